What follows belongs to an exercise in optimizing a design on an open flow for small area, a short achievable clock period and few clock cycles per item; a production flow would make more cautious choices. Where RTL was checked, it was by simulation tests only, not by an equivalence proof against the original. Runs are listed by start time; runs that overlapped did not see each other's results, and the first one shown may already differ from the original design. Not every run is shown, and edits may drop behaviour that the tests do not exercise. For runs 1 to 6, 8 to 15 and 22, only the layout was checked, not whether the RTL still works. Power and IR drop assume default switching activity.

--- flow/design.v ---
module bdgr_dec (
    input  wire        clk,
    input  wire        rst,
    input  wire        start,
    input  wire [15:0] width,
    input  wire [15:0] height,
    input  wire        pred_med,
    output wire        busy,
    output wire        mismatch,
    input  wire        in_valid,
    input  wire [63:0] in_word,
    output wire        in_ready,
    output wire        out_valid,
    output wire [7:0]  out_pix,
    output wire        out_last,
    input  wire        out_ready,
    input  wire [7:0]  up_pix
);
    localparam [1:0] S_IDLE = 2'd0, S_HDR = 2'd1, S_CHECK = 2'd2, S_PIX = 2'd3;
    reg [1:0]  state;
    reg        mism_r;
    reg        med_r;
    reg [15:0] w_r, h_r;
    reg [15:0] x_r, y_r;
    reg [7:0]  prev;          
    reg [7:0]  up_prev;       
    reg [2:0]  k_r;
    reg [83:0] rb;
    reg [6:0]  rc;
    reg [3:0] z;              
    integer i;
    always @(*) begin
        z = 4'd11;
        for (i = 10; i >= 0; i = i - 1)
            if (rb[i]) z = i[3:0];
    end
    wire        esc = (z == 4'd11);
    wire [83:0] rest = rb >> (z + 4'd1);                   
    wire [7:0]  m    = rest[7:0] & ((8'd1 << k_r) - 8'd1);
    wire [14:0] rq   = ({11'd0, z} << k_r) | {7'd0, m};
    wire [7:0]  r    = esc ? rest[7:0] : rq[7:0];
    wire [4:0]  len  = esc ? 5'd20 : ({1'b0, z} + 5'd1 + {2'd0, k_r});
    wire        have = ({2'd0, len} <= rc);
    reg [2:0] k_next;
    always @(*) begin
        if      (r <= 8'd1)   k_next = 3'd0;
        else if (r <= 8'd4)   k_next = 3'd1;
        else if (r <= 8'd8)   k_next = 3'd2;
        else if (r <= 8'd16)  k_next = 3'd3;
        else if (r <= 8'd32)  k_next = 3'd4;
        else if (r <= 8'd64)  k_next = 3'd5;
        else if (r <= 8'd128) k_next = 3'd6;
        else                  k_next = 3'd7;
    end
    wire first_col = (x_r == 16'd0);
    wire first_row = (y_r == 16'd0);
    wire [7:0] na = first_col               ? 8'd0 : prev;
    wire [7:0] nb = first_row               ? 8'd0 : up_pix;
    wire [7:0] nc = (first_col | first_row) ? 8'd0 : up_prev;
    wire [7:0] mn = (na < nb) ? na : nb;
    wire [7:0] mx = (na < nb) ? nb : na;
    reg [7:0] med;
    always @(*) begin
        if (nc >= mx)
            med = mn;
        else if (nc <= mn)
            med = mx;
        else
            med = na + nb - nc;
    end
    wire [7:0] pred = med_r ? med : prev;
    wire [7:0] d    = r[0] ? ~{1'b0, r[7:1]} : {1'b0, r[7:1]};    
    wire [7:0] v    = pred + d;
    wire last_col = (x_r == w_r - 16'd1);
    wire last_row = (y_r == h_r - 16'd1);
    assign busy      = (state != S_IDLE);
    assign mismatch  = mism_r;
    assign in_ready  = (state == S_HDR) | ((state == S_PIX) & ~have);
    assign out_valid = (state == S_PIX) & have;
    assign out_pix   = v;
    assign out_last  = last_col & last_row;
    wire in_fire  = in_valid & in_ready;
    wire out_fire = out_valid & out_ready;
    wire hdr_ok = (rb[15:0] == w_r) & (rb[31:16] == h_r);
    always @(posedge clk) begin
        if (rst) begin
            state  <= S_IDLE;
            mism_r <= 1'b0;
        end else begin
            case (state)
                S_IDLE: begin
                    if (start) begin
                        state   <= S_HDR;
                        mism_r  <= 1'b0;
                        med_r   <= pred_med;
                        w_r     <= width;
                        h_r     <= height;
                        x_r     <= 16'd0;
                        y_r     <= 16'd0;
                        prev    <= 8'd0;
                        up_prev <= 8'd0;
                        k_r     <= 3'd7;
                        rb      <= 84'd0;
                        rc      <= 7'd0;
                    end
                end
                S_HDR: begin
                    if (in_fire) begin
                        rb    <= {20'd0, in_word};
                        rc    <= 7'd64;
                        state <= S_CHECK;
                    end
                end
                S_CHECK: begin
                    if (hdr_ok) begin
                        rb    <= rb >> 32;
                        rc    <= 7'd32;
                        state <= S_PIX;
                    end else begin
                        mism_r <= 1'b1;
                        state  <= S_IDLE;
                    end
                end
                S_PIX: begin
                    if (in_fire) begin
                        rb <= rb | ({20'd0, in_word} << rc);
                        rc <= rc + 7'd64;
                    end else if (out_fire) begin
                        rb      <= rb >> len;
                        rc      <= rc - {2'd0, len};
                        k_r     <= k_next;
                        prev    <= v;
                        up_prev <= up_pix;
                        if (last_col) begin
                            x_r <= 16'd0;
                            y_r <= y_r + 16'd1;
                            if (last_row)
                                state <= S_IDLE;
                        end else begin
                            x_r <= x_r + 16'd1;
                        end
                    end
                end
            endcase
        end
    end
endmodule
--- flow/run.sh ---
#!/bin/bash
# synth_recipe.tcl (not shown) runs the flow's synth.tcl, then flattens the netlist and writes it again
# the make line also repeats each setting of config.mk as NAME=value (left out here)
make -C /OpenROAD-flow-scripts/flow DESIGN_CONFIG=/design/flow/config.mk WORK_HOME=/design/flow/orfs CLKGATE_MAP_FILE= SYNTH_SCRIPT=/design/flow/synth_recipe.tcl finish
--- flow/config.mk ---
export PLATFORM = sky130hd
export DESIGN_NAME = bdgr_dec
export DESIGN_NICKNAME = bdgr_dec
export VERILOG_FILES = /design/flow/design.v
export SDC_FILE = /design/flow/constraint.sdc
export NUM_CORES = 4
export LEC_CHECK = 0
export CAP_MARGIN = 20
export CORE_MARGIN = 2
export CORE_UTILIZATION = 40
export SLEW_MARGIN = 20
--- flow/constraint.sdc ---
create_clock -name core_clock -period 12.0 [get_ports {clk}]
set_input_delay 2.4000 -clock core_clock [delete_from_list [all_inputs] [get_ports {clk}]]
set_output_delay 2.4000 -clock core_clock [all_outputs]
set_load 0.01 [all_outputs]
==> impl_metrics.env, run 1 <==
export IMPL_clock_path_buffers=2
export IMPL_p_leak_uw=0.00905
export IMPL_drive_above_1_share=0.129
export IMPL_r2r_end="prev[7]"
export IMPL_syn_avg_cell_area_um2=9.17
export IMPL_cts_sinks=178
export IMPL_die_x_um=241
export IMPL_wirelength_mm=97.9
export IMPL_rows=86
export IMPL_yosys_warnings=1
export IMPL_p_total_uw=2970
export IMPL_pwr_share_seq=0.278
export IMPL_via_count=22117
export IMPL_report_final_setup_viol=0
export IMPL_status="complete, no violations"
export IMPL_fin_crit_sh=0.923
export IMPL_cp_top_family="compound AO/OA/AOI/OAI gates"
export IMPL_detail_route_wl_per_cell_um=30.8
export IMPL_grt_pass1_vias=21079
export IMPL_pwr_share_clk=0.218
export IMPL_reg2reg_slack_ps=4310
export IMPL_cpPeakStageDelay_ps=570
export IMPL_grt_util_all_layers=0.336
export IMPL_clk_pin_slew_ps=70
export IMPL_async_flop_share=0
export IMPL_crit_start="up_pix[4]"
export IMPL_hpwl_mm=72.6
export IMPL_ir_worst_vdd_mv=0.125
export IMPL_grt_pass1_wl_mm=142
export IMPL_critPathLaunchType="input pin"
export IMPL_synthCells=2444
export IMPL_synth_edf_count=175
export IMPL_hold_viol=0
export IMPL_switchingPower_uw=1290
export IMPL_grt_setup_unrepaired="false"
export IMPL_drt_iter0_drc=3078
export IMPL_pin_count=123
export IMPL_cts_htree_levels=4
export IMPL_slew_violations=0
export IMPL_relSlewSlack=0.143
export IMPL_ys_ff_latch=178
export IMPL_synth_ff_type="edfxtp_1"
export IMPL_netlist_area_um2=22400
export IMPL_area_delta_synth_final_pct=10.6
export IMPL_ys_seq_area_frac=0.237
export IMPL_port_buffers=122
export IMPL_intPower_uw=1680
export IMPL_cp_arrival_ps=8670
export IMPL_cts_resized=0
export IMPL_grt_ovfl_total=0
export IMPL_cp_num_buf_inv=3
export IMPL_syn_num_nets=2620
export IMPL_cts_buffers=17
export IMPL_holdBufCountCts=0
export IMPL_path_depth=25
export IMPL_start_util=0.406
export IMPL_worstSetupPathType="in2out"
export IMPL_p_comb_frac=0.505
export IMPL_clock_latency_ps=510
export IMPL_fin_setup_tns_ps=0
export IMPL_vias_per_cell=6.96
export IMPL_die_area_um2=57900
export IMPL_cts_tree="built"
export IMPL_grt_antenna_before_repair=1
export IMPL_ff2ff_path_depth=28
export IMPL_core_area_um2=55200
export IMPL_cellPowerDensity_nw_per_um2=120
export IMPL_sw_frac_of_total=0.434
export IMPL_ant_nets=0
export IMPL_clock_skew_ps=12.9
export IMPL_cp_end_kind="output port"
export IMPL_fp_dieH_um=241
export IMPL_post_cts_buffers=0
export IMPL_max_freq_ghz=0.0903
export IMPL_reg2reg_from="x_r[0]"
export IMPL_cap_violations=0
export IMPL_utilization=0.449
export IMPL_cp_data_required_time_ps=9600
export IMPL_drt_first_pass_iters=6
export IMPL_fill_cells=5325
export IMPL_hold_ws_ps=605
export IMPL_num_nets_final=2593
export IMPL_yosysUniqueCellTypes=96
export IMPL_grt_start_max_net_pins=74
export IMPL_worstPathMaxFanout=17
export IMPL_hold_path_class="reg2reg"
export IMPL_crit_path_end="out_pix[7]"
export IMPL_drc=0
export IMPL_routabilityCongestion=1.01
export IMPL_fin_crit_ps=11070
export IMPL_root_buffer="clkbuf_16"
export IMPL_min_path_cells=4
export IMPL_worst_slew_pin_transition_ps=1280
export IMPL_cpMaxStageDelayCell="clkdlybuf4s50_1"
## power by group through the flow
stage	clock, uW	sequential, uW	combinational (uW)
floorplan	0	777	989
global placement	0	832	1450
detailed placement	0	831	1450
CTS	650	818	1460
global route	668	823	1590
finish	646	825	1500
## cell families after synthesis
logic type,share of synthesized area
and+or+nand+nor,0.151
AOI/OAI and AO/OA,0.196
muxes,0.276
buffers and inverters,0.0545
DFF,0.237
xor gates and xnor gates,0.0452
adders and majority gates,0.0399
## metal layers
metal / vias up / share of wire / track usage
met4: 0 / 0.091 / 0.259
met2: 1561 / 0.44 / 0.526
met5: - / 0 / 0
met1: 10764 / 0.38 / 0.416
met3: 382 / 0.091 / 0.0510
li1: 9410 / - / -
## worst min-delay path, delay by kind of cell (launching register included)
kind | cells | cell delay [ps]
AOI/OAI and AO/OA | 2 | 150
DFF | 1 | 310
and+or+nand+nor | 1 | 50
buffers and inverters | 1 | 60
## flip-flops by register name (all words and copies together) (netlist names)
signal	cells
w_r	16
x_r	16
y_r	16
med_r	1
state	2
k_r	3
rc	7
rb	84
prev	8
up_prev	8
mism_r	1
h_r	16
## cell type report
type	count	area, um2	share of cell area
diodes	1	2.50	0.000101
clock buffers	17	425	0.0172
repair buffers	169	1590	0.0644
inverters	79	297	0.0120
clock inverters	15	218	0.00879
well taps	748	936	0.0378
multi-input cells	1972	16000	0.645
flip-flops and latches	178	5320	0.215
## cells in the mapped netlist, types with 27 or more instances
cell        n  area [um2]
inv_1      72         270
mux4_2    129        2910
a211oi_1   70         526
nor3_1     47         235
nand3_1    50         250
a22oi_1    41         308
o21ai_0   128         641
edfxtp_1  175        5260
mux2_2     55         619
buf_1      30         113
o211ai_1   35         263
and3_1     45         282
nand2_1   251         942
buf_2      46         230
mux2i_1   265        2650
a21oi_1   108         541
xor2_1     71         622
a221o_1    31         310
xnor2_1    42         368
ha_1       57         713
a31oi_1    27         169
nor2_1    171         642
clkbuf_1  128         480
## cells in the final DEF (no fill, tap or decap), types with 15 or more instances in the layout
cell,instances
mux4_2,129
nand4_1,15
a211oi_1,70
a31oi_1,25
mux2_2,55
nor2b_1,19
edfxtp_1,175
ha_1,57
buf_4,46
xor2_1,71
o31ai_1,19
and3_1,45
nand2_1,249
inv_1,71
mux2i_1,265
nor3_1,46
or3_1,17
o22ai_1,22
nor2_1,165
and2_1,18
a21oi_1,106
nand3_1,50
clkbuf_16,17
a22oi_1,41
xnor2_1,42
o21ai_0,128
clkdlybuf4s50_1,122
a221o_1,31
nor4_1,26
o211ai_1,35
## worst min-delay path by stage
stage,from,to,slack (ps)
2_1_floorplan,rb[83],rb[51],600
3_3_place_gp,mism_r,mism_r,600
3_5_place_dp,mism_r,mism_r,600
4_1_cts,mism_r,mism_r,610
5_1_grt,mism_r,mism_r,670
6_report,mism_r,mism_r,600
## through the flow
step,setup slack (ps),instances,area (um2)
3_3_place_gp,1050,3145,24100
5_1_grt,487,3178,24800
6_report,927,3179,24800
2_1_floorplan,2190,2444,22400
3_5_place_dp,992,3145,24100
4_1_cts,994,3177,24700
==> run 2: changes to the inputs <==
==> flow/design.v (replaced) <==
module bdgr_dec (
    input  wire        clk,
    input  wire        rst,
    input  wire        start,
    input  wire [15:0] width,
    input  wire [15:0] height,
    input  wire        pred_med,
    output wire        busy,
    output wire        mismatch,
    input  wire        in_valid,
    input  wire [63:0] in_word,
    output wire        in_ready,
    output wire        out_valid,
    output wire [7:0]  out_pix,
    output wire        out_last,
    input  wire        out_ready,
    input  wire [7:0]  up_pix
);
    localparam [2:0] S_IDLE = 3'd0, S_HDR = 3'd1, S_DEC = 3'd2, S_MISM = 3'd3,
                     S_FLUSH = 3'd4, S_TAIL = 3'd5;
    reg [2:0]  state;
    reg        mism_r;
    reg        med_r;
    reg [15:0] w_r;
    reg [15:0] cx, cy;        
    reg        dfc, dfr;      
    reg [2:0]  k_r;
    reg [19:0] t_r;           
    reg [6:0]  q;             
    reg        pv;            
    reg [7:0]  pd;            
    reg [1:0]  pcls;          
    reg        plast;
    reg [7:0]  prev;          
    reg [7:0]  up_prev;       
    wire [83:0] s   = {in_word, t_r};
    wire [83:0] sh  = s >> q;
    wire [19:0] win = sh[19:0];
    reg [3:0] z;              
    integer i;
    always @(*) begin
        z = 4'd11;
        for (i = 10; i >= 0; i = i - 1)
            if (win[i]) z = i[3:0];
    end
    wire        esc  = (z == 4'd11);
    wire [19:0] rest = win >> (z + 4'd1);
    wire [7:0]  m    = rest[7:0] & ((8'd1 << k_r) - 8'd1);
    wire [14:0] rq   = ({11'd0, z} << k_r) | {7'd0, m};
    wire [7:0]  r    = esc ? win[19:12] : rq[7:0];
    wire [4:0]  len  = esc ? 5'd20 : ({1'b0, z} + 5'd1 + {2'd0, k_r});
    wire [6:0]  qn   = q + {2'd0, len};
    wire        have = in_valid ? (qn <= 7'd84) : (qn <= 7'd20);
    reg [2:0] k_next;
    always @(*) begin
        if      (r <= 8'd1)   k_next = 3'd0;
        else if (r <= 8'd4)   k_next = 3'd1;
        else if (r <= 8'd8)   k_next = 3'd2;
        else if (r <= 8'd16)  k_next = 3'd3;
        else if (r <= 8'd32)  k_next = 3'd4;
        else if (r <= 8'd64)  k_next = 3'd5;
        else if (r <= 8'd128) k_next = 3'd6;
        else                  k_next = 3'd7;
    end
    wire [7:0] d = r[0] ? ~{1'b0, r[7:1]} : {1'b0, r[7:1]};    
    wire last_col = (cx == 16'd1);
    wire last_row = (cy == 16'd1);
    wire last_sym = last_col & last_row;
    wire [7:0] na = prev;
    wire [7:0] nb = up_pix;
    wire [7:0] nc = up_prev;
    wire [7:0] va = na + pd;
    wire [7:0] e  = na - nc + pd;
    wire [7:0] vb = nb + pd;
    wire [7:0] vc = nb + e;
    wire lt   = (na < nb);
    wire ge_a = (nc >= na);
    wire ge_b = (nc >= nb);
    wire le_a = (nc <= na);
    wire le_b = (nc <= nb);
    reg [7:0] v;
    always @(*) begin
        if (pcls == 2'd0)
            v = va;
        else if (pcls == 2'd1)
            v = vb;
        else if (ge_a & ge_b)
            v = lt ? va : vb;
        else if (le_a & le_b)
            v = lt ? vb : va;
        else
            v = vc;
    end
    assign busy      = (state != S_IDLE);
    assign mismatch  = mism_r;
    assign in_ready  = ((state == S_DEC) & q[6]) | (state == S_FLUSH) | (state == S_MISM);
    assign out_valid = pv & ((state != S_FLUSH) | in_valid);
    assign out_pix   = v;
    assign out_last  = plast;
    wire take     = in_valid & in_ready;
    wire out_fire = out_valid & out_ready;
    wire dec_fire = (state == S_DEC) & have & (~pv | out_ready);
    wire hdr_ok = (in_word[15:0] == w_r) & (in_word[31:16] == cy);
    wire [6:0] qa = dec_fire ? qn : q;
    wire [6:0] q_next = {qa[6] & ~take, qa[5:0]};
    always @(posedge clk) begin
        if (rst) begin
            state  <= S_IDLE;
            mism_r <= 1'b0;
            pv     <= 1'b0;
        end else begin
            if (dec_fire) begin
                pv    <= 1'b1;
                pd    <= d;
                pcls  <= (~med_r | dfr) ? 2'd0 : (dfc ? 2'd1 : 2'd2);
                plast <= last_sym;
            end else if (out_fire) begin
                pv    <= 1'b0;
            end
            if (out_fire) begin
                prev    <= v;
                up_prev <= up_pix;
            end
            if (dec_fire) begin
                k_r <= k_next;
                if (last_col) begin
                    cx  <= w_r;
                    cy  <= cy - 16'd1;
                    dfc <= 1'b1;
                    dfr <= 1'b0;
                end else begin
                    cx  <= cx - 16'd1;
                    dfc <= 1'b0;
                end
            end
            if (state == S_DEC)
                q <= q_next;
            if (take)
                t_r <= in_word[63:44];
            case (state)
                S_IDLE: begin
                    if (start) begin
                        state  <= S_HDR;
                        mism_r <= 1'b0;
                        med_r  <= pred_med;
                        w_r    <= width;
                        cx     <= width;
                        cy     <= height;
                        dfc    <= 1'b1;
                        dfr    <= 1'b1;
                        prev   <= 8'd0;
                        k_r    <= 3'd7;
                        q      <= 7'd52;
                    end
                end
                S_HDR: begin
                    if (in_valid)
                        state <= hdr_ok ? S_DEC : S_MISM;
                end
                S_MISM: begin
                    if (in_valid) begin
                        mism_r <= 1'b1;
                        state  <= S_IDLE;
                    end
                end
                S_DEC: begin
                    if (dec_fire & last_sym)
                        state <= (q_next > 7'd20) ? S_FLUSH : S_TAIL;
                end
                S_FLUSH: begin
                    if (in_valid)
                        state <= (out_fire & plast) ? S_IDLE : S_TAIL;
                end
                S_TAIL: begin
                    if (out_fire & plast)
                        state <= S_IDLE;
                end
                default: state <= S_IDLE;
            endcase
        end
    end
endmodule
==> impl_metrics.env, run 2 <==
export IMPL_utilization=0.450
export IMPL_ys_ff_latch=113
export IMPL_clock_path_buffers=2
export IMPL_hold_path_startpoint="pv"
export IMPL_crit_path_end="pd[3]"
export IMPL_pwr_share_clk=0.149
export IMPL_cap_violations=0
export IMPL_grt_ovfl_total=0
export IMPL_post_cts_buffers=0
export IMPL_pwr_share_seq=0.171
export IMPL_hold_path_class="reg2reg"
export IMPL_root_buffer="clkbuf_16"
export IMPL_fin_crit_sh=0.852
export IMPL_worstPathMaxFanout=39
export IMPL_ir_worst_vdd_mv=0.102
export IMPL_ant_nets=0
export IMPL_synth_top_cell_by_area="edfxtp_1"
export IMPL_rows=75
export IMPL_clk_pin_slew_ps=60
export IMPL_via_count=16370
export IMPL_yosys_warnings=1
export IMPL_layout_common_cells="nand2_1 (188), nor2_1 (141), mux2i_1 (131), clkdlybuf4s50_1 (122), edfxtp_1 (108)"
export IMPL_port_buffers=122
export IMPL_drt_iter0_drc=2111
export IMPL_reg2reg_from="q[1]"
export IMPL_synthTopCellsByArea="edfxtp_1 (19%), mux4_2 (13%), mux2i_1 (7.8%)"
export IMPL_ys_seq_area_frac=0.198
export IMPL_drive_above_1_share=0.132
export IMPL_synth_edf_count=108
export IMPL_synth_common_cells="nand2_1 (188), nor2_1 (142), mux2i_1 (131)"
export IMPL_layout_commonest_cell="nand2_1"
export IMPL_grt_util_all_layers=0.300
export IMPL_grt_setup_unrepaired="false"
export IMPL_wirelength_mm=66.3
export IMPL_max_freq_ghz=0.0978
export IMPL_critPathLaunchType="input pin"
export IMPL_num_nets_final=2080
export IMPL_relSlewSlack=0.272
export IMPL_cts_sinks=113
export IMPL_grt_antenna_before_repair=1
export IMPL_fin_setup_tns_ps=0
export IMPL_reg2reg_slack_ps=2460
export IMPL_synthCells=1855
export IMPL_yosysUniqueCellTypes=116
export IMPL_hold_ws_ps=482
export IMPL_netlist_area_um2=16900
export IMPL_hold_viol=0
export IMPL_drt_first_pass_iters=6
export IMPL_ff2ff_path_depth=23
export IMPL_async_flop_share=0
export IMPL_grt_pass1_wl_mm=100
export IMPL_largest_reg_flops=20
export IMPL_fill_cells=4035
export IMPL_cts_buffers=17
export IMPL_clock_skew_ps=10.7
export IMPL_clock_latency_ps=470
export IMPL_report_final_setup_viol=0
export IMPL_die_area_um2=43800
export IMPL_r2r_end="pd[3]"
export IMPL_core_area_um2=41800
export IMPL_grt_start_max_net_pins=101
export IMPL_area_delta_synth_final_pct=11.3
export IMPL_crit_start="in_word[10]"
export IMPL_p_comb_frac=0.680
export IMPL_hpwl_mm=50.7
export IMPL_worst_slew_pin_transition_ps=1090
export IMPL_cts_resized=0
export IMPL_slew_violations=0
export IMPL_syn_num_nets=2045
export IMPL_grt_pass1_vias=15604
export IMPL_synth_top_cell_area_share=0.192
export IMPL_cp_arrival_ps=10310
export IMPL_intPower_uw=1740
export IMPL_detail_route_wl_per_cell_um=27.2
export IMPL_status="complete, no violations"
export IMPL_synth_ff_type="edfxtp_1"
export IMPL_cts_htree_levels=4
export IMPL_pin_count=123
export IMPL_cellPowerDensity_nw_per_um2=181
export IMPL_cp_data_required_time_ps=12080
export IMPL_vias_per_cell=6.70
export IMPL_switchingPower_uw=1650
export IMPL_start_util=0.404
export IMPL_sw_frac_of_total=0.487
export IMPL_fp_dieH_um=209
export IMPL_fin_crit_ps=10230
export IMPL_max_flop_register="t_r"
export IMPL_die_x_um=209
export IMPL_routabilityCongestion=1.08
export IMPL_yosysMostFrequentCell="nand2_1"
export IMPL_holdBufCountCts=0
export IMPL_worstSetupPathType="in2reg"
export IMPL_drc=0
export IMPL_p_leak_uw=0.00692
export IMPL_cp_end_kind="flip-flop"
export IMPL_cts_tree="built"
export IMPL_syn_avg_cell_area_um2=9.09
==> run 2: cell types whose count changed after synthesis, sizes merged, moves of 17 or more <==
cell | before | now
mux2i | 265 | 131
xnor2 | 42 | 65
xor2 | 71 | 23
a22oi | 41 | 23
a221o | 31 | 3
a211oi | 70 | 24
o21ai | 132 | 84
clkbuf | 128 | 62
nand2 | 251 | 191
nor2 | 171 | 146
and3 | 45 | 17
edfxtp | 175 | 108
mux4 | 129 | 95
nand3 | 50 | 33
==> run 2: final cells by class <==
cell class	instances	area [um2]	area share
Antenna cell	1	2.50	0.000133
Clock buffer	25	505	0.0269
Clock inverter	7	76.3	0.00406
Inverter	89	337	0.0179
Multi-Input combinational cell	1518	12400	0.659
Sequential cell	113	3340	0.178
Tap cell	539	674	0.0359
Timing Repair Buffer	151	1460	0.0779
==> run 2: worst min path at each step <==
stage / endpoint / slack [ps] / cells after the start
final: pv / 480 / 2
after global routing: pv / 510 / 2
after CTS: pv / 470 / 2
after detailed placement: pv / 470 / 2
after global placement: pv / 460 / 2
after floorplan: pv / 450 / 2
==> run 2: critical path, stage by stage <==
cell             delay [ps]
clkdlybuf4s50_1         690
mux4_2                  620
and3_1                  200
a41oi_1                 180
a41oi_1                 320
a2111oi_2               750
o211ai_2                290
a21oi_4                 310
nor2_4                  110
inv_4                   140
ha_1                    270
inv_1                   160
or2_0                   410
and2_1                  280
fa_1                    430
a21oi_1                 150
nor2_1                   50
nor2_1                  160
nor2b_1                  70
o21ai_0                 270
xor2_1                  200
maj3_1                  230
nand3_2                 580
nor2_1                 1010
==> run 2: power groups by stage <==
stage	Combinational, uW	Sequential [uW]	Clock (uW)
after floorplan	1690	552	0
after global placement	2250	586	0
after detailed placement	2240	586	0
after CTS	2260	579	517
after global routing	2480	585	525
final	2310	581	506
==> run 2: layer usage <==
layer	global-route usage	vias up	routed length, um
li1	-	7204	-
met1	0.412	7966	28000
met2	0.458	1002	29100
met3	0.0649	198	6460
met4	0.125	0	2790
met5	0	-	0
==> run 2: cells by family after synthesis <==
kind of cell / share of synthesized area
DFF: 0.198
AOI/OAI and AO/OA: 0.217
and+or+nand+nor: 0.167
buffers and inverters: 0.0688
xor gates and xnor gates: 0.0457
muxes: 0.235
adders and majority gates: 0.0679
==> run 2: per-stage QoR <==
step           area (um2)  total power [uW]  instances  setup WS [ps]
6_report            18800              3400       2443           1770
5_1_grt             18800              3590       2442           1240
4_1_cts             18800              3350       2442           1950
3_5_place_dp        18200              2830       2410           1460
3_3_place_gp        18200              2830       2410           1700
2_1_floorplan       16900              2240       1855           3500
==> run 3: changes to the inputs <==
==> flow/design.v (replaced) <==
module bdgr_dec (
    input  wire        clk,
    input  wire        rst,
    input  wire        start,
    input  wire [15:0] width,
    input  wire [15:0] height,
    input  wire        pred_med,
    output wire        busy,
    output wire        mismatch,
    input  wire        in_valid,
    input  wire [63:0] in_word,
    output wire        in_ready,
    output wire        out_valid,
    output wire [7:0]  out_pix,
    output wire        out_last,
    input  wire        out_ready,
    input  wire [7:0]  up_pix
);
    localparam [2:0] S_IDLE = 3'd0, S_HDR = 3'd1, S_DEC = 3'd2, S_MISM = 3'd3,
                     S_FLUSH = 3'd4;
    reg [2:0]  state;
    reg        mism_r;
    reg        med_r;
    reg [15:0] w_r;
    reg [15:0] cx, cy;        
    reg        dfc, dfr;      
    reg [19:0] t_r;           
    reg [6:0]  qb;            
    reg [3:0]  zr;
    reg        pv;            
    reg [7:0]  pr;            
    reg [1:0]  pcls;          
    reg        plast;
    reg [7:0]  prev;          
    reg [7:0]  up_prev;       
    wire [6:0] q = qb + {3'd0, zr};
    reg [2:0] k;              
    always @(*) begin
        if      (pr <= 8'd1)   k = 3'd0;
        else if (pr <= 8'd4)   k = 3'd1;
        else if (pr <= 8'd8)   k = 3'd2;
        else if (pr <= 8'd16)  k = 3'd3;
        else if (pr <= 8'd32)  k = 3'd4;
        else if (pr <= 8'd64)  k = 3'd5;
        else if (pr <= 8'd128) k = 3'd6;
        else                   k = 3'd7;
    end
    wire [6:0] qk = q + 7'd1 + {4'd0, k};     
    wire [6:0] qe = q + 7'd20;                
    reg [10:0] fit84, fit20;
    integer j;
    always @(*) begin
        for (j = 0; j <= 10; j = j + 1) begin
            fit84[j] = (qk <= 84 - j);
            fit20[j] = (qk <= 20 - j);
        end
    end
    wire esc84 = (q <= 7'd64);
    wire esc20 = (q == 7'd0);
    wire [83:0] s  = {in_word, t_r};
    wire [82:0] s6 = q[6] ? {63'd0, s[83:64]} : s[82:0];
    wire [50:0] s5 = q[5] ? s6[82:32] : s6[50:0];
    wire [34:0] s4 = q[4] ? s5[50:16] : s5[34:0];
    wire [26:0] s3 = q[3] ? s4[34:8]  : s4[26:0];
    wire [22:0] s2 = q[2] ? s3[26:4]  : s3[22:0];
    wire [20:0] s1 = q[1] ? s2[22:2]  : s2[20:0];
    wire [19:0] win = q[0] ? s1[20:1] : s1[19:0];
    reg [3:0] z;              
    integer i;
    always @(*) begin
        z = 4'd11;
        for (i = 10; i >= 0; i = i - 1)
            if (win[i]) z = i[3:0];
    end
    wire esc = ~|win[10:0];
    wire [14:0] u3   = z[3] ? {4'd0, win[19:9]} : win[15:1];
    wire [10:0] u2   = z[2] ? u3[14:4] : u3[10:0];
    wire [8:0]  u1   = z[1] ? u2[10:2] : u2[8:0];
    wire [7:0]  rest = z[0] ? u1[8:1]  : u1[7:0];
    wire [7:0]  m    = rest & ((8'd1 << k) - 8'd1);
    wire [14:0] rq   = ({11'd0, z} << k) | {7'd0, m};
    wire [7:0]  r    = esc ? win[19:12] : rq[7:0];
    wire have = in_valid ? (|(win[10:0] & fit84) | (esc & esc84))
                         : (|(win[10:0] & fit20) | (esc & esc20));
    wire last_col = (cx == 16'd1);
    wire last_row = (cy == 16'd1);
    wire last_sym = last_col & last_row;
    wire [7:0] d  = pr[0] ? ~{1'b0, pr[7:1]} : {1'b0, pr[7:1]};    
    wire [7:0] na = prev;
    wire [7:0] nb = up_pix;
    wire [7:0] nc = up_prev;
    wire [7:0] va = na + d;
    wire [7:0] e  = na - nc + d;
    wire [7:0] vb = nb + d;
    wire [7:0] vc = nb + e;
    wire lt   = (na < nb);
    wire ge_a = (nc >= na);
    wire ge_b = (nc >= nb);
    wire le_a = (nc <= na);
    wire le_b = (nc <= nb);
    reg [7:0] v;
    always @(*) begin
        if (pcls == 2'd0)
            v = va;
        else if (pcls == 2'd1)
            v = vb;
        else if (ge_a & ge_b)
            v = lt ? va : vb;
        else if (le_a & le_b)
            v = lt ? vb : va;
        else
            v = vc;
    end
    wire flush_word = (q > 7'd20);            
    assign busy      = (state != S_IDLE);
    assign mismatch  = mism_r;
    assign in_ready  = ((state == S_DEC) & q[6]) | (state == S_MISM) |
                       ((state == S_FLUSH) & flush_word);
    assign out_valid = pv & ((state != S_FLUSH) | ~flush_word | in_valid);
    assign out_pix   = v;
    assign out_last  = plast;
    wire hdr_ok   = (in_word[15:0] == cx) & (in_word[31:16] == cy);
    wire dec_on   = (state == S_DEC) | ((state == S_HDR) & hdr_ok);
    wire take     = in_valid & in_ready;
    wire out_fire = out_valid & out_ready;
    wire dec_fire = dec_on & have & (~pv | out_ready);
    wire [6:0] qb_a = dec_fire ? (esc ? qe : qk) : q;
    always @(posedge clk) begin
        if (rst) begin
            state  <= S_IDLE;
            mism_r <= 1'b0;
            pv     <= 1'b0;
        end else begin
            if (dec_fire) begin
                pv    <= 1'b1;
                pr    <= r;
                pcls  <= (~med_r | dfr) ? 2'd0 : (dfc ? 2'd1 : 2'd2);
                plast <= last_sym;
            end else if (out_fire) begin
                pv    <= 1'b0;
            end
            if (out_fire) begin
                prev    <= v;
                up_prev <= up_pix;
            end
            if (dec_fire) begin
                if (last_col) begin
                    cx  <= w_r;
                    cy  <= cy - 16'd1;
                    dfc <= 1'b1;
                    dfr <= 1'b0;
                end else begin
                    cx  <= cx - 16'd1;
                    dfc <= 1'b0;
                end
            end
            if (state == S_DEC) begin
                qb <= {qb_a[6] & ~take, qb_a[5:0]};
                zr <= (dec_fire & ~esc) ? z : 4'd0;
            end else if (state == S_HDR) begin
                qb <= dec_fire ? (esc ? qe : qk) : qb;
                zr <= (dec_fire & ~esc) ? z : 4'd0;
            end else if (take) begin
                qb <= 7'd0;
                zr <= 4'd0;
            end
            if (take)
                t_r <= in_word[63:44];
            case (state)
                S_IDLE: begin
                    if (start) begin
                        state  <= S_HDR;
                        mism_r <= 1'b0;
                        med_r  <= pred_med;
                        w_r    <= width;
                        cx     <= width;
                        cy     <= height;
                        dfc    <= 1'b1;
                        dfr    <= 1'b1;
                        prev   <= 8'd0;
                        pr     <= 8'd255;
                        qb     <= 7'd52;
                        zr     <= 4'd0;
                    end
                end
                S_HDR: begin
                    if (dec_fire & last_sym)
                        state <= S_FLUSH;
                    else if (in_valid)
                        state <= hdr_ok ? S_DEC : S_MISM;
                end
                S_MISM: begin
                    if (in_valid) begin
                        mism_r <= 1'b1;
                        state  <= S_IDLE;
                    end
                end
                S_DEC: begin
                    if (dec_fire & last_sym)
                        state <= S_FLUSH;
                end
                S_FLUSH: begin
                    if (out_fire & plast)
                        state <= S_IDLE;
                end
                default: state <= S_IDLE;
            endcase
        end
    end
endmodule
--- a/flow/config.mk
+++ b/flow/config.mk
@@ -6,4 +6,5 @@
 export NUM_CORES = 4
 export LEC_CHECK = 0
+export ABC_AREA = 1
 export CAP_MARGIN = 20
 export CORE_MARGIN = 2
==> impl_metrics.env, run 3 <==
export IMPL_fill_cells=3526
export IMPL_grt_start_max_net_pins=64
export IMPL_report_final_setup_viol=0
export IMPL_hpwl_mm=36.1
export IMPL_root_buffer="clkbuf_16"
export IMPL_cap_violations=0
export IMPL_drc=0
export IMPL_via_count=14450
export IMPL_cts_htree_levels=4
export IMPL_grt_antenna_before_repair=0
export IMPL_die_area_um2=35100
export IMPL_hold_viol=0
export IMPL_vias_per_cell=5.48
export IMPL_drt_first_pass_iters=6
export IMPL_yosysUniqueCellTypes=56
export IMPL_clk_pin_slew_ps=60
export IMPL_routabilityCongestion=0.923
export IMPL_slew_violations=0
export IMPL_status="complete, no violations"
export IMPL_detail_route_wl_per_cell_um=17.8
export IMPL_yosysMostFrequentCell="nand2_1"
export IMPL_clock_latency_ps=440
export IMPL_drt_iter0_drc=1349
export IMPL_worstSetupPathType="in2out"
export IMPL_yosys_warnings=1
export IMPL_rows=67
export IMPL_holdBufCountCts=0
export IMPL_die_x_um=187
export IMPL_cts_tree="built"
export IMPL_multi_input_area_um2=8700
export IMPL_ant_nets=0
export IMPL_cp_end_kind="output port"
export IMPL_port_buffers=122
export IMPL_syn_avg_cell_area_um2=6.41
export IMPL_cp_data_required_time_ps=9600
export IMPL_max_flop_register="t_r"
export IMPL_synth_top_cell_area_share=0.243
export IMPL_synth_edf_count=109
export IMPL_register_area_um2=3370
export IMPL_fin_crit_ps=8980
export IMPL_cp_arrival_ps=6580
export IMPL_ys_seq_area_frac=0.251
export IMPL_wirelength_mm=46.8
export IMPL_area_delta_synth_final_pct=15.2
export IMPL_post_cts_buffers=0
export IMPL_utilization=0.465
export IMPL_netlist_area_um2=13400
export IMPL_num_nets_final=2361
export IMPL_synth_ff_type="edfxtp_1"
export IMPL_layout_common_cells="nand2_1 (633), nand3_1 (271), inv_1 (235), nor2_1 (190), clkdlybuf4s50_1 (122)"
export IMPL_worst_slew_pin_transition_ps=1060
export IMPL_cts_sinks=114
export IMPL_syn_num_nets=2285
export IMPL_clock_skew_ps=9.75
export IMPL_fin_setup_tns_ps=0
export IMPL_synthCells=2098
export IMPL_pin_count=123
export IMPL_diodes=0
export IMPL_largest_reg_flops=20
export IMPL_hold_ws_ps=471
export IMPL_fin_crit_sh=0.748
export IMPL_grt_util_all_layers=0.265
export IMPL_max_freq_ghz=0.111
export IMPL_layout_commonest_cell="nand2_1"
export IMPL_hold_path_class="reg2reg"
export IMPL_synth_top_cell_by_area="edfxtp_1"
export IMPL_grt_pass1_vias=13362
export IMPL_cts_resized=0
export IMPL_finalWorstSetupSlack_ps=3020
export IMPL_start_util=0.404
export IMPL_grt_pass1_wl_mm=73.8
export IMPL_cts_buffers=17
export IMPL_grt_ovfl_total=0
export IMPL_critPathLaunchType="input pin"
export IMPL_fp_dieH_um=187
export IMPL_synthTopCellsByArea="edfxtp_1 (24%), nand2_1 (18%), nand3_1 (10%)"
export IMPL_clock_path_buffers=2
export IMPL_synth_common_cells="nand2_1 (633), nand3_1 (271), inv_1 (236)"
export IMPL_drive_above_1_share=0.0562
export IMPL_grt_setup_unrepaired="false"
export IMPL_pre_cts_ws_ps=3030
export IMPL_core_area_um2=33300
export IMPL_relSlewSlack=0.289
export IMPL_ys_ff_latch=114
export IMPL_async_flop_share=0
export IMPL_worstPathMaxFanout=4
-- run 3: cell count changes in the layout (fill, tap and decap cells not counted), sizes merged, moves of 57 or more --
cell	before	now
mux2i	131	1
nand3	33	276
inv	85	249
nor2	146	203
nand2	191	653
mux4	95	0
-- run 3: layout make-up --
class | count | share of cell area
Clock buffer | 19 | 0.0280
Clock inverter | 13 | 0.00881
Inverter | 252 | 0.0611
Multi-Input combinational cell | 1652 | 0.562
Sequential cell | 114 | 0.218
Tap cell | 448 | 0.0362
Timing Repair Buffer | 137 | 0.0861
-- run 3: worst paths after layout --
check / from / to / slack, ps / cells past startpoint
worst max-delay path: up_pix[1] / out_pix[7] / 3020 / 18
worst min-delay path: pv / pv / 470 / 2
worst max register to register: qb[0] / cx[12] / 5990 / 27
worst min register to register: pv / pv / 470 / 2
-- run 3: metrics by stage --
stage / cell area [um2] / cells
2_1_floorplan: 13400 / 2098
3_3_place_gp: 14900 / 2603
3_5_place_dp: 14900 / 2603
4_1_cts: 15500 / 2635
5_1_grt: 15500 / 2635
6_report: 15500 / 2635
-- run 3: worst max-delay path, stage by stage --
cell	delay (ps)
clkdlybuf4s50_1	570
inv_1	140
fa_1	550
inv_1	50
fa_1	540
ha_1	160
inv_1	60
fa_1	390
o21ai_0	300
a21oi_1	110
nor2_1	90
nor2_1	50
xnor2_1	110
o21ai_0	140
nand2_1	70
a21oi_1	130
a221o_1	150
clkdlybuf4s50_1	540
-- run 3: kinds of logic (layout without fill, tap and decap cells) --
kind of cell / Yosys count / in the layout / synth area share
fa+ha+maj: 77 / 77 / 0.0812
mux: 1 / 1 / 0.000745
xor+xnor: 64 / 64 / 0.0417
compound gates: 296 / 296 / 0.131
simple gates: 1214 / 1214 / 0.390
buf+inv: 332 / 421 / 0.104
flops: 114 / 114 / 0.251
-- run 3: routing by layer --
metal | routed length, um | global-route usage
met4 | 1190 | 0.0769
met5 | 0 | 0
met3 | 2900 | 0.0343
met2 | 20900 | 0.415
met1 | 21800 | 0.381
Power of run 3 is not shown: default switching activity piles up to over one toggle a cycle in this logic, so the estimate is an artifact.
==> run 4: changes to the inputs <==
--- a/flow/config.mk
+++ b/flow/config.mk
@@ -10,3 +10,4 @@
 export CORE_MARGIN = 2
 export CORE_UTILIZATION = 40
+export SETUP_SLACK_MARGIN = 5
 export SLEW_MARGIN = 20
==> impl_metrics.env, run 4 <==
export IMPL_holdBufCountCts=0
export IMPL_cts_htree_levels=4
export IMPL_synth_top_cell_by_area="edfxtp_1"
export IMPL_wl_met1_mm=22.0
export IMPL_hold_viol=0
export IMPL_root_buffer="clkbuf_16"
export IMPL_via_count=14597
export IMPL_layout_common_cells="nand2_1 (628), nand3_1 (267), inv_1 (222), nor2_1 (189), edfxtp_1 (109)"
export IMPL_fin_crit_ps=7720
export IMPL_core_area_um2=33300
export IMPL_relSlewSlack=0.257
export IMPL_reg2reg_slack_ps=6020
export IMPL_clk_pin_slew_ps=60
export IMPL_critPathLaunchType="input pin"
export IMPL_port_buffers=122
export IMPL_slew_violations=0
export IMPL_pin_count=123
export IMPL_status="complete, no violations"
export IMPL_fin_setup_tns_ps=0
export IMPL_grt_antenna_before_repair=0
export IMPL_grt_setup_unrepaired="true"
export IMPL_die_area_um2=35100
export IMPL_grt_pass1_wl_mm=75.0
export IMPL_cts_sinks=114
export IMPL_cts_buffers=17
export IMPL_clock_path_buffers=2
export IMPL_netlist_area_um2=13400
export IMPL_max_flop_register="t_r"
export IMPL_start_util=0.404
export IMPL_drt_iter0_drc=1441
export IMPL_synth_common_cells="nand2_1 (633), nand3_1 (271), inv_1 (236)"
export IMPL_worstSetupPathType="in2out"
export IMPL_top_layer="met4"
export IMPL_synth_edf_count=109
export IMPL_layout_commonest_cell="nand2_1"
export IMPL_worst_slew_pin_transition_ps=1110
export IMPL_max_freq_ghz=0.130
export IMPL_fin_crit_sh=0.643
export IMPL_cp_end_kind="output port"
export IMPL_cp_arrival_ps=5320
export IMPL_fp_dieH_um=187
export IMPL_ant_nets=0
export IMPL_ys_ff_latch=114
export IMPL_synthTopCellsByArea="edfxtp_1 (24%), nand2_1 (18%), nand3_1 (10%)"
export IMPL_route_met2_wl_mm=21.1
export IMPL_diodes=0
export IMPL_synthCells=2098
export IMPL_hpwl_mm=36.2
export IMPL_rows=67
export IMPL_worstPathMaxFanout=2
export IMPL_grt_util_all_layers=0.269
export IMPL_syn_avg_cell_area_um2=6.41
export IMPL_fill_cells=3519
export IMPL_detail_route_wl_per_cell_um=17.8
export IMPL_drt_first_pass_iters=5
export IMPL_multi_input_area_um2=8920
export IMPL_area_delta_synth_final_pct=18.8
export IMPL_dr_wl_met3_mm=2.83
export IMPL_num_nets_final=2387
export IMPL_ys_seq_area_frac=0.251
export IMPL_cp_data_required_time_ps=9600
export IMPL_r2r_end="cx[2]"
export IMPL_synth_top_cell_area_share=0.243
export IMPL_clock_latency_ps=440
export IMPL_register_area_um2=3370
export IMPL_yosysUniqueCellTypes=56
export IMPL_yosysMostFrequentCell="nand2_1"
export IMPL_yosys_warnings=1
export IMPL_ff2ff_path_depth=27
export IMPL_async_flop_share=0
export IMPL_vias_per_cell=5.49
export IMPL_cts_tree="built"
export IMPL_cap_violations=0
export IMPL_wirelength_mm=47.4
export IMPL_drc=0
export IMPL_die_x_um=187
export IMPL_routabilityCongestion=0.912
export IMPL_clock_skew_ps=9.85
export IMPL_drive_above_1_share=0.0963
export IMPL_grt_pass1_vias=13469
export IMPL_reg2reg_from="qb[0]"
export IMPL_syn_num_nets=2285
export IMPL_min_to="pv"
export IMPL_grt_start_max_net_pins=62
export IMPL_hold_path_startpoint="pv"
export IMPL_largest_reg_flops=20
export IMPL_report_final_setup_viol=0
export IMPL_grt_ovfl_total=0
export IMPL_min_path_cells=2
export IMPL_hold_path_class="reg2reg"
export IMPL_synth_ff_type="edfxtp_1"
-- run 4: cell counts after synthesis --
No cell type changed its count.
-- run 4: per-layer routing --
metal	global-route usage	vias to the layer above
met5	0	-
met4	0.0873	0
li1	-	7175
met1	0.387	6752
met3	0.0291	87
met2	0.422	583
-- run 4: worst max path at each step --
| stage | from | endpoint | slack (ps) | cells past startpoint |
|---|---|---|---|---|
| 3_3_place_gp | up_pix[1] | out_pix[7] | 3190 | 18 |
| 3_5_place_dp | up_pix[1] | out_pix[7] | 3200 | 18 |
| 6_report | up_pix[1] | out_pix[7] | 4280 | 18 |
| 5_1_grt | up_pix[1] | out_pix[7] | 4140 | 18 |
| 4_1_cts | up_pix[1] | out_pix[7] | 4210 | 18 |
| 2_1_floorplan | up_pix[1] | out_pix[7] | 4610 | 16 |
-- run 4: worst max-delay path, stage by stage --
cell	delay, ps
buf_12	90
inv_12	30
fa_1	490
inv_2	40
fa_1	530
ha_2	190
inv_2	40
fa_2	340
o21ai_2	150
a21oi_1	80
nor2_1	90
nor2_1	50
xnor2_1	170
o21ai_1	80
nand2_1	60
a21oi_1	50
a221o_1	290
buf_2	150
-- run 4: kinds of logic after synthesis --
| group | Yosys count | share of synthesized area |
|---|---|---|
| xor gates and xnor gates | 64 | 0.0417 |
| muxes | 1 | 0.000745 |
| AOI/OAI and AO/OA | 296 | 0.131 |
| DFF | 114 | 0.251 |
| buffers and inverters | 332 | 0.104 |
| and+or+nand+nor | 1214 | 0.390 |
| adders and majority gates | 77 | 0.0812 |
-- run 4: final cells by class --
class                      instances  share of cell area
multi-input combinational       1652               0.559
inverter                         252              0.0615
timing repair buffer             163              0.0954
tap                              448              0.0351
sequential                       114               0.211
clock inverter                    14              0.0114
clock buffer                      17              0.0266
-- run 4: through the flow --
step / util / std cells / hold WS (ps) / setup slack (ps) / area, um2
after global placement: 0.449 / 2603 / 452 / 3190 / 15000
after detailed placement: 0.449 / 2603 / 458 / 3200 / 15000
after CTS: 0.477 / 2651 / 467 / 4210 / 15900
final: 0.480 / 2660 / 465 / 4280 / 16000
after global routing: 0.480 / 2660 / 516 / 4140 / 16000
after floorplan: - / 2098 / 445 / 4610 / 13500
-- run 4: what timing repair did --
item                       in CTS  in global routing
setup endpoints to repair       8                  8
setup buffers                  17                  9
gates resized for setup       120                  6
pin swaps                      43                 31
Power of run 4 is left out for the same reason.
==> run 5: changes to the inputs <==
--- a/flow/design.v
+++ b/flow/design.v
@@ -26,6 +26,5 @@
     reg        dfc, dfr;      
     reg [19:0] t_r;           
-    reg [6:0]  qb;            
-    reg [3:0]  zr;
+    reg [6:0]  q;             
     reg        pv;            
     reg [7:0]  pr;            
@@ -34,5 +33,4 @@
     reg [7:0]  prev;          
     reg [7:0]  up_prev;       
-    wire [6:0] q = qb + {3'd0, zr};
     reg [2:0] k;              
     always @(*) begin
@@ -90,12 +88,29 @@
     wire [7:0] nb = up_pix;
     wire [7:0] nc = up_prev;
-    wire [7:0] va = na + d;
-    wire [7:0] e  = na - nc + d;
-    wire [7:0] vb = nb + d;
-    wire [7:0] vc = nb + e;
+    function [7:0] padd(input [7:0] a, input [7:0] b, input ci);
+        reg [7:0] g, p, gg, pp;
+        integer i, l;
+        begin
+            g = a & b;
+            p = a ^ b;
+            gg = g; pp = p;
+            for (l = 1; l < 8; l = l * 2)
+                for (i = 7; i >= l; i = i - 1) begin
+                    gg[i] = gg[i] | (pp[i] & gg[i-l]);
+                    pp[i] = pp[i] & pp[i-l];
+                end
+            padd[0] = p[0] ^ ci;
+            for (i = 1; i < 8; i = i + 1)
+                padd[i] = p[i] ^ (gg[i-1] | (pp[i-1] & ci));
+        end
+    endfunction
+    wire [7:0] va = na + d;                   
+    wire [7:0] e  = padd(va, ~nc, 1'b1);      
+    wire [7:0] vb = nb + d;                   
+    wire [7:0] vc = nb + e;                   
+    wire c_gt = (nc > na);
+    wire c_eq = (nc == na);
     wire lt   = (na < nb);
-    wire ge_a = (nc >= na);
     wire ge_b = (nc >= nb);
-    wire le_a = (nc <= na);
     wire le_b = (nc <= nb);
     reg [7:0] v;
@@ -103,12 +118,12 @@
         if (pcls == 2'd0)
             v = va;
-        else if (pcls == 2'd1)
+        else if ((pcls == 2'd1) | c_eq)
             v = vb;
-        else if (ge_a & ge_b)
-            v = lt ? va : vb;
-        else if (le_a & le_b)
-            v = lt ? vb : va;
+        else if (c_gt ? ~ge_b : ~le_b)
+            v = vc;
+        else if (c_gt ^ lt)
+            v = vb;
         else
-            v = vc;
+            v = va;
     end
     wire flush_word = (q > 7'd20);            
@@ -125,5 +140,5 @@
     wire out_fire = out_valid & out_ready;
     wire dec_fire = dec_on & have & (~pv | out_ready);
-    wire [6:0] qb_a = dec_fire ? (esc ? qe : qk) : q;
+    wire [6:0] qa = dec_fire ? (esc ? qe : qk + {3'd0, z}) : q;
     always @(posedge clk) begin
         if (rst) begin
@@ -155,14 +170,8 @@
                 end
             end
-            if (state == S_DEC) begin
-                qb <= {qb_a[6] & ~take, qb_a[5:0]};
-                zr <= (dec_fire & ~esc) ? z : 4'd0;
-            end else if (state == S_HDR) begin
-                qb <= dec_fire ? (esc ? qe : qk) : qb;
-                zr <= (dec_fire & ~esc) ? z : 4'd0;
-            end else if (take) begin
-                qb <= 7'd0;
-                zr <= 4'd0;
-            end
+            if ((state == S_DEC) | (state == S_HDR))
+                q <= {qa[6] & ~take, qa[5:0]};
+            else if (take)
+                q <= 7'd0;
             if (take)
                 t_r <= in_word[63:44];
@@ -180,6 +189,5 @@
                         prev   <= 8'd0;
                         pr     <= 8'd255;
-                        qb     <= 7'd52;
-                        zr     <= 4'd0;
+                        q      <= 7'd52;
                     end
                 end
==> impl_metrics.env, run 5 <==
export IMPL_status="complete, no violations"
export IMPL_netlist_area_um2=12800
export IMPL_clock_skew_ps=7.00
export IMPL_yosysMostFrequentCell="nand2_1"
export IMPL_grt_antenna_before_repair=1
export IMPL_cp_arrival_ps=4610
export IMPL_synth_common_cells="nand2_1 (558), nand3_1 (232), inv_1 (221)"
export IMPL_met3_usage=0.0395
export IMPL_die_area_um2=33400
export IMPL_drt_iter0_drc=1309
export IMPL_ir_worst_vdd_mv=0.0980
export IMPL_synth_ff_type="edfxtp_1"
export IMPL_cts_tree="built"
export IMPL_cp_common_cell="nand2_1"
export IMPL_fin_crit_ps=7010
export IMPL_cpMaxStageDelayCell="fa_2"
export IMPL_via_count=13645
export IMPL_wirelength_mm=47.2
export IMPL_clock_latency_ps=370
export IMPL_async_flop_share=0
export IMPL_cts_sinks=110
export IMPL_clk_pin_slew_ps=80
export IMPL_slew_violations=0
export IMPL_report_final_setup_viol=0
export IMPL_hold_path_class="reg2reg"
export IMPL_layout_commonest_cell="nand2_1"
export IMPL_cts_htree_levels=3
export IMPL_cp_end_kind="output port"
export IMPL_num_nets_final=2240
export IMPL_vias_per_cell=5.53
export IMPL_drt_first_pass_iters=5
export IMPL_cap_violations=0
export IMPL_finalNonFillerCells=2467
export IMPL_synthTopCellsByArea="edfxtp_1 (25%), nand2_1 (16%), nand3_1 (9.1%)"
export IMPL_fill_cells=3266
export IMPL_rows=65
export IMPL_root_buffer="clkbuf_16"
export IMPL_syn_avg_cell_area_um2=6.49
export IMPL_synthCells=1970
export IMPL_yosysUniqueCellTypes=54
export IMPL_die_x_um=183
export IMPL_cellPowerDensity_nw_per_um2=253
export IMPL_fp_dieH_um=183
export IMPL_grt_util_all_layers=0.284
export IMPL_top_usage_layer="met2"
export IMPL_core_area_um2=31600
export IMPL_worstPathMaxFanout=10
export IMPL_hold_viol=0
export IMPL_grt_ovfl_total=0
export IMPL_synth_edf_count=105
export IMPL_worst_slew_pin_transition_ps=1060
export IMPL_worstSetupPathType="reg2out"
export IMPL_relSlewSlack=0.286
export IMPL_yosys_warnings=1
export IMPL_gr_usage_met2=0.483
export IMPL_start_util=0.405
export IMPL_max_freq_ghz=0.143
export IMPL_met1_usage=0.374
export IMPL_syn_num_nets=2151
export IMPL_routabilityCongestion=0.979
export IMPL_port_buffers=122
export IMPL_grt_pass1_wl_mm=73.6
export IMPL_fin_setup_tns_ps=0
export IMPL_area_delta_synth_final_pct=17.9
export IMPL_max_flop_register="t_r"
export IMPL_ys_ff_latch=110
export IMPL_drive_above_1_share=0.108
export IMPL_ys_seq_area_frac=0.254
export IMPL_p_leak_uw=0.00667
export IMPL_synth_top_cell_area_share=0.247
export IMPL_grt_pass1_vias=12989
export IMPL_fin_crit_sh=0.584
export IMPL_hpwl_mm=36.4
export IMPL_cp_num_buf_inv=5
export IMPL_detail_route_wl_per_cell_um=19.1
export IMPL_grt_setup_unrepaired="true"
export IMPL_clock_path_buffers=2
export IMPL_cp_data_required_time_ps=9600
export IMPL_synth_top_cell_by_area="edfxtp_1"
export IMPL_layout_common_cells="nand2_1 (553), nand3_1 (232), inv_1 (209), nor2_1 (149), o21ai_0 (119)"
export IMPL_cp_top_family="compound AO/OA/AOI/OAI gates"
export IMPL_pin_count=123
export IMPL_drc=0
export IMPL_cpPeakStageDelay_ps=550
export IMPL_grt_start_max_net_pins=59
export IMPL_critPathLaunchType="flip-flop"
export IMPL_placedCellCount=2422
export IMPL_ant_nets=0
export IMPL_cts_buffers=9
export IMPL_largest_reg_flops=20
[run 5: cell types whose count changed after synthesis, sizes merged, moves of 8 or more]
cell / change
a211oi: -8
buf: -10
clkbuf: +15
fa: -13
inv: -10
nand2: -70
nand3: -38
nand4: -9
nor2: -32
o21ai: +34
xnor2: +14
[run 5: per-layer routing]
layer / part of all wire / wire length, um / vias to the layer above
li1: - / - / 6713
met1: 0.43 / 20300 / 6286
met2: 0.47 / 22000 / 568
met3: 0.075 / 3540 / 78
met4: 0.030 / 1400 / 0
met5: 0 / 0 / -
[run 5: worst paths after layout]
path | slack, ps | from | endpoint | cells past startpoint
setup / recovery | 4990 | pr[0] | out_pix[7] | 25
hold / removal | 500 | mism_r | mism_r | 2
setup reg to reg | 6300 | pr[0] | cy[1] | 28
hold reg to reg | 500 | mism_r | mism_r | 2
[run 5: metrics by stage]
stage / total power, uW / utilization / hold slack (ps) / cell area (um2) / setup slack [ps]
after floorplan: 2490 / - / 459 / 12800 / 5190
after CTS: 3670 / 0.472 / 506 / 14900 / 5000
after detailed placement: 3180 / 0.449 / 485 / 14200 / 3410
final: 3820 / 0.478 / 502 / 15100 / 4990
after global routing: 4170 / 0.478 / 531 / 15100 / 4780
after global placement: 3180 / 0.449 / 483 / 14200 / 3390
[run 5: cell type report]
cell class / count / area [um2] / share of cell area
sequential: 110 / 3250 / 0.216
tap: 402 / 503 / 0.0334
antenna: 1 / 2.50 / 0.000166
inverter: 242 / 922 / 0.0612
clock buffer: 11 / 243 / 0.0161
multi-input combinational: 1534 / 8600 / 0.570
timing repair buffer: 162 / 1480 / 0.0982
clock inverter: 5 / 75.1 / 0.00498
[run 5: worst register-to-register path: cells and delay by family (launching register included)]
kind | cells | cell delay (ps)
AOI/OAI and AO/OA | 6 | 1470
buffers and inverters | 7 | 1460
and+or+nand+nor | 12 | 1310
adders and majority gates | 3 | 790
DFF | 1 | 450
[run 5: power by group]
part | total (uW) | internal [uW] | switching [uW]
Sequential | 615 | 516 | 99.4
Combinational | 2860 | 1010 | 1850
Clock | 337 | 173 | 164
Total | 3820 | 1700 | 2120
[run 5: cell families after synthesis]
family,synth area share
flops,0.254
compound gates,0.147
mux,0.00391
xor+xnor,0.0521
fa+ha+maj,0.0718
simple gates,0.364
buf+inv,0.107
[run 5: what timing repair did]
item | in CTS | in global routing
pin swaps | 35 | 26
setup endpoints to repair | 8 | 8
gates cloned | 1 | 0
hold buffers | 0 | 0
setup buffers | 19 | 8
gates resized for setup | 143 | 26
==> run 6: changes to the inputs <==
--- a/flow/config.mk
+++ b/flow/config.mk
@@ -9,5 +9,5 @@
 export CAP_MARGIN = 20
 export CORE_MARGIN = 2
-export CORE_UTILIZATION = 40
+export CORE_UTILIZATION = 65
 export SETUP_SLACK_MARGIN = 5
 export SLEW_MARGIN = 20
==> impl_metrics.env, run 6 <==
export IMPL_cp_arrival_ps=5250
export IMPL_syn_num_nets=2151
export IMPL_ant_nets=0
export IMPL_netlist_area_um2=12800
export IMPL_slew_violations=0
export IMPL_drive_above_1_share=0.126
export IMPL_drt_first_pass_iters=10
export IMPL_crit_path_end="out_pix[6]"
export IMPL_root_buffer="clkbuf_16"
export IMPL_grt_ovfl_total=0
export IMPL_detail_route_wl_per_cell_um=20.8
export IMPL_drt_iter0_drc=2123
export IMPL_port_buffers=122
export IMPL_worstSetupPathType="in2out"
export IMPL_synthTopCellsByArea="edfxtp_1 (25%), nand2_1 (16%), nand3_1 (9.1%)"
export IMPL_max_flop_register="t_r"
export IMPL_yosys_warnings=1
export IMPL_switchingPower_uw=2250
export IMPL_reg2reg_slack_ps=6390
export IMPL_num_nets_final=2248
export IMPL_async_flop_share=0
export IMPL_synth_common_cells="nand2_1 (558), nand3_1 (232), inv_1 (221)"
export IMPL_report_final_setup_viol=0
export IMPL_fp_dieH_um=144
export IMPL_cp_data_required_time_ps=9600
export IMPL_worstPathMaxFanout=4
export IMPL_cts_tree="built"
export IMPL_register_area_um2=3250
export IMPL_clock_skew_ps=15.8
export IMPL_synth_ff_type="edfxtp_1"
export IMPL_p_total_uw=4010
export IMPL_r2r_end="q[3]"
export IMPL_reg2reg_from="pr[0]"
export IMPL_fin_crit_ps=7650
export IMPL_hold_path_class="reg2reg"
export IMPL_via_count=14988
export IMPL_cellPowerDensity_nw_per_um2=262
export IMPL_p_comb_frac=0.762
export IMPL_die_area_um2=20800
export IMPL_hold_ws_ps=508
export IMPL_grt_start_max_net_pins=59
export IMPL_core_area_um2=19400
export IMPL_layout_commonest_cell="nand2_1"
export IMPL_vias_per_cell=6.41
export IMPL_hpwl_mm=33.0
export IMPL_clock_latency_ps=390
export IMPL_status="complete, no violations"
export IMPL_yosysMostFrequentCell="nand2_1"
export IMPL_synth_top_cell_by_area="edfxtp_1"
export IMPL_start_util=0.659
export IMPL_ys_ff_latch=110
export IMPL_synth_edf_count=105
export IMPL_ir_worst_vdd_mv=0.144
export IMPL_fill_cells=1377
export IMPL_largest_reg_flops=20
export IMPL_fin_setup_tns_ps=0
export IMPL_grt_setup_unrepaired="true"
export IMPL_grt_pass1_wl_mm=70.1
export IMPL_multi_input_area_um2=8850
export IMPL_max_freq_ghz=0.131
export IMPL_intPower_uw=1750
export IMPL_cts_sinks=110
export IMPL_area_delta_synth_final_pct=19.7
export IMPL_critPathLaunchType="input pin"
export IMPL_cts_buffers=9
export IMPL_pwr_share_seq=0.154
export IMPL_grt_util_all_layers=0.439
export IMPL_relSlewSlack=0.198
export IMPL_routabilityCongestion=1.02
export IMPL_yosysUniqueCellTypes=54
export IMPL_syn_avg_cell_area_um2=6.49
export IMPL_ys_seq_area_frac=0.254
export IMPL_clock_path_buffers=2
export IMPL_diodes=0
export IMPL_pin_count=123
export IMPL_fin_crit_sh=0.638
export IMPL_cp_end_kind="output port"
export IMPL_p_leak_uw=0.00677
export IMPL_hold_viol=0
export IMPL_grt_pass1_vias=13402
export IMPL_die_x_um=144
export IMPL_synthCells=1970
export IMPL_rows=51
export IMPL_grt_antenna_before_repair=0
export IMPL_cts_htree_levels=3
export IMPL_drc=0
export IMPL_worst_slew_pin_transition_ps=1190
export IMPL_final_cell_area_um2=15300
export IMPL_wirelength_mm=48.7
export IMPL_pwr_share_clk=0.084
export IMPL_crit_start="up_pix[3]"
export IMPL_place_area_um2=14000
export IMPL_clk_pin_slew_ps=90
export IMPL_cap_violations=0
export IMPL_sw_frac_of_total=0.563
export IMPL_ff2ff_path_depth=31
export IMPL_layout_common_cells="nand2_1 (548), nand3_1 (232), inv_1 (203), nor2_1 (147), o21ai_0 (114)"
export IMPL_utilization=0.789
export IMPL_synth_top_cell_area_share=0.247
run 6: area by class of cell:
type	instances	share of cell area
Clock inverter	7	0.00629
Tap cell	265	0.0217
Timing Repair Buffer	169	0.106
Inverter	242	0.0616
Multi-Input combinational cell	1535	0.578
Clock buffer	9	0.0147
Sequential cell	110	0.212
run 6: worst max-delay path: stages:
cell and delay [ps]:
buf_6 110, ha_1 430, a21oi_1 120, inv_1 130
a31oi_4 50, o21ai_0 710, a21oi_1 200, xor2_1 260
nand2_1 120, o211ai_1 130, o211ai_1 140, nand3_1 190
o21ai_2 80, buf_2 160
run 6: cell families after synthesis:
kind of cell	count (synthesis)	share of synthesized area
mux	5	0.00391
fa+ha+maj	71	0.0718
flops	110	0.254
buf+inv	327	0.107
xor+xnor	76	0.0521
simple gates	1053	0.364
compound gates	328	0.147
run 6: per-stage QoR:
| stage | cells | setup slack, ps |
|---|---|---|
| 6_report | 2337 | 4350 |
| 5_1_grt | 2337 | 4190 |
| 4_1_cts | 2322 | 4950 |
| 3_5_place_dp | 2285 | 3620 |
| 3_3_place_gp | 2285 | 3600 |
| 2_1_floorplan | 1970 | 5190 |
run 6: what timing repair did:
item / in CTS / in global routing
hold buffers: 0 / 0
endpoints found under the setup margin: 8 / 8
setup buffers: 19 / 15
cloned: 2 / 0
resized for setup: 143 / 103
pin swaps: 41 / 53
run 6: how the worst min path moves through the flow:
stage	cells past startpoint	slack [ps]	to	start
final	2	510	mism_r	mism_r
after global routing	2	540	mism_r	mism_r
after CTS	2	510	mism_r	mism_r
after detailed placement	2	490	mism_r	mism_r
after global placement	2	450	mism_r	mism_r
after floorplan	2	460	pv	pv
run 6: routing by layer:
layer / up-vias / wire (um) / GRT usage
met5: - / 30 / 0
met4: 2 / 3660 / 0.245
met3: 306 / 6600 / 0.0858
met2: 1228 / 21600 / 0.701
met1: 6712 / 16800 / 0.560
li1: 6740 / - / -
run 6: power groups by stage:
stage	clock network (uW)	registers (uW)	logic, uW
2_1_floorplan	0	562	1930
4_1_cts	335	607	2690
3_3_place_gp	0	613	2460
6_report	337	618	3050
5_1_grt	349	623	3310
3_5_place_dp	0	615	2510
==> run 7: changes to the inputs <==
--- a/flow/design.v
+++ b/flow/design.v
@@ -28,9 +28,10 @@
     reg [6:0]  q;             
     reg        pv;            
-    reg [7:0]  pr;            
+    reg [7:0]  pd;            
     reg [1:0]  pcls;          
     reg        plast;
     reg [7:0]  prev;          
     reg [7:0]  up_prev;       
+    wire [7:0] pr = {pd[6:0] ^ {7{pd[7]}}, pd[7]};
     reg [2:0] k;              
     always @(*) begin
@@ -79,4 +80,5 @@
     wire [14:0] rq   = ({11'd0, z} << k) | {7'd0, m};
     wire [7:0]  r    = esc ? win[19:12] : rq[7:0];
+    wire [7:0]  rd   = r[0] ? ~{1'b0, r[7:1]} : {1'b0, r[7:1]};    
     wire have = in_valid ? (|(win[10:0] & fit84) | (esc & esc84))
                          : (|(win[10:0] & fit20) | (esc & esc20));
@@ -84,5 +86,5 @@
     wire last_row = (cy == 16'd1);
     wire last_sym = last_col & last_row;
-    wire [7:0] d  = pr[0] ? ~{1'b0, pr[7:1]} : {1'b0, pr[7:1]};    
+    wire [7:0] d  = pd;
     wire [7:0] na = prev;
     wire [7:0] nb = up_pix;
@@ -106,5 +108,7 @@
     endfunction
     wire [7:0] va = na + d;                   
-    wire [7:0] e  = padd(va, ~nc, 1'b1);      
+    wire [7:0] cs = na ^ ~nc ^ d;             
+    wire [7:0] cc = (na & ~nc) | (na & d) | (~nc & d);
+    wire [7:0] e  = padd(cs, {cc[6:0], 1'b1}, 1'b0);
     wire [7:0] vb = nb + d;                   
     wire [7:0] vc = nb + e;                   
@@ -149,5 +153,5 @@
             if (dec_fire) begin
                 pv    <= 1'b1;
-                pr    <= r;
+                pd    <= rd;
                 pcls  <= (~med_r | dfr) ? 2'd0 : (dfc ? 2'd1 : 2'd2);
                 plast <= last_sym;
@@ -188,5 +192,5 @@
                         dfr    <= 1'b1;
                         prev   <= 8'd0;
-                        pr     <= 8'd255;
+                        pd     <= 8'd128;
                         q      <= 7'd52;
                     end
==> flow/flow/run.sh (new file) <==
#!/bin/bash
# The standard layout, with plain buf_1 cells as the port buffers (the
# resizer still upsizes them where timing needs it).
set -euo pipefail
export BUFFER_PORTS_ARGS="-buffer_cell sky130_fd_sc_hd__buf_1"
bash standard.sh > standard.log 2>&1
==> flow/standard.sh (new file) <==
#!/bin/bash
# synth_recipe.tcl (not shown) runs the flow's synth.tcl, then flattens the netlist and writes it again
# the make line also repeats each setting of config.mk as NAME=value (left out here)
make -C /OpenROAD-flow-scripts/flow DESIGN_CONFIG=/design/flow/config.mk WORK_HOME=/design/flow/orfs CLKGATE_MAP_FILE= SYNTH_SCRIPT=/design/flow/synth_recipe.tcl "${@:-finish}"
--- a/flow/config.mk
+++ b/flow/config.mk
@@ -9,5 +9,5 @@
 export CAP_MARGIN = 20
 export CORE_MARGIN = 2
-export CORE_UTILIZATION = 65
+export CORE_UTILIZATION = 40
 export SETUP_SLACK_MARGIN = 5
 export SLEW_MARGIN = 20
removed: flow/run.sh
==> impl_metrics.env, run 7 <==
export IMPL_status="complete, no violations"
export IMPL_fp_dieH_um=182
export IMPL_root_buffer="clkbuf_16"
export IMPL_cp_arrival_ps=4500
export IMPL_syn_num_nets=2127
export IMPL_hpwl_mm=34.1
export IMPL_p_leak_uw=0.00631
export IMPL_routabilityCongestion=0.972
export IMPL_detail_route_wl_per_cell_um=18.2
export IMPL_pin_count=123
export IMPL_grt_pass1_vias=12561
export IMPL_cp_data_required_time_ps=9600
export IMPL_grt_util_all_layers=0.266
export IMPL_area_delta_synth_final_pct=10.2
export IMPL_clock_skew_ps=11.8
export IMPL_via_count=13524
export IMPL_cap_violations=0
export IMPL_slew_violations=0
export IMPL_worstSetupPathType="in2out"
export IMPL_layout_common_cells="nand2_1 (545), nand3_1 (262), inv_1 (201), nor2_1 (149), buf_1 (107)"
export IMPL_cts_buffers=9
export IMPL_die_area_um2=33200
export IMPL_register_area_um2=3250
export IMPL_drt_iter0_drc=1182
export IMPL_start_util=0.405
export IMPL_max_freq_ghz=0.145
export IMPL_cellPowerDensity_nw_per_um2=240
export IMPL_cts_sinks=110
export IMPL_fill_cells=3347
export IMPL_yosysUniqueCellTypes=58
export IMPL_clock_path_buffers=2
export IMPL_ys_seq_area_frac=0.256
export IMPL_vias_per_cell=5.57
export IMPL_drc=0
export IMPL_layout_commonest_cell="nand2_1"
export IMPL_critPathLaunchType="input pin"
export IMPL_fin_setup_tns_ps=0
export IMPL_synth_top_cell_area_share=0.248
export IMPL_wirelength_mm=44.2
export IMPL_cts_tree="built"
export IMPL_hold_path_class="reg2reg"
export IMPL_drive_above_1_share=0.0825
export IMPL_rows=65
export IMPL_core_area_um2=31400
export IMPL_netlist_area_um2=12700
export IMPL_ant_nets=0
export IMPL_synth_top_cell_by_area="edfxtp_1"
export IMPL_drt_first_pass_iters=6
export IMPL_die_x_um=182
export IMPL_ir_worst_vdd_mv=0.118
export IMPL_cts_htree_levels=3
export IMPL_relSlewSlack=0.326
export IMPL_hold_viol=0
export IMPL_wl_met1_mm=19.7
export IMPL_largest_reg_flops=20
export IMPL_clk_pin_slew_ps=80
export IMPL_yosys_warnings=1
export IMPL_ys_ff_latch=110
export IMPL_port_buffers=122
export IMPL_grt_pass1_wl_mm=69.5
export IMPL_dr_wl_met3_mm=3.02
export IMPL_fin_crit_ps=6900
export IMPL_route_met2_wl_mm=20.3
export IMPL_worstPathMaxFanout=7
export IMPL_grt_start_max_net_pins=59
export IMPL_async_flop_share=0
export IMPL_grt_setup_unrepaired="true"
export IMPL_syn_avg_cell_area_um2=6.55
export IMPL_report_final_setup_viol=0
export IMPL_synth_ff_type="edfxtp_1"
export IMPL_synth_common_cells="nand2_1 (548), nand3_1 (262), inv_1 (206)"
export IMPL_top_layer="met4"
export IMPL_diodes=0
export IMPL_synthCells=1940
export IMPL_grt_antenna_before_repair=0
export IMPL_worst_slew_pin_transition_ps=1010
export IMPL_p_total_uw=3350
export IMPL_num_nets_final=2206
export IMPL_clock_latency_ps=390
export IMPL_yosysMostFrequentCell="nand2_1"
export IMPL_max_flop_register="t_r"
export IMPL_fin_crit_sh=0.575
export IMPL_utilization=0.446
export IMPL_multi_input_area_um2=8370
export IMPL_hold_ws_ps=496
export IMPL_synthTopCellsByArea="edfxtp_1 (25%), nand2_1 (16%), nand3_1 (10%)"
export IMPL_synth_edf_count=105
export IMPL_cp_end_kind="output port"
export IMPL_grt_ovfl_total=0
-- run 7: cell types whose count changed in the layout (fill, tap and decap cells not counted), sizes merged, moves of 6 or more --
cell and delta:
nor2 -6, nand2 -19, o21ai -46, inv -12, buf +80, clkdlybuf4s50 -106
fa +9, a21oi +13, nand3 +32
-- run 7: layer usage --
layer	track usage	up-vias
met4	0.0774	0
met3	0.0391	74
met5	0	-
met1	0.362	6261
met2	0.439	556
li1	-	6633
-- run 7: stage by stage --
step / cell area, um2 / std cells / worst slack, ps
detailed placement: 13300 / 2396 / 4510
global placement: 13300 / 2396 / 4560
CTS: 13700 / 2417 / 5000
finish: 14000 / 2426 / 5100
global route: 14000 / 2426 / 4940
floorplan: 12700 / 1940 / 5350
-- run 7: cell families (layout without fill, tap and decap cells) --
kind of cell,after synthesis,after routing,synth area share
and+or+nand+nor,1068,1068,0.368
buffers and inverters,309,393,0.102
AOI/OAI and AO/OA,298,298,0.136
DFF,110,110,0.256
xor gates and xnor gates,78,78,0.0544
adders and majority gates,77,77,0.0835
-- run 7: timing repair --
action | 4_1_cts | 5_1_grt
endpoints found under the setup margin | 8 | 37
hold buffers | 0 | 0
resized for setup | 29 | 51
setup buffers | 4 | 9
pin swaps | 7 | 22
gates cloned | 1 | 0
-- run 7: cell type report --
cell class	count	share of cell area
clock buffer	10	0.0164
clock inverter	6	0.00635
sequential	110	0.232
inverter	230	0.0627
tap	402	0.0359
timing repair buffer	146	0.0476
multi-input combinational	1521	0.598
timing repair inverter	1	0.000626
-- run 7: worst paths after layout --
check             from          to  slack, ps  depth (start not counted)
max reg2reg      pd[7]        q[0]       5670                         28
min                 pv          pv        500                          2
min reg2reg         pv          pv        500                          2
max          up_pix[5]  out_pix[0]       5100                         12
-- run 7: power by group --
group	leakage, uW	switching, uW	internal, uW
Clock	0.000156	174	170
Sequential	0.00104	79.1	507
Combinational	0.00512	1640	784
-- run 7: worst max-delay path: stages --
cell,delay [ps]
buf_4,110
inv_1,80
ha_1,320
a21o_1,180
a221oi_2,300
nand2_1,130
nand2_4,150
clkinv_4,90
o211ai_1,180
o211ai_1,150
a22oi_2,230
buf_2,160
Testbench counts for the RTL of run 7, summed over its fixed seeds: cycles 34,277, items 34,030.
==> run 8: changes to the inputs <==
--- a/flow/design.v
+++ b/flow/design.v
@@ -113,9 +113,31 @@
     wire [7:0] vb = nb + d;                   
     wire [7:0] vc = nb + e;                   
-    wire c_gt = (nc > na);
-    wire c_eq = (nc == na);
-    wire lt   = (na < nb);
-    wire ge_b = (nc >= nb);
-    wire le_b = (nc <= nb);
+    function [1:0] cmp8(input [7:0] a, input [7:0] b);
+        reg [7:0] l, q;
+        reg [3:0] l2, q2;
+        reg [1:0] l4, q4;
+        integer i;
+        begin
+            l = ~a & b;
+            q = ~(a ^ b);
+            for (i = 0; i < 4; i = i + 1) begin
+                l2[i] = l[2*i+1] | (q[2*i+1] & l[2*i]);
+                q2[i] = q[2*i+1] & q[2*i];
+            end
+            for (i = 0; i < 2; i = i + 1) begin
+                l4[i] = l2[2*i+1] | (q2[2*i+1] & l2[2*i]);
+                q4[i] = q2[2*i+1] & q2[2*i];
+            end
+            cmp8 = {l4[1] | (q4[1] & l4[0]), q4[1] & q4[0]};
+        end
+    endfunction
+    wire [1:0] cca = cmp8(na, nc);            
+    wire [1:0] cab = cmp8(na, nb);
+    wire [1:0] ccb = cmp8(nc, nb);
+    wire c_gt = cca[1];                       
+    wire c_eq = cca[0];
+    wire lt   = cab[1];                       
+    wire c_lt_b = ccb[1];                     
+    wire c_le_b = ccb[1] | ccb[0];            
     reg [7:0] v;
     always @(*) begin
@@ -124,5 +146,5 @@
         else if ((pcls == 2'd1) | c_eq)
             v = vb;
-        else if (c_gt ? ~ge_b : ~le_b)
+        else if (c_gt ? c_lt_b : ~c_le_b)
             v = vc;
         else if (c_gt ^ lt)
==> flow/flow/run.sh (replaced) <==
#!/bin/bash
# The standard layout, with plain buf_1 cells as the port buffers (the
# resizer still upsizes them where timing needs it), and timing repair
# aiming 6 ns below the clock period.
set -euo pipefail
export BUFFER_PORTS_ARGS="-buffer_cell sky130_fd_sc_hd__buf_1"
bash standard.sh SETUP_SLACK_MARGIN=6 finish > standard.log 2>&1
==> impl_metrics.env, run 8 <==
export IMPL_fin_crit_sh=0.562
export IMPL_slew_violations=0
export IMPL_ir_worst_vdd_mv=0.103
export IMPL_clock_latency_ps=390
export IMPL_synthCells=1925
export IMPL_grt_ovfl_total=0
export IMPL_via_count=13606
export IMPL_hpwl_mm=34.1
export IMPL_synth_ff_type="edfxtp_1"
export IMPL_drive_above_1_share=0.171
export IMPL_worstPathMaxFanout=4
export IMPL_pin_count=123
export IMPL_area_delta_synth_final_pct=19.0
export IMPL_start_util=0.404
export IMPL_diodes=0
export IMPL_rows=65
export IMPL_fin_crit_ps=6740
export IMPL_netlist_area_um2=12700
export IMPL_report_final_setup_viol=0
export IMPL_cp_end_kind="output port"
export IMPL_syn_num_nets=2112
export IMPL_p_leak_uw=0.00667
export IMPL_synthTopCellsByArea="edfxtp_1 (25%), nand2_1 (15%), nand3_1 (9.4%)"
export IMPL_fin_setup_tns_ps=0
export IMPL_wirelength_mm=45.1
export IMPL_grt_setup_unrepaired="true"
export IMPL_hold_viol=0
export IMPL_fp_dieH_um=182
export IMPL_drt_iter0_drc=1103
export IMPL_die_area_um2=33200
export IMPL_cap_violations=0
export IMPL_core_area_um2=31400
export IMPL_num_nets_final=2238
export IMPL_hold_path_class="reg2reg"
export IMPL_drt_first_pass_iters=6
export IMPL_largest_reg_flops=20
export IMPL_layout_common_cells="nand2_1 (488), inv_1 (216), nand3_1 (195), nor2_1 (133), edfxtp_1 (105)"
export IMPL_clk_pin_slew_ps=80
export IMPL_worst_slew_pin_transition_ps=1090
export IMPL_max_freq_ghz=0.148
export IMPL_synth_common_cells="nand2_1 (522), nand3_1 (239), inv_1 (228)"
export IMPL_synth_top_cell_area_share=0.248
export IMPL_grt_antenna_before_repair=0
export IMPL_cellPowerDensity_nw_per_um2=225
export IMPL_grt_pass1_wl_mm=69.4
export IMPL_detail_route_wl_per_cell_um=18.3
export IMPL_ant_nets=0
export IMPL_critPathLaunchType="input pin"
export IMPL_clock_skew_ps=14.4
export IMPL_worstSetupPathType="in2out"
export IMPL_grt_start_max_net_pins=57
export IMPL_cts_tree="built"
export IMPL_yosysMostFrequentCell="nand2_1"
export IMPL_vias_per_cell=5.54
export IMPL_cts_htree_levels=3
export IMPL_register_area_um2=3250
export IMPL_cts_sinks=110
export IMPL_async_flop_share=0
export IMPL_synth_edf_count=105
export IMPL_cp_arrival_ps=4340
export IMPL_ys_ff_latch=110
export IMPL_yosys_warnings=1
export IMPL_hold_ws_ps=492
export IMPL_die_x_um=182
export IMPL_syn_avg_cell_area_um2=6.59
export IMPL_yosysUniqueCellTypes=60
export IMPL_cts_buffers=9
export IMPL_cp_data_required_time_ps=9600
export IMPL_clock_path_buffers=2
export IMPL_routabilityCongestion=0.958
export IMPL_root_buffer="clkbuf_16"
export IMPL_relSlewSlack=0.271
export IMPL_port_buffers=122
export IMPL_utilization=0.481
export IMPL_grt_util_all_layers=0.267
export IMPL_drc=0
export IMPL_fill_cells=3269
export IMPL_synth_top_cell_by_area="edfxtp_1"
export IMPL_max_flop_register="t_r"
export IMPL_ys_seq_area_frac=0.256
export IMPL_grt_pass1_vias=12579
export IMPL_multi_input_area_um2=8970
export IMPL_layout_commonest_cell="nand2_1"
export IMPL_status="complete, no violations"
==> run 8: cell count changes after synthesis, moves of 5 or more <==
cell / before / now
nand3_2: 7 / 2
nand3_1: 262 / 239
nor3_1: 14 / 19
nand2_1: 548 / 522
a31oi_1: 15 / 7
inv_1: 206 / 228
o211ai_1: 26 / 44
o21ai_0: 68 / 96
o21ai_1: 48 / 36
==> run 8: worst max-delay path, stage by stage <==
cell and delay [ps]:
buf_12 110, ha_4 260, a21oi_1 120, nand2_1 100, a21oi_2 170, nor2_1 60
nor2_1 80, inv_1 70, nand2_1 60, nand2_1 50, a21oi_1 170, a21oi_1 90
o21ai_0 80, nand2_1 70, o221ai_1 170, o21ai_1 120, buf_2 160
==> run 8: metrics by stage <==
step / setup slack, ps / instances / cell area [um2] / total power [uW]
2_1_floorplan: 5640 / 1925 / 12800 / 2180
3_3_place_gp: 4870 / 2383 / 13500 / 2700
3_5_place_dp: 4830 / 2383 / 13500 / 2720
4_1_cts: 5270 / 2420 / 14200 / 3160
5_1_grt: 5000 / 2458 / 15100 / 3690
6_report: 5260 / 2458 / 15100 / 3400
==> run 8: cell families (layout without fill, tap and decap cells) <==
kind of cell    after synthesis  count (layout)  synth area share
simple gates               1013            1015             0.349
buf+inv                     323             452             0.106
compound gates              322             322             0.149
flops                       110             110             0.256
xor+xnor                     78              78            0.0544
fa+ha+maj                    77              77            0.0836
mux                           2               2           0.00158
==> run 8: layer usage <==
metal / vias to the layer above / global-route usage / part of all wire
met2: 538 / 0.421 / 0.45
met3: 79 / 0.0393 / 0.063
met4: 0 / 0.0929 / 0.030
met5: - / 0 / 0
li1: 6692 / - / -
met1: 6297 / 0.373 / 0.45
==> run 8: final timing paths <==
check / start / end / slack (ps) / depth (start not counted)
worst max-delay path: up_pix[2] / out_pix[7] / 5260 / 17
worst min-delay path: pv / pv / 490 / 2
worst max register to register: pd[7] / cy[3] / 6340 / 31
worst min register to register: pv / pv / 490 / 2
==> run 8: repair_timing <==
item / 4_1_cts / 5_1_grt
resized for setup: 80 / 148
cloned: 1 / 1
pin swaps: 29 / 51
setup endpoints to repair: 44 / 60
setup buffers: 20 / 37
hold buffers: 0 / 0
==> run 8: report_power, final <==
| group | switching, uW | leakage (uW) | internal, uW | total (uW) |
|---|---|---|---|---|
| clock | 171 | 0.000152 | 168 | 339 |
| sequential | 76.7 | 0.00104 | 505 | 582 |
| combinational | 1620 | 0.00548 | 867 | 2480 |
| total | 1860 | 0.00667 | 1540 | 3400 |
==> run 8: area by class of cell <==
cell class,count,area share
Multi-Input combinational cell,1494,0.594
Inverter,247,0.0635
Clock buffer,9,0.0149
Sequential cell,110,0.215
Clock inverter,7,0.00605
Timing Repair Buffer,189,0.0728
Tap cell,402,0.0333
==> run 9: changes to the inputs <==
==> flow/flow/run.sh (replaced) <==
#!/bin/bash
# The standard layout, with plain buf_1 cells as the port buffers (the
# resizer still upsizes them where timing needs it).
set -euo pipefail
export BUFFER_PORTS_ARGS="-buffer_cell sky130_fd_sc_hd__buf_1"
bash standard.sh > standard.log 2>&1
==> impl_metrics.env, run 9 <==
export IMPL_status="complete, no violations"
export IMPL_clock_latency_ps=380
export IMPL_cellPowerDensity_nw_per_um2=222
export IMPL_fin_setup_tns_ps=0
export IMPL_clk_pin_slew_ps=80
export IMPL_cp_end_kind="output port"
export IMPL_largest_reg_flops=20
export IMPL_layout_commonest_cell="nand2_1"
export IMPL_hold_viol=0
export IMPL_grt_util_all_layers=0.263
export IMPL_synth_top_cell_by_area="edfxtp_1"
export IMPL_die_area_um2=33200
export IMPL_vias_per_cell=5.54
export IMPL_cts_tree="built"
export IMPL_max_freq_ghz=0.145
export IMPL_worst_slew_pin_transition_ps=919
export IMPL_cts_sinks=110
export IMPL_synth_edf_count=105
export IMPL_holdBufCountCts=0
export IMPL_grt_ovfl_total=0
export IMPL_fin_crit_sh=0.577
export IMPL_synth_top_cell_area_share=0.248
export IMPL_synthCells=1925
export IMPL_drive_above_1_share=0.0656
export IMPL_drt_iter0_drc=1301
export IMPL_die_x_um=182
export IMPL_layout_common_cells="nand2_1 (519), nand3_1 (238), inv_1 (226), nor2_1 (148), buf_1 (115)"
export IMPL_yosysMostFrequentCell="nand2_1"
export IMPL_root_buffer="clkbuf_16"
export IMPL_fin_crit_ps=6920
export IMPL_yosysUniqueCellTypes=60
export IMPL_cts_buffers=9
export IMPL_ys_seq_area_frac=0.256
export IMPL_drt_first_pass_iters=5
export IMPL_grt_antenna_before_repair=0
export IMPL_synthTopCellsByArea="edfxtp_1 (25%), nand2_1 (15%), nand3_1 (9.4%)"
export IMPL_ys_ff_latch=110
export IMPL_num_nets_final=2193
export IMPL_drc=0
export IMPL_hold_path_class="reg2reg"
export IMPL_place_area_um2=13400
export IMPL_slew_violations=0
export IMPL_hpwl_mm=33.7
export IMPL_grt_setup_unrepaired="true"
export IMPL_crit_start="up_pix[0]"
export IMPL_diodes=0
export IMPL_gr_usage_met2=0.418
export IMPL_core_area_um2=31400
export IMPL_top_usage_layer="met2"
export IMPL_cts_htree_levels=3
export IMPL_fp_dieH_um=182
export IMPL_grt_pass1_wl_mm=68.4
export IMPL_clock_path_buffers=2
export IMPL_routabilityCongestion=0.935
export IMPL_netlist_area_um2=12700
export IMPL_min_path_cells=2
export IMPL_cap_violations=0
export IMPL_rows=65
export IMPL_worstPathMaxFanout=5
export IMPL_met1_usage=0.371
export IMPL_hold_path_startpoint="pv"
export IMPL_syn_avg_cell_area_um2=6.59
export IMPL_yosys_warnings=1
export IMPL_critPathLaunchType="input pin"
export IMPL_met3_usage=0.0275
export IMPL_p_leak_uw=0.00618
export IMPL_synth_common_cells="nand2_1 (522), nand3_1 (239), inv_1 (228)"
export IMPL_pin_count=123
export IMPL_area_delta_synth_final_pct=8.85
export IMPL_grt_pass1_vias=12512
export IMPL_final_cell_area_um2=13800
export IMPL_via_count=13376
export IMPL_report_final_setup_viol=0
export IMPL_utilization=0.440
export IMPL_cp_data_required_time_ps=9600
export IMPL_relSlewSlack=0.387
export IMPL_worstSetupPathType="in2out"
export IMPL_ff2ff_path_depth=27
export IMPL_ant_nets=0
export IMPL_syn_num_nets=2112
export IMPL_synth_ff_type="edfxtp_1"
export IMPL_p_total_uw=3070
export IMPL_max_flop_register="t_r"
export IMPL_start_util=0.404
export IMPL_ir_worst_vdd_mv=0.0969
export IMPL_port_buffers=122
export IMPL_detail_route_wl_per_cell_um=18.0
export IMPL_reg2reg_from="pd[7]"
export IMPL_async_flop_share=0
export IMPL_grt_start_max_net_pins=57
export IMPL_wirelength_mm=43.5
export IMPL_cp_arrival_ps=4520
export IMPL_clock_skew_ps=14.8
==> run 9: through the flow <==
stage               hold WS [ps]  instances  setup slack (ps)
floorplan                    458       1925              5470
global placement             475       2387              4820
detailed placement           477       2387              4800
CTS                          489       2403              5010
global route                 514       2413              4940
finish                       491       2413              5080
==> run 9: final timing paths <==
check	end	slack, ps
max	out_pix[6]	5080
min	pv	490
max reg2reg	pd[6]	5640
min reg2reg	pv	490
==> run 9: report_power, final <==
group          internal, uW  switching [uW]  total [uW]
clock                   143             162         305
sequential              505            71.2         576
combinational           707            1480        2190
total                  1360            1720        3070
==> run 9: what timing repair did <==
action / in CTS / in global routing
resized for setup: 6 / 31
pin swaps: 0 / 9
setup buffers: 0 / 10
endpoints found under the setup margin: 8 / 38
cloned: 0 / 0
==> run 9: final cells by class <==
type | instances | area, um2
clock inverters | 6 | 45.0
repair buffers | 146 | 652
inverters | 247 | 935
multi-input cells | 1492 | 8200
fillers | 3421 | 17600
well taps | 402 | 503
clock buffers | 10 | 229
flip-flops and latches | 110 | 3250
==> run 9: routing by layer <==
metal  vias to the layer above  part of all wire
li1                       6595                 -
met1                      6193              0.45
met2                       509              0.45
met3                        79             0.065
met4                         0             0.034
met5                         -                 0
==> run 9: logic make-up (layout without fill, tap and decap cells) <==
group	count (synthesis)	count (layout)	synth area share
simple gates	1013	1013	0.349
fa+ha+maj	77	77	0.0836
mux	2	2	0.00158
compound gates	322	322	0.149
flops	110	110	0.256
xor+xnor	78	78	0.0544
buf+inv	323	409	0.106
==> run 9: critical path, cell delays in order <==
cell and delay, ps:
buf_2 140, ha_1 200, inv_1 70, fa_1 420, o21ai_2 200, a21oi_1 90, nor2_1 90, nor2_1 60
xor2_1 150, o211ai_1 180, o211ai_1 110, o211ai_1 100, o21ai_0 160, clkbuf_2 160
==> run 10: changes to the inputs <==
==> flow/flow/run.sh (replaced) <==
#!/bin/bash
# The standard layout, with plain buf_1 cells as the port buffers (the
# resizer still upsizes them where timing needs it), and power recovery
# after global routing, which downsizes cells off the critical paths.
set -euo pipefail
export BUFFER_PORTS_ARGS="-buffer_cell sky130_fd_sc_hd__buf_1"
bash standard.sh RECOVER_POWER=100 finish > standard.log 2>&1
==> impl_metrics.env, run 10 <==
export IMPL_so_faults="max-capacitance violations, max-slew violations"
export IMPL_slew_violations=135
export IMPL_worst_slew_pin_transition_ps=3290
export IMPL_clock_path_buffers=2
export IMPL_cp_arrival_ps=8010
export IMPL_grt_start_max_net_pins=57
export IMPL_hold_path_class="reg2reg"
export IMPL_detail_route_wl_per_cell_um=18.0
export IMPL_cpMaxStageDelayCell="nor2_1"
export IMPL_reg2reg_from="pd[7]"
export IMPL_start_util=0.404
export IMPL_netlist_area_um2=12700
export IMPL_drt_first_pass_iters=7
export IMPL_status="finished with violations"
export IMPL_grt_ovfl_total=0
export IMPL_grt_util_all_layers=0.263
export IMPL_grt_pass1_vias=12512
export IMPL_num_nets_final=2193
export IMPL_port_buffers=122
export IMPL_die_area_um2=33200
export IMPL_synth_edf_count=105
export IMPL_fin_crit_ps=7770
export IMPL_drt_iter0_drc=1276
export IMPL_hpwl_mm=33.7
export IMPL_fin_crit_sh=0.647
export IMPL_yosys_warnings=1
export IMPL_ant_nets=0
export IMPL_ys_ff_latch=110
export IMPL_ir_worst_vdd_mv=0.0969
export IMPL_crit_start="pd[7]"
export IMPL_min_path_cells=2
export IMPL_max_freq_ghz=0.129
export IMPL_syn_num_nets=2112
export IMPL_cp_end_kind="flip-flop"
export IMPL_worstSetupPathType="reg2reg"
export IMPL_max_flop_register="t_r"
export IMPL_clk_pin_slew_ps=80
export IMPL_report_final_setup_viol=0
export IMPL_grt_setup_unrepaired="true"
export IMPL_cap_violations=3
export IMPL_holdBufCountCts=0
export IMPL_worstPathMaxFanout=21
export IMPL_synth_common_cells="nand2_1 (522), nand3_1 (239), inv_1 (228)"
export IMPL_routabilityCongestion=0.935
export IMPL_diodes=0
export IMPL_cts_tree="built"
export IMPL_synthCells=1925
export IMPL_grt_antenna_before_repair=0
export IMPL_core_area_um2=31400
export IMPL_cts_buffers=9
export IMPL_fin_setup_tns_ps=0
export IMPL_yosysUniqueCellTypes=60
export IMPL_layout_common_cells="nand2_1 (521), nand3_1 (240), inv_1 (228), nor2_1 (151), o21ai_0 (120)"
export IMPL_syn_avg_cell_area_um2=6.59
export IMPL_hold_viol=0
export IMPL_cp_common_cell="nand2_1"
export IMPL_rows=65
export IMPL_root_buffer="clkbuf_16"
export IMPL_ys_seq_area_frac=0.256
export IMPL_vias_per_cell=5.51
export IMPL_critPathLaunchType="flip-flop"
export IMPL_ff2ff_path_depth=29
export IMPL_synth_ff_type="edfxtp_1"
export IMPL_clock_skew_ps=14.1
export IMPL_hold_ws_ps=488
export IMPL_synthTopCellsByArea="edfxtp_1 (25%), nand2_1 (15%), nand3_1 (9.4%)"
export IMPL_async_flop_share=0
export IMPL_cellPowerDensity_nw_per_um2=223
export IMPL_r2r_end="cy[4]"
export IMPL_clock_latency_ps=380
export IMPL_cts_htree_levels=3
export IMPL_yosysMostFrequentCell="nand2_1"
export IMPL_p_leak_uw=0.00610
export IMPL_synth_top_cell_area_share=0.248
export IMPL_die_x_um=182
export IMPL_hold_path_startpoint="pv"
export IMPL_drive_above_1_share=0.0537
export IMPL_via_count=13301
export IMPL_cp_data_required_time_ps=12250
export IMPL_layout_commonest_cell="nand2_1"
export IMPL_wirelength_mm=43.5
export IMPL_pin_count=123
export IMPL_cpPeakStageDelay_ps=980
export IMPL_synth_top_cell_by_area="edfxtp_1"
export IMPL_utilization=0.437
export IMPL_cts_sinks=110
export IMPL_area_delta_synth_final_pct=8.01
export IMPL_drc=0
export IMPL_grt_pass1_wl_mm=68.4
export IMPL_relSlewSlack=-1.19
export IMPL_reg2reg_slack_ps=4230
export IMPL_largest_reg_flops=20
export IMPL_p_total_uw=3050
export IMPL_crit_path_end="cy[4]"
export IMPL_fp_dieH_um=182
==> run 10: cell counts after synthesis <==
Identical to the previous run, type by type.
==> run 10: where the power goes <==
| group | internal (uW) | switching [uW] |
|---|---|---|
| combinational | 697 | 1470 |
| sequential | 506 | 71.2 |
| clock | 143 | 163 |
| total | 1350 | 1700 |
==> run 10: layer usage <==
metal,vias up,GRT usage,routed length (um)
li1,6587,-,-
met1,6147,0.371,19700
met2,488,0.418,19500
met3,79,0.0275,2890
met4,0,0.0942,1400
met5,-,0,0
==> run 10: per-stage QoR <==
stage	instance area [um2]	instances	setup slack (ps)
after floorplan	12700	1925	5470
after global placement	13400	2387	4820
after detailed placement	13400	2387	4800
after CTS	13600	2403	5010
after global routing	13700	2413	3630
final	13700	2413	4230
==> run 10: cell families (layout without fill, tap and decap cells) <==
group                      count (synthesis)  in the layout  synth area share
and+or+nand+nor                         1013           1013             0.349
xor gates and xnor gates                  78             78            0.0544
AOI/OAI and AO/OA                        322            322             0.149
muxes                                      2              2           0.00158
adders and majority gates                 77             77            0.0836
buffers and inverters                    323            409             0.106
DFF                                      110            110             0.256
==> run 10: layout make-up <==
class                           count  area, um2
Sequential cell                   110       3250
Fill cell                        3435      17700
Tap cell                          402        503
Inverter                          247        935
Timing Repair Buffer              146        613
Clock inverter                      6       45.0
Multi-Input combinational cell   1492       8130
Clock buffer                       10        229
==> run 10: what timing repair did <==
item | 4_1_cts | 5_1_grt
setup buffers | 0 | 10
setup endpoints to repair | 8 | 38
resized for setup | 6 | 31
pin swaps | 0 | 9
==> run 10: worst min-delay path by stage <==
stage | to | slack, ps
final | pv | 490
after global routing | pv | 510
after CTS | pv | 490
after detailed placement | pv | 480
after global placement | pv | 480
after floorplan | pv | 460
==> run 10: worst max-delay path: cells and delay by family (launching register included) <==
family / cells / cell delay (ps)
compound gates: 3 / 850
xor+xnor: 3 / 720
fa+ha+maj: 1 / 490
buf+inv: 5 / 1000
flops: 1 / 720
simple gates: 17 / 3850
==> run 11: changes to the inputs <==
--- a/flow/design.v
+++ b/flow/design.v
@@ -111,6 +111,6 @@
     wire [7:0] cc = (na & ~nc) | (na & d) | (~nc & d);
     wire [7:0] e  = padd(cs, {cc[6:0], 1'b1}, 1'b0);
-    wire [7:0] vb = nb + d;                   
-    wire [7:0] vc = nb + e;                   
+    wire [7:0] vb = padd(nb, d, 1'b0);        
+    wire [7:0] vc = padd(nb, e, 1'b0);        
     function [1:0] cmp8(input [7:0] a, input [7:0] b);
         reg [7:0] l, q;
@@ -132,25 +132,16 @@
         end
     endfunction
-    wire [1:0] cca = cmp8(na, nc);            
     wire [1:0] cab = cmp8(na, nb);
     wire [1:0] ccb = cmp8(nc, nb);
-    wire c_gt = cca[1];                       
-    wire c_eq = cca[0];
-    wire lt   = cab[1];                       
+    wire [1:0] cca = cmp8(nc, na);
+    wire le_a   = ~cca[1];                    
+    wire lt     = cab[1];                     
     wire c_lt_b = ccb[1];                     
     wire c_le_b = ccb[1] | ccb[0];            
-    reg [7:0] v;
-    always @(*) begin
-        if (pcls == 2'd0)
-            v = va;
-        else if ((pcls == 2'd1) | c_eq)
-            v = vb;
-        else if (c_gt ? c_lt_b : ~c_le_b)
-            v = vc;
-        else if (c_gt ^ lt)
-            v = vb;
-        else
-            v = va;
-    end
+    wire med    = pcls[1];
+    wire sel_b  = (pcls == 2'd1) | (med & (le_a ^ lt));
+    wire sel_c  = med & (le_a ? c_lt_b : ~c_le_b);
+    wire sel_a  = ~sel_b & ~sel_c;
+    wire [7:0] v = ({8{sel_a}} & va) | ({8{sel_b}} & vb) | ({8{sel_c}} & vc);
     wire flush_word = (q > 7'd20);            
     assign busy      = (state != S_IDLE);
==> flow/flow/run.sh (replaced) <==
#!/bin/bash
# The standard layout, with plain buf_1 cells as the port buffers (the
# resizer still upsizes them where timing needs it).
set -euo pipefail
export BUFFER_PORTS_ARGS="-buffer_cell sky130_fd_sc_hd__buf_1"
bash standard.sh > standard.log 2>&1
==> impl_metrics.env, run 11 <==
export IMPL_status="complete, no violations"
export IMPL_synth_top_cell_area_share=0.252
export IMPL_top_usage_layer="met2"
export IMPL_grt_pass1_wl_mm=67.6
export IMPL_ir_worst_vdd_mv=0.135
export IMPL_hold_path_class="reg2reg"
export IMPL_ant_nets=0
export IMPL_p_total_uw=3240
export IMPL_clock_skew_ps=23.6
export IMPL_slew_violations=0
export IMPL_cp_arrival_ps=4500
export IMPL_synthCells=1918
export IMPL_place_area_um2=13200
export IMPL_drc=0
export IMPL_p_leak_uw=0.00619
export IMPL_critPathLaunchType="input pin"
export IMPL_hpwl_mm=33.3
export IMPL_worstSetupPathType="in2out"
export IMPL_diodes=0
export IMPL_fin_setup_tns_ps=0
export IMPL_utilization=0.446
export IMPL_crit_chain="buf_6 -> ha_4 -> a31o_4 -> nand3_2 -> nand2_2 -> a21o_1 -> a21oi_2 -> o21ai_2 -> or2_4 -> a31oi_4 -> buf_6 -> nand3_2 -> o211ai_1 -> buf_2"
export IMPL_async_flop_share=0
export IMPL_drive_above_1_share=0.0667
export IMPL_cp_data_required_time_ps=9600
export IMPL_num_nets_final=2176
export IMPL_syn_avg_cell_area_um2=6.54
export IMPL_synthTopCellsByArea="edfxtp_1 (25%), nand2_1 (17%), nand3_1 (9.9%)"
export IMPL_die_area_um2=32800
export IMPL_routabilityCongestion=0.937
export IMPL_gr_usage_met2=0.417
export IMPL_worst_slew_pin_transition_ps=1030
export IMPL_yosysUniqueCellTypes=58
export IMPL_layout_commonest_cell="nand2_1"
export IMPL_largest_reg_flops=20
export IMPL_grt_setup_unrepaired="true"
export IMPL_vias_per_cell=5.49
export IMPL_cts_tree="built"
export IMPL_yosysMostFrequentCell="nand2_1"
export IMPL_met1_usage=0.358
export IMPL_cap_violations=0
export IMPL_reg2reg_from="pd[7]"
export IMPL_ys_ff_latch=110
export IMPL_max_freq_ghz=0.145
export IMPL_ys_seq_area_frac=0.260
export IMPL_fp_dieH_um=181
export IMPL_drt_iter0_drc=1119
export IMPL_fin_crit_ps=6900
export IMPL_port_buffers=122
export IMPL_cts_htree_levels=3
export IMPL_grt_util_all_layers=0.261
export IMPL_grt_ovfl_total=0
export IMPL_final_cell_area_um2=13700
export IMPL_relSlewSlack=0.313
export IMPL_cellPowerDensity_nw_per_um2=236
export IMPL_rows=64
export IMPL_wirelength_mm=42.9
export IMPL_synth_ff_type="edfxtp_1"
export IMPL_cts_sinks=110
export IMPL_fin_crit_sh=0.575
export IMPL_hold_path_startpoint="pv"
export IMPL_detail_route_wl_per_cell_um=18.0
export IMPL_pin_count=123
export IMPL_yosys_warnings=1
export IMPL_clock_path_buffers=2
export IMPL_core_area_um2=30700
export IMPL_synth_edf_count=105
export IMPL_worstPathMaxFanout=8
export IMPL_report_final_setup_viol=0
export IMPL_start_util=0.408
export IMPL_cpPeakStageDelay_ps=240
export IMPL_syn_num_nets=2105
export IMPL_cp_end_kind="output port"
export IMPL_grt_antenna_before_repair=0
export IMPL_synth_top_cell_by_area="edfxtp_1"
export IMPL_clock_latency_ps=390
export IMPL_area_delta_synth_final_pct=9.41
export IMPL_grt_pass1_vias=12367
export IMPL_root_buffer="clkbuf_16"
export IMPL_clk_pin_slew_ps=90
export IMPL_crit_start="up_pix[1]"
export IMPL_synth_common_cells="nand2_1 (562), nand3_1 (249), inv_1 (223)"
export IMPL_hold_viol=0
export IMPL_die_x_um=181
export IMPL_netlist_area_um2=12500
export IMPL_holdBufCountCts=0
export IMPL_cpMaxStageDelayCell="a31o_4"
export IMPL_cts_buffers=9
export IMPL_layout_common_cells="nand2_1 (561), nand3_1 (246), inv_1 (222), nor2_1 (123), buf_1 (113)"
export IMPL_max_flop_register="t_r"
export IMPL_via_count=13124
export IMPL_grt_start_max_net_pins=58
export IMPL_met3_usage=0.0385
export IMPL_drt_first_pass_iters=8
## run 11: critical path, delay by kind of cell
kind	cells	cell delay [ps]
compound gates	6	970
fa+ha+maj	1	230
buf+inv	3	490
simple gates	4	430
## run 11: layout make-up
type / instances / area [um2]
well taps: 396 / 495
flip-flops and latches: 110 / 3250
clock buffers: 10 / 239
clock inverters: 6 / 105
inverters: 236 / 891
multi-input cells: 1496 / 8150
repair buffers: 136 / 584
fillers: 3365 / 17000
## run 11: cells by family (layout without fill, tap and decap cells)
group | after synthesis | in the layout | share of synthesized area
flops | 110 | 110 | 0.260
compound gates | 278 | 278 | 0.126
xor+xnor | 71 | 71 | 0.0508
fa+ha+maj | 77 | 77 | 0.0846
mux | 1 | 1 | 0.000799
simple gates | 1069 | 1069 | 0.376
buf+inv | 312 | 388 | 0.103
## run 11: worst paths after layout
path         slack (ps)          to  depth (start not counted)
min reg2reg         490          pv                          2
max reg2reg        5810      cy[14]                         27
min                 490          pv                          2
max                5100  out_pix[3]                         14
## run 11: where the power goes
part	internal [uW]	total [uW]	switching [uW]
combinational	726	2280	1550
sequential	513	599	85.8
clock	193	363	169
total	1430	3240	1810
## run 11: what timing repair did
item | CTS | global route
resized for setup | 21 | 16
pin swaps | 6 | 7
setup endpoints to repair | 8 | 8
setup buffers | 1 | 1
## run 11: metrics by stage
step                hold slack (ps)  instances  setup slack, ps
floorplan                       458       1918             5090
global placement                473       2372             4120
detailed placement              478       2372             3960
CTS                             490       2389             5030
global route                    521       2390             4990
finish                          495       2390             5100
## run 11: metal layers
metal	wire length (um)	share of wire
met1	19700	0.46
met2	19100	0.45
met3	2780	0.065
met4	1380	0.032
met5	0	0
==> run 12: changes to the inputs <==
--- a/flow/design.v
+++ b/flow/design.v
@@ -111,6 +111,6 @@
     wire [7:0] cc = (na & ~nc) | (na & d) | (~nc & d);
     wire [7:0] e  = padd(cs, {cc[6:0], 1'b1}, 1'b0);
-    wire [7:0] vb = padd(nb, d, 1'b0);        
-    wire [7:0] vc = padd(nb, e, 1'b0);        
+    wire [7:0] vb = nb + d;                   
+    wire [7:0] vc = nb + e;                   
     function [1:0] cmp8(input [7:0] a, input [7:0] b);
         reg [7:0] l, q;
@@ -132,16 +132,25 @@
         end
     endfunction
+    wire [1:0] cca = cmp8(na, nc);            
     wire [1:0] cab = cmp8(na, nb);
     wire [1:0] ccb = cmp8(nc, nb);
-    wire [1:0] cca = cmp8(nc, na);
-    wire le_a   = ~cca[1];                    
-    wire lt     = cab[1];                     
+    wire c_gt = cca[1];                       
+    wire c_eq = cca[0];
+    wire lt   = cab[1];                       
     wire c_lt_b = ccb[1];                     
     wire c_le_b = ccb[1] | ccb[0];            
-    wire med    = pcls[1];
-    wire sel_b  = (pcls == 2'd1) | (med & (le_a ^ lt));
-    wire sel_c  = med & (le_a ? c_lt_b : ~c_le_b);
-    wire sel_a  = ~sel_b & ~sel_c;
-    wire [7:0] v = ({8{sel_a}} & va) | ({8{sel_b}} & vb) | ({8{sel_c}} & vc);
+    reg [7:0] v;
+    always @(*) begin
+        if (pcls == 2'd0)
+            v = va;
+        else if ((pcls == 2'd1) | c_eq)
+            v = vb;
+        else if (c_gt ? c_lt_b : ~c_le_b)
+            v = vc;
+        else if (c_gt ^ lt)
+            v = vb;
+        else
+            v = va;
+    end
     wire flush_word = (q > 7'd20);            
     assign busy      = (state != S_IDLE);
--- a/flow/config.mk
+++ b/flow/config.mk
@@ -10,4 +10,5 @@
 export CORE_MARGIN = 2
 export CORE_UTILIZATION = 40
+export CTS_BUF_LIST = sky130_fd_sc_hd__clkbuf_8
 export SETUP_SLACK_MARGIN = 5
 export SLEW_MARGIN = 20
==> impl_metrics.env, run 12 <==
export IMPL_status="complete, no violations"
export IMPL_cp_data_required_time_ps=9600
export IMPL_worstSetupPathType="in2out"
export IMPL_grt_setup_unrepaired="true"
export IMPL_drive_above_1_share=0.0627
export IMPL_ys_seq_area_frac=0.256
export IMPL_reg2reg_from="pd[7]"
export IMPL_reg2reg_slack_ps=5660
export IMPL_drt_iter0_drc=1255
export IMPL_hold_path_class="reg2reg"
export IMPL_root_buffer="clkbuf_8"
export IMPL_ant_nets=0
export IMPL_ys_ff_latch=110
export IMPL_cts_sinks=110
export IMPL_cp_end_kind="output port"
export IMPL_ir_worst_vdd_mv=0.0738
export IMPL_cp_arrival_ps=4540
export IMPL_critPathLaunchType="input pin"
export IMPL_fin_crit_sh=0.578
export IMPL_synth_edf_count=105
export IMPL_grt_antenna_before_repair=0
export IMPL_syn_avg_cell_area_um2=6.59
export IMPL_r2r_end="pd[6]"
export IMPL_switchingPower_uw=1700
export IMPL_fin_crit_ps=6940
export IMPL_synth_ff_type="edfxtp_1"
export IMPL_worstPathMaxFanout=5
export IMPL_grt_pass1_wl_mm=68.4
export IMPL_pre_cts_ws_ps=4800
export IMPL_max_freq_ghz=0.144
export IMPL_cap_violations=0
export IMPL_p_comb_frac=0.729
export IMPL_synth_common_cells="nand2_1 (522), nand3_1 (239), inv_1 (228)"
export IMPL_report_final_setup_viol=0
export IMPL_intPower_uw=1280
export IMPL_synthTopCellsByArea="edfxtp_1 (25%), nand2_1 (15%), nand3_1 (9.4%)"
export IMPL_worst_slew_pin_transition_ps=919
export IMPL_largest_reg_flops=20
export IMPL_num_nets_final=2192
export IMPL_yosysMostFrequentCell="nand2_1"
export IMPL_slew_violations=0
export IMPL_clock_latency_ps=440
export IMPL_area_delta_synth_final_pct=7.86
export IMPL_fp_dieH_um=182
export IMPL_drc=0
export IMPL_grt_util_all_layers=0.263
export IMPL_grt_ovfl_total=0
export IMPL_relSlewSlack=0.387
export IMPL_crit_path_end="out_pix[6]"
export IMPL_max_flop_register="t_r"
export IMPL_netlist_area_um2=12700
export IMPL_hpwl_mm=33.7
export IMPL_vias_per_cell=5.54
export IMPL_cts_tree="built"
export IMPL_die_x_um=182
export IMPL_hold_viol=0
export IMPL_grt_start_max_net_pins=57
export IMPL_via_count=13373
export IMPL_rows=65
export IMPL_pwr_share_clk=0.078
export IMPL_yosys_warnings=1
export IMPL_core_area_um2=31400
export IMPL_cts_buffers=9
export IMPL_layout_common_cells="nand2_1 (519), nand3_1 (238), inv_1 (227), nor2_1 (148), buf_1 (118)"
export IMPL_routabilityCongestion=0.935
export IMPL_cts_htree_levels=3
export IMPL_clk_pin_slew_ps=120
export IMPL_synthCells=1925
export IMPL_fin_setup_tns_ps=0
export IMPL_grt_pass1_vias=12493
export IMPL_cellPowerDensity_nw_per_um2=218
export IMPL_crit_start="up_pix[0]"
export IMPL_detail_route_wl_per_cell_um=18.0
export IMPL_port_buffers=122
export IMPL_drt_first_pass_iters=6
export IMPL_holdBufCountCts=0
export IMPL_pin_count=123
export IMPL_p_leak_uw=0.00612
export IMPL_layout_commonest_cell="nand2_1"
export IMPL_pwr_share_seq=0.193
export IMPL_async_flop_share=0
export IMPL_ff2ff_path_depth=27
export IMPL_wirelength_mm=43.4
export IMPL_synth_top_cell_by_area="edfxtp_1"
export IMPL_syn_num_nets=2112
export IMPL_die_area_um2=33200
export IMPL_clock_skew_ps=19.6
export IMPL_clock_path_buffers=2
export IMPL_start_util=0.404
export IMPL_hold_path_startpoint="pv"
export IMPL_finalWorstSetupSlack_ps=5060
export IMPL_diodes=0
export IMPL_yosysUniqueCellTypes=60
export IMPL_synth_top_cell_area_share=0.248
export IMPL_sw_frac_of_total=0.570
run 12: layer usage:
layer / vias to the layer above / wire length (um) / global-route usage
met2: 493 / 19400 / 0.421
met4: 0 / 1370 / 0.0890
met1: 6218 / 19800 / 0.369
li1: 6592 / - / -
met5: - / 0 / 0
met3: 70 / 2750 / 0.0295
run 12: cell type report:
cell class | instances | area (um2)
Timing Repair Buffer | 145 | 641
Clock buffer | 9 | 124
Clock inverter | 7 | 48.8
Fill cell | 3433 | 17700
Inverter | 247 | 935
Multi-Input combinational cell | 1492 | 8180
Tap cell | 402 | 503
Sequential cell | 110 | 3250
run 12: worst min-delay path by stage:
stage,endpoint,cells past startpoint
5_1_grt,pv,2
3_3_place_gp,pv,2
6_report,pv,2
4_1_cts,pv,2
2_1_floorplan,pv,2
3_5_place_dp,pv,2
run 12: per-stage QoR:
step | hold WS, ps | utilization | std cells | power (uW) | cell area, um2
floorplan | 458 | - | 1925 | 2160 | 12700
global placement | 475 | 0.425 | 2387 | 2690 | 13400
detailed placement | 477 | 0.425 | 2387 | 2700 | 13400
CTS | 494 | 0.431 | 2403 | 2940 | 13500
global route | 520 | 0.436 | 2412 | 3290 | 13700
finish | 497 | 0.436 | 2412 | 2980 | 13700
run 12: power by group through the flow:
| stage | logic, uW | registers (uW) | clock network (uW) |
|---|---|---|---|
| final | 2170 | 576 | 232 |
| after global routing | 2450 | 584 | 247 |
| after detailed placement | 2110 | 585 | 0 |
| after global placement | 2100 | 585 | 0 |
| after floorplan | 1610 | 551 | 0 |
| after CTS | 2120 | 577 | 237 |
run 12: timing repair:
| action | in CTS | in global routing |
|---|---|---|
| setup endpoints to repair | 8 | 38 |
| setup buffers | 0 | 9 |
| gates resized for setup | 6 | 25 |
| pin swaps | 0 | 9 |
| cloned | 0 | 0 |
run 12: kinds of logic after synthesis:
| group | after synthesis | share of synthesized area |
|---|---|---|
| and+or+nand+nor | 1013 | 0.349 |
| buffers and inverters | 323 | 0.106 |
| AOI/OAI and AO/OA | 322 | 0.149 |
| DFF | 110 | 0.256 |
| xor gates and xnor gates | 78 | 0.0544 |
| adders and majority gates | 77 | 0.0836 |
| muxes | 2 | 0.00158 |
run 12: worst max-delay path, stage by stage:
cell      delay (ps)
buf_2            140
ha_1             230
fa_1             410
a31oi_1          280
nor2_1           100
o21ai_0          170
nand2_1           80
xnor2_1          130
o211ai_1         150
o211ai_1         120
o21ai_0          140
buf_1            190
==> run 13: changes to the inputs <==
--- a/flow/design.v
+++ b/flow/design.v
@@ -28,10 +28,9 @@
     reg [6:0]  q;             
     reg        pv;            
-    reg [7:0]  pd;            
+    reg [7:0]  pr;            
     reg [1:0]  pcls;          
     reg        plast;
     reg [7:0]  prev;          
     reg [7:0]  up_prev;       
-    wire [7:0] pr = {pd[6:0] ^ {7{pd[7]}}, pd[7]};
     reg [2:0] k;              
     always @(*) begin
@@ -47,12 +46,16 @@
     wire [6:0] qk = q + 7'd1 + {4'd0, k};     
     wire [6:0] qe = q + 7'd20;                
-    reg [10:0] fit84, fit20;
+    reg [17:0] th84, th20;
     integer j;
     always @(*) begin
-        for (j = 0; j <= 10; j = j + 1) begin
-            fit84[j] = (qk <= 84 - j);
-            fit20[j] = (qk <= 20 - j);
+        for (j = 0; j <= 17; j = j + 1) begin
+            th84[j] = (q <= 83 - j);
+            th20[j] = (q <= 19 - j);
         end
     end
+    wire [17:0] th84s = th84 >> k;
+    wire [17:0] th20s = th20 >> k;
+    wire [10:0] fit84 = th84s[10:0];
+    wire [10:0] fit20 = th20s[10:0];
     wire esc84 = (q <= 7'd64);
     wire esc20 = (q == 7'd0);
@@ -65,11 +68,10 @@
     wire [20:0] s1 = q[1] ? s2[22:2]  : s2[20:0];
     wire [19:0] win = q[0] ? s1[20:1] : s1[19:0];
-    reg [3:0] z;              
-    integer i;
-    always @(*) begin
-        z = 4'd11;
-        for (i = 10; i >= 0; i = i - 1)
-            if (win[i]) z = i[3:0];
-    end
+    wire       lo8  = |win[7:0];
+    wire       lo4  = |win[3:0];
+    wire [3:0] nib  = lo4 ? win[3:0] : win[7:4];
+    wire [1:0] zl   = nib[0] ? 2'd0 : nib[1] ? 2'd1 : nib[2] ? 2'd2 : 2'd3;
+    wire [1:0] zh   = win[8] ? 2'd0 : win[9] ? 2'd1 : win[10] ? 2'd2 : 2'd3;
+    wire [3:0] z    = lo8 ? {1'b0, ~lo4, zl} : {2'b10, zh};
     wire esc = ~|win[10:0];
     wire [14:0] u3   = z[3] ? {4'd0, win[19:9]} : win[15:1];
@@ -80,5 +82,4 @@
     wire [14:0] rq   = ({11'd0, z} << k) | {7'd0, m};
     wire [7:0]  r    = esc ? win[19:12] : rq[7:0];
-    wire [7:0]  rd   = r[0] ? ~{1'b0, r[7:1]} : {1'b0, r[7:1]};    
     wire have = in_valid ? (|(win[10:0] & fit84) | (esc & esc84))
                          : (|(win[10:0] & fit20) | (esc & esc20));
@@ -86,5 +87,5 @@
     wire last_row = (cy == 16'd1);
     wire last_sym = last_col & last_row;
-    wire [7:0] d  = pd;
+    wire [7:0] d  = pr[0] ? ~{1'b0, pr[7:1]} : {1'b0, pr[7:1]};    
     wire [7:0] na = prev;
     wire [7:0] nb = up_pix;
@@ -111,6 +112,6 @@
     wire [7:0] cc = (na & ~nc) | (na & d) | (~nc & d);
     wire [7:0] e  = padd(cs, {cc[6:0], 1'b1}, 1'b0);
-    wire [7:0] vb = nb + d;                   
-    wire [7:0] vc = nb + e;                   
+    wire [7:0] vb = padd(nb, d, 1'b0);        
+    wire [7:0] vc = padd(nb, e, 1'b0);        
     function [1:0] cmp8(input [7:0] a, input [7:0] b);
         reg [7:0] l, q;
@@ -132,25 +133,16 @@
         end
     endfunction
-    wire [1:0] cca = cmp8(na, nc);            
     wire [1:0] cab = cmp8(na, nb);
     wire [1:0] ccb = cmp8(nc, nb);
-    wire c_gt = cca[1];                       
-    wire c_eq = cca[0];
-    wire lt   = cab[1];                       
+    wire [1:0] cca = cmp8(nc, na);
+    wire le_a   = ~cca[1];                    
+    wire lt     = cab[1];                     
     wire c_lt_b = ccb[1];                     
     wire c_le_b = ccb[1] | ccb[0];            
-    reg [7:0] v;
-    always @(*) begin
-        if (pcls == 2'd0)
-            v = va;
-        else if ((pcls == 2'd1) | c_eq)
-            v = vb;
-        else if (c_gt ? c_lt_b : ~c_le_b)
-            v = vc;
-        else if (c_gt ^ lt)
-            v = vb;
-        else
-            v = va;
-    end
+    wire med    = pcls[1];
+    wire sel_b  = (pcls == 2'd1) | (med & (le_a ^ lt));
+    wire sel_c  = med & (le_a ? c_lt_b : ~c_le_b);
+    wire sel_a  = ~sel_b & ~sel_c;
+    wire [7:0] v = ({8{sel_a}} & va) | ({8{sel_b}} & vb) | ({8{sel_c}} & vc);
     wire flush_word = (q > 7'd20);            
     assign busy      = (state != S_IDLE);
@@ -175,5 +167,5 @@
             if (dec_fire) begin
                 pv    <= 1'b1;
-                pd    <= rd;
+                pr    <= r;
                 pcls  <= (~med_r | dfr) ? 2'd0 : (dfc ? 2'd1 : 2'd2);
                 plast <= last_sym;
@@ -214,5 +206,5 @@
                         dfr    <= 1'b1;
                         prev   <= 8'd0;
-                        pd     <= 8'd128;
+                        pr     <= 8'd255;
                         q      <= 7'd52;
                     end
--- a/flow/config.mk
+++ b/flow/config.mk
@@ -10,5 +10,4 @@
 export CORE_MARGIN = 2
 export CORE_UTILIZATION = 40
-export CTS_BUF_LIST = sky130_fd_sc_hd__clkbuf_8
 export SETUP_SLACK_MARGIN = 5
 export SLEW_MARGIN = 20
==> impl_metrics.env, run 13 <==
export IMPL_hold_viol=0
export IMPL_ant_nets=0
export IMPL_relSlewSlack=0.320
export IMPL_clk_pin_slew_ps=90
export IMPL_status="complete, no violations"
export IMPL_hpwl_mm=36.1
export IMPL_synth_compound_area_frac=0.140
export IMPL_netlist_area_um2=13400
export IMPL_fill_cells=3590
export IMPL_ys_ff_latch=110
export IMPL_num_nets_final=2370
export IMPL_holdBufCountCts=0
export IMPL_cts_sinks=110
export IMPL_fp_dieH_um=187
export IMPL_yosys_warnings=1
export IMPL_detail_route_wl_per_cell_um=18.0
export IMPL_reg2reg_from="q[6]"
export IMPL_async_flop_share=0
export IMPL_cp_common_cell="buf_6"
export IMPL_multi_input_area_um2=8960
export IMPL_hold_path_startpoint="mism_r"
export IMPL_grt_pass1_wl_mm=74.5
export IMPL_hold_path_class="reg2reg"
export IMPL_drive_above_1_share=0.0546
export IMPL_synth_edf_count=105
export IMPL_wirelength_mm=47.1
export IMPL_layout_common_cells="nand2_1 (613), nand3_1 (336), inv_1 (205), nor2_1 (161), o21ai_0 (119)"
export IMPL_clock_path_buffers=2
export IMPL_syn_avg_cell_area_um2=6.34
export IMPL_synthCells=2106
export IMPL_worstPathMaxFanout=6
export IMPL_synth_comb_area_leader="simple AND/OR/NAND/NOR gates"
export IMPL_largest_reg_flops=20
export IMPL_port_buffers=122
export IMPL_start_util=0.408
export IMPL_slew_violations=0
export IMPL_report_final_setup_viol=0
export IMPL_max_freq_ghz=0.145
export IMPL_grt_pass1_vias=13464
export IMPL_min_path_cells=2
export IMPL_grt_start_max_net_pins=60
export IMPL_worstSetupPathType="in2out"
export IMPL_yosysUniqueCellTypes=57
export IMPL_r2r_end="q[6]"
export IMPL_drt_iter0_drc=1455
export IMPL_min_to="mism_r"
export IMPL_cpMaxStageDelayCell="or2_4"
export IMPL_fin_crit_sh=0.573
export IMPL_root_buffer="clkbuf_16"
export IMPL_cts_tree="built"
export IMPL_via_count=14646
export IMPL_synth_xor_area_share=0.0420
export IMPL_synthTopCellsByArea="edfxtp_1 (24%), nand2_1 (17%), nand3_1 (13%)"
export IMPL_core_area_um2=32700
export IMPL_drt_first_pass_iters=6
export IMPL_cp_arrival_ps=4480
export IMPL_synth_ff_type="edfxtp_1"
export IMPL_die_x_um=187
export IMPL_grt_util_all_layers=0.268
export IMPL_fin_setup_tns_ps=0
export IMPL_synth_adder_area_share=0.0866
export IMPL_layout_commonest_cell="nand2_1"
export IMPL_cts_htree_levels=3
export IMPL_grt_antenna_before_repair=0
export IMPL_synthSimpleGateAreaFrac=0.391
export IMPL_critPathLaunchType="input pin"
export IMPL_synth_top_cell_by_area="edfxtp_1"
export IMPL_rows=66
export IMPL_cp_end_kind="output port"
export IMPL_worst_slew_pin_transition_ps=1020
export IMPL_cpPeakStageDelay_ps=260
export IMPL_crit_chain="buf_6 -> ha_4 -> a31o_4 -> nand3_2 -> nand2_2 -> a21o_1 -> a21oi_2 -> o21ai_1 -> or2_4 -> a31oi_4 -> buf_6 -> nand3b_1 -> o211ai_1 -> buf_2"
export IMPL_yosysMostFrequentCell="nand2_1"
export IMPL_pin_count=123
export IMPL_area_delta_synth_final_pct=9.29
export IMPL_reg2reg_slack_ps=5800
export IMPL_cap_violations=0
export IMPL_fin_crit_ps=6880
export IMPL_register_area_um2=3250
export IMPL_die_area_um2=34900
export IMPL_synth_common_cells="nand2_1 (614), nand3_1 (338), inv_1 (206)"
export IMPL_drc=0
export IMPL_vias_per_cell=5.58
export IMPL_clock_skew_ps=22.7
export IMPL_grt_ovfl_total=0
export IMPL_cts_buffers=9
export IMPL_ys_seq_area_frac=0.244
export IMPL_cp_data_required_time_ps=9600
export IMPL_synth_top_cell_area_share=0.236
export IMPL_clock_latency_ps=400
export IMPL_routabilityCongestion=0.980
export IMPL_diodes=0
export IMPL_max_flop_register="t_r"
export IMPL_synth_mux_area_frac=0.000750
export IMPL_syn_num_nets=2300
export IMPL_grt_setup_unrepaired="true"
export IMPL_ff2ff_path_depth=29
-- run 13: worst max path at each step --
stage          startpoint          to  cells after the start
2_1_floorplan   up_pix[1]  out_pix[7]                     12
3_3_place_gp    up_pix[1]  out_pix[7]                     14
3_5_place_dp    up_pix[1]  out_pix[7]                     14
4_1_cts         up_pix[1]  out_pix[2]                     14
5_1_grt         up_pix[6]  out_pix[3]                     12
6_report        up_pix[1]  out_pix[2]                     14
-- run 13: metal layers --
metal,vias to the layer above,GRT usage,part of all wire
li1,7224,-,-
met3,86,0.0372,0.069
met5,-,0,0
met4,0,0.0931,0.035
met2,592,0.424,0.45
met1,6744,0.373,0.45
-- run 13: worst max-delay path, delay by kind of cell --
family / cells / cell delay, ps
compound gates: 6 / 980
buf+inv: 3 / 460
simple gates: 4 / 430
fa+ha+maj: 1 / 210
-- run 13: stage by stage --
| step | hold WS [ps] | util | setup slack, ps | instances | instance area [um2] |
|---|---|---|---|---|---|
| after floorplan | 459 | - | 5080 | 2106 | 13400 |
| after global placement | 463 | 0.430 | 4240 | 2599 | 14100 |
| after detailed placement | 476 | 0.430 | 4190 | 2599 | 14100 |
| after CTS | 490 | 0.442 | 5010 | 2620 | 14500 |
| after global routing | 510 | 0.446 | 4980 | 2623 | 14600 |
| final | 490 | 0.446 | 5120 | 2623 | 14600 |
-- run 13: kinds of logic after synthesis --
kind of cell / after synthesis
fa+ha+maj: 84
xor+xnor: 64
simple gates: 1211
flops: 110
buf+inv: 312
compound gates: 324
mux: 1
-- run 13: layout make-up --
| cell class | count | share of cell area |
|---|---|---|
| clock inverters | 7 | 0.00634 |
| clock buffers | 9 | 0.0154 |
| flip-flops and latches | 110 | 0.223 |
| repair buffers | 147 | 0.0456 |
| multi-input cells | 1685 | 0.614 |
| well taps | 442 | 0.0379 |
| inverters | 223 | 0.0575 |
-- run 13: repair_timing --
action / CTS / global route
pin swaps: 3 / 11
cloned: 0 / 1
endpoints found under the setup margin: 8 / 8
gates resized for setup: 14 / 21
setup buffers: 5 / 2
Power of run 13 is not shown: the default activity estimate is doubtful for this run.
==> run 14: changes to the inputs <==
--- a/flow/config.mk
+++ b/flow/config.mk
@@ -7,7 +7,7 @@
 export LEC_CHECK = 0
 export ABC_AREA = 1
-export CAP_MARGIN = 20
+export CAP_MARGIN = 5
 export CORE_MARGIN = 2
 export CORE_UTILIZATION = 40
 export SETUP_SLACK_MARGIN = 5
-export SLEW_MARGIN = 20
+export SLEW_MARGIN = 5
==> impl_metrics.env, run 14 <==
export IMPL_status="complete, no violations"
export IMPL_clk_pin_slew_ps=90
export IMPL_cp_end_kind="output port"
export IMPL_yosysMostFrequentCell="nand2_1"
export IMPL_hold_viol=0
export IMPL_ys_seq_area_frac=0.244
export IMPL_cp_arrival_ps=4480
export IMPL_vias_per_cell=5.58
export IMPL_core_area_um2=32700
export IMPL_start_util=0.408
export IMPL_wirelength_mm=47.1
export IMPL_rows=66
export IMPL_relSlewSlack=0.320
export IMPL_grt_setup_unrepaired="true"
export IMPL_clock_latency_ps=400
export IMPL_via_count=14646
export IMPL_detail_route_wl_per_cell_um=18.0
export IMPL_max_freq_ghz=0.145
export IMPL_hpwl_mm=36.1
export IMPL_async_flop_share=0
export IMPL_grt_pass1_wl_mm=74.5
export IMPL_synth_edf_count=105
export IMPL_area_delta_synth_final_pct=9.29
export IMPL_fin_setup_tns_ps=0
export IMPL_fp_dieH_um=187
export IMPL_slew_violations=0
export IMPL_routabilityCongestion=0.980
export IMPL_critPathLaunchType="input pin"
export IMPL_layout_commonest_cell="nand2_1"
export IMPL_port_buffers=122
export IMPL_cap_violations=0
export IMPL_ant_nets=0
export IMPL_synth_top_cell_by_area="edfxtp_1"
export IMPL_syn_num_nets=2300
export IMPL_grt_antenna_before_repair=0
export IMPL_cp_data_required_time_ps=9600
export IMPL_multi_input_area_um2=8960
export IMPL_worstSetupPathType="in2out"
export IMPL_layout_common_cells="nand2_1 (613), nand3_1 (336), inv_1 (205), nor2_1 (161), o21ai_0 (119)"
export IMPL_register_area_um2=3250
export IMPL_root_buffer="clkbuf_16"
export IMPL_hold_path_class="reg2reg"
export IMPL_drt_first_pass_iters=6
export IMPL_die_area_um2=34900
export IMPL_drt_iter0_drc=1455
export IMPL_fin_crit_ps=6880
export IMPL_yosysUniqueCellTypes=57
export IMPL_yosys_warnings=1
export IMPL_pin_count=123
export IMPL_max_flop_register="t_r"
export IMPL_grt_pass1_vias=13464
export IMPL_fill_cells=3590
export IMPL_grt_util_all_layers=0.268
export IMPL_cts_buffers=9
export IMPL_clock_skew_ps=22.7
export IMPL_netlist_area_um2=13400
export IMPL_synth_top_cell_area_share=0.236
export IMPL_cts_htree_levels=3
export IMPL_synth_common_cells="nand2_1 (614), nand3_1 (338), inv_1 (206)"
export IMPL_syn_avg_cell_area_um2=6.34
export IMPL_fin_crit_sh=0.573
export IMPL_report_final_setup_viol=0
export IMPL_cts_sinks=110
export IMPL_worst_slew_pin_transition_ps=1020
export IMPL_synthTopCellsByArea="edfxtp_1 (24%), nand2_1 (17%), nand3_1 (13%)"
export IMPL_largest_reg_flops=20
export IMPL_clock_path_buffers=2
export IMPL_synthCells=2106
export IMPL_die_x_um=187
export IMPL_synth_ff_type="edfxtp_1"
export IMPL_holdBufCountCts=0
export IMPL_grt_ovfl_total=0
export IMPL_reg2reg_slack_ps=5800
export IMPL_drc=0
export IMPL_diodes=0
export IMPL_cts_tree="built"
export IMPL_num_nets_final=2370
export IMPL_grt_start_max_net_pins=60
export IMPL_drive_above_1_share=0.0546
export IMPL_ys_ff_latch=110
export IMPL_worstPathMaxFanout=6
run 14: cell counts after synthesis:
No cell type changed its count.
run 14: stage by stage:
stage                     area [um2]  cells  setup slack [ps]   util  hold slack, ps
after floorplan                13400   2106              5080      -             459
after global placement         14100   2599              4240  0.430             463
after detailed placement       14100   2599              4190  0.430             476
after CTS                      14500   2620              5010  0.442             490
after global routing           14600   2623              4980  0.446             510
final                          14600   2623              5120  0.446             490
run 14: layout make-up:
type | instances | area share
multi-input combinational | 1685 | 0.614
tap | 442 | 0.0379
sequential | 110 | 0.223
timing repair buffer | 147 | 0.0456
inverter | 223 | 0.0575
clock inverter | 7 | 0.00634
clock buffer | 9 | 0.0154
run 14: logic make-up after synthesis:
logic type / count (synthesis) / share of synthesized area
buffers and inverters: 312 / 0.0965
XOR/XNOR: 64 / 0.0420
adder cells (fa/ha/maj): 84 / 0.0866
AND/OR/NAND/NOR: 1211 / 0.391
flip-flops: 110 / 0.244
multiplexers: 1 / 0.000750
AO/OA/AOI/OAI: 324 / 0.140
run 14: what timing repair did:
action | 4_1_cts | 5_1_grt
pin swaps | 3 | 11
gates resized for setup | 14 | 21
endpoints found under the setup margin | 8 | 8
setup buffers | 5 | 2
cloned | 0 | 1
run 14: worst paths after layout:
path | start | end | cells past startpoint
max reg2reg | q[6] | q[6] | 29
min reg2reg | mism_r | mism_r | 2
min | mism_r | mism_r | 2
max | up_pix[1] | out_pix[2] | 14
run 14: critical path, cell delays in order:
cell	delay [ps]
buf_6	110
ha_4	210
a31o_4	220
nand3_2	60
nand2_2	40
a21o_1	180
a21oi_2	130
o21ai_1	90
or2_4	260
a31oi_4	210
buf_6	160
nand3b_1	70
o211ai_1	150
buf_2	190
run 14: routing by layer:
layer / wire length [um] / GRT usage / up-vias
met5: 0 / 0 / -
met4: 1670 / 0.0931 / 0
met3: 3260 / 0.0372 / 86
met2: 21000 / 0.424 / 592
met1: 21200 / 0.373 / 6744
li1: - / - / 7224
Power of run 14 is not shown: the default activity estimate is doubtful for this run.
==> run 15: changes to the inputs <==
--- a/flow/design.v
+++ b/flow/design.v
@@ -46,16 +46,12 @@
     wire [6:0] qk = q + 7'd1 + {4'd0, k};     
     wire [6:0] qe = q + 7'd20;                
-    reg [17:0] th84, th20;
+    reg [10:0] fit84, fit20;
     integer j;
     always @(*) begin
-        for (j = 0; j <= 17; j = j + 1) begin
-            th84[j] = (q <= 83 - j);
-            th20[j] = (q <= 19 - j);
-        end
-    end
-    wire [17:0] th84s = th84 >> k;
-    wire [17:0] th20s = th20 >> k;
-    wire [10:0] fit84 = th84s[10:0];
-    wire [10:0] fit20 = th20s[10:0];
+        for (j = 0; j <= 10; j = j + 1) begin
+            fit84[j] = (qk <= 84 - j);
+            fit20[j] = (qk <= 20 - j);
+        end
+    end
     wire esc84 = (q <= 7'd64);
     wire esc20 = (q == 7'd0);
@@ -68,10 +64,11 @@
     wire [20:0] s1 = q[1] ? s2[22:2]  : s2[20:0];
     wire [19:0] win = q[0] ? s1[20:1] : s1[19:0];
-    wire       lo8  = |win[7:0];
-    wire       lo4  = |win[3:0];
-    wire [3:0] nib  = lo4 ? win[3:0] : win[7:4];
-    wire [1:0] zl   = nib[0] ? 2'd0 : nib[1] ? 2'd1 : nib[2] ? 2'd2 : 2'd3;
-    wire [1:0] zh   = win[8] ? 2'd0 : win[9] ? 2'd1 : win[10] ? 2'd2 : 2'd3;
-    wire [3:0] z    = lo8 ? {1'b0, ~lo4, zl} : {2'b10, zh};
+    reg [3:0] z;              
+    integer i;
+    always @(*) begin
+        z = 4'd11;
+        for (i = 10; i >= 0; i = i - 1)
+            if (win[i]) z = i[3:0];
+    end
     wire esc = ~|win[10:0];
     wire [14:0] u3   = z[3] ? {4'd0, win[19:9]} : win[15:1];
--- a/flow/config.mk
+++ b/flow/config.mk
@@ -7,7 +7,7 @@
 export LEC_CHECK = 0
 export ABC_AREA = 1
-export CAP_MARGIN = 5
+export CAP_MARGIN = 20
 export CORE_MARGIN = 2
 export CORE_UTILIZATION = 40
 export SETUP_SLACK_MARGIN = 5
-export SLEW_MARGIN = 5
+export SLEW_MARGIN = 20
==> impl_metrics.env, run 15 <==
export IMPL_rows=64
export IMPL_ant_nets=0
export IMPL_crit_path_end="out_pix[2]"
export IMPL_die_x_um=180
export IMPL_r2r_end="cy[3]"
export IMPL_fin_setup_tns_ps=0
export IMPL_cts_buffers=9
export IMPL_hpwl_mm=32.9
export IMPL_synth_top_cell_by_area="edfxtp_1"
export IMPL_clk_pin_slew_ps=90
export IMPL_hold_viol=0
export IMPL_vias_per_cell=5.53
export IMPL_worstSetupPathType="in2out"
export IMPL_synthTopCellsByArea="edfxtp_1 (26%), nand2_1 (17%), nand3_1 (9.8%)"
export IMPL_report_final_setup_viol=0
export IMPL_grt_pass1_wl_mm=68.0
export IMPL_cts_sinks=110
export IMPL_cp_end_kind="output port"
export IMPL_diodes=0
export IMPL_yosys_warnings=1
export IMPL_syn_num_nets=2086
export IMPL_grt_util_all_layers=0.263
export IMPL_drt_iter0_drc=1085
export IMPL_relSlewSlack=0.319
export IMPL_synthCells=1899
export IMPL_synth_ff_type="edfxtp_1"
export IMPL_wirelength_mm=42.7
export IMPL_port_buffers=122
export IMPL_drive_above_1_share=0.0677
export IMPL_synth_top_cell_area_share=0.255
export IMPL_clock_skew_ps=19.6
export IMPL_cpPeakStageDelay_ps=250
export IMPL_core_area_um2=30500
export IMPL_worstPathMaxFanout=7
export IMPL_cp_num_buf_inv=3
export IMPL_largest_reg_flops=20
export IMPL_fin_crit_ps=6870
export IMPL_hold_path_class="reg2reg"
export IMPL_pin_count=123
export IMPL_grt_ovfl_total=0
export IMPL_clock_path_buffers=2
export IMPL_reg2reg_slack_ps=5910
export IMPL_max_freq_ghz=0.146
export IMPL_layout_common_cells="nand2_1 (561), nand3_1 (239), inv_1 (191), nor2_1 (138), buf_1 (112)"
export IMPL_grt_setup_unrepaired="true"
export IMPL_fin_crit_sh=0.572
export IMPL_crit_chain="buf_8 -> ha_4 -> a31o_4 -> nand3_2 -> nand2_2 -> a21o_1 -> a21oi_2 -> o21ai_2 -> or2_4 -> a31oi_4 -> buf_6 -> nand3b_1 -> o211ai_1 -> buf_2"
export IMPL_synth_edf_count=105
export IMPL_worst_slew_pin_transition_ps=1020
export IMPL_routabilityCongestion=0.967
export IMPL_cp_arrival_ps=4470
export IMPL_critPathLaunchType="input pin"
export IMPL_ff2ff_path_depth=35
export IMPL_max_flop_register="t_r"
export IMPL_synth_common_cells="nand2_1 (562), nand3_1 (241), inv_1 (193)"
export IMPL_grt_antenna_before_repair=0
export IMPL_detail_route_wl_per_cell_um=18.0
export IMPL_cpMaxStageDelayCell="a31oi_4"
export IMPL_fp_dieH_um=180
export IMPL_crit_start="up_pix[1]"
export IMPL_slew_violations=0
export IMPL_reg2reg_from="pr[0]"
export IMPL_num_nets_final=2162
export IMPL_ys_seq_area_frac=0.264
export IMPL_area_delta_synth_final_pct=9.72
export IMPL_status="complete, no violations"
export IMPL_cap_violations=0
export IMPL_layout_commonest_cell="nand2_1"
export IMPL_drt_first_pass_iters=6
export IMPL_ys_ff_latch=110
export IMPL_async_flop_share=0
export IMPL_grt_pass1_vias=12400
export IMPL_grt_start_max_net_pins=60
export IMPL_syn_avg_cell_area_um2=6.50
export IMPL_netlist_area_um2=12300
export IMPL_start_util=0.405
export IMPL_cp_top_family="compound AO/OA/AOI/OAI gates"
export IMPL_yosysUniqueCellTypes=54
export IMPL_holdBufCountCts=0
export IMPL_yosysMostFrequentCell="nand2_1"
export IMPL_clock_latency_ps=400
export IMPL_path_depth=14
export IMPL_cts_htree_levels=3
export IMPL_root_buffer="clkbuf_16"
export IMPL_cts_tree="built"
export IMPL_drc=0
export IMPL_cp_data_required_time_ps=9600
export IMPL_via_count=13134
export IMPL_die_area_um2=32300
==> run 15: cell types whose count changed after synthesis, sizes merged, moves of 4 or more <==
cell	before	now
xnor2	35	31
nand3	339	242
nand2	621	578
or2	12	19
ha	70	65
xor2	29	35
o21ai	136	126
nor2	176	156
buf	53	38
inv	219	208
==> run 15: worst reg2reg max path: cells and delay by family (launching register included) <==
| kind | cells | cell delay (ps) |
|---|---|---|
| AND/OR/NAND/NOR | 24 | 3180 |
| AO/OA/AOI/OAI | 3 | 510 |
| buffers and inverters | 5 | 990 |
| adder cells (fa/ha/maj) | 3 | 630 |
| flip-flops | 1 | 540 |
==> run 15: final cells by class <==
| class | instances | area, um2 |
|---|---|---|
| multi-input combinational | 1503 | 8090 |
| fill | 3282 | 17000 |
| timing repair buffer | 140 | 623 |
| tap | 396 | 495 |
| inverter | 211 | 795 |
| clock buffer | 10 | 229 |
| clock inverter | 6 | 62.6 |
| sequential | 110 | 3250 |
==> run 15: worst min-delay path by stage <==
| stage | start | to | slack [ps] | cells past startpoint |
|---|---|---|---|---|
| floorplan | pv | pv | 460 | 2 |
| global placement | mism_r | mism_r | 450 | 2 |
| detailed placement | mism_r | mism_r | 460 | 2 |
| CTS | mism_r | mism_r | 480 | 2 |
| global route | mism_r | mism_r | 510 | 2 |
| finish | mism_r | mism_r | 470 | 2 |
==> run 15: what timing repair did <==
action | 4_1_cts | 5_1_grt
pin swaps | 7 | 10
setup buffers | 4 | 4
setup endpoints to repair | 8 | 11
gates resized for setup | 25 | 17
gates cloned | 0 | 1
==> run 15: metrics by stage <==
stage	area [um2]	util	cells	worst slack, ps	hold slack (ps)
2_1_floorplan	12300	-	1899	5220	458
3_3_place_gp	13000	0.427	2351	4220	451
3_5_place_dp	13000	0.427	2351	4190	465
4_1_cts	13400	0.440	2371	5020	479
5_1_grt	13500	0.444	2376	4870	510
6_report	13500	0.444	2376	5130	474
==> run 15: cell families (layout without fill, tap and decap cells) <==
family                     count (synthesis)  count (layout)  synth area share
and+or+nand+nor                         1055            1056             0.370
adders and majority gates                 77              77            0.0853
DFF                                      110             110             0.264
xor gates and xnor gates                  66              66            0.0468
AOI/OAI and AO/OA                        304             304             0.141
buffers and inverters                    287             367            0.0934
==> run 15: layer usage <==
layer,part of all wire,vias to the layer above,global-route usage
met2,0.47,469,0.445
met3,0.054,58,0.0316
met5,0,-,0
met1,0.44,6102,0.349
li1,-,6505,-
met4,0.031,0,0.0842
Power of run 15 is not shown: the default activity estimate is doubtful for this run.
==> run 16: changes to the inputs <==
--- a/flow/design.v
+++ b/flow/design.v
@@ -57,5 +57,5 @@
     wire esc20 = (q == 7'd0);
     wire [83:0] s  = {in_word, t_r};
-    wire [82:0] s6 = q[6] ? {63'd0, s[83:64]} : s[82:0];
+    wire [82:0] s6 = q[6] ? {s[82:20], s[83:64]} : s[82:0];
     wire [50:0] s5 = q[5] ? s6[82:32] : s6[50:0];
     wire [34:0] s4 = q[4] ? s5[50:16] : s5[34:0];
@@ -72,5 +72,5 @@
     end
     wire esc = ~|win[10:0];
-    wire [14:0] u3   = z[3] ? {4'd0, win[19:9]} : win[15:1];
+    wire [14:0] u3   = {win[15:11], z[3] ? win[18:9] : win[10:1]};
     wire [10:0] u2   = z[2] ? u3[14:4] : u3[10:0];
     wire [8:0]  u1   = z[1] ? u2[10:2] : u2[8:0];
==> flow/flow/run.sh (replaced) <==
#!/bin/bash
# The standard layout, with plain buf_1 cells as the port buffers (the
# resizer still upsizes them where timing needs it), and a clock tree with
# larger sink clusters and no dummy loads.
set -euo pipefail
export BUFFER_PORTS_ARGS="-buffer_cell sky130_fd_sc_hd__buf_1"
export CTS_ARGS="-sink_clustering_enable -repair_clock_nets -dont_use_dummy_load -sink_clustering_size 30"
bash standard.sh > standard.log 2>&1
==> impl_metrics.env, run 16 <==
export IMPL_fin_crit_ps=6900
export IMPL_cts_tree="built"
export IMPL_layout_commonest_cell="nand2_1"
export IMPL_worst_slew_pin_transition_ps=1190
export IMPL_drive_above_1_share=0.0641
export IMPL_fill_cells=3168
export IMPL_async_flop_share=0
export IMPL_wirelength_mm=40.8
export IMPL_grt_setup_unrepaired="true"
export IMPL_pin_count=123
export IMPL_root_buffer="clkbuf_16"
export IMPL_syn_avg_cell_area_um2=6.59
export IMPL_diodes=0
export IMPL_synthTopCellsByArea="edfxtp_1 (26%), nand2_1 (17%), nand3_1 (8.0%)"
export IMPL_status="complete, no violations"
export IMPL_grt_start_max_net_pins=65
export IMPL_cpMaxStageDelayCell="a31o_4"
export IMPL_r2r_end="q[5]"
export IMPL_yosysUniqueCellTypes=52
export IMPL_critPathLaunchType="input pin"
export IMPL_holdBufCountCts=0
export IMPL_die_x_um=178
export IMPL_reg2reg_from="q[5]"
export IMPL_max_freq_ghz=0.145
export IMPL_grt_pass1_wl_mm=64.9
export IMPL_clk_pin_slew_ps=60
export IMPL_worstPathMaxFanout=8
export IMPL_area_delta_synth_final_pct=9.18
export IMPL_fin_setup_tns_ps=0
export IMPL_yosys_warnings=1
export IMPL_cp_data_required_time_ps=9600
export IMPL_relSlewSlack=0.210
export IMPL_synth_common_cells="nand2_1 (561), nand3_1 (193), inv_1 (185)"
export IMPL_fp_dieH_um=178
export IMPL_drc=0
export IMPL_rows=63
export IMPL_synth_top_cell_area_share=0.260
export IMPL_cap_violations=0
export IMPL_clock_skew_ps=26.9
export IMPL_via_count=12633
export IMPL_largest_reg_flops=20
export IMPL_min_path_cells=2
export IMPL_synthCells=1837
export IMPL_grt_pass1_vias=11847
export IMPL_grt_antenna_before_repair=0
export IMPL_grt_util_all_layers=0.262
export IMPL_yosysMostFrequentCell="nand2_1"
export IMPL_detail_route_wl_per_cell_um=17.7
export IMPL_ff2ff_path_depth=28
export IMPL_netlist_area_um2=12100
export IMPL_finalNonFillerCells=2308
export IMPL_vias_per_cell=5.47
export IMPL_cts_sinks=110
export IMPL_placedCellCount=2288
export IMPL_drt_first_pass_iters=5
export IMPL_port_buffers=122
export IMPL_max_flop_register="t_r"
export IMPL_start_util=0.407
export IMPL_finalWorstSetupSlack_ps=5100
export IMPL_clock_path_buffers=2
export IMPL_layout_common_cells="nand2_1 (559), nand3_1 (192), inv_1 (184), nor2_1 (130), buf_1 (114)"
export IMPL_synth_ff_type="edfxtp_1"
export IMPL_hold_path_class="reg2reg"
export IMPL_ant_nets=0
export IMPL_synth_edf_count=105
export IMPL_grt_ovfl_total=0
export IMPL_hold_path_startpoint="mism_r"
export IMPL_crit_chain="buf_6 -> ha_4 -> a31o_4 -> nand3_2 -> nand2_2 -> a21o_1 -> a21oi_2 -> o21ai_2 -> or2_4 -> a31oi_4 -> buf_6 -> nand3_1 -> o311ai_2 -> buf_2"
export IMPL_ys_ff_latch=110
export IMPL_clock_latency_ps=380
export IMPL_cts_buffers=9
export IMPL_ys_seq_area_frac=0.269
export IMPL_cp_arrival_ps=4500
export IMPL_hpwl_mm=31.8
export IMPL_synth_top_cell_by_area="edfxtp_1"
export IMPL_fin_crit_sh=0.575
export IMPL_cts_htree_levels=3
export IMPL_worstSetupPathType="in2out"
export IMPL_cpPeakStageDelay_ps=240
export IMPL_routabilityCongestion=0.971
export IMPL_report_final_setup_viol=0
export IMPL_cp_end_kind="output port"
export IMPL_min_to="mism_r"
export IMPL_die_area_um2=31700
export IMPL_drt_iter0_drc=1092
export IMPL_syn_num_nets=2024
export IMPL_slew_violations=0
export IMPL_reg2reg_slack_ps=6130
export IMPL_num_nets_final=2107
export IMPL_core_area_um2=29700
export IMPL_hold_viol=0
export IMPL_pre_cts_ws_ps=4120
export IMPL_cp_common_cell="buf_6"
run 16: critical path: cells and delay by family:
family	cells	cell delay [ps]
buf+inv	3	480
simple gates	4	460
fa+ha+maj	1	230
compound gates	6	940
run 16: layout make-up:
| class | count | area [um2] | share of cell area |
|---|---|---|---|
| inverters | 204 | 768 | 0.0581 |
| well taps | 390 | 488 | 0.0369 |
| multi-input cells | 1452 | 7840 | 0.593 |
| flip-flops and latches | 110 | 3250 | 0.246 |
| repair buffers | 143 | 639 | 0.0484 |
| clock buffers | 9 | 225 | 0.0170 |
run 16: kinds of logic (layout without fill, tap and decap cells):
family | after synthesis | count (layout) | synth area share
simple gates | 1000 | 1001 | 0.355
compound gates | 309 | 309 | 0.147
xor+xnor | 65 | 65 | 0.0470
flops | 110 | 110 | 0.269
fa+ha+maj | 77 | 77 | 0.0870
buf+inv | 276 | 356 | 0.0947
run 16: through the flow:
step                      cell area (um2)  hold slack [ps]   util
after floorplan                     12100              458      -
after global placement              12800              453  0.430
after detailed placement            12800              458  0.430
after CTS                           13100              468  0.441
after global routing                13200              507  0.445
final                               13200              467  0.445
run 16: routing by layer:
metal | vias to the layer above | wire [um] | global-route usage
met2 | 441 | 19000 | 0.428
met3 | 58 | 2460 | 0.0338
li1 | 6307 | - | -
met4 | 0 | 920 | 0.0758
met1 | 5827 | 18400 | 0.363
met5 | - | 0 | 0
run 16: timing repair:
item / in CTS / in global routing
pin swaps: 8 / 10
setup buffers: 4 / 6
setup endpoints to repair: 8 / 8
gates resized for setup: 16 / 22
gates cloned: 0 / 1
run 16: worst max-delay path by stage:
stage | from | to | slack (ps) | depth (start not counted)
after CTS | up_pix[5] | out_pix[5] | 5000 | 13
after global placement | up_pix[1] | out_pix[7] | 4170 | 14
after floorplan | up_pix[1] | out_pix[7] | 5220 | 12
after detailed placement | up_pix[1] | out_pix[7] | 4120 | 14
after global routing | up_pix[5] | out_pix[5] | 4990 | 13
final | up_pix[1] | out_pix[3] | 5100 | 14
Testbench counts for the RTL of run 16, summed over its fixed seeds: cycles 34,277, items 34,030.
Power of run 16 is not shown: the default activity estimate is doubtful for this run.
==> run 17: changes to the inputs <==
==> flow/flow/run.sh (replaced) <==
#!/bin/bash
# The standard layout, with plain buf_1 cells as the port buffers (the
# resizer still upsizes them where timing needs it).
set -euo pipefail
export BUFFER_PORTS_ARGS="-buffer_cell sky130_fd_sc_hd__buf_1"
bash standard.sh > standard.log 2>&1
==> impl_metrics.env, run 17 <==
export IMPL_status="complete, no violations"
export IMPL_grt_antenna_before_repair=0
export IMPL_netlist_area_um2=12100
export IMPL_die_area_um2=31700
export IMPL_grt_ovfl_total=0
export IMPL_r2r_end="cy[3]"
export IMPL_cp_end_kind="output port"
export IMPL_yosys_warnings=1
export IMPL_detail_route_wl_per_cell_um=17.6
export IMPL_yosysMostFrequentCell="nand2_1"
export IMPL_min_to="mism_r"
export IMPL_clock_path_buffers=2
export IMPL_vias_per_cell=5.47
export IMPL_clock_latency_ps=380
export IMPL_routabilityCongestion=0.971
export IMPL_critPathLaunchType="input pin"
export IMPL_worstPathMaxFanout=8
export IMPL_reg2reg_from="q[5]"
export IMPL_drive_above_1_share=0.0675
export IMPL_fin_setup_tns_ps=0
export IMPL_max_freq_ghz=0.145
export IMPL_start_util=0.407
export IMPL_area_delta_synth_final_pct=9.71
export IMPL_root_buffer="clkbuf_16"
export IMPL_ff2ff_path_depth=25
export IMPL_max_flop_register="t_r"
export IMPL_via_count=12654
export IMPL_ys_ff_latch=110
export IMPL_holdBufCountCts=0
export IMPL_cts_htree_levels=3
export IMPL_synth_common_cells="nand2_1 (561), nand3_1 (193), inv_1 (185)"
export IMPL_diodes=0
export IMPL_layout_commonest_cell="nand2_1"
export IMPL_syn_num_nets=2024
export IMPL_hold_path_class="reg2reg"
export IMPL_clk_pin_slew_ps=70
export IMPL_port_buffers=122
export IMPL_grt_setup_unrepaired="true"
export IMPL_pin_count=123
export IMPL_wirelength_mm=40.8
export IMPL_core_area_um2=29700
export IMPL_synth_ff_type="edfxtp_1"
export IMPL_drt_first_pass_iters=7
export IMPL_hpwl_mm=31.8
export IMPL_worst_slew_pin_transition_ps=1160
export IMPL_clock_skew_ps=15.3
export IMPL_layout_common_cells="nand2_1 (560), nand3_1 (192), inv_1 (184), nor2_1 (130), buf_1 (114)"
export IMPL_async_flop_share=0
export IMPL_fin_crit_ps=6900
export IMPL_ys_seq_area_frac=0.269
export IMPL_cp_data_required_time_ps=9600
export IMPL_reg2reg_slack_ps=6150
export IMPL_ant_nets=0
export IMPL_synthTopCellsByArea="edfxtp_1 (26%), nand2_1 (17%), nand3_1 (8.0%)"
export IMPL_grt_start_max_net_pins=65
export IMPL_worstSetupPathType="in2out"
export IMPL_cp_arrival_ps=4500
export IMPL_grt_pass1_vias=11843
export IMPL_grt_pass1_wl_mm=65.0
export IMPL_slew_violations=0
export IMPL_relSlewSlack=0.226
export IMPL_yosysUniqueCellTypes=52
export IMPL_drt_iter0_drc=1144
export IMPL_drc=0
export IMPL_largest_reg_flops=20
export IMPL_synth_top_cell_by_area="edfxtp_1"
export IMPL_synth_edf_count=105
export IMPL_report_final_setup_viol=0
export IMPL_hold_viol=0
export IMPL_cts_tree="built"
export IMPL_syn_avg_cell_area_um2=6.59
export IMPL_num_nets_final=2107
export IMPL_synthCells=1837
export IMPL_rows=63
export IMPL_grt_util_all_layers=0.263
export IMPL_cap_violations=0
export IMPL_fin_crit_sh=0.575
export IMPL_cts_buffers=9
export IMPL_cts_sinks=110
export IMPL_hold_path_startpoint="mism_r"
export IMPL_die_x_um=178
export IMPL_fp_dieH_um=178
export IMPL_min_path_cells=2
export IMPL_synth_top_cell_area_share=0.260
==> run 17: layout make-up <==
type,count,area [um2]
Fill cell,3167,16400
Multi-Input combinational cell,1452,7840
Inverter,204,768
Clock inverter,7,63.8
Sequential cell,110,3250
Tap cell,390,488
Timing Repair Buffer,143,639
Clock buffer,9,225
==> run 17: logic make-up after synthesis <==
kind of cell	share of synthesized area
AOI/OAI and AO/OA	0.147
DFF	0.269
xor gates and xnor gates	0.0470
buffers and inverters	0.0947
adders and majority gates	0.0870
and+or+nand+nor	0.355
==> run 17: stage by stage <==
| step | instances | utilization | setup WS, ps | hold WS [ps] | cell area [um2] |
|---|---|---|---|---|---|
| floorplan | 1837 | - | 5220 | 458 | 12100 |
| global placement | 2288 | 0.430 | 4170 | 453 | 12800 |
| detailed placement | 2288 | 0.430 | 4120 | 458 | 12800 |
| CTS | 2308 | 0.443 | 5000 | 469 | 13200 |
| global route | 2315 | 0.447 | 4990 | 508 | 13300 |
| finish | 2315 | 0.447 | 5100 | 468 | 13300 |
==> run 17: metal layers <==
metal,global-route usage,wire (um),up-vias,share of wire
met5,0,0,-,0
met4,0.0762,895,0,0.022
met3,0.0343,2280,53,0.056
met2,0.428,19000,426,0.47
met1,0.363,18600,5854,0.46
li1,-,-,6321,-
==> run 17: timing repair <==
action / in CTS / in global routing
gates cloned: 0 / 1
pin swaps: 8 / 9
setup buffers: 4 / 6
gates resized for setup: 16 / 23
setup endpoints to repair: 8 / 8
==> run 17: worst max-delay path, stage by stage <==
cell      delay (ps)
buf_6            110
ha_4             230
a31o_4           240
nand3_2           60
nand2_2           60
a21o_1           160
a21oi_2          160
o21ai_2           70
or2_4            240
a31oi_4          210
buf_6            180
nand3b_1          90
o211ai_1         120
buf_2            180
==> run 17: worst max-delay path by stage <==
stage | from | endpoint | slack [ps] | depth (start not counted)
6_report | up_pix[1] | out_pix[5] | 5100 | 14
5_1_grt | up_pix[5] | out_pix[5] | 4990 | 13
4_1_cts | up_pix[5] | out_pix[5] | 5000 | 13
3_5_place_dp | up_pix[1] | out_pix[7] | 4120 | 14
3_3_place_gp | up_pix[1] | out_pix[7] | 4170 | 14
2_1_floorplan | up_pix[1] | out_pix[7] | 5220 | 12
Power of run 17 is not shown: the default activity estimate is doubtful for this run.
==> run 18: changes to the inputs <==
==> flow/flow/run.sh (replaced) <==
#!/bin/bash
# The standard layout, with plain buf_1 cells as the port buffers (the
# resizer still upsizes them where timing needs it), and a clock tree of
# clkbuf_8 leaves under a clkbuf_16 root, with no dummy loads.
set -euo pipefail
export BUFFER_PORTS_ARGS="-buffer_cell sky130_fd_sc_hd__buf_1"
export CTS_ARGS="-sink_clustering_enable -repair_clock_nets -dont_use_dummy_load -sink_clustering_size 12 -buf_list sky130_fd_sc_hd__clkbuf_8 -root_buf sky130_fd_sc_hd__clkbuf_16"
bash standard.sh > standard.log 2>&1
==> impl_metrics.env, run 18 <==
export IMPL_status="complete, no violations"
export IMPL_worstSetupPathType="in2out"
export IMPL_critPathLaunchType="input pin"
export IMPL_holdBufCountCts=0
export IMPL_root_buffer="clkbuf_16"
export IMPL_synth_edf_count=105
export IMPL_routabilityCongestion=0.971
export IMPL_fp_dieH_um=178
export IMPL_ant_nets=0
export IMPL_core_area_um2=29700
export IMPL_cts_tree="built"
export IMPL_reg2reg_slack_ps=6130
export IMPL_syn_num_nets=2024
export IMPL_fin_crit_ps=6900
export IMPL_cts_sinks=110
export IMPL_report_final_setup_viol=0
export IMPL_wirelength_mm=40.8
export IMPL_place_area_um2=12800
export IMPL_crit_chain="buf_6 -> ha_4 -> a31o_4 -> nand3_2 -> nand2_2 -> a21o_1 -> a21oi_2 -> o21ai_2 -> or2_4 -> a31oi_4 -> buf_6 -> nand3_1 -> o311ai_2 -> buf_2"
export IMPL_max_freq_ghz=0.145
export IMPL_port_buffers=122
export IMPL_die_x_um=178
export IMPL_final_cell_area_um2=13200
export IMPL_largest_reg_flops=20
export IMPL_synth_top_cell_area_share=0.260
export IMPL_grt_antenna_before_repair=0
export IMPL_drive_above_1_share=0.0641
export IMPL_synth_top_cell_by_area="edfxtp_1"
export IMPL_synth_common_cells="nand2_1 (561), nand3_1 (193), inv_1 (185)"
export IMPL_cts_htree_levels=3
export IMPL_max_flop_register="t_r"
export IMPL_yosys_warnings=1
export IMPL_fin_crit_sh=0.575
export IMPL_hold_path_class="reg2reg"
export IMPL_ys_seq_area_frac=0.269
export IMPL_clock_skew_ps=26.9
export IMPL_utilization=0.445
export IMPL_via_count=12633
export IMPL_yosysUniqueCellTypes=52
export IMPL_async_flop_share=0
export IMPL_grt_util_all_layers=0.262
export IMPL_netlist_area_um2=12100
export IMPL_ys_ff_latch=110
export IMPL_min_to="mism_r"
export IMPL_diodes=0
export IMPL_clock_latency_ps=380
export IMPL_drt_first_pass_iters=5
export IMPL_cp_data_required_time_ps=9600
export IMPL_cap_violations=0
export IMPL_drt_iter0_drc=1092
export IMPL_cp_num_buf_inv=3
export IMPL_worstPathMaxFanout=8
export IMPL_pin_count=123
export IMPL_grt_ovfl_total=0
export IMPL_finalNonFillerCells=2308
export IMPL_grt_setup_unrepaired="true"
export IMPL_grt_start_max_net_pins=65
export IMPL_num_nets_final=2107
export IMPL_cp_common_cell="buf_6"
export IMPL_detail_route_wl_per_cell_um=17.7
export IMPL_synth_ff_type="edfxtp_1"
export IMPL_fin_setup_tns_ps=0
export IMPL_ff2ff_path_depth=28
export IMPL_layout_common_cells="nand2_1 (559), nand3_1 (192), inv_1 (184), nor2_1 (130), buf_1 (114)"
export IMPL_cp_end_kind="output port"
export IMPL_vias_per_cell=5.47
export IMPL_cpMaxStageDelayCell="a31o_4"
export IMPL_die_area_um2=31700
export IMPL_placedCellCount=2288
export IMPL_reg2reg_from="q[5]"
export IMPL_cts_buffers=9
export IMPL_hold_viol=0
export IMPL_min_path_cells=2
export IMPL_layout_commonest_cell="nand2_1"
export IMPL_cp_arrival_ps=4500
export IMPL_clk_pin_slew_ps=60
export IMPL_slew_violations=0
export IMPL_r2r_end="q[5]"
export IMPL_synthTopCellsByArea="edfxtp_1 (26%), nand2_1 (17%), nand3_1 (8.0%)"
export IMPL_start_util=0.407
export IMPL_yosysMostFrequentCell="nand2_1"
export IMPL_cpPeakStageDelay_ps=240
export IMPL_hold_path_startpoint="mism_r"
export IMPL_cp_top_family="compound AO/OA/AOI/OAI gates"
export IMPL_syn_avg_cell_area_um2=6.59
export IMPL_grt_pass1_wl_mm=64.9
export IMPL_worst_slew_pin_transition_ps=1190
export IMPL_relSlewSlack=0.210
export IMPL_grt_pass1_vias=11847
export IMPL_clock_path_buffers=2
export IMPL_synthCells=1837
export IMPL_hpwl_mm=31.8
export IMPL_rows=63
export IMPL_drc=0
export IMPL_area_delta_synth_final_pct=9.18
==> run 18: cell counts after synthesis <==
No cell type changed its count.
==> run 18: worst max-delay path by stage <==
stage                     startpoint         end  slack [ps]  depth (start not counted)
after global routing       up_pix[5]  out_pix[5]        4990                         13
after detailed placement   up_pix[1]  out_pix[7]        4120                         14
after floorplan            up_pix[1]  out_pix[7]        5220                         12
after CTS                  up_pix[5]  out_pix[5]        5000                         13
after global placement     up_pix[1]  out_pix[7]        4170                         14
final                      up_pix[1]  out_pix[3]        5100                         14
==> run 18: area by class of cell <==
| class | count | area [um2] |
|---|---|---|
| timing repair buffer | 143 | 639 |
| fill | 3168 | 16500 |
| inverter | 204 | 768 |
| multi-input combinational | 1452 | 7840 |
| sequential | 110 | 3250 |
| tap | 390 | 488 |
| clock buffer | 9 | 225 |
==> run 18: kinds of logic after synthesis <==
logic type / after synthesis / share of synthesized area
flops: 110 / 0.269
buf+inv: 276 / 0.0947
simple gates: 1000 / 0.355
compound gates: 309 / 0.147
xor+xnor: 65 / 0.0470
fa+ha+maj: 77 / 0.0870
==> run 18: timing repair <==
item / in CTS / in global routing
gates cloned: 0 / 1
setup buffers: 4 / 6
pin swaps: 8 / 10
resized for setup: 16 / 22
endpoints found under the setup margin: 8 / 8
==> run 18: per-stage QoR <==
stage	worst slack, ps	hold WS [ps]
final	5100	467
after global routing	4990	507
after CTS	5000	468
after detailed placement	4120	458
after global placement	4170	453
after floorplan	5220	458
==> run 18: tightest hold or removal path, delay by kind of cell (launching register included) <==
family | cells | cell delay, ps
AO/OA/AOI/OAI | 1 | 50
flip-flops | 1 | 310
AND/OR/NAND/NOR | 1 | 60
==> run 18: metal layers <==
layer | up-vias | GRT usage | wire length [um]
li1 | 6307 | - | -
met1 | 5827 | 0.363 | 18400
met2 | 441 | 0.428 | 19000
met3 | 58 | 0.0338 | 2460
met4 | 0 | 0.0758 | 920
met5 | - | 0 | 0
Power of run 18 is not shown: the default activity estimate is doubtful for this run.
==> run 19: changes to the inputs <==
--- a/flow/design.v
+++ b/flow/design.v
@@ -84,62 +84,7 @@
     wire last_row = (cy == 16'd1);
     wire last_sym = last_col & last_row;
-    wire [7:0] d  = pr[0] ? ~{1'b0, pr[7:1]} : {1'b0, pr[7:1]};    
-    wire [7:0] na = prev;
-    wire [7:0] nb = up_pix;
-    wire [7:0] nc = up_prev;
-    function [7:0] padd(input [7:0] a, input [7:0] b, input ci);
-        reg [7:0] g, p, gg, pp;
-        integer i, l;
-        begin
-            g = a & b;
-            p = a ^ b;
-            gg = g; pp = p;
-            for (l = 1; l < 8; l = l * 2)
-                for (i = 7; i >= l; i = i - 1) begin
-                    gg[i] = gg[i] | (pp[i] & gg[i-l]);
-                    pp[i] = pp[i] & pp[i-l];
-                end
-            padd[0] = p[0] ^ ci;
-            for (i = 1; i < 8; i = i + 1)
-                padd[i] = p[i] ^ (gg[i-1] | (pp[i-1] & ci));
-        end
-    endfunction
-    wire [7:0] va = na + d;                   
-    wire [7:0] cs = na ^ ~nc ^ d;             
-    wire [7:0] cc = (na & ~nc) | (na & d) | (~nc & d);
-    wire [7:0] e  = padd(cs, {cc[6:0], 1'b1}, 1'b0);
-    wire [7:0] vb = padd(nb, d, 1'b0);        
-    wire [7:0] vc = padd(nb, e, 1'b0);        
-    function [1:0] cmp8(input [7:0] a, input [7:0] b);
-        reg [7:0] l, q;
-        reg [3:0] l2, q2;
-        reg [1:0] l4, q4;
-        integer i;
-        begin
-            l = ~a & b;
-            q = ~(a ^ b);
-            for (i = 0; i < 4; i = i + 1) begin
-                l2[i] = l[2*i+1] | (q[2*i+1] & l[2*i]);
-                q2[i] = q[2*i+1] & q[2*i];
-            end
-            for (i = 0; i < 2; i = i + 1) begin
-                l4[i] = l2[2*i+1] | (q2[2*i+1] & l2[2*i]);
-                q4[i] = q2[2*i+1] & q2[2*i];
-            end
-            cmp8 = {l4[1] | (q4[1] & l4[0]), q4[1] & q4[0]};
-        end
-    endfunction
-    wire [1:0] cab = cmp8(na, nb);
-    wire [1:0] ccb = cmp8(nc, nb);
-    wire [1:0] cca = cmp8(nc, na);
-    wire le_a   = ~cca[1];                    
-    wire lt     = cab[1];                     
-    wire c_lt_b = ccb[1];                     
-    wire c_le_b = ccb[1] | ccb[0];            
-    wire med    = pcls[1];
-    wire sel_b  = (pcls == 2'd1) | (med & (le_a ^ lt));
-    wire sel_c  = med & (le_a ? c_lt_b : ~c_le_b);
-    wire sel_a  = ~sel_b & ~sel_c;
-    wire [7:0] v = ({8{sel_a}} & va) | ({8{sel_b}} & vb) | ({8{sel_c}} & vc);
+    wire [7:0] v;
+    bdgr_dec_pix u_pix (.pr(pr), .prev(prev), .up_pix(up_pix), .up_prev(up_prev),
+                        .pcls(pcls), .v(v));
     wire flush_word = (q > 7'd20);            
     assign busy      = (state != S_IDLE);
@@ -232,2 +177,69 @@
     end
 endmodule
+module bdgr_dec_pix (
+    input  wire [7:0] pr,         
+    input  wire [7:0] prev,       
+    input  wire [7:0] up_pix,     
+    input  wire [7:0] up_prev,    
+    input  wire [1:0] pcls,       
+    output wire [7:0] v
+);
+    wire [7:0] d  = pr[0] ? ~{1'b0, pr[7:1]} : {1'b0, pr[7:1]};    
+    wire [7:0] na = prev;
+    wire [7:0] nb = up_pix;
+    wire [7:0] nc = up_prev;
+    function [7:0] padd(input [7:0] a, input [7:0] b, input ci);
+        reg [7:0] g, p, gg, pp;
+        integer i, l;
+        begin
+            g = a & b;
+            p = a ^ b;
+            gg = g; pp = p;
+            for (l = 1; l < 8; l = l * 2)
+                for (i = 7; i >= l; i = i - 1) begin
+                    gg[i] = gg[i] | (pp[i] & gg[i-l]);
+                    pp[i] = pp[i] & pp[i-l];
+                end
+            padd[0] = p[0] ^ ci;
+            for (i = 1; i < 8; i = i + 1)
+                padd[i] = p[i] ^ (gg[i-1] | (pp[i-1] & ci));
+        end
+    endfunction
+    wire [7:0] va = na + d;                   
+    wire [7:0] cs = na ^ ~nc ^ d;             
+    wire [7:0] cc = (na & ~nc) | (na & d) | (~nc & d);
+    wire [7:0] e  = padd(cs, {cc[6:0], 1'b1}, 1'b0);
+    wire [7:0] vb = padd(nb, d, 1'b0);        
+    wire [7:0] vc = padd(nb, e, 1'b0);        
+    function [1:0] cmp8(input [7:0] a, input [7:0] b);
+        reg [7:0] l, q;
+        reg [3:0] l2, q2;
+        reg [1:0] l4, q4;
+        integer i;
+        begin
+            l = ~a & b;
+            q = ~(a ^ b);
+            for (i = 0; i < 4; i = i + 1) begin
+                l2[i] = l[2*i+1] | (q[2*i+1] & l[2*i]);
+                q2[i] = q[2*i+1] & q[2*i];
+            end
+            for (i = 0; i < 2; i = i + 1) begin
+                l4[i] = l2[2*i+1] | (q2[2*i+1] & l2[2*i]);
+                q4[i] = q2[2*i+1] & q2[2*i];
+            end
+            cmp8 = {l4[1] | (q4[1] & l4[0]), q4[1] & q4[0]};
+        end
+    endfunction
+    wire [1:0] cab = cmp8(na, nb);
+    wire [1:0] ccb = cmp8(nc, nb);
+    wire [1:0] cca = cmp8(nc, na);
+    wire le_a   = ~cca[1];                    
+    wire lt     = cab[1];                     
+    wire c_lt_b = ccb[1];                     
+    wire c_le_b = ccb[1] | ccb[0];            
+    wire med    = pcls[1];
+    wire sel_b  = (pcls == 2'd1) | (med & (le_a ^ lt));
+    wire sel_c  = med & (le_a ? c_lt_b : ~c_le_b);
+    wire sel_a  = ~sel_b & ~sel_c;
+    assign v = ({8{sel_a}} & va) | ({8{sel_b}} & vb) | ({8{sel_c}} & vc);
+endmodule
==> flow/flow/run.sh (replaced) <==
#!/bin/bash
# The standard layout, with plain buf_1 cells as the port buffers (the
# resizer still upsizes them where timing needs it), and a clock tree with
# larger sink clusters and no dummy loads.
set -euo pipefail
export BUFFER_PORTS_ARGS="-buffer_cell sky130_fd_sc_hd__buf_1"
export CTS_ARGS="-sink_clustering_enable -repair_clock_nets -dont_use_dummy_load -sink_clustering_size 30"
bash standard.sh > standard.log 2>&1
--- a/flow/config.mk
+++ b/flow/config.mk
@@ -12,2 +12,4 @@
 export SETUP_SLACK_MARGIN = 5
 export SLEW_MARGIN = 20
+export SYNTH_HIERARCHICAL = 1
+export SYNTH_MINIMUM_KEEP_SIZE = 0
==> impl_metrics.env, run 19 <==
export IMPL_status="complete, no violations"
export IMPL_yosys_warnings=8
export IMPL_place_area_um2=13300
export IMPL_core_area_um2=31400
export IMPL_ys_ff_latch=110
export IMPL_max_freq_ghz=0.148
export IMPL_vias_per_cell=5.52
export IMPL_syn_avg_cell_area_um2=6.51
export IMPL_grt_start_max_net_pins=65
export IMPL_worst_slew_pin_transition_ps=925
export IMPL_reg2reg_from="pr[0]"
export IMPL_relSlewSlack=0.383
export IMPL_cts_tree="built"
export IMPL_start_util=0.405
export IMPL_fin_setup_tns_ps=0
export IMPL_min_path_cells=2
export IMPL_wirelength_mm=44.4
export IMPL_routabilityCongestion=0.957
export IMPL_worstSetupPathType="in2out"
export IMPL_root_buffer="clkbuf_16"
export IMPL_clock_skew_ps=34.6
export IMPL_synth_edf_count=105
export IMPL_report_final_setup_viol=0
export IMPL_placedCellCount=2405
export IMPL_final_cell_area_um2=13500
export IMPL_cp_data_required_time_ps=9600
export IMPL_via_count=13333
export IMPL_critPathLaunchType="input pin"
export IMPL_grt_util_all_layers=0.267
export IMPL_rows=65
export IMPL_hold_path_startpoint="pv"
export IMPL_pin_count=123
export IMPL_r2r_end="cy[0]"
export IMPL_yosysMostFrequentCell="nand2_1"
export IMPL_cts_buffers=9
export IMPL_register_area_um2=3250
export IMPL_synth_top_cell_by_area="edfxtp_1"
export IMPL_grt_pass1_wl_mm=68.8
export IMPL_ys_seq_area_frac=0.256
export IMPL_ff2ff_path_depth=32
export IMPL_fin_crit_ps=6760
export IMPL_fp_dieH_um=182
export IMPL_diodes=0
export IMPL_die_area_um2=33200
export IMPL_synthTopCellsByArea="edfxtp_1 (25%), nand2_1 (18%), nand3_1 (8.3%)"
export IMPL_largest_reg_flops=20
export IMPL_cp_arrival_ps=4360
export IMPL_drive_above_1_share=0.0531
export IMPL_synth_top_cell_area_share=0.248
export IMPL_die_x_um=182
export IMPL_layout_commonest_cell="nand2_1"
export IMPL_async_flop_share=0
export IMPL_grt_setup_unrepaired="false"
export IMPL_area_delta_synth_final_pct=6.53
export IMPL_fill_cells=3445
export IMPL_hold_path_class="reg2reg"
export IMPL_clock_latency_ps=400
export IMPL_syn_num_nets=2135
export IMPL_multi_input_area_um2=8090
export IMPL_min_to="pv"
export IMPL_synth_common_cells="nand2_1 (597), inv_1 (225), nand3_1 (212)"
export IMPL_grt_pass1_vias=12396
export IMPL_slew_violations=0
export IMPL_drt_iter0_drc=1066
export IMPL_netlist_area_um2=12700
export IMPL_drt_first_pass_iters=6
export IMPL_yosysUniqueCellTypes=56
export IMPL_clock_path_buffers=2
export IMPL_layout_common_cells="nand2_1 (597), inv_1 (224), nand3_1 (212), nor2_1 (128), buf_1 (121)"
export IMPL_detail_route_wl_per_cell_um=18.4
export IMPL_cts_htree_levels=3
export IMPL_hpwl_mm=34.6
export IMPL_finalNonFillerCells=2416
export IMPL_hold_viol=0
export IMPL_port_buffers=122
export IMPL_cap_violations=0
export IMPL_fin_crit_sh=0.564
export IMPL_crit_start="up_pix[6]"
export IMPL_grt_ovfl_total=0
export IMPL_cts_sinks=110
export IMPL_cp_end_kind="output port"
export IMPL_synth_ff_type="edfxtp_1"
export IMPL_num_nets_final=2199
export IMPL_utilization=0.431
export IMPL_drc=0
export IMPL_worstPathMaxFanout=12
export IMPL_synthCells=1952
export IMPL_clk_pin_slew_ps=60
export IMPL_max_flop_register="t_r"
export IMPL_reg2reg_slack_ps=6590
export IMPL_grt_antenna_before_repair=0
export IMPL_ant_nets=0
[run 19: cell types whose count changed after synthesis, sizes merged, moves of 5 or more]
cell	before	now
buf	38	49
o21ai	135	149
nand2	571	619
inv	200	243
nor2	145	138
a21oi	85	76
nand3	196	217
nand4	33	38
xor2	33	40
[run 19: per-stage QoR]
step                      hold slack, ps  setup slack [ps]
after floorplan                      455              5860
after global placement               470              5220
after detailed placement             484              5160
after CTS                            494              5160
after global routing                 514              5090
final                                490              5240
[run 19: routing by layer]
| layer | wire [um] | track usage | up-vias |
|---|---|---|---|
| li1 | - | - | 6596 |
| met1 | 19900 | 0.363 | 6161 |
| met2 | 19900 | 0.428 | 503 |
| met3 | 3060 | 0.0421 | 73 |
| met4 | 1490 | 0.0987 | 0 |
| met5 | 0 | 0 | - |
[run 19: worst max-delay path: stages]
cell      delay [ps]
buf_1            300
ha_1             300
nand2_1           90
inv_1             40
nand2_1           50
nand2_1           60
nand3b_1         150
nand2_1           80
nand3_2          240
inv_1            250
nand3_1          100
nand3_1          120
buf_1            170
[run 19: per-module statistics from Yosys, one instance, submodules excluded]
module,cell area (um2),flops+latches
bdgr_dec_pix,2320,0
bdgr_dec,10400,110
[run 19: cells by family (layout without fill, tap and decap cells)]
| family | count (synthesis) | count (layout) | synth area share |
|---|---|---|---|
| buffers and inverters | 324 | 386 | 0.108 |
| AND/OR/NAND/NOR | 1065 | 1065 | 0.364 |
| XOR/XNOR | 71 | 71 | 0.0510 |
| adder cells (fa/ha/maj) | 73 | 73 | 0.0778 |
| AO/OA/AOI/OAI | 309 | 309 | 0.143 |
| flip-flops | 110 | 110 | 0.256 |
[run 19: what timing repair did]
| action | 4_1_cts | 5_1_grt |
|---|---|---|
| setup buffers | 0 | 2 |
| hold buffers | 0 | 0 |
| gates resized for setup | 0 | 1 |
| endpoints found under the setup margin | 0 | 1 |
[run 19: how the worst max path moves through the flow]
| stage | end | slack [ps] |
|---|---|---|
| after floorplan | out_pix[6] | 5860 |
| final | out_pix[4] | 5240 |
| after CTS | out_pix[4] | 5160 |
| after detailed placement | out_pix[6] | 5160 |
| after global routing | out_pix[6] | 5090 |
| after global placement | out_pix[6] | 5220 |
[run 19: area by class of cell]
class	instances	area share
inverters	244	0.0682
repair buffers	133	0.0400
flip-flops and latches	110	0.240
multi-input cells	1518	0.598
well taps	402	0.0372
clock buffers	9	0.0166
Testbench counts for the RTL of run 19, summed over its fixed seeds: cycles 34,277, items 34,030.
Power of run 19 is not shown: the default activity estimate is doubtful for this run.
==> run 20: changes to the inputs <==
==> flow/flow/run.sh (replaced) <==
#!/bin/bash
# The standard layout, with plain buf_1 cells as the port buffers (the
# resizer still upsizes them where timing needs it), a clock tree with no
# dummy loads, and timing repair aiming 6.0 ns below the clock period.
set -euo pipefail
export BUFFER_PORTS_ARGS="-buffer_cell sky130_fd_sc_hd__buf_1"
export CTS_ARGS="-sink_clustering_enable -repair_clock_nets -dont_use_dummy_load"
bash standard.sh SETUP_SLACK_MARGIN=6.0 finish > standard.log 2>&1
==> impl_metrics.env, run 20 <==
export IMPL_status="complete, no violations"
export IMPL_clock_latency_ps=390
export IMPL_drc=0
export IMPL_synth_top_cell_area_share=0.248
export IMPL_grt_util_all_layers=0.272
export IMPL_synth_adder_area_share=0.0778
export IMPL_cp_arrival_ps=3930
export IMPL_yosysUniqueCellTypes=56
export IMPL_grt_setup_unrepaired="true"
export IMPL_yosysMostFrequentCell="nand2_1"
export IMPL_grt_pass1_wl_mm=70.2
export IMPL_cp_common_cell="nand2_1"
export IMPL_detail_route_wl_per_cell_um=18.5
export IMPL_die_area_um2=33200
export IMPL_synth_top_cell_by_area="edfxtp_1"
export IMPL_ff2ff_path_depth=32
export IMPL_clock_path_buffers=2
export IMPL_cts_buffers=9
export IMPL_root_buffer="clkbuf_16"
export IMPL_fin_crit_ps=6330
export IMPL_cp_top_family="simple AND/OR/NAND/NOR gates"
export IMPL_ys_seq_area_frac=0.256
export IMPL_register_area_um2=3250
export IMPL_synthTopCellsByArea="edfxtp_1 (25%), nand2_1 (18%), nand3_1 (8.3%)"
export IMPL_max_flop_register="t_r"
export IMPL_cts_tree="built"
export IMPL_reg2reg_slack_ps=6560
export IMPL_grt_antenna_before_repair=0
export IMPL_r2r_end="cy[1]"
export IMPL_cts_sinks=110
export IMPL_synth_ff_type="edfxtp_1"
export IMPL_diodes=0
export IMPL_cp_data_required_time_ps=9600
export IMPL_syn_num_nets=2135
export IMPL_yosys_warnings=8
export IMPL_syn_avg_cell_area_um2=6.51
export IMPL_report_final_setup_viol=0
export IMPL_wirelength_mm=45.2
export IMPL_worst_slew_pin_transition_ps=974
export IMPL_cts_htree_levels=3
export IMPL_relSlewSlack=0.350
export IMPL_hpwl_mm=34.5
export IMPL_critPathLaunchType="input pin"
export IMPL_rows=65
export IMPL_synth_compound_area_frac=0.143
export IMPL_layout_common_cells="nand2_1 (572), inv_1 (216), nand3_1 (199), nor2_1 (125), edfxtp_1 (105)"
export IMPL_fin_setup_tns_ps=0
export IMPL_clock_skew_ps=29.1
export IMPL_grt_pass1_vias=12501
export IMPL_fp_dieH_um=182
export IMPL_largest_reg_flops=20
export IMPL_ant_nets=0
export IMPL_core_area_um2=31400
export IMPL_vias_per_cell=5.55
export IMPL_layout_commonest_cell="nand2_1"
export IMPL_pin_count=123
export IMPL_fin_crit_sh=0.527
export IMPL_multi_input_area_um2=8690
export IMPL_drive_above_1_share=0.120
export IMPL_reg2reg_from="pr[0]"
export IMPL_max_freq_ghz=0.158
export IMPL_cp_num_buf_inv=3
export IMPL_port_buffers=122
export IMPL_netlist_area_um2=12700
export IMPL_area_delta_synth_final_pct=14.1
export IMPL_synthCells=1952
export IMPL_via_count=13569
export IMPL_drt_iter0_drc=1133
export IMPL_cpPeakStageDelay_ps=370
export IMPL_drt_first_pass_iters=5
export IMPL_num_nets_final=2226
export IMPL_async_flop_share=0
export IMPL_start_util=0.405
export IMPL_crit_chain="buf_12 -> ha_4 -> inv_2 -> fa_2 -> nand3b_1 -> nand2_1 -> nand2_1 -> nand2_1 -> nand2_1 -> nand2_1 -> nand2_1 -> nand4_1 -> nand3_2 -> buf_6"
export IMPL_cp_end_kind="output port"
export IMPL_synth_comb_area_leader="simple AND/OR/NAND/NOR gates"
export IMPL_cpMaxStageDelayCell="fa_2"
export IMPL_grt_ovfl_total=0
export IMPL_worstPathMaxFanout=5
export IMPL_clk_pin_slew_ps=60
export IMPL_cap_violations=0
export IMPL_crit_start="up_pix[0]"
export IMPL_die_x_um=182
export IMPL_ys_ff_latch=110
export IMPL_routabilityCongestion=0.947
export IMPL_path_depth=14
export IMPL_slew_violations=0
export IMPL_holdBufCountCts=0
export IMPL_hold_path_class="reg2reg"
export IMPL_fill_cells=3333
export IMPL_synth_edf_count=105
export IMPL_synth_xor_area_share=0.0510
export IMPL_worstSetupPathType="in2out"
export IMPL_synthSimpleGateAreaFrac=0.364
export IMPL_synth_common_cells="nand2_1 (597), inv_1 (225), nand3_1 (212)"
export IMPL_grt_start_max_net_pins=65
export IMPL_hold_viol=0
export IMPL_crit_path_end="out_pix[6]"
export IMPL_synth_mux_area_frac=0
-- run 20: routing by layer --
layer,global-route usage,wire (um)
met1,0.366,19700
met2,0.437,20700
met3,0.0547,3420
met4,0.0884,1360
met5,0,0
-- run 20: area by class of cell --
type / instances / area share
inverters: 244 / 0.0645
multi-input cells: 1519 / 0.599
clock buffers: 9 / 0.0155
repair buffers: 159 / 0.0623
well taps: 402 / 0.0347
flip-flops and latches: 110 / 0.224
-- run 20: worst min path at each step --
| stage | startpoint | to | slack, ps | depth (start not counted) |
|---|---|---|---|---|
| floorplan | pv | pv | 450 | 2 |
| global placement | mism_r | mism_r | 470 | 2 |
| detailed placement | pv | pv | 470 | 2 |
| CTS | pv | pv | 480 | 2 |
| global route | mism_r | mism_r | 510 | 2 |
| finish | mism_r | mism_r | 480 | 2 |
-- run 20: through the flow --
stage               std cells  instance area, um2  utilization  hold slack [ps]  worst slack, ps
floorplan                1952               12700            -              455             5980
global placement         2406               13300        0.424              466             5220
detailed placement       2406               13300        0.424              475             5220
CTS                      2424               14000        0.446              485             5630
global route             2443               14500        0.462              507             5570
finish                   2443               14500        0.462              481             5670
-- run 20: Yosys stat by module (local to each module, per instance) --
| module | flops+latches | times used |
|---|---|---|
| bdgr_dec_pix | 0 | 1 |
| bdgr_dec | 110 | 1 |
-- run 20: logic make-up after synthesis --
family / count (synthesis)
buffers and inverters: 324
DFF: 110
adders and majority gates: 73
xor gates and xnor gates: 71
AOI/OAI and AO/OA: 309
and+or+nand+nor: 1065
-- run 20: what timing repair did --
action,4_1_cts,5_1_grt
cloned,1,0
setup endpoints to repair,10,35
pin swaps,20,50
gates resized for setup,82,89
setup buffers,8,19
-- run 20: tightest hold or removal path, cell delays in order (launching register included) --
cell and delay [ps]:
dfxtp_1 310, nand3_1 70, a21oi_1 50
Power of run 20 is not shown: the default activity estimate is doubtful for this run.
==> run 21: changes to the inputs <==
==> flow/flow/run.sh (replaced) <==
#!/bin/bash
# The standard layout, with plain buf_1 cells as the port buffers (the
# resizer still upsizes them where timing needs it), a clock tree with no
# dummy loads, and timing repair aiming 5.5 ns below the clock period.
set -euo pipefail
export BUFFER_PORTS_ARGS="-buffer_cell sky130_fd_sc_hd__buf_1"
export CTS_ARGS="-sink_clustering_enable -repair_clock_nets -dont_use_dummy_load"
bash standard.sh SETUP_SLACK_MARGIN=5.5 finish > standard.log 2>&1
==> impl_metrics.env, run 21 <==
export IMPL_core_area_um2=31400
export IMPL_synthCells=1952
export IMPL_hold_path_startpoint="pv"
export IMPL_yosysMostFrequentCell="nand2_1"
export IMPL_clock_path_buffers=2
export IMPL_fp_dieH_um=182
export IMPL_fill_cells=3390
export IMPL_reg2reg_from="pr[0]"
export IMPL_clock_latency_ps=390
export IMPL_detail_route_wl_per_cell_um=18.5
export IMPL_hpwl_mm=34.6
export IMPL_drt_first_pass_iters=5
export IMPL_largest_reg_flops=20
export IMPL_ys_seq_area_frac=0.256
export IMPL_clock_skew_ps=33.9
export IMPL_r2r_end="cy[0]"
export IMPL_cp_top_family="simple AND/OR/NAND/NOR gates"
export IMPL_die_area_um2=33200
export IMPL_syn_avg_cell_area_um2=6.51
export IMPL_synth_edf_count=105
export IMPL_grt_start_max_net_pins=65
export IMPL_grt_setup_unrepaired="false"
export IMPL_via_count=13426
export IMPL_layout_commonest_cell="nand2_1"
export IMPL_synth_mux_area_frac=0
export IMPL_holdBufCountCts=0
export IMPL_grt_antenna_before_repair=0
export IMPL_synth_comb_area_leader="simple AND/OR/NAND/NOR gates"
export IMPL_synth_xor_area_share=0.0510
export IMPL_vias_per_cell=5.54
export IMPL_num_nets_final=2208
export IMPL_routabilityCongestion=0.957
export IMPL_yosys_warnings=8
export IMPL_synth_compound_area_frac=0.143
export IMPL_grt_pass1_vias=12440
export IMPL_fin_crit_ps=6430
export IMPL_port_buffers=122
export IMPL_async_flop_share=0
export IMPL_synthTopCellsByArea="edfxtp_1 (25%), nand2_1 (18%), nand3_1 (8.3%)"
export IMPL_cap_violations=0
export IMPL_cts_tree="built"
export IMPL_fin_setup_tns_ps=0
export IMPL_syn_num_nets=2135
export IMPL_wirelength_mm=44.8
export IMPL_cp_end_kind="output port"
export IMPL_ant_nets=0
export IMPL_drc=0
export IMPL_cts_sinks=110
export IMPL_cp_arrival_ps=4030
export IMPL_netlist_area_um2=12700
export IMPL_clk_pin_slew_ps=60
export IMPL_worstSetupPathType="in2out"
export IMPL_relSlewSlack=0.372
export IMPL_synth_common_cells="nand2_1 (597), inv_1 (225), nand3_1 (212)"
export IMPL_min_to="pv"
export IMPL_grt_pass1_wl_mm=69.1
export IMPL_synthSimpleGateAreaFrac=0.364
export IMPL_ys_ff_latch=110
export IMPL_start_util=0.405
export IMPL_crit_chain="buf_2 -> ha_4 -> nand2_2 -> inv_1 -> nand2_1 -> nand2_1 -> nand3b_1 -> nand2_2 -> nand3_4 -> or2_0 -> nand3_1 -> buf_2"
export IMPL_cpPeakStageDelay_ps=270
export IMPL_status="complete, no violations"
export IMPL_hold_viol=0
export IMPL_pin_count=123
export IMPL_cts_buffers=9
export IMPL_fin_crit_sh=0.536
export IMPL_report_final_setup_viol=0
export IMPL_synth_top_cell_by_area="edfxtp_1"
export IMPL_max_flop_register="t_r"
export IMPL_grt_ovfl_total=0
export IMPL_synth_top_cell_area_share=0.248
export IMPL_die_x_um=182
export IMPL_critPathLaunchType="input pin"
export IMPL_cts_htree_levels=3
export IMPL_rows=65
export IMPL_synth_adder_area_share=0.0778
export IMPL_drive_above_1_share=0.0835
export IMPL_drt_iter0_drc=1098
export IMPL_root_buffer="clkbuf_16"
export IMPL_min_path_cells=2
export IMPL_hold_path_class="reg2reg"
export IMPL_yosysUniqueCellTypes=56
export IMPL_cp_data_required_time_ps=9600
export IMPL_worstPathMaxFanout=6
export IMPL_diodes=0
export IMPL_ff2ff_path_depth=31
export IMPL_cpMaxStageDelayCell="or2_0"
export IMPL_worst_slew_pin_transition_ps=941
export IMPL_layout_common_cells="nand2_1 (591), inv_1 (220), nand3_1 (207), nor2_1 (127), buf_1 (108)"
export IMPL_cp_num_buf_inv=3
export IMPL_area_delta_synth_final_pct=9.53
export IMPL_grt_util_all_layers=0.267
export IMPL_synth_ff_type="edfxtp_1"
export IMPL_slew_violations=0
export IMPL_reg2reg_slack_ps=6560
export IMPL_max_freq_ghz=0.155
[run 21: worst min-delay path: stages (launching register included)]
cell and delay (ps):
dfxtp_1 320, nand2_1 60, a21oi_1 60
[run 21: per-stage QoR]
step	cells	utilization	setup WS [ps]	hold slack, ps	area, um2
6_report	2425	0.443	5570	490	13900
5_1_grt	2425	0.443	5470	514	13900
4_1_cts	2419	0.433	5500	494	13600
3_5_place_dp	2405	0.423	5160	484	13300
3_3_place_gp	2405	0.423	5220	470	13300
2_1_floorplan	1952	-	5860	455	12700
[run 21: per-module statistics from Yosys, one instance, submodules excluded]
module        area, um2  times used  cells inside
bdgr_dec_pix       2320           1           368
bdgr_dec          10400           1          1584
[run 21: layout make-up]
type	count	area, um2	area share
sequential	110	3250	0.234
clock buffer	9	225	0.0162
timing repair buffer	141	638	0.0458
tap	402	503	0.0361
multi-input combinational	1519	8380	0.602
inverter	244	926	0.0665
[run 21: logic make-up after synthesis]
group                    after synthesis
AND/OR/NAND/NOR                     1065
AO/OA/AOI/OAI                        309
buffers and inverters                324
XOR/XNOR                              71
adder cells (fa/ha/maj)               73
flip-flops                           110
[run 21: how the worst max path moves through the flow]
stage / start / to / depth (start not counted) / slack [ps]
floorplan: up_pix[0] / out_pix[6] / 12 / 5860
global placement: up_pix[7] / out_pix[6] / 13 / 5220
detailed placement: up_pix[7] / out_pix[6] / 13 / 5160
CTS: up_pix[7] / out_pix[1] / 12 / 5500
global route: pr[0] / out_pix[6] / 22 / 5470
finish: up_pix[6] / out_pix[1] / 12 / 5570
[run 21: routing by layer]
layer  vias to the layer above  track usage  part of all wire
met1                      6230        0.364              0.45
li1                       6622            -                 -
met4                         0       0.0987             0.033
met2                       501        0.429              0.45
met3                        73       0.0421             0.070
met5                         -            0                 0
[run 21: timing repair]
action	4_1_cts	5_1_grt
gates resized for setup	18	59
pin swaps	2	16
setup endpoints to repair	8	8
setup buffers	5	5
cloned	0	1
Power of run 21 is not shown: the default activity estimate is doubtful for this run.
==> run 22: changes to the inputs <==
--- a/flow/design.v
+++ b/flow/design.v
@@ -207,7 +207,5 @@
     endfunction
     wire [7:0] va = na + d;                   
-    wire [7:0] cs = na ^ ~nc ^ d;             
-    wire [7:0] cc = (na & ~nc) | (na & d) | (~nc & d);
-    wire [7:0] e  = padd(cs, {cc[6:0], 1'b1}, 1'b0);
+    wire [7:0] e  = padd(va, ~nc, 1'b1);      
     wire [7:0] vb = padd(nb, d, 1'b0);        
     wire [7:0] vc = padd(nb, e, 1'b0);        
==> impl_metrics.env, run 22 <==
export IMPL_final_cell_area_um2=13800
export IMPL_root_buffer="clkbuf_16"
export IMPL_fin_crit_sh=0.548
export IMPL_synth_edf_count=105
export IMPL_cts_buffers=9
export IMPL_core_area_um2=30600
export IMPL_num_nets_final=2162
export IMPL_port_buffers=122
export IMPL_place_area_um2=13000
export IMPL_synth_common_cells="nand2_1 (571), nand3_1 (216), inv_1 (207)"
export IMPL_hpwl_mm=32.8
export IMPL_rows=64
export IMPL_netlist_area_um2=12400
export IMPL_grt_pass1_vias=12273
export IMPL_die_area_um2=32400
export IMPL_diodes=0
export IMPL_hold_viol=0
export IMPL_drt_first_pass_iters=5
export IMPL_hold_path_startpoint="pv"
export IMPL_cts_htree_levels=3
export IMPL_fp_dieH_um=180
export IMPL_cts_sinks=110
export IMPL_clock_skew_ps=20.9
export IMPL_cap_violations=0
export IMPL_routabilityCongestion=0.973
export IMPL_worstSetupPathType="reg2out"
export IMPL_yosysUniqueCellTypes=53
export IMPL_status="complete, no violations"
export IMPL_relSlewSlack=0.323
export IMPL_clk_pin_slew_ps=80
export IMPL_worst_slew_pin_transition_ps=1010
export IMPL_start_util=0.406
export IMPL_drc=0
export IMPL_cp_end_kind="output port"
export IMPL_reg2reg_from="pr[0]"
export IMPL_ys_seq_area_frac=0.262
export IMPL_slew_violations=0
export IMPL_drt_iter0_drc=1171
export IMPL_clock_path_buffers=2
export IMPL_synthTopCellsByArea="edfxtp_1 (25%), nand2_1 (17%), nand3_1 (8.7%)"
export IMPL_vias_per_cell=5.54
export IMPL_drive_above_1_share=0.0848
export IMPL_syn_num_nets=2086
export IMPL_synth_top_cell_area_share=0.254
export IMPL_wirelength_mm=42.7
export IMPL_pin_count=123
export IMPL_cts_tree="built"
export IMPL_layout_commonest_cell="nand2_1"
export IMPL_largest_reg_flops=20
export IMPL_max_flop_register="t_r"
export IMPL_cp_data_required_time_ps=9600
export IMPL_fin_setup_tns_ps=0
export IMPL_yosys_warnings=8
export IMPL_report_final_setup_viol=0
export IMPL_clock_latency_ps=380
export IMPL_holdBufCountCts=0
export IMPL_synthCells=1908
export IMPL_grt_antenna_before_repair=0
export IMPL_critPathLaunchType="flip-flop"
export IMPL_detail_route_wl_per_cell_um=17.9
export IMPL_hold_path_class="reg2reg"
export IMPL_grt_ovfl_total=0
export IMPL_grt_util_all_layers=0.261
export IMPL_grt_start_max_net_pins=61
export IMPL_yosysMostFrequentCell="nand2_1"
export IMPL_die_x_um=180
export IMPL_worstPathMaxFanout=4
export IMPL_synth_ff_type="edfxtp_1"
export IMPL_ant_nets=0
export IMPL_syn_avg_cell_area_um2=6.50
export IMPL_fin_crit_ps=6580
export IMPL_ys_ff_latch=110
export IMPL_grt_setup_unrepaired="true"
export IMPL_via_count=13181
export IMPL_async_flop_share=0
export IMPL_area_delta_synth_final_pct=11.0
export IMPL_synth_top_cell_by_area="edfxtp_1"
export IMPL_max_freq_ghz=0.152
export IMPL_grt_pass1_wl_mm=67.3
export IMPL_layout_common_cells="nand2_1 (564), nand3_1 (206), inv_1 (202), nor2_1 (141), buf_1 (106)"
export IMPL_crit_start="pr[0]"
export IMPL_cp_arrival_ps=4180
==> run 22: worst paths after layout <==
check	end	slack, ps	depth (start not counted)
max	out_pix[7]	5420	22
min	pv	490	2
min reg2reg	pv	490	2
max reg2reg	cy[1]	6320	31
==> run 22: worst max-delay path: stages (launching register included) <==
cell	delay, ps
edfxtp_1	490
xor2_2	220
ha_2	210
inv_2	40
fa_2	410
nand3b_1	190
nand2_2	100
nand2_1	60
a21oi_1	200
nor2_1	70
nand2_1	60
nand2_1	90
ha_1	330
a21oi_1	180
a21boi_0	240
nand2_1	80
nor2_1	240
nand3_1	160
nand2_1	110
nand2_2	60
nand3_2	50
nand3_2	80
buf_6	130
==> run 22: per-module statistics from Yosys (local to each module, per instance) <==
module        area (um2)  copies in the design
bdgr_dec           10300                     1
bdgr_dec_pix        2080                     1
==> run 22: kinds of logic after synthesis <==
logic type,after synthesis,synth area share
adder cells (fa/ha/maj),68,0.0710
AO/OA/AOI/OAI,298,0.139
flip-flops,110,0.262
XOR/XNOR,73,0.0528
AND/OR/NAND/NOR,1058,0.373
buffers and inverters,301,0.102
==> run 22: routing by layer <==
layer / track usage / share of wire / vias to the layer above
met4: 0.109 / 0.042 / 0
met2: 0.411 / 0.45 / 502
li1: - / - / 6519
met5: 0 / 0 / -
met1: 0.356 / 0.45 / 6067
met3: 0.0388 / 0.065 / 93
==> run 22: area by class of cell <==
class	count	area [um2]
well taps	396	495
fillers	3271	16800
clock buffers	9	225
flip-flops and latches	110	3250
multi-input cells	1498	8260
inverters	221	845
repair buffers	144	691
==> run 22: metrics by stage <==
| stage | util | setup slack (ps) | hold WS [ps] | cells |
|---|---|---|---|---|
| floorplan | - | 5910 | 455 | 1908 |
| global placement | 0.426 | 5200 | 472 | 2358 |
| detailed placement | 0.426 | 5170 | 480 | 2358 |
| CTS | 0.442 | 5490 | 491 | 2375 |
| global route | 0.450 | 5180 | 536 | 2378 |
| finish | 0.450 | 5420 | 493 | 2378 |
==> run 22: repair_timing <==
action,CTS,global route
gates cloned,1,0
pin swaps,8,19
gates resized for setup,43,46
setup buffers,7,3
setup endpoints to repair,8,8
Power of run 22 is not shown: the default activity estimate is doubtful for this run.
==> run 23: changes to the inputs <==
--- a/flow/design.v
+++ b/flow/design.v
@@ -207,5 +207,7 @@
     endfunction
     wire [7:0] va = na + d;                   
-    wire [7:0] e  = padd(va, ~nc, 1'b1);      
+    wire [7:0] cs = na ^ ~nc ^ d;             
+    wire [7:0] cc = (na & ~nc) | (na & d) | (~nc & d);
+    wire [7:0] e  = padd(cs, {cc[6:0], 1'b1}, 1'b0);
     wire [7:0] vb = padd(nb, d, 1'b0);        
     wire [7:0] vc = padd(nb, e, 1'b0);        
==> flow/flow/run.sh (replaced) <==
#!/bin/bash
# The standard layout, with plain buf_1 cells as the port buffers (the
# resizer still upsizes them where timing needs it), a clock tree with no
# dummy loads, and timing repair aiming 5.7 ns below the clock period.
set -euo pipefail
export BUFFER_PORTS_ARGS="-buffer_cell sky130_fd_sc_hd__buf_1"
export CTS_ARGS="-sink_clustering_enable -repair_clock_nets -dont_use_dummy_load"
bash standard.sh SETUP_SLACK_MARGIN=5.7 finish > standard.log 2>&1
==> impl_metrics.env, run 23 <==
export IMPL_diodes=0
export IMPL_relSlewSlack=0.375
export IMPL_max_flop_register="t_r"
export IMPL_ys_ff_latch=110
export IMPL_clock_path_buffers=2
export IMPL_cp_arrival_ps=3960
export IMPL_final_cell_area_um2=14300
export IMPL_cts_sinks=110
export IMPL_min_to="pv"
export IMPL_hold_path_startpoint="pv"
export IMPL_ys_seq_area_frac=0.256
export IMPL_yosys_warnings=8
export IMPL_clock_latency_ps=400
export IMPL_critPathLaunchType="input pin"
export IMPL_place_area_um2=13300
export IMPL_wirelength_mm=45.3
export IMPL_area_delta_synth_final_pct=12.2
export IMPL_ant_nets=0
export IMPL_worstPathMaxFanout=5
export IMPL_placedCellCount=2405
export IMPL_port_buffers=122
export IMPL_yosysMostFrequentCell="nand2_1"
export IMPL_layout_common_cells="nand2_1 (580), inv_1 (216), nand3_1 (205), nor2_1 (126), buf_1 (106)"
export IMPL_slew_violations=0
export IMPL_r2r_end="cy[0]"
export IMPL_grt_pass1_wl_mm=69.7
export IMPL_synth_top_cell_by_area="edfxtp_1"
export IMPL_syn_num_nets=2135
export IMPL_hold_viol=0
export IMPL_pin_count=123
export IMPL_drive_above_1_share=0.104
export IMPL_detail_route_wl_per_cell_um=18.6
export IMPL_grt_util_all_layers=0.270
export IMPL_finalNonFillerCells=2437
export IMPL_fp_dieH_um=182
export IMPL_holdBufCountCts=0
export IMPL_layout_commonest_cell="nand2_1"
export IMPL_grt_pass1_vias=12515
export IMPL_ff2ff_path_depth=32
export IMPL_status="complete, no violations"
export IMPL_async_flop_share=0
export IMPL_num_nets_final=2220
export IMPL_netlist_area_um2=12700
export IMPL_grt_ovfl_total=0
export IMPL_yosysUniqueCellTypes=56
export IMPL_cp_end_kind="output port"
export IMPL_via_count=13482
export IMPL_synth_edf_count=105
export IMPL_cts_htree_levels=3
export IMPL_grt_setup_unrepaired="true"
export IMPL_synthTopCellsByArea="edfxtp_1 (25%), nand2_1 (18%), nand3_1 (8.3%)"
export IMPL_core_area_um2=31400
export IMPL_fill_cells=3361
export IMPL_multi_input_area_um2=8520
export IMPL_fin_crit_sh=0.530
export IMPL_fin_crit_ps=6360
export IMPL_fin_setup_tns_ps=0
export IMPL_hpwl_mm=34.6
export IMPL_start_util=0.405
export IMPL_hold_ws_ps=490
export IMPL_cp_data_required_time_ps=9600
export IMPL_rows=65
export IMPL_drt_iter0_drc=1247
export IMPL_die_area_um2=33200
export IMPL_cts_buffers=9
export IMPL_report_final_setup_viol=0
export IMPL_synthCells=1952
export IMPL_cts_tree="built"
export IMPL_max_freq_ghz=0.157
export IMPL_synth_common_cells="nand2_1 (597), inv_1 (225), nand3_1 (212)"
export IMPL_routabilityCongestion=0.957
export IMPL_clock_skew_ps=35.0
export IMPL_die_x_um=182
export IMPL_largest_reg_flops=20
export IMPL_synth_ff_type="edfxtp_1"
export IMPL_syn_avg_cell_area_um2=6.51
export IMPL_grt_antenna_before_repair=0
export IMPL_hold_path_class="reg2reg"
export IMPL_grt_start_max_net_pins=65
export IMPL_reg2reg_from="pr[0]"
export IMPL_drc=0
export IMPL_synth_top_cell_area_share=0.248
export IMPL_min_path_cells=2
export IMPL_worst_slew_pin_transition_ps=936
export IMPL_cap_violations=0
export IMPL_worstSetupPathType="in2out"
export IMPL_vias_per_cell=5.53
export IMPL_clk_pin_slew_ps=60
export IMPL_root_buffer="clkbuf_16"
export IMPL_register_area_um2=3250
export IMPL_reg2reg_slack_ps=6540
export IMPL_drt_first_pass_iters=5
==> run 23: layout make-up <==
type                    count  share of cell area
multi-input cells        1519               0.597
flip-flops and latches    110               0.228
inverters                 244              0.0651
repair buffers            153              0.0585
well taps                 402              0.0353
clock buffers               9              0.0158
==> run 23: modules after synthesis, one instance, submodules excluded <==
module / flip-flops and latches / copies in the design / cells inside
bdgr_dec_pix: 0 / 1 / 368
bdgr_dec: 110 / 1 / 1584
==> run 23: worst max-delay path, stage by stage <==
cell and delay, ps:
buf_12 100, ha_4 140, inv_4 40, fa_2 370, nand3b_1 160, nand2_1 90
nand2_1 70, nand2_1 70, nand2_1 60, nand2_1 70, nand2_1 50, nand4_1 110
nand3_1 100, buf_2 150
==> run 23: how the worst max path moves through the flow <==
| stage | from | to | cells past startpoint |
|---|---|---|---|
| 3_5_place_dp | up_pix[7] | out_pix[6] | 13 |
| 2_1_floorplan | up_pix[0] | out_pix[6] | 12 |
| 6_report | up_pix[0] | out_pix[6] | 14 |
| 4_1_cts | up_pix[0] | out_pix[6] | 14 |
| 3_3_place_gp | up_pix[7] | out_pix[6] | 13 |
| 5_1_grt | pr[0] | out_pix[6] | 22 |
==> run 23: logic make-up (layout without fill, tap and decap cells) <==
family | after synthesis | after routing | share of synthesized area
adder cells (fa/ha/maj) | 73 | 73 | 0.0778
buffers and inverters | 324 | 406 | 0.108
flip-flops | 110 | 110 | 0.256
AND/OR/NAND/NOR | 1065 | 1066 | 0.364
XOR/XNOR | 71 | 71 | 0.0510
AO/OA/AOI/OAI | 309 | 309 | 0.143
==> run 23: stage by stage <==
stage               utilization  setup slack (ps)
floorplan                     -              5860
global placement          0.423              5220
detailed placement        0.423              5160
CTS                       0.443              5650
global route              0.454              5470
finish                    0.454              5640
==> run 23: what timing repair did <==
action                                  CTS  global route
pin swaps                                22            33
cloned                                    1             0
resized for setup                        81            60
endpoints found under the setup margin    8            12
setup buffers                             9            13
==> run 23: metal layers <==
layer / routed length, um / up-vias / GRT usage
met4: 1470 / 0 / 0.0968
met3: 3300 / 71 / 0.0409
li1: - / 6638 / -
met1: 19900 / 6260 / 0.368
met5: 0 / - / 0
met2: 20600 / 513 / 0.435
Testbench counts for the RTL of run 23, summed over its fixed seeds: cycles 34,277, items 34,030.
Power of run 23 is not shown: the default activity estimate is doubtful for this run.
==> run 24: changes to the inputs <==
==> flow/flow/run.sh (replaced) <==
#!/bin/bash
# The standard layout, with plain buf_1 cells as the port buffers (the
# resizer still upsizes them where timing needs it), a clock tree with no
# dummy loads, and timing repair aiming 5.2 ns below the clock period.
set -euo pipefail
export BUFFER_PORTS_ARGS="-buffer_cell sky130_fd_sc_hd__buf_1"
export CTS_ARGS="-sink_clustering_enable -repair_clock_nets -dont_use_dummy_load"
bash standard.sh SETUP_SLACK_MARGIN=5.2 finish > standard.log 2>&1
==> impl_metrics.env, run 24 <==
export IMPL_core_area_um2=31400
export IMPL_syn_avg_cell_area_um2=6.51
export IMPL_netlist_area_um2=12700
export IMPL_grt_util_all_layers=0.267
export IMPL_ys_seq_area_frac=0.256
export IMPL_hpwl_mm=34.6
export IMPL_vias_per_cell=5.51
export IMPL_cts_sinks=110
export IMPL_synth_edf_count=105
export IMPL_detail_route_wl_per_cell_um=18.4
export IMPL_via_count=13324
export IMPL_start_util=0.405
export IMPL_diodes=0
export IMPL_utilization=0.432
export IMPL_synthTopCellsByArea="edfxtp_1 (25%), nand2_1 (18%), nand3_1 (8.3%)"
export IMPL_slew_violations=0
export IMPL_num_nets_final=2199
export IMPL_drt_first_pass_iters=6
export IMPL_relSlewSlack=0.383
export IMPL_clock_latency_ps=400
export IMPL_port_buffers=122
export IMPL_cts_htree_levels=3
export IMPL_yosysUniqueCellTypes=56
export IMPL_die_x_um=182
export IMPL_critPathLaunchType="input pin"
export IMPL_syn_num_nets=2135
export IMPL_pin_count=123
export IMPL_root_buffer="clkbuf_16"
export IMPL_status="complete, no violations"
export IMPL_cp_data_required_time_ps=9600
export IMPL_yosys_warnings=8
export IMPL_max_freq_ghz=0.150
export IMPL_grt_pass1_vias=12396
export IMPL_fin_crit_ps=6660
export IMPL_grt_antenna_before_repair=0
export IMPL_synth_top_cell_by_area="edfxtp_1"
export IMPL_holdBufCountCts=0
export IMPL_largest_reg_flops=20
export IMPL_routabilityCongestion=0.957
export IMPL_cp_end_kind="output port"
export IMPL_cp_arrival_ps=4260
export IMPL_async_flop_share=0
export IMPL_cts_tree="built"
export IMPL_layout_common_cells="nand2_1 (597), inv_1 (224), nand3_1 (212), nor2_1 (128), buf_1 (115)"
export IMPL_worstSetupPathType="in2out"
export IMPL_clock_skew_ps=33.9
export IMPL_ant_nets=0
export IMPL_rows=65
export IMPL_grt_ovfl_total=0
export IMPL_clk_pin_slew_ps=60
export IMPL_max_flop_register="t_r"
export IMPL_cts_buffers=9
export IMPL_fin_crit_sh=0.555
export IMPL_area_delta_synth_final_pct=6.59
export IMPL_wirelength_mm=44.4
export IMPL_fp_dieH_um=182
export IMPL_layout_commonest_cell="nand2_1"
export IMPL_worst_slew_pin_transition_ps=925
export IMPL_ys_ff_latch=110
export IMPL_synthCells=1952
export IMPL_worstPathMaxFanout=12
export IMPL_die_area_um2=33200
export IMPL_drive_above_1_share=0.0561
export IMPL_synth_common_cells="nand2_1 (597), inv_1 (225), nand3_1 (212)"
export IMPL_drc=0
export IMPL_synth_ff_type="edfxtp_1"
export IMPL_cap_violations=0
export IMPL_synth_top_cell_area_share=0.248
export IMPL_hold_viol=0
export IMPL_fin_setup_tns_ps=0
export IMPL_clock_path_buffers=2
export IMPL_grt_pass1_wl_mm=68.8
export IMPL_report_final_setup_viol=0
export IMPL_hold_path_class="reg2reg"
export IMPL_drt_iter0_drc=1066
export IMPL_grt_start_max_net_pins=65
export IMPL_yosysMostFrequentCell="nand2_1"
export IMPL_grt_setup_unrepaired="false"
run 24: cell counts after synthesis:
Identical to the previous run, type by type.
run 24: critical path, stage by stage:
cell      delay [ps]
buf_1            310
ha_1             300
nand2_1           70
nor2_1            60
nand4_1           70
nand3b_1          80
nand2_1           80
nand3_2          240
inv_1            250
nand3_1          100
nand3_1          120
buf_1            170
run 24: worst paths after layout:
check | startpoint | endpoint | slack [ps] | cells after the start
worst max-delay path | up_pix[4] | out_pix[4] | 5340 | 12
worst min-delay path | pv | pv | 490 | 2
worst max register to register | pr[0] | cy[0] | 6590 | 32
worst min register to register | pv | pv | 490 | 2
run 24: stage by stage:
step,instance area [um2],std cells,worst slack (ps),hold slack (ps)
3_3_place_gp,13300,2405,5220,470
6_report,13500,2416,5340,490
5_1_grt,13500,2416,5210,514
4_1_cts,13500,2414,5250,494
2_1_floorplan,12700,1952,5860,455
3_5_place_dp,13300,2405,5160,484
run 24: per-layer routing:
metal	vias up	wire length [um]	global-route usage
li1	6597	-	-
met1	6158	20000	0.363
met2	496	19900	0.428
met3	73	3030	0.0421
met4	0	1490	0.0987
met5	-	0	0
run 24: per-module statistics from Yosys (local to each module, per instance):
module        copies in the design  flip-flops and latches
bdgr_dec                         1                     110
bdgr_dec_pix                     1                       0
run 24: final cells by class:
type,instances,area (um2)
Fill cell,3440,17800
Sequential cell,110,3250
Multi-Input combinational cell,1518,8090
Tap cell,402,503
Timing Repair Buffer,133,549
Clock buffer,9,225
Inverter,244,923
run 24: cell families (layout without fill, tap and decap cells):
kind of cell,Yosys count,in the layout,share of synthesized area
AO/OA/AOI/OAI,309,309,0.143
XOR/XNOR,71,71,0.0510
adder cells (fa/ha/maj),73,73,0.0778
buffers and inverters,324,386,0.108
flip-flops,110,110,0.256
AND/OR/NAND/NOR,1065,1065,0.364
run 24: timing repair:
item / in CTS / in global routing
endpoints found under the setup margin: 4 / 7
resized for setup: 1 / 6
setup buffers: 0 / 2
Power of run 24 is not shown: the default activity estimate is doubtful for this run.
==> run 25: changes to the inputs <==
==> flow/flow/run.sh (replaced) <==
#!/bin/bash
# The standard layout, with plain buf_1 cells as the port buffers (the
# resizer still upsizes them where timing needs it), a clock tree with no
# dummy loads, and timing repair aiming 5.3 ns below the clock period.
set -euo pipefail
export BUFFER_PORTS_ARGS="-buffer_cell sky130_fd_sc_hd__buf_1"
export CTS_ARGS="-sink_clustering_enable -repair_clock_nets -dont_use_dummy_load"
bash standard.sh SETUP_SLACK_MARGIN=5.3 finish > standard.log 2>&1
==> impl_metrics.env, run 25 <==
export IMPL_clock_latency_ps=400
export IMPL_pin_count=123
export IMPL_drive_above_1_share=0.0595
export IMPL_synth_common_cells="nand2_1 (597), inv_1 (225), nand3_1 (212)"
export IMPL_clock_skew_ps=36.1
export IMPL_ys_seq_area_frac=0.256
export IMPL_relSlewSlack=0.385
export IMPL_yosys_warnings=8
export IMPL_fin_crit_ps=6540
export IMPL_critPathLaunchType="input pin"
export IMPL_placedCellCount=2405
export IMPL_ff2ff_path_depth=34
export IMPL_slew_violations=0
export IMPL_core_area_um2=31400
export IMPL_cp_data_required_time_ps=9600
export IMPL_hpwl_mm=34.6
export IMPL_synthCells=1952
export IMPL_ant_nets=0
export IMPL_area_delta_synth_final_pct=6.85
export IMPL_drt_iter0_drc=1124
export IMPL_cts_tree="built"
export IMPL_grt_pass1_wl_mm=68.9
export IMPL_min_path_cells=2
export IMPL_die_x_um=182
export IMPL_worstSetupPathType="in2out"
export IMPL_detail_route_wl_per_cell_um=18.4
export IMPL_hold_path_class="reg2reg"
export IMPL_synth_top_cell_by_area="edfxtp_1"
export IMPL_drc=0
export IMPL_async_flop_share=0
export IMPL_reg2reg_slack_ps=6540
export IMPL_yosysMostFrequentCell="nand2_1"
export IMPL_cap_violations=0
export IMPL_port_buffers=122
export IMPL_synth_top_cell_area_share=0.248
export IMPL_min_to="pv"
export IMPL_worstPathMaxFanout=8
export IMPL_syn_avg_cell_area_um2=6.51
export IMPL_hold_viol=0
export IMPL_fp_dieH_um=182
export IMPL_cts_buffers=9
export IMPL_wirelength_mm=44.4
export IMPL_max_flop_register="t_r"
export IMPL_grt_start_max_net_pins=65
export IMPL_vias_per_cell=5.53
export IMPL_grt_antenna_before_repair=0
export IMPL_cp_arrival_ps=4140
export IMPL_hold_ws_ps=489
export IMPL_synth_ff_type="edfxtp_1"
export IMPL_syn_num_nets=2135
export IMPL_utilization=0.433
export IMPL_yosysUniqueCellTypes=56
export IMPL_drt_first_pass_iters=6
export IMPL_hold_path_startpoint="pv"
export IMPL_cp_end_kind="output port"
export IMPL_cts_sinks=110
export IMPL_clock_path_buffers=2
export IMPL_r2r_end="cy[0]"
export IMPL_fin_crit_sh=0.545
export IMPL_report_final_setup_viol=0
export IMPL_clk_pin_slew_ps=60
export IMPL_holdBufCountCts=0
export IMPL_num_nets_final=2201
export IMPL_status="complete, no violations"
export IMPL_largest_reg_flops=20
export IMPL_grt_pass1_vias=12422
export IMPL_start_util=0.405
export IMPL_routabilityCongestion=0.957
export IMPL_reg2reg_from="pr[0]"
export IMPL_max_freq_ghz=0.153
export IMPL_root_buffer="clkbuf_16"
export IMPL_synth_edf_count=105
export IMPL_via_count=13378
export IMPL_grt_setup_unrepaired="false"
export IMPL_netlist_area_um2=12700
export IMPL_diodes=0
export IMPL_cts_htree_levels=3
export IMPL_grt_util_all_layers=0.267
export IMPL_die_area_um2=33200
export IMPL_grt_ovfl_total=0
export IMPL_rows=65
export IMPL_ys_ff_latch=110
export IMPL_layout_common_cells="nand2_1 (597), inv_1 (223), nand3_1 (211), nor2_1 (128), buf_1 (114)"
export IMPL_fin_setup_tns_ps=0
export IMPL_worst_slew_pin_transition_ps=921
export IMPL_finalNonFillerCells=2418
export IMPL_layout_commonest_cell="nand2_1"
export IMPL_synthTopCellsByArea="edfxtp_1 (25%), nand2_1 (18%), nand3_1 (8.3%)"
[run 25: timing repair]
| item | CTS | global route |
|---|---|---|
| resized for setup | 3 | 10 |
| endpoints found under the setup margin | 8 | 8 |
| setup buffers | 4 | 0 |
[run 25: Yosys stat by module, one instance, submodules excluded]
| module | cells | flip-flops and latches |
|---|---|---|
| bdgr_dec | 1584 | 110 |
| bdgr_dec_pix | 368 | 0 |
[run 25: how the worst max path moves through the flow]
stage / from / end / slack, ps
finish: up_pix[1] / out_pix[7] / 5460
global route: up_pix[3] / out_pix[5] / 5300
CTS: up_pix[3] / out_pix[4] / 5310
detailed placement: up_pix[7] / out_pix[6] / 5160
global placement: up_pix[7] / out_pix[6] / 5220
floorplan: up_pix[0] / out_pix[6] / 5860
[run 25: through the flow]
stage	instance area, um2	setup slack [ps]
after global placement	13300	5220
after CTS	13600	5310
final	13600	5460
after detailed placement	13300	5160
after global routing	13600	5300
after floorplan	12700	5860
[run 25: layout make-up]
cell class              instances  area [um2]
clock buffers                   9         225
fillers                      3434       17800
inverters                     244         923
multi-input cells            1518        8110
flip-flops and latches        110        3250
well taps                     402         503
repair buffers                135         566
[run 25: worst max-delay path, stage by stage]
cell      delay [ps]
clkbuf_2         150
ha_1             300
nand3_1           80
nand2_1           80
nand2_1           50
nand2_1          110
nand2_1          100
nand2_1           90
nand2_1           50
nand3_1          280
nand4_1          170
nand3_1          140
buf_1            160
[run 25: kinds of logic after synthesis]
kind of cell	count (synthesis)	share of synthesized area
compound gates	309	0.143
buf+inv	324	0.108
xor+xnor	71	0.0510
fa+ha+maj	73	0.0778
simple gates	1065	0.364
flops	110	0.256
[run 25: routing by layer]
layer	global-route usage	up-vias	part of all wire
met5	0	-	0
met4	0.0987	0	0.034
met3	0.0421	77	0.066
met2	0.429	475	0.45
met1	0.363	6225	0.45
li1	-	6601	-
Power of run 25 is not shown: the default activity estimate is doubtful for this run.
==> run 26: changes to the inputs <==
==> flow/flow/run.sh (replaced) <==
#!/bin/bash
# The standard layout, with plain buf_1 cells as the port buffers (the
# resizer still upsizes them where timing needs it), a clock tree with no
# dummy loads, and timing repair aiming 5.4 ns below the clock period.
set -euo pipefail
export BUFFER_PORTS_ARGS="-buffer_cell sky130_fd_sc_hd__buf_1"
export CTS_ARGS="-sink_clustering_enable -repair_clock_nets -dont_use_dummy_load"
bash standard.sh SETUP_SLACK_MARGIN=5.4 finish > standard.log 2>&1
==> impl_metrics.env, run 26 <==
export IMPL_fin_setup_tns_ps=0
export IMPL_max_flop_register="t_r"
export IMPL_cts_htree_levels=3
export IMPL_fp_dieH_um=182
export IMPL_synth_top_cell_by_area="edfxtp_1"
export IMPL_ys_ff_latch=110
export IMPL_synth_top_cell_area_share=0.248
export IMPL_critPathLaunchType="input pin"
export IMPL_die_area_um2=33200
export IMPL_cts_buffers=9
export IMPL_cp_end_kind="output port"
export IMPL_drive_above_1_share=0.0645
export IMPL_vias_per_cell=5.54
export IMPL_fin_crit_ps=6480
export IMPL_grt_ovfl_total=0
export IMPL_fin_crit_sh=0.540
export IMPL_cp_common_cell="nand2_1"
export IMPL_grt_util_all_layers=0.267
export IMPL_largest_reg_flops=20
export IMPL_holdBufCountCts=0
export IMPL_hold_viol=0
export IMPL_area_delta_synth_final_pct=7.38
export IMPL_start_util=0.405
export IMPL_relSlewSlack=0.377
export IMPL_hold_path_class="reg2reg"
export IMPL_diodes=0
export IMPL_detail_route_wl_per_cell_um=18.5
export IMPL_slew_violations=0
export IMPL_cp_arrival_ps=4080
export IMPL_report_final_setup_viol=0
export IMPL_cts_sinks=110
export IMPL_crit_chain="buf_2 -> ha_1 -> nand2_1 -> inv_1 -> nand2_1 -> nand2_1 -> nand3b_1 -> nand2_2 -> nand3_4 -> or2_0 -> nand3_1 -> buf_1"
export IMPL_cts_tree="built"
export IMPL_synthCells=1952
export IMPL_max_freq_ghz=0.154
export IMPL_grt_start_max_net_pins=65
export IMPL_cpPeakStageDelay_ps=320
export IMPL_root_buffer="clkbuf_16"
export IMPL_syn_num_nets=2135
export IMPL_synthTopCellsByArea="edfxtp_1 (25%), nand2_1 (18%), nand3_1 (8.3%)"
export IMPL_cp_data_required_time_ps=9600
export IMPL_syn_avg_cell_area_um2=6.51
export IMPL_synth_ff_type="edfxtp_1"
export IMPL_wirelength_mm=44.7
export IMPL_hpwl_mm=34.6
export IMPL_grt_pass1_vias=12433
export IMPL_clk_pin_slew_ps=60
export IMPL_drt_first_pass_iters=7
export IMPL_die_x_um=182
export IMPL_worstPathMaxFanout=6
export IMPL_cap_violations=0
export IMPL_ys_seq_area_frac=0.256
export IMPL_drt_iter0_drc=1078
export IMPL_worstSetupPathType="in2out"
export IMPL_layout_common_cells="nand2_1 (596), inv_1 (223), nand3_1 (210), nor2_1 (128), buf_1 (113)"
export IMPL_fill_cells=3422
export IMPL_port_buffers=122
export IMPL_worst_slew_pin_transition_ps=934
export IMPL_cpMaxStageDelayCell="ha_1"
export IMPL_synth_edf_count=105
export IMPL_synth_common_cells="nand2_1 (597), inv_1 (225), nand3_1 (212)"
export IMPL_routabilityCongestion=0.957
export IMPL_layout_commonest_cell="nand2_1"
export IMPL_rows=65
export IMPL_grt_antenna_before_repair=0
export IMPL_clock_path_buffers=2
export IMPL_grt_pass1_wl_mm=69.0
export IMPL_ant_nets=0
export IMPL_async_flop_share=0
export IMPL_num_nets_final=2202
export IMPL_via_count=13412
export IMPL_clock_latency_ps=390
export IMPL_yosysMostFrequentCell="nand2_1"
export IMPL_status="complete, no violations"
export IMPL_drc=0
export IMPL_clock_skew_ps=36.3
export IMPL_core_area_um2=31400
export IMPL_yosys_warnings=8
export IMPL_yosysUniqueCellTypes=56
export IMPL_grt_setup_unrepaired="true"
export IMPL_pin_count=123
export IMPL_netlist_area_um2=12700
run 26: cells by family (layout without fill, tap and decap cells):
| kind of cell | count (synthesis) | count (layout) | synth area share |
|---|---|---|---|
| compound gates | 309 | 309 | 0.143 |
| xor+xnor | 71 | 71 | 0.0510 |
| fa+ha+maj | 73 | 73 | 0.0778 |
| buf+inv | 324 | 388 | 0.108 |
| flops | 110 | 110 | 0.256 |
| simple gates | 1065 | 1066 | 0.364 |
run 26: stage by stage:
stage | setup WS [ps] | std cells | hold slack (ps) | utilization | instance area [um2]
after floorplan | 5860 | 1952 | 455 | - | 12700
after global placement | 5220 | 2405 | 470 | 0.423 | 13300
after CTS | 5440 | 2418 | 494 | 0.432 | 13600
final | 5520 | 2419 | 489 | 0.435 | 13600
after detailed placement | 5160 | 2405 | 484 | 0.423 | 13300
after global routing | 5390 | 2419 | 514 | 0.435 | 13600
run 26: modules after synthesis (local to each module, per instance):
module        flip-flops and latches  cell area (um2)
bdgr_dec                         110            10400
bdgr_dec_pix                       0             2320
run 26: final cells by class:
cell class,instances,area (um2),area share
well taps,402,503,0.0369
flip-flops and latches,110,3250,0.238
clock buffers,9,225,0.0165
multi-input cells,1519,8170,0.599
repair buffers,135,569,0.0417
inverters,244,923,0.0677
run 26: final timing paths:
check | startpoint | endpoint | slack [ps] | depth (start not counted)
max | up_pix[7] | out_pix[1] | 5520 | 12
min reg2reg | pv | pv | 490 | 2
max reg2reg | pr[0] | cy[0] | 6550 | 34
min | pv | pv | 490 | 2
run 26: layer usage:
| metal | GRT usage | share of wire |
|---|---|---|
| met5 | 0 | 0 |
| met4 | 0.0987 | 0.034 |
| met1 | 0.363 | 0.45 |
| met3 | 0.0421 | 0.072 |
| met2 | 0.429 | 0.45 |
run 26: repair_timing:
| item | 4_1_cts | 5_1_grt |
|---|---|---|
| pin swaps | 0 | 3 |
| gates cloned | 0 | 1 |
| setup buffers | 4 | 0 |
| gates resized for setup | 9 | 18 |
| setup endpoints to repair | 8 | 8 |
run 26: critical path: cells and delay by family:
kind	cells	cell delay (ps)
buf+inv	3	370
simple gates	8	980
fa+ha+maj	1	320
Power of run 26 is not shown: the default activity estimate is doubtful for this run.
==> run 27: changes to the inputs <==
--- a/flow/config.mk
+++ b/flow/config.mk
@@ -9,5 +9,5 @@
 export CAP_MARGIN = 20
 export CORE_MARGIN = 2
-export CORE_UTILIZATION = 40
+export CORE_UTILIZATION = 50
 export SETUP_SLACK_MARGIN = 5
 export SLEW_MARGIN = 20
==> impl_metrics.env, run 27 <==
export IMPL_status="complete, no violations"
export IMPL_clk_pin_slew_ps=70
export IMPL_max_flop_register="t_r"
export IMPL_cts_buffers=9
export IMPL_fin_crit_ps=6450
export IMPL_hold_path_class="reg2reg"
export IMPL_cp_top_family="simple AND/OR/NAND/NOR gates"
export IMPL_hpwl_mm=32.7
export IMPL_clock_skew_ps=42.1
export IMPL_synthTopCellsByArea="edfxtp_1 (25%), nand2_1 (18%), nand3_1 (8.3%)"
export IMPL_area_delta_synth_final_pct=7.43
export IMPL_hold_viol=0
export IMPL_cpMaxStageDelayCell="fa_2"
export IMPL_grt_start_max_net_pins=65
export IMPL_die_area_um2=26700
export IMPL_yosysMostFrequentCell="nand2_1"
export IMPL_ant_nets=0
export IMPL_relSlewSlack=0.396
export IMPL_grt_util_all_layers=0.315
export IMPL_cp_end_kind="output port"
export IMPL_top_usage_layer="met2"
export IMPL_via_count=13291
export IMPL_grt_setup_unrepaired="true"
export IMPL_ys_seq_area_frac=0.256
export IMPL_cp_data_required_time_ps=9600
export IMPL_start_util=0.508
export IMPL_cp_num_buf_inv=4
export IMPL_rows=58
export IMPL_detail_route_wl_per_cell_um=18.1
export IMPL_root_buffer="clkbuf_16"
export IMPL_wirelength_mm=42.5
export IMPL_drc=0
export IMPL_ys_ff_latch=110
export IMPL_holdBufCountCts=0
export IMPL_clock_path_buffers=2
export IMPL_fin_crit_sh=0.538
export IMPL_diodes=0
export IMPL_async_flop_share=0
export IMPL_synth_top_cell_by_area="edfxtp_1"
export IMPL_worst_slew_pin_transition_ps=905
export IMPL_core_area_um2=25000
export IMPL_syn_num_nets=2135
export IMPL_drt_first_pass_iters=9
export IMPL_synth_edf_count=105
export IMPL_port_buffers=122
export IMPL_finalWorstSetupSlack_ps=5550
export IMPL_drt_iter0_drc=1527
export IMPL_utilization=0.545
export IMPL_syn_avg_cell_area_um2=6.51
export IMPL_layout_commonest_cell="nand2_1"
export IMPL_yosysUniqueCellTypes=56
export IMPL_synthCells=1952
export IMPL_vias_per_cell=5.65
export IMPL_report_final_setup_viol=0
export IMPL_cp_arrival_ps=4050
export IMPL_synth_ff_type="edfxtp_1"
export IMPL_grt_pass1_vias=11790
export IMPL_cpPeakStageDelay_ps=340
export IMPL_reg2reg_slack_ps=6650
export IMPL_drive_above_1_share=0.0737
export IMPL_fill_cells=2625
export IMPL_placedCellCount=2336
export IMPL_layout_common_cells="nand2_1 (595), inv_1 (223), nand3_1 (207), nor2_1 (127), buf_1 (108)"
export IMPL_grt_pass1_wl_mm=65.4
export IMPL_slew_violations=0
export IMPL_max_freq_ghz=0.155
export IMPL_worstSetupPathType="in2out"
export IMPL_grt_ovfl_total=0
export IMPL_synth_top_cell_area_share=0.248
export IMPL_met3_usage=0.0358
export IMPL_worstPathMaxFanout=5
export IMPL_largest_reg_flops=20
export IMPL_cts_tree="built"
export IMPL_yosys_warnings=8
export IMPL_die_x_um=163
export IMPL_grt_antenna_before_repair=0
export IMPL_num_nets_final=2207
export IMPL_routabilityCongestion=0.950
export IMPL_finalNonFillerCells=2352
export IMPL_fin_setup_tns_ps=0
export IMPL_netlist_area_um2=12700
export IMPL_critPathLaunchType="input pin"
export IMPL_crit_chain="buf_4 -> ha_2 -> inv_1 -> fa_2 -> inv_1 -> nand3_1 -> nand2_1 -> nand2_1 -> nand2_1 -> a21oi_1 -> and2_1 -> o21ai_2 -> nand3_2 -> buf_6"
export IMPL_cts_sinks=110
export IMPL_pre_cts_ws_ps=5170
export IMPL_met1_usage=0.472
export IMPL_gr_usage_met2=0.485
export IMPL_fp_dieH_um=163
export IMPL_synth_common_cells="nand2_1 (597), inv_1 (225), nand3_1 (212)"
export IMPL_cap_violations=0
export IMPL_cts_htree_levels=3
export IMPL_cp_common_cell="nand2_1"
export IMPL_clock_latency_ps=370
export IMPL_pin_count=123
==> run 27: cell counts after synthesis <==
Identical to the previous run, type by type.
==> run 27: cells by family after synthesis <==
group	Yosys count	synth area share
compound gates	309	0.143
xor+xnor	71	0.0510
fa+ha+maj	73	0.0778
buf+inv	324	0.108
flops	110	0.256
simple gates	1065	0.364
==> run 27: final timing paths <==
check / from / endpoint / cells after the start
worst max-delay path: up_pix[0] / out_pix[6] / 14
worst min register to register: pv / pv / 2
worst min-delay path: pv / pv / 2
worst max register to register: pr[1] / cy[0] / 31
==> run 27: metal layers <==
layer  up-vias  wire (um)
li1       6606          -
met1      6054      19700
met2       573      18600
met3        58       3240
met4         0        882
met5         -          0
==> run 27: final cells by class <==
cell class,instances,area [um2],share of cell area
Timing Repair Buffer,140,619,0.0454
Sequential cell,110,3250,0.238
Tap cell,330,413,0.0302
Multi-Input combinational cell,1519,8220,0.602
Inverter,244,926,0.0678
Clock buffer,9,225,0.0165
==> run 27: per-stage QoR <==
step	cell area, um2	hold slack, ps
2_1_floorplan	12700	455
5_1_grt	13700	510
3_3_place_gp	13200	468
3_5_place_dp	13200	480
6_report	13700	490
4_1_cts	13500	490
==> run 27: what timing repair did <==
action	in CTS	in global routing
gates cloned	0	1
gates resized for setup	9	34
endpoints found under the setup margin	8	8
setup buffers	4	2
hold endpoints to repair	0	0
pin swaps	1	4
==> run 27: worst reg2reg max path, delay by kind of cell, from the launching register on <==
family | cells | cell delay [ps]
adder cells (fa/ha/maj) | 2 | 360
buffers and inverters | 7 | 960
AND/OR/NAND/NOR | 15 | 2100
flip-flops | 1 | 490
AO/OA/AOI/OAI | 7 | 1200
==> run 27: per-module statistics from Yosys, one instance, submodules excluded <==
module,cells inside,times used,flops+latches
bdgr_dec_pix,368,1,0
bdgr_dec,1584,1,110
Power of run 27 is not shown: the default activity estimate is doubtful for this run.

-- static timing again, ports no longer ideal --
In the flow no input, the clock included, has a driving cell. The finished layouts below were timed again as built, in two steps. Step 1, drivers: a clkbuf_16 drives clk and a buf_2 each remaining input, both assumed. Step 2, shift: input delay + t, output delay - t, t = (earliest + latest rising clock arrival at the registers) / 2. This alone moves slack from input paths to output paths. a / b / c = ideal ports / drivers / drivers and shift; a / b = the first two.
| run | shift t [ns] | setup WS [ns] | hold slack, ns | worst register clock-pin slew, ns | worst data-port slew with drivers (ns) |
|---|---|---|---|---|---|
| run 1 | 0.567 | 0.927 / 0.895 / 0.895 | 0.605 / 0.605 / 0.605 | 0.08 / 0.08 | 0.06 |
| run 2 | 0.514 | 1.771 / 1.775 / 1.262 | 0.482 / 0.482 / 0.482 | 0.06 / 0.06 | 0.06 |
| run 3 | 0.483 | 3.023 / 2.984 / 2.984 | 0.471 / 0.471 / 0.471 | 0.06 / 0.06 | 0.05 |
| run 4 | 0.488 | 4.278 / 4.210 / 4.210 | 0.465 / 0.465 / 0.465 | 0.07 / 0.07 | 0.06 |
| run 5 | 0.418 | 4.987 / 4.935 / 4.964 | 0.502 / 0.502 / 0.502 | 0.08 / 0.08 | 0.08 |
| run 6 | 0.429 | 4.349 / 4.309 / 4.309 | 0.508 / 0.508 / 0.508 | 0.09 / 0.09 | 0.08 |
| run 7 | 0.437 | 5.102 / 5.079 / 5.065 | 0.496 / 0.496 / 0.496 | 0.09 / 0.09 | 0.04 |
| run 8 | 0.443 | 5.258 / 5.209 / 5.209 | 0.492 / 0.492 / 0.492 | 0.09 / 0.09 | 0.07 |
| run 9 | 0.426 | 5.080 / 5.053 / 5.053 | 0.491 / 0.491 / 0.491 | 0.09 / 0.09 | 0.05 |
| run 10 | 0.428 | 4.234 / 4.234 / 4.234 | 0.488 / 0.488 / 0.488 | 0.09 / 0.09 | 0.04 |
| run 11 | 0.432 | 5.098 / 5.066 / 5.066 | 0.495 / 0.495 / 0.495 | 0.10 / 0.10 | 0.04 |
| run 12 | 0.479 | 5.060 / 5.036 / 5.036 | 0.497 / 0.497 / 0.497 | 0.12 / 0.12 | 0.05 |
| run 13 | 0.443 | 5.119 / 5.084 / 5.084 | 0.490 / 0.490 / 0.490 | 0.10 / 0.10 | 0.04 |
| run 14 | 0.443 | 5.119 / 5.084 / 5.084 | 0.490 / 0.490 / 0.490 | 0.10 / 0.10 | 0.04 |
| run 15 | 0.438 | 5.132 / 5.091 / 5.091 | 0.474 / 0.474 / 0.474 | 0.10 / 0.10 | 0.06 |
| run 16 | 0.416 | 5.100 / 5.067 / 5.067 | 0.467 / 0.467 / 0.467 | 0.08 / 0.08 | 0.04 |
| run 17 | 0.425 | 5.100 / 5.067 / 5.067 | 0.468 / 0.468 / 0.468 | 0.09 / 0.09 | 0.04 |
| run 18 | 0.416 | 5.100 / 5.067 / 5.067 | 0.467 / 0.467 / 0.467 | 0.08 / 0.08 | 0.04 |
| run 19 | 0.430 | 5.236 / 5.214 / 5.214 | 0.490 / 0.490 / 0.490 | 0.09 / 0.09 | 0.06 |
| run 20 | 0.424 | 5.673 / 5.605 / 5.605 | 0.481 / 0.481 / 0.481 | 0.09 / 0.09 | 0.07 |
| run 21 | 0.430 | 5.568 / 5.543 / 5.530 | 0.490 / 0.490 / 0.490 | 0.09 / 0.09 | 0.06 |
| run 22 | 0.421 | 5.420 / 5.370 / 5.460 | 0.493 / 0.493 / 0.493 | 0.08 / 0.08 | 0.04 |
| run 23 | 0.431 | 5.637 / 5.571 / 5.571 | 0.490 / 0.490 / 0.490 | 0.10 / 0.10 | 0.06 |
| run 24 | 0.431 | 5.343 / 5.322 / 5.322 | 0.490 / 0.490 / 0.490 | 0.09 / 0.09 | 0.06 |
| run 25 | 0.430 | 5.457 / 5.436 / 5.436 | 0.489 / 0.489 / 0.489 | 0.10 / 0.10 | 0.06 |
| run 26 | 0.428 | 5.517 / 5.496 / 5.496 | 0.489 / 0.489 / 0.489 | 0.10 / 0.10 | 0.06 |
| run 27 | 0.402 | 5.545 / 5.503 / 5.476 | 0.490 / 0.490 / 0.490 | 0.10 / 0.10 | 0.04 |
The setup slack of run 2, which loses most, moves by +0.004 ns with the drivers and by -0.509 ns with both steps.
